This design comes from an exercise in tuning for small area on the open sky130 flow, not from production work. Where RTL was checked, it was by simulation tests only, not by an equivalence proof against the original. The runs stand in the order in which they began. Some may have run side by side, so a run need not build on the results above it, and the first need not be the original design. Not every run is shown, and edits may drop behaviour that the tests do not exercise. The RTL of runs 3 to 6 was laid out without a check of its function. No activity file was given, so power comes from the tool's default toggle rates.

File: flow/design.v
module reefmon_bus #(
    parameter NUM_CHANNELS = 8,
    parameter MAX_PAYLOAD  = 32,
    parameter [7:0] OP_SETCHANNELS           = 8'hA0,
    parameter [7:0] OP_GET_TEMP              = 8'hA1,
    parameter [7:0] OP_GET_AIR_TEMP_HUMIDITY = 8'hA2,
    parameter [7:0] OP_GET_DEPTH             = 8'hA3
) (
    input  wire                      clk,
    input  wire                      rst,
    input  wire                      ev_valid,
    input  wire [2:0]                ev_type,
    input  wire [7:0]                ev_data,
    output reg                       rd_valid,
    output reg  [7:0]                rd_data,
    input  wire                      clr_err,
    input  wire                      en_we,
    input  wire                      en_val,
    input  wire                      pub_valid,
    input  wire [15:0]               pub_raw,
    input  wire [15:0]               pub_hum_t,
    input  wire [15:0]               pub_hum_h,
    input  wire [15:0]               pub_depth,
    output reg                       error,
    output wire [8*NUM_CHANNELS-1:0] channels
);
    localparam RX_CAP = MAX_PAYLOAD + 3;
    localparam SET_L  = 1 + NUM_CHANNELS;
    localparam EV_WR = 3'd0, EV_RX = 3'd1, EV_WC = 3'd2, EV_RD = 3'd3, EV_SP = 3'd4;
    localparam S_IDLE = 2'd0, S_WRITE = 2'd1, S_READ = 2'd2, S_WRITEREAD = 2'd3;
    function [7:0] pec_step(input [7:0] s, input [7:0] b);
        integer i;
        reg [7:0] c;
        begin
            c = s ^ b;
            for (i = 0; i < 8; i = i + 1)
                c = c[7] ? ((c << 1) ^ 8'h07) : (c << 1);
            pec_step = c;
        end
    endfunction
    reg [1:0]  state;
    reg [7:0]  rx_buf [0:RX_CAP-1];
    reg [5:0]  rx_count;
    reg [7:0]  tx_buf [0:4];
    reg [2:0]  tx_len;
    reg [2:0]  tx_count;
    reg        enable;
    reg [15:0] snap_raw, snap_hum_t, snap_hum_h, snap_depth;
    reg [7:0]  chan [0:NUM_CHANNELS-1];
    genvar g;
    generate
        for (g = 0; g < NUM_CHANNELS; g = g + 1) begin : g_chan
            assign channels[8*g +: 8] = chan[g];
        end
    endgenerate
    wire [7:0] op      = rx_buf[0];
    wire       is_set  = (op == OP_SETCHANNELS);
    wire       is_temp = (op == OP_GET_TEMP);
    wire       is_air  = (op == OP_GET_AIR_TEMP_HUMIDITY);
    wire       is_dep  = (op == OP_GET_DEPTH);
    wire       is_get  = is_temp | is_air | is_dep;
    reg [7:0] pec_get, pec_set;
    integer k;
    always @* begin
        pec_get = pec_step(8'hFF, rx_buf[0]);
        pec_set = 8'hFF;
        for (k = 0; k < SET_L; k = k + 1)
            pec_set = pec_step(pec_set, rx_buf[k]);
    end
    wire set_long  = is_set && (rx_count == SET_L + 1);
    wire set_ok    = set_long && (rx_buf[SET_L] == pec_set);
    wire get_short = is_get && (rx_count == 1);
    wire get_long  = is_get && (rx_count == 2);
    wire get_ok    = get_short || (get_long && (rx_buf[1] == pec_get));
    reg [7:0] resp [0:3];
    reg [2:0] resp_len;
    reg [7:0] resp_pec2, resp_pec4;
    always @* begin
        if (is_air) begin
            resp[0] = snap_hum_t[15:8]; resp[1] = snap_hum_t[7:0];
            resp[2] = snap_hum_h[15:8]; resp[3] = snap_hum_h[7:0];
            resp_len = 3'd5;
        end else if (is_dep) begin
            resp[0] = snap_depth[15:8]; resp[1] = snap_depth[7:0];
            resp[2] = 8'h00;            resp[3] = 8'h00;
            resp_len = 3'd3;
        end else begin
            resp[0] = snap_raw[15:8];   resp[1] = snap_raw[7:0];
            resp[2] = 8'h00;            resp[3] = 8'h00;
            resp_len = 3'd3;
        end
        resp_pec2 = pec_step(pec_step(8'hFF, resp[0]), resp[1]);
        resp_pec4 = pec_step(pec_step(resp_pec2, resp[2]), resp[3]);
    end
    wire ev_wr = ev_valid && (ev_type == EV_WR);
    wire ev_rx = ev_valid && (ev_type == EV_RX);
    wire ev_wc = ev_valid && (ev_type == EV_WC);
    wire ev_rd = ev_valid && (ev_type == EV_RD);
    wire ev_sp = ev_valid && (ev_type == EV_SP);
    wire rx_store    = ev_rx && (state == S_WRITE) && (rx_count < RX_CAP);
    wire rx_overflow = ev_rx && (state == S_WRITE) && (rx_count == RX_CAP);
    wire wc_active   = ev_wc && (state == S_WRITE);
    wire wc_set      = wc_active && set_ok;
    wire wc_get      = wc_active && get_ok;
    wire wc_fail     = wc_active && !set_ok && !get_ok;
    wire rd_ok       = ev_rd && (state == S_READ) && (tx_count < tx_len);
    wire rd_fail     = ev_rd && !rd_ok;
    wire fail        = rx_overflow || wc_fail || rd_fail;
    integer i;
    always @(posedge clk) begin
        if (rst) begin
            state      <= S_IDLE;
            rx_count   <= 6'd0;
            tx_len     <= 3'd0;
            tx_count   <= 3'd0;
            enable     <= 1'b1;
            error      <= 1'b0;
            rd_valid   <= 1'b0;
            rd_data    <= 8'h00;
            snap_raw   <= 16'h0000;
            snap_hum_t <= 16'h0000;
            snap_hum_h <= 16'h0000;
            snap_depth <= 16'h0000;
            for (i = 0; i < NUM_CHANNELS; i = i + 1)
                chan[i] <= 8'h00;
        end else begin
            rd_valid <= ev_rd;
            if (ev_wr && enable && (state == S_IDLE || state == S_WRITEREAD)) begin
                state    <= S_WRITE;
                rx_count <= 6'd0;
            end
            if (rx_store) begin
                rx_buf[rx_count] <= ev_data;
                rx_count         <= rx_count + 6'd1;
            end
            if (wc_set) begin
                for (i = 0; i < NUM_CHANNELS; i = i + 1)
                    chan[i] <= rx_buf[1 + i];
                state <= S_IDLE;
            end
            if (wc_get) begin
                tx_buf[0] <= resp[0];
                tx_buf[1] <= resp[1];
                tx_buf[2] <= is_air ? resp[2] : resp_pec2;
                tx_buf[3] <= resp[3];
                tx_buf[4] <= resp_pec4;
                tx_len    <= resp_len;
                tx_count  <= 3'd0;
                state     <= S_READ;
            end
            if (rd_ok) begin
                rd_data  <= tx_buf[tx_count];
                tx_count <= tx_count + 3'd1;
            end else if (ev_rd) begin
                rd_data  <= 8'hFF;
            end
            if (fail || ev_sp)
                state <= S_IDLE;
            if (fail)
                error <= 1'b1;
            else if (clr_err)
                error <= 1'b0;
            if (en_we)
                enable <= en_val;
            if (pub_valid) begin
                snap_raw   <= pub_raw;
                snap_hum_t <= pub_hum_t;
                snap_hum_h <= pub_hum_h;
                snap_depth <= pub_depth;
            end
        end
    end
endmodule
module reefmon_ow (
    input  wire        clk,
    input  wire        rst,
    input  wire        tick_us,
    input  wire        ow_start,
    input  wire        ow_in,
    output wire        ow_drive_low,
    output reg         ow_busy,
    output reg         ow_done,
    output reg         ow_ok,
    output wire [15:0] ow_raw,
    output wire [7:0]  ow_int,
    output wire [15:0] ow_frac
);
    localparam [9:0] T_RSTL    = 10'd480;
    localparam [9:0] T_PDS     = 10'd60;
    localparam [9:0] T_RSTSLOT = 10'd960;
    localparam [9:0] T_W1L     = 10'd5;
    localparam [9:0] T_SLOT    = 10'd60;
    localparam [9:0] T_RL      = 10'd1;
    localparam [9:0] T_RS      = 10'd14;
    localparam [9:0] T_REC     = 10'd1;     
    localparam [7:0] SKIP_ROM        = 8'hCC;
    localparam [7:0] CONVERT_T       = 8'h44;
    localparam [7:0] READ_SCRATCHPAD = 8'hBE;
    localparam SLOT_RESET = 2'd0, SLOT_WRITE = 2'd1, SLOT_READ = 2'd2;
    localparam [3:0] SQ_IDLE = 4'd0,  SQ_RESET1 = 4'd1, SQ_SKIP1  = 4'd2,
                     SQ_CONVERT = 4'd3, SQ_POLL = 4'd4, SQ_RESET2 = 4'd5,
                     SQ_SKIP2 = 4'd6,  SQ_READCMD = 4'd7, SQ_READSP = 4'd8,
                     SQ_RESET3 = 4'd9, SQ_DONE = 4'd10;
    function [7:0] ow_step(input [7:0] s, input [7:0] b);
        integer i;
        reg [7:0] c;
        begin
            c = s ^ b;
            for (i = 0; i < 8; i = i + 1)
                c = c[0] ? ((c >> 1) ^ 8'h8C) : (c >> 1);
            ow_step = c;
        end
    endfunction
    reg [3:0] seq;
    reg [1:0] slot_type;
    reg       slot_active;
    reg [9:0] t;
    reg       sample;
    reg [2:0] bit_idx;
    reg [3:0] byte_idx;
    reg [7:0] scratch [0:8];
    reg [7:0] wr_byte;
    always @* begin
        case (seq)
            SQ_CONVERT: wr_byte = CONVERT_T;
            SQ_READCMD: wr_byte = READ_SCRATCHPAD;
            default:    wr_byte = SKIP_ROM;
        endcase
    end
    wire wr_bit = wr_byte[bit_idx];
    reg [9:0] low_len, sample_at, slot_len;
    always @* begin
        case (slot_type)
            SLOT_RESET: begin
                low_len = T_RSTL; sample_at = T_RSTL + T_PDS; slot_len = T_RSTSLOT;
            end
            SLOT_WRITE: begin
                low_len = wr_bit ? T_W1L : T_SLOT - T_REC; sample_at = 10'd0; slot_len = T_SLOT;
            end
            default: begin
                low_len = T_RL; sample_at = T_RL + T_RS; slot_len = T_SLOT;
            end
        endcase
    end
    assign ow_drive_low = slot_active && (t < low_len);
    wire [9:0] t_next   = t + 10'd1;
    wire       slot_end = slot_active && tick_us && (t_next == slot_len);
    reg [7:0] crc;
    integer k;
    always @* begin
        crc = 8'h00;
        for (k = 0; k < 8; k = k + 1)
            crc = ow_step(crc, scratch[k]);
    end
    wire crc_ok = (crc == scratch[8]);
    assign ow_raw  = {scratch[1], scratch[0]};
    assign ow_int  = ow_raw[11:4];
    assign ow_frac = ow_raw[3:0] * 16'd625;
    always @(posedge clk) begin
        if (rst) begin
            seq         <= SQ_IDLE;
            slot_type   <= SLOT_RESET;
            slot_active <= 1'b0;
            t           <= 10'd0;
            sample      <= 1'b1;
            bit_idx     <= 3'd0;
            byte_idx    <= 4'd0;
            ow_busy     <= 1'b0;
            ow_done     <= 1'b0;
            ow_ok       <= 1'b0;
        end else if (ow_start && !ow_busy) begin
            seq         <= SQ_RESET1;
            slot_type   <= SLOT_RESET;
            slot_active <= 1'b1;
            t           <= 10'd0;
            ow_busy     <= 1'b1;
            ow_done     <= 1'b0;
            ow_ok       <= 1'b0;
        end else if (slot_active && tick_us) begin
            if (t_next == sample_at && slot_type != SLOT_WRITE)
                sample <= ow_in;
            if (!slot_end) begin
                t <= t_next;
            end else begin
                t <= 10'd0;
                case (seq)
                    SQ_RESET1: begin
                        if (sample) begin
                            seq         <= SQ_DONE;
                            slot_active <= 1'b0;
                            ow_busy     <= 1'b0;
                            ow_done     <= 1'b1;
                            ow_ok       <= 1'b0;
                        end else begin
                            seq       <= SQ_SKIP1;
                            bit_idx   <= 3'd0;
                            slot_type <= SLOT_WRITE;
                        end
                    end
                    SQ_SKIP1, SQ_CONVERT, SQ_SKIP2, SQ_READCMD: begin
                        bit_idx <= bit_idx + 3'd1;
                        if (bit_idx == 3'd7) begin
                            case (seq)
                                SQ_SKIP1: begin
                                    seq <= SQ_CONVERT;
                                end
                                SQ_CONVERT: begin
                                    seq       <= SQ_POLL;
                                    slot_type <= SLOT_READ;
                                end
                                SQ_SKIP2: begin
                                    seq <= SQ_READCMD;
                                end
                                default: begin
                                    seq       <= SQ_READSP;
                                    byte_idx  <= 4'd0;
                                    slot_type <= SLOT_READ;
                                end
                            endcase
                        end
                    end
                    SQ_POLL: begin
                        if (sample) begin
                            seq       <= SQ_RESET2;
                            slot_type <= SLOT_RESET;
                        end
                    end
                    SQ_RESET2: begin
                        seq       <= SQ_SKIP2;
                        bit_idx   <= 3'd0;
                        slot_type <= SLOT_WRITE;
                    end
                    SQ_READSP: begin
                        scratch[byte_idx][bit_idx] <= sample;
                        bit_idx <= bit_idx + 3'd1;
                        if (bit_idx == 3'd7) begin
                            byte_idx <= byte_idx + 4'd1;
                            if (byte_idx == 4'd8) begin
                                seq       <= SQ_RESET3;
                                slot_type <= SLOT_RESET;
                            end
                        end
                    end
                    SQ_RESET3: begin
                        seq         <= SQ_DONE;
                        slot_active <= 1'b0;
                        ow_busy     <= 1'b0;
                        ow_done     <= 1'b1;
                        ow_ok       <= crc_ok;
                    end
                    default: begin
                        slot_active <= 1'b0;
                    end
                endcase
            end
        end
    end
endmodule
module reefmon_core (
    input  wire        clk,
    input  wire        rst,
    input  wire        ev_valid,
    input  wire [2:0]  ev_type,
    input  wire [7:0]  ev_data,
    output wire        rd_valid,
    output wire [7:0]  rd_data,
    input  wire        clr_err,
    input  wire        en_we,
    input  wire        en_val,
    input  wire        pub_valid,
    input  wire [15:0] pub_raw,
    input  wire [15:0] pub_hum_t,
    input  wire [15:0] pub_hum_h,
    input  wire [15:0] pub_depth,
    output wire        error,
    output wire [63:0] channels,
    input  wire        tick_us,
    input  wire        ow_start,
    input  wire        ow_in,
    output wire        ow_drive_low,
    output wire        ow_busy,
    output wire        ow_done,
    output wire        ow_ok,
    output wire [15:0] ow_raw,
    output wire [7:0]  ow_int,
    output wire [15:0] ow_frac
);
    reefmon_bus #(
        .NUM_CHANNELS (8),
        .MAX_PAYLOAD  (32)
    ) u_bus (
        .clk       (clk),
        .rst       (rst),
        .ev_valid  (ev_valid),
        .ev_type   (ev_type),
        .ev_data   (ev_data),
        .rd_valid  (rd_valid),
        .rd_data   (rd_data),
        .clr_err   (clr_err),
        .en_we     (en_we),
        .en_val    (en_val),
        .pub_valid (pub_valid),
        .pub_raw   (pub_raw),
        .pub_hum_t (pub_hum_t),
        .pub_hum_h (pub_hum_h),
        .pub_depth (pub_depth),
        .error     (error),
        .channels  (channels)
    );
    reefmon_ow u_ow (
        .clk          (clk),
        .rst          (rst),
        .tick_us      (tick_us),
        .ow_start     (ow_start),
        .ow_in        (ow_in),
        .ow_drive_low (ow_drive_low),
        .ow_busy      (ow_busy),
        .ow_done      (ow_done),
        .ow_ok        (ow_ok),
        .ow_raw       (ow_raw),
        .ow_int       (ow_int),
        .ow_frac      (ow_frac)
    );
endmodule
File: flow/run.sh
#!/bin/bash
# synth_recipe.tcl (not shown) runs the flow's synth.tcl, then flattens the netlist and writes it again
# the make line also repeats each setting of config.mk as NAME=value (left out here)
make -C /OpenROAD-flow-scripts/flow DESIGN_CONFIG=/design/flow/config.mk WORK_HOME=/design/flow/orfs CLKGATE_MAP_FILE= SYNTH_SCRIPT=/design/flow/synth_recipe.tcl finish
File: flow/config.mk
export PLATFORM = sky130hd
export DESIGN_NAME = reefmon_core
export DESIGN_NICKNAME = reefmon_core
export VERILOG_FILES = /design/flow/design.v
export SDC_FILE = /design/flow/constraint.sdc
export NUM_CORES = 4
export LEC_CHECK = 0
export CAP_MARGIN = 20
export CORE_MARGIN = 2
export CORE_UTILIZATION = 40
export SLEW_MARGIN = 20
File: flow/constraint.sdc
create_clock -name core_clock -period 10.0 [get_ports {clk}]
set_input_delay 2.0000 -clock core_clock [delete_from_list [all_inputs] [get_ports {clk}]]
set_output_delay 2.0000 -clock core_clock [all_outputs]
set_load 0.01 [all_outputs]
==> impl_metrics.env, run 1 <==
export IMPL_io_buffers=200
export IMPL_r2r_start="u_bus.rx_buf[0][6]"
export IMPL_die_y_um=232
export IMPL_relSlewSlack_pct=29.1
export IMPL_cp_slowest_cell="buf_4"
export IMPL_dr_pass1_iters=5
export IMPL_gr_total_overflow=0
export IMPL_vias_per_cell=5.18
export IMPL_arrival_ns=7.02
export IMPL_clock_path_buffers=3
export IMPL_tightest_slew_ns=1.06
export IMPL_drv_cap=0
export IMPL_layout_min_cycle_time_ns=6.53
export IMPL_first_iter_violations=1052
export IMPL_postCtsHoldBufs=0
export IMPL_root_buffer="clkbuf_16"
export IMPL_slowest_delay_ns=0.54
export IMPL_wirelength_um=52800
export IMPL_synth_distinct_cells=64
export IMPL_reg2reg_to="u_bus.chan[6][5]"
export IMPL_start_kind="flop"
export IMPL_routedWlPerCell_um=19.1
export IMPL_vias=14347
export IMPL_cp_data_required_time_ns=10.49
export IMPL_synth_edf_count=192
export IMPL_start_util_pct=40.5
export IMPL_antennaDiodeCount=0
export IMPL_die_width_um=232
export IMPL_synthTopCellsByArea="edfxtp_1, dfxtp_1, xnor2_1, xnor3_1, nor2_1"
export IMPL_cts_tree="done"
export IMPL_grt_pass1_vias=14269
export IMPL_ys_flop_type="edfxtp_1"
export IMPL_hold_viol=0
export IMPL_ant_nets=0
export IMPL_clock_latency_ns=0.56
export IMPL_r2r_slack_ns=3.47
export IMPL_clk_pin_slew_ns=0.06
export IMPL_min_delay_worst_endpoint="u_ow.ow_done"
export IMPL_syn_avg_cell_area_um2=10.9
export IMPL_post_route_drc_count=0
export IMPL_register_area_um2=9390
export IMPL_cp_cell_sequence="inv_1, ha_1, xnor3_1, ha_1, xnor2_1, xnor2_2, xnor3_1, xor3_1, xnor3_2, xor2_1, xor3_1, xnor3_1, nand2_1, o32ai_1, or2_2, buf_4, nand4_1, a21oi_1"
export IMPL_yosysSeqAreaShare_pct=45.2
export IMPL_synth_top_cell_by_area="edfxtp_1"
export IMPL_end_kind="flop"
export IMPL_crit_family="XOR/XNOR gates"
export IMPL_postCtsSetupBuffers=0
export IMPL_finalSetupViolations=0
export IMPL_numCtsBuffers=43
export IMPL_nets=2193
export IMPL_hold_path_class="flop to flop"
export IMPL_maxSlewViolCount=0
export IMPL_leakagePower_uw=0.00955
export IMPL_area_delta_synth_final_pct=18.8
export IMPL_pre_cts_ws_ns=3.55
export IMPL_gp_congestion=0.879
export IMPL_dp_hpwl_um=38500
export IMPL_ios=203
export IMPL_hp_start="u_ow.ow_done"
export IMPL_finalSetupTns_ns=0
export IMPL_critPathBufInv=2
export IMPL_rsz0062_at_grt="false"
export IMPL_status="finished clean"
export IMPL_grt_pass1_wl_um=82300
export IMPL_final_layout_size_suffix_gt1_share_pct=4.84
export IMPL_reg2reg_depth=18
export IMPL_ys_warn_count=5
export IMPL_fp_coreArea_um2=51300
export IMPL_grt_max_degree=112
export IMPL_synthCells=1904
export IMPL_multiInputGateArea_um2=10800
export IMPL_antenna_found_initial=6
export IMPL_power_density_nw_per_um2=148
export IMPL_cpMostUsedCell="xnor3_1"
export IMPL_cts_resized=0
export IMPL_path_class="flop to flop"
export IMPL_syn_area_um2=20800
export IMPL_cts_sinks=373
export IMPL_setup_ws_ns=3.47
export IMPL_fillers=4666
export IMPL_synth_top_area_share_pct=27.7
export IMPL_grt_use_total_pct=19.6
export IMPL_ir_drop_uv=91.0
export IMPL_max_freq_ghz=0.153
export IMPL_async_flop_share_pct=0
export IMPL_holdPathStages=2
export IMPL_synth_seq_cells=373
export IMPL_rows=83
export IMPL_path_max_fanout=52
export IMPL_h_tree_depth=2
export IMPL_finalCritPeriodShare_pct=65.3
export IMPL_dieArea_um2=53800
export IMPL_skew_ns=0.0198
-- per-layer routing --
layer	up-vias	part of all wire [%]	global-route usage, %
met5	-	0.087	0
li1	6950	-	-
met3	68	6.3	4.27
met4	8	1.8	4.85
met1	6901	46	26.8
met2	420	46	31.5
-- final cells by class --
cell class / count / area share, %
multi-input combinational: 1382 / 43.7
sequential: 373 / 38.0
timing repair buffer: 212 / 8.48
clock buffer: 59 / 4.97
tap: 680 / 3.44
clock inverter: 21 / 0.810
inverter: 41 / 0.623
-- metrics by stage --
stage | hold slack (ns) | instance area (µm²) | instances | util (%) | total power (µW)
2_1_floorplan | 0.431 | 20800 | 1905 | - | 2030
3_3_place_gp | 0.445 | 23200 | 2686 | 45.3 | 2120
3_5_place_dp | 0.442 | 23200 | 2686 | 45.3 | 2130
4_1_cts | 0.450 | 24700 | 2766 | 48.1 | 3710
5_1_grt | 0.487 | 24700 | 2768 | 48.1 | 3810
6_report | 0.450 | 24700 | 2768 | 48.1 | 3670
-- power by group --
group	switching, µW	internal [µW]	total (µW)
logic	217	211	429
registers	13.8	1650	1660
clock network	637	940	1580
total	868	2800	3670
-- how the worst max path moves through the flow --
| stage | slack, ns | cells past startpoint | startpoint | endpoint |
|---|---|---|---|---|
| after floorplan | 4.64 | 18 | u_bus.rx_buf[0][6] | u_bus.chan[5][0] |
| after global placement | 3.66 | 18 | u_bus.rx_buf[0][6] | u_bus.chan[6][5] |
| after detailed placement | 3.55 | 18 | u_bus.rx_buf[0][6] | u_bus.chan[1][5] |
| after CTS | 3.45 | 18 | u_ow.seq[1] | ow_drive_low |
| after global routing | 3.10 | 18 | u_bus.rx_buf[0][6] | u_bus.chan[6][5] |
| final | 3.47 | 18 | u_bus.rx_buf[0][6] | u_bus.chan[6][5] |
-- cells in the mapped netlist (16+ instances only) --
master    instances
and2_1           17
o21ai_0          56
nand4_1          72
o21ai_1          40
nor3_1           16
nor2_1          256
ha_1             52
nand2_1          82
inv_1            41
xor2_1           78
a21oi_1         118
xnor2_1         248
dfxtp_1         181
edfxtp_1        192
nand3_1          25
buf_4            16
xnor3_1          81
mux2i_1          89
clkbuf_1         75
-- flip-flops by register name, summed over array words and instances, names as in the netlist, 2 cells and up --
signal / count
u_ow.slot_type: 2
u_bus.rd_data: 8
u_bus.snap_hum_h: 16
u_bus.snap_depth: 16
u_ow.bit_idx: 3
u_ow.scratch: 72
u_bus.snap_raw: 16
u_bus.tx_count: 3
u_bus.tx_buf: 40
u_bus.rx_count: 6
u_bus.tx_len: 3
u_bus.chan: 64
u_bus.rx_buf: 80
u_ow.seq: 4
u_bus.snap_hum_t: 16
u_ow.byte_idx: 4
u_ow.t: 10
u_bus.state: 2
-- kinds of logic (layout without fill, tap and decap cells) --
logic type / count (synthesis) / in the layout / share of synthesized area, %
xor+xnor: 426 / 426 / 24.5
other cells: 1 / 2 / 0.0180
compound gates: 271 / 271 / 7.37
simple gates: 538 / 538 / 12.0
mux: 90 / 90 / 4.34
fa+ha+maj: 55 / 55 / 3.42
buf+inv: 150 / 333 / 3.20
flops: 373 / 373 / 45.2
-- cell usage in the layout, fill, tap and decap left out, drive strengths merged, types with 4 or more instances in the layout --
master	instances
edfxtp	192
and2	19
nand3b	5
clkdlybuf4s50	198
clkinvlp	5
a221oi	8
nand2	82
nand4	72
a311oi	10
nor4	5
or3	7
inv	42
clkbuf	59
ha	52
or2	6
clkinv	12
nor2	256
xor3	12
xnor3	82
nor2b	14
a211oi	4
xor2	80
a31oi	5
nor3	17
a22oi	11
o21ai	96
nand3	25
buf	14
dfxtp	181
a21oi	118
xnor2	252
nand2b	11
and3	10
mux2i	89
-- worst min-delay path, stage by stage (launching register included) --
cell     delay [ns]
dfxtp_1        0.30
inv_1          0.05
a21oi_1        0.05
==> inputs of run 2 (changes only) <==
==> flow/design.v (replaced) <==
module reefmon_bus (
    input  wire        clk,
    input  wire        rst,
    input  wire        ev_valid,
    input  wire [2:0]  ev_type,
    input  wire [7:0]  ev_data,
    output reg         rd_valid,
    output wire [7:0]  rd_data,
    input  wire        clr_err,
    input  wire        en_we,
    input  wire        en_val,
    input  wire        pub_valid,
    input  wire [15:0] pub_raw,
    input  wire [15:0] pub_hum_t,
    input  wire [15:0] pub_hum_h,
    input  wire [15:0] pub_depth,
    output reg         error,
    output wire [63:0] channels
);
    function [7:0] pec_step(input [7:0] s, input [7:0] b);
        integer i;
        reg [7:0] c;
        begin
            c = s ^ b;
            for (i = 0; i < 8; i = i + 1)
                c = c[7] ? ((c << 1) ^ 8'h07) : (c << 1);
            pec_step = c;
        end
    endfunction
    reg        st_wr, st_rd;      
    reg [5:0]  cnt;               
    reg [7:0]  crc;               
    reg        op_ok;             
    reg [1:0]  op;                
    reg [63:0] sh;                
    reg        enable;
    reg        snap_zero;         
    reg [15:0] snap_raw, snap_hum_t, snap_hum_h, snap_depth;
    reg [63:0] chan;
    assign channels = chan;
    wire ev_wr = ev_valid && (ev_type == 3'd0);
    wire ev_rx = ev_valid && (ev_type == 3'd1);
    wire ev_wc = ev_valid && (ev_type == 3'd2);
    wire ev_rd = ev_valid && (ev_type == 3'd3);
    wire ev_sp = ev_valid && (ev_type == 3'd4);
    wire is_air   = (op == 2'd2);
    wire [2:0] tx_len = is_air ? 3'd5 : 3'd3;
    wire wr_start  = ev_wr && enable && !st_wr && !st_rd;
    wire rx_full   = (cnt == 6'd35);
    wire rx_store  = ev_rx && st_wr && !rx_full;
    wire rx_ovf    = ev_rx && st_wr && rx_full;
    wire crc_zero  = (crc == 8'h00);
    wire set_ok    = op_ok && (op == 2'd0) && (cnt == 6'd10) && crc_zero;
    wire get_ok    = op_ok && (op != 2'd0) &&
                     ((cnt == 6'd1) || ((cnt == 6'd2) && crc_zero));
    wire wc_set    = ev_wc && st_wr && set_ok;
    wire wc_get    = ev_wc && st_wr && get_ok;
    wire wc_fail   = ev_wc && st_wr && !set_ok && !get_ok;
    wire rd_ok     = ev_rd && st_rd && (cnt[2:0] < tx_len);
    wire rd_fail   = ev_rd && !rd_ok;
    wire fail      = rx_ovf || wc_fail || rd_fail;
    wire rd_last   = (cnt[2:0] == tx_len - 3'd1);
    assign rd_data = !st_rd ? 8'hFF : (cnt[2:0] == tx_len) ? crc : sh[7:0];
    wire [15:0] resp_hi = snap_zero  ? 16'h0000 :
                          (op == 2'd1) ? snap_raw :
                          (op == 2'd2) ? snap_hum_t : snap_depth;
    wire [15:0] resp_lo = snap_zero ? 16'h0000 : snap_hum_h;
    wire [7:0] crc_in = st_wr ? ev_data : sh[15:8];
    always @(posedge clk) begin
        if (rst) begin
            st_wr     <= 1'b0;
            st_rd     <= 1'b0;
            enable    <= 1'b1;
            error     <= 1'b0;
            rd_valid  <= 1'b0;
            snap_zero <= 1'b1;
            chan      <= 64'd0;
        end else begin
            rd_valid <= ev_rd;
            if (wr_start) begin
                st_wr <= 1'b1;
                cnt   <= 6'd0;
                crc   <= 8'hFF;
            end
            if (rx_store) begin
                cnt <= cnt + 6'd1;
                crc <= pec_step(crc, crc_in);
                if (cnt == 6'd0) begin
                    op_ok <= (ev_data[7:2] == 6'b101000);
                    op    <= ev_data[1:0];
                end
                if (cnt < 6'd9)
                    sh <= {ev_data, sh[63:8]};
            end
            if (wc_set) begin
                chan  <= sh;
                st_wr <= 1'b0;
            end
            if (wc_get) begin
                sh[39:8] <= {resp_lo[7:0], resp_lo[15:8], resp_hi[7:0], resp_hi[15:8]};
                cnt       <= 6'd0;
                crc       <= 8'hFF;
                st_wr     <= 1'b0;
                st_rd     <= 1'b1;
            end
            if (rd_ok) begin
                sh  <= {8'h00, sh[63:8]};
                cnt <= cnt + 6'd1;
                if (!rd_last)
                    crc <= pec_step(crc, crc_in);
            end
            if (fail || ev_sp) begin
                st_wr <= 1'b0;
                st_rd <= 1'b0;
            end
            if (fail)
                error <= 1'b1;
            else if (clr_err)
                error <= 1'b0;
            if (en_we)
                enable <= en_val;
            if (pub_valid)
                snap_zero <= 1'b0;
        end
    end
    always @(posedge clk) begin
        if (pub_valid) begin
            snap_raw   <= pub_raw;
            snap_hum_t <= pub_hum_t;
            snap_hum_h <= pub_hum_h;
            snap_depth <= pub_depth;
        end
    end
endmodule
module reefmon_ow (
    input  wire        clk,
    input  wire        rst,
    input  wire        tick_us,
    input  wire        ow_start,
    input  wire        ow_in,
    output wire        ow_drive_low,
    output reg         ow_busy,
    output reg         ow_done,
    output reg         ow_ok,
    output wire [15:0] ow_raw,
    output wire [7:0]  ow_int,
    output wire [15:0] ow_frac
);
    localparam [2:0] PH_RST1 = 3'b000, PH_RST2 = 3'b001, PH_RST3 = 3'b010,
                     PH_WR1  = 3'b100, PH_WR2  = 3'b101,
                     PH_POLL = 3'b110, PH_RDSP = 3'b111;
    reg [2:0]  ph;
    reg [5:0]  lo;
    reg [6:0]  n;
    reg        sample;
    reg [7:0]  crc;
    reg [15:0] raw;
    wire is_rst = !ph[2];
    wire is_wr  = ph[2] && !ph[1];
    wire is_rd  = ph[2] && ph[1];
    wire wr_bit = !n[3] ? n[1] :
                  !ph[0] ? (n[1] && !n[0]) :
                  !((n[2:0] == 3'd0) || (n[2:0] == 3'd6));
    assign ow_drive_low = ow_busy && (is_rst ? !n[3] :
                                      is_wr  ? (wr_bit ? (lo < 6'd5) : (lo != 6'd59)) :
                                               (lo == 6'd0));
    wire unit_end = tick_us && (lo == 6'd59);
    wire slot_end = unit_end && (!is_rst || (n[3:0] == 4'd15));
    wire smp      = tick_us && (is_rst ? (n[3:0] == 4'd8 && lo == 6'd59)
                                       : (is_rd && lo == 6'd14));
    wire crc_fb = crc[0] ^ sample;
    assign ow_raw  = raw;
    assign ow_int  = raw[11:4];
    assign ow_frac = raw[3:0] * 16'd625;
    always @(posedge clk) begin
        if (rst) begin
            ow_busy <= 1'b0;
            ow_done <= 1'b0;
            ow_ok   <= 1'b0;
        end else if (ow_start && !ow_busy) begin
            ph      <= PH_RST1;
            lo      <= 6'd0;
            n       <= 7'd0;
            ow_busy <= 1'b1;
            ow_done <= 1'b0;
            ow_ok   <= 1'b0;
        end else if (ow_busy && tick_us) begin
            if (smp)
                sample <= ow_in;
            lo <= unit_end ? 6'd0 : lo + 6'd1;
            if (unit_end && is_rst)
                n <= n + 7'd1;
            if (slot_end) begin
                case (ph)
                    PH_RST1: begin
                        n <= 7'd0;
                        if (sample) begin
                            ow_busy <= 1'b0;
                            ow_done <= 1'b1;
                        end else
                            ph <= PH_WR1;
                    end
                    PH_RST2: begin
                        n  <= 7'd0;
                        ph <= PH_WR2;
                    end
                    PH_RST3: begin
                        ow_busy <= 1'b0;
                        ow_done <= 1'b1;
                        ow_ok   <= (crc == 8'h00);
                    end
                    PH_WR1, PH_WR2: begin
                        n <= n + 7'd1;
                        if (n[3:0] == 4'd15) begin
                            n   <= 7'd0;
                            crc <= 8'h00;
                            ph  <= ph[0] ? PH_RDSP : PH_POLL;
                        end
                    end
                    PH_POLL: begin
                        if (sample) begin
                            n  <= 7'd0;
                            ph <= PH_RST2;
                        end
                    end
                    default: begin  
                        n   <= n + 7'd1;
                        crc <= {crc_fb, crc[7:5], crc[4:3] ^ {2{crc_fb}}, crc[2:1]};
                        if (n[6:4] == 3'd0)
                            raw <= {sample, raw[15:1]};
                        if (n == 7'd71) begin
                            n  <= 7'd0;
                            ph <= PH_RST3;
                        end
                    end
                endcase
            end
        end
    end
endmodule
module reefmon_core (
    input  wire        clk,
    input  wire        rst,
    input  wire        ev_valid,
    input  wire [2:0]  ev_type,
    input  wire [7:0]  ev_data,
    output wire        rd_valid,
    output wire [7:0]  rd_data,
    input  wire        clr_err,
    input  wire        en_we,
    input  wire        en_val,
    input  wire        pub_valid,
    input  wire [15:0] pub_raw,
    input  wire [15:0] pub_hum_t,
    input  wire [15:0] pub_hum_h,
    input  wire [15:0] pub_depth,
    output wire        error,
    output wire [63:0] channels,
    input  wire        tick_us,
    input  wire        ow_start,
    input  wire        ow_in,
    output wire        ow_drive_low,
    output wire        ow_busy,
    output wire        ow_done,
    output wire        ow_ok,
    output wire [15:0] ow_raw,
    output wire [7:0]  ow_int,
    output wire [15:0] ow_frac
);
    reefmon_bus u_bus (
        .clk       (clk),
        .rst       (rst),
        .ev_valid  (ev_valid),
        .ev_type   (ev_type),
        .ev_data   (ev_data),
        .rd_valid  (rd_valid),
        .rd_data   (rd_data),
        .clr_err   (clr_err),
        .en_we     (en_we),
        .en_val    (en_val),
        .pub_valid (pub_valid),
        .pub_raw   (pub_raw),
        .pub_hum_t (pub_hum_t),
        .pub_hum_h (pub_hum_h),
        .pub_depth (pub_depth),
        .error     (error),
        .channels  (channels)
    );
    reefmon_ow u_ow (
        .clk          (clk),
        .rst          (rst),
        .tick_us      (tick_us),
        .ow_start     (ow_start),
        .ow_in        (ow_in),
        .ow_drive_low (ow_drive_low),
        .ow_busy      (ow_busy),
        .ow_done      (ow_done),
        .ow_ok        (ow_ok),
        .ow_raw       (ow_raw),
        .ow_int       (ow_int),
        .ow_frac      (ow_frac)
    );
endmodule
==> run 2 against run 1 <==
Against the previous run: worst setup slack better by 0.65 ns; cell count is 42% lower; global-route usage shrank 1.2 points; non-clock buffer count shrank 2; die area fell by 43%; clock-buffer cell count decreased by 18; utilization increased by 3.1 points; fmax is 11% higher; clock skew decreased by 0.00076 ns; sequential share of layout area rose by 9.7 points; combinational power down 74%; clock power down 38%; critical path type is now flop to primary output.
==> impl_metrics.env, run 2 <==
export IMPL_vias_per_cell=5.16
export IMPL_dr_pass1_iters=5
export IMPL_ys_warn_count=2
export IMPL_grt_max_degree=75
export IMPL_grt_pass1_vias=7999
export IMPL_finalSetupTns_ns=0
export IMPL_antennaDiodeCount=0
export IMPL_grt_use_total_pct=18.3
export IMPL_root_buffer="clkbuf_16"
export IMPL_start_util_pct=40.8
export IMPL_layout_min_cycle_time_ns=5.88
export IMPL_ios=203
export IMPL_leakagePower_uw=0.00513
export IMPL_die_width_um=175
export IMPL_drv_cap=0
export IMPL_cts_resized=0
export IMPL_register_area_um2=7050
export IMPL_status="finished clean"
export IMPL_power_density_nw_per_um2=154
export IMPL_dieArea_um2=30700
export IMPL_netlist_top_cells_count="edfxtp_1, nand2_1, a21oi_1"
export IMPL_syn_avg_cell_area_um2=11.5
export IMPL_first_iter_violations=619
export IMPL_hold_viol=0
export IMPL_numCtsBuffers=28
export IMPL_end_kind="primary output"
export IMPL_tightest_slew_ns=1.14
export IMPL_max_freq_ghz=0.170
export IMPL_finalInstanceArea_um2=14800
export IMPL_nets=1310
export IMPL_rsz0062_at_grt="false"
export IMPL_post_route_drc_count=0
export IMPL_synth_seq_cells=259
export IMPL_syn_area_um2=11700
export IMPL_skew_ns=0.0191
export IMPL_post_dp_cell_area_um2=13900
export IMPL_arrival_ns=3.88
export IMPL_finalCritPeriodShare_pct=58.8
export IMPL_postCtsHoldBufs=0
export IMPL_final_layout_size_suffix_gt1_share_pct=6.66
export IMPL_path_class="flop to primary output"
export IMPL_h_tree_depth=1
export IMPL_ant_nets=0
export IMPL_ir_drop_uv=111
export IMPL_die_y_um=175
export IMPL_routedWlPerCell_um=17.8
export IMPL_async_flop_share_pct=0
export IMPL_start_kind="flop"
export IMPL_maxSlewViolCount=0
export IMPL_hold_path_class="flop to flop"
export IMPL_gr_total_overflow=0
export IMPL_area_delta_synth_final_pct=25.8
export IMPL_cts_tree="done"
export IMPL_dp_hpwl_um=19200
export IMPL_synth_top_area_share_pct=47.6
export IMPL_grt_pass1_wl_um=44700
export IMPL_synth_distinct_cells=66
export IMPL_wirelength_um=28500
export IMPL_post_synth_top_count_cell="edfxtp_1"
export IMPL_cts_sinks=259
export IMPL_top_regs="u_bus.chan: 64 flops, u_bus.sh: 64 flops"
export IMPL_mostFrequentLayoutCell="clkdlybuf4s50_1"
export IMPL_synth_edf_count=186
export IMPL_multiInputGateArea_um2=4150
export IMPL_postCtsSetupBuffers=0
export IMPL_gp_congestion=0.876
export IMPL_ys_flop_type="edfxtp_1"
export IMPL_vias=8248
export IMPL_path_max_fanout=7
export IMPL_synthTopCellsByArea="edfxtp_1, dfxtp_1, nand2_1, a21oi_1, ha_1"
export IMPL_clock_path_buffers=3
export IMPL_relSlewSlack_pct=23.2
export IMPL_antenna_found_initial=0
export IMPL_layout_common_cells="clkdlybuf4s50_1, edfxtp_1, nand2_1"
export IMPL_yosysSeqAreaShare_pct=60.1
export IMPL_fp_coreArea_um2=28800
export IMPL_clk_pin_slew_ns=0.05
export IMPL_synth_top_cell_by_area="edfxtp_1"
export IMPL_fillers=2549
export IMPL_io_buffers=200
export IMPL_power_uw=2280
export IMPL_clock_latency_ns=0.54
export IMPL_synthCells=1019
export IMPL_finalSetupViolations=0
export IMPL_rows=62
export IMPL_cp_data_required_time_ns=8.00
==> run 2: cell count changes in the layout (fill, tap and decap cells not counted), moves of 39 or more <==
cell / previous run / this run
mux2i_1: 89 / 30
xnor3_1: 81 / 1
xnor2_1: 248 / 23
o21ai_1: 39 / 0
xor2_1: 78 / 13
nand2_1: 82 / 166
nand4_1: 72 / 5
dfxtp_1: 181 / 73
nor2_1: 255 / 39
==> run 2: final timing paths <==
kind / from / to / slack, ns / cells past startpoint
max: u_ow.raw[1] / ow_frac[12] / 4.12 / 11
min: u_ow.raw[12] / u_ow.raw[11] / 0.45 / 0
max reg2reg: u_bus.st_wr / u_bus.cnt[5] / 6.81 / 5
min reg2reg: u_ow.raw[12] / u_ow.raw[11] / 0.45 / 0
==> run 2: cells by family after synthesis <==
kind of cell / count (synthesis) / share of synthesized area (%)
simple gates: 353 / 14.7
flops: 259 / 60.1
compound gates: 184 / 9.53
buf+inv: 107 / 4.78
mux: 47 / 4.51
xor+xnor: 37 / 2.88
fa+ha+maj: 31 / 3.50
other cells: 1 / 0.0320
==> run 2: final cells by class <==
class	count	share of cell area, %
timing repair buffer	210	14.0
clock buffer	41	5.21
inverter	41	1.04
sequential	259	47.7
clock inverter	11	0.619
tap	384	3.25
multi-input combinational	654	28.1
==> run 2: stage by stage <==
step	util, %	worst slack [ns]	hold slack, ns	std cells
floorplan	-	5.19	0.426	1020
global placement	48.3	4.64	0.432	1548
detailed placement	48.3	4.61	0.437	1548
CTS	51.3	4.05	0.451	1600
global route	51.3	3.89	0.466	1600
finish	51.3	4.12	0.448	1600
==> run 2: routing by layer <==
layer  share of wire, %  global-route usage (%)
met5                  0                       0
met3                6.7                    3.16
met4                2.9                    5.83
met2                 44                    28.2
met1                 46                    26.5
==> run 2: critical path: stages, from the launching register on <==
cell and delay [ns]:
edfxtp_1 0.48, inv_1 0.15, fa_1 0.55, inv_1 0.04
ha_1 0.32, fa_1 0.47, a21o_1 0.17, a21oi_1 0.20
nor2b_1 0.07, o21ai_0 0.19, xnor2_1 0.15, clkdlybuf4s50_1 0.56
==> run 2: report_power, final <==
part | total, µW | internal, µW | switching, µW
combinational | 112 | 58.8 | 52.7
sequential | 1190 | 1180 | 19.3
clock | 972 | 559 | 413
==> inputs of run 3 (changes only) <==
--- a/flow/design.v
+++ b/flow/design.v
@@ -104,7 +104,7 @@
                 st_rd     <= 1'b1;
             end
             if (rd_ok) begin
-                sh  <= {8'h00, sh[63:8]};
+                sh  <= {ev_data, sh[63:8]};
                 cnt <= cnt + 6'd1;
                 if (!rd_last)
                     crc <= pec_step(crc, crc_in);
==> flow/flow/run.sh (new file) <==
#!/bin/bash
# Layout: the standard flow (standard.sh), with the port buffers made
# from the smallest buffer cell rather than the one buffer_ports picks.
set -o pipefail
export BUFFER_PORTS_ARGS="-buffer_cell sky130_fd_sc_hd__buf_1"
bash standard.sh > standard.log 2>&1
==> flow/standard.sh (new file) <==
#!/bin/bash
# synth_recipe.tcl (not shown) runs the flow's synth.tcl, then flattens the netlist and writes it again
# the make line also repeats each setting of config.mk as NAME=value (left out here)
make -C /OpenROAD-flow-scripts/flow DESIGN_CONFIG=/design/flow/config.mk WORK_HOME=/design/flow/orfs CLKGATE_MAP_FILE= SYNTH_SCRIPT=/design/flow/synth_recipe.tcl "${@:-finish}"
--- a/flow/config.mk
+++ b/flow/config.mk
@@ -5,7 +5,9 @@
 export SDC_FILE = /design/flow/constraint.sdc
 export NUM_CORES = 4
 export LEC_CHECK = 0
+export ABC_AREA = 1
 export CAP_MARGIN = 20
 export CORE_MARGIN = 2
-export CORE_UTILIZATION = 40
+export CORE_UTILIZATION = 60
+export CTS_BUF_LIST = sky130_fd_sc_hd__clkbuf_4 sky130_fd_sc_hd__clkbuf_8
 export SLEW_MARGIN = 20
removed: flow/run.sh
==> run 3 against run 2 <==
Against the previous run: still clean; first-iteration DRC count is 5.7% higher; cell area is 5.5% lower; cell count grew 15%; via count up 12%; worst hold slack got worse by 0.0028 ns; utilization grew 18 points; fmax increased by 4.5%; clock power down 2%; clock-buffer cell count grew 26; flip-flop and latch count did not move; critical path type unchanged.
==> impl_metrics.env, run 3 <==
export IMPL_relSlewSlack_pct=24.4
export IMPL_post_synth_top_count_cell="nand2_1"
export IMPL_post_route_drc_count=0
export IMPL_ys_warn_count=2
export IMPL_clock_path_buffers=3
export IMPL_p_switching_uw=493
export IMPL_ir_drop_uv=131
export IMPL_start_kind="flop"
export IMPL_max_freq_ghz=0.178
export IMPL_root_buffer="clkbuf_8"
export IMPL_gp_congestion=0.876
export IMPL_yosys_area_share_simple_pct=18.9
export IMPL_drv_cap=0
export IMPL_top_regs="u_bus.chan: 64 flops, u_bus.sh: 64 flops"
export IMPL_die_y_um=146
export IMPL_muxShareOfSynthArea_pct=0
export IMPL_grt_pass1_vias=8631
export IMPL_mostFrequentLayoutCell="nand2_1"
export IMPL_io_buffers=200
export IMPL_p_clk_share_pct=42.6
export IMPL_postCtsSetupBuffers=0
export IMPL_path_class="flop to primary output"
export IMPL_synthCells=1350
export IMPL_die_width_um=146
export IMPL_clk_pin_slew_ns=0.05
export IMPL_internal_power_uw=1750
export IMPL_antenna_found_initial=0
export IMPL_final_layout_size_suffix_gt1_share_pct=6.60
export IMPL_vias_per_cell=5.01
export IMPL_layout_min_cycle_time_ns=5.63
export IMPL_hold_viol=0
export IMPL_status="finished clean"
export IMPL_ios=203
export IMPL_skew_ns=0.0291
export IMPL_dp_hpwl_um=18900
export IMPL_synth_distinct_cells=35
export IMPL_grt_use_total_pct=24.8
export IMPL_pre_cts_ws_ns=4.89
export IMPL_path_max_fanout=18
export IMPL_seq_power_share_pct=53.0
export IMPL_postCtsHoldBufs=0
export IMPL_cts_resized=0
export IMPL_synthAdderAreaFrac_pct=3.38
export IMPL_synth_top_area_share_pct=46.0
export IMPL_synth_edf_count=186
export IMPL_rsz0062_at_grt="false"
export IMPL_hold_path_class="flop to flop"
export IMPL_yosysSeqAreaShare_pct=58.0
export IMPL_synth_compound_area_share_pct=8.87
export IMPL_maxSlewViolCount=0
export IMPL_dieArea_um2=21400
export IMPL_clock_latency_ns=0.56
export IMPL_area_delta_synth_final_pct=14.8
export IMPL_async_flop_share_pct=0
export IMPL_grt_max_degree=81
export IMPL_fp_coreArea_um2=20000
export IMPL_power_density_nw_per_um2=161
export IMPL_setup_ws_ns=4.37
export IMPL_leakagePower_uw=0.00585
export IMPL_numCtsBuffers=42
export IMPL_ys_flop_type="edfxtp_1"
export IMPL_cts_tree="done"
export IMPL_end_kind="primary output"
export IMPL_grt_pass1_wl_um=42400
export IMPL_start_util_pct=60.6
export IMPL_finalSetupTns_ns=0
export IMPL_cts_sinks=259
export IMPL_finalSetupViolations=0
export IMPL_swShare_pct=21.9
export IMPL_combPwrFrac_pct=4.4
export IMPL_first_iter_violations=654
export IMPL_yosys_area_share_xor_xnor_pct=1.08
export IMPL_synth_comb_area_leader="simple AND/OR/NAND/NOR gates"
export IMPL_vias=9259
export IMPL_tightest_slew_ns=1.12
export IMPL_cp_data_required_time_ns=8.00
export IMPL_dr_pass1_iters=6
export IMPL_syn_area_um2=12200
export IMPL_wirelength_um=26600
export IMPL_netlist_top_cells_count="nand2_1, inv_1, edfxtp_1"
export IMPL_synth_top_cell_by_area="edfxtp_1"
export IMPL_ant_nets=0
export IMPL_gr_total_overflow=0
export IMPL_nets=1658
export IMPL_finalCritPeriodShare_pct=56.3
export IMPL_h_tree_depth=2
export IMPL_routedWlPerCell_um=14.4
export IMPL_arrival_ns=3.63
export IMPL_rows=52
export IMPL_synthTopCellsByArea="edfxtp_1, dfxtp_1, nand2_1, inv_1, o21ai_0"
export IMPL_layout_common_cells="nand2_1, inv_1, buf_1"
export IMPL_syn_avg_cell_area_um2=9.00
export IMPL_synth_seq_cells=259
run 3: cell count changes after synthesis, sizes merged, moves of 30 or more:
cell / delta
nand2: +165
inv: +192
o21ai: +88
a211oi: -35
nand3: +36
nor2b: -37
a21oi: -47
nor2: +86
mux2i: -30
run 3: per-stage QoR:
stage                     total power, µW  cell area (µm²)  hold WS [ns]  cells  utilization (%)
after floorplan                      1270            12200         0.421   1351                -
after global placement               1310            13000         0.426   1767             65.0
after detailed placement             1310            13000         0.431   1767             65.0
after CTS                            2270            13900         0.442   1845             69.4
after global routing                 2330            13900         0.455   1846             69.6
final                                2250            13900         0.446   1847             69.6
run 3: power by group through the flow:
stage                     Sequential (µW)  Combinational, µW  Clock (µW)
after floorplan                      1210               61.9           0
after CTS                            1190               99.5         978
after detailed placement             1210               99.0           0
after global routing                 1190                114        1030
final                                1190               99.2         957
after global placement               1210               97.2           0
run 3: layer usage:
| layer | wire length (µm) | vias up | global-route usage [%] |
|---|---|---|---|
| li1 | - | 4728 | - |
| met1 | 11400 | 4124 | 33.0 |
| met2 | 12400 | 353 | 40.3 |
| met3 | 1990 | 54 | 5.09 |
| met4 | 798 | 0 | 10.2 |
| met5 | 0 | - | 0 |
run 3: worst max-delay path, cell delays in order (launching register included):
cell	delay [ns]
edfxtp_1	0.41
nor2_2	0.53
clkinv_1	0.58
ha_1	0.48
nand2_1	0.09
nor2_1	0.11
clkinv_1	0.37
o211ai_1	0.32
buf_1	0.18
run 3: layout make-up:
class | count | area, µm²
inverter | 235 | 882
fill | 1687 | 6090
sequential | 259 | 7050
timing repair buffer | 206 | 817
multi-input combinational | 798 | 3960
clock inverter | 11 | 82.6
clock buffer | 67 | 816
tap | 270 | 338
antenna | 1 | 2.50
run 3: cell families after synthesis:
| kind of cell | Yosys count |
|---|---|
| simple gates | 561 |
| flops | 259 |
| other cells | 1 |
| xor+xnor | 15 |
| fa+ha+maj | 31 |
| buf+inv | 294 |
| compound gates | 189 |
run 3: final timing paths:
| path | to | slack (ns) | start | depth (start not counted) |
|---|---|---|---|---|
| worst max-delay path | rd_data[6] | 4.37 | u_bus.op[0] | 8 |
| worst min-delay path | u_bus.sh[46] | 0.45 | u_bus.sh[54] | 0 |
| worst max register to register | u_bus.sh[43] | 5.89 | u_bus.op[0] | 8 |
| worst min register to register | u_bus.sh[46] | 0.45 | u_bus.sh[54] | 0 |
==> inputs of run 4 (changes only) <==
--- a/flow/config.mk
+++ b/flow/config.mk
@@ -8,6 +8,7 @@
 export ABC_AREA = 1
 export CAP_MARGIN = 20
 export CORE_MARGIN = 2
-export CORE_UTILIZATION = 60
-export CTS_BUF_LIST = sky130_fd_sc_hd__clkbuf_4 sky130_fd_sc_hd__clkbuf_8
+export CORE_UTILIZATION = 70
+export CTS_BUF_LIST = sky130_fd_sc_hd__clkbuf_2 sky130_fd_sc_hd__clkbuf_4
+export CTS_CLUSTER_SIZE = 30
 export SLEW_MARGIN = 20
==> run 4 against run 3 <==
Against the previous run: sequential share of layout area grew 0.23 points; worst setup slack lost 0.15 ns; fmax is 2.5% lower; critical path type unchanged; largest power group unchanged.
==> impl_metrics.env, run 4 <==
export IMPL_status="finished clean"
export IMPL_start_kind="flop"
export IMPL_cts_sinks=259
export IMPL_yosys_area_share_simple_pct=18.9
export IMPL_power_density_nw_per_um2=161
export IMPL_hold_viol=0
export IMPL_postCtsSetupBuffers=0
export IMPL_h_tree_depth=3
export IMPL_synthCells=1350
export IMPL_critPathBufInv=3
export IMPL_gp_congestion=0.926
export IMPL_routedWlPerCell_um=14.6
export IMPL_final_layout_size_suffix_gt1_share_pct=8.34
export IMPL_top_regs="u_bus.chan: 64 flops, u_bus.sh: 64 flops"
export IMPL_arrival_ns=3.78
export IMPL_syn_avg_cell_area_um2=9.00
export IMPL_hold_path_class="flop to flop"
export IMPL_root_buffer="clkbuf_4"
export IMPL_dr_pass1_iters=7
export IMPL_grt_use_total_pct=29.3
export IMPL_post_route_drc_count=0
export IMPL_clock_latency_ns=0.69
export IMPL_cts_resized=0
export IMPL_async_flop_share_pct=0
export IMPL_start_util_pct=71.0
export IMPL_cts_tree="done"
export IMPL_synthAdderAreaFrac_pct=3.38
export IMPL_end_kind="primary output"
export IMPL_io_buffers=200
export IMPL_fp_coreArea_um2=17100
export IMPL_dieArea_um2=18400
export IMPL_clk_pin_slew_ns=0.06
export IMPL_path_class="flop to primary output"
export IMPL_slowest_delay_ns=0.57
export IMPL_finalSetupTns_ns=0
export IMPL_crit_family="buffers and inverters"
export IMPL_ant_nets=0
export IMPL_finalCritPeriodShare_pct=57.8
export IMPL_die_width_um=136
export IMPL_max_freq_ghz=0.173
export IMPL_muxShareOfSynthArea_pct=0
export IMPL_synth_distinct_cells=35
export IMPL_setup_ws_ns=4.22
export IMPL_synth_compound_area_share_pct=8.87
export IMPL_first_iter_violations=723
export IMPL_mostFrequentLayoutCell="nand2_1"
export IMPL_pre_cts_ws_ns=4.92
export IMPL_area_delta_synth_final_pct=14.2
export IMPL_synth_seq_cells=259
export IMPL_grt_pass1_vias=9039
export IMPL_die_y_um=136
export IMPL_ys_warn_count=2
export IMPL_synth_comb_area_leader="simple AND/OR/NAND/NOR gates"
export IMPL_vias=9630
export IMPL_ir_drop_uv=135
export IMPL_gr_total_overflow=0
export IMPL_cpMostUsedCell="clkinv_1"
export IMPL_synthTopCellsByArea="edfxtp_1, dfxtp_1, nand2_1, inv_1, o21ai_0"
export IMPL_cp_slowest_cell="clkinv_1"
export IMPL_synth_top_cell_by_area="edfxtp_1"
export IMPL_cp_data_required_time_ns=8.00
export IMPL_synth_top_area_share_pct=46.0
export IMPL_tightest_slew_ns=1.06
export IMPL_syn_area_um2=12200
export IMPL_ios=203
export IMPL_antenna_found_initial=1
export IMPL_clock_path_buffers=3
export IMPL_ys_flop_type="edfxtp_1"
export IMPL_netlist_top_cells_count="nand2_1, inv_1, edfxtp_1"
export IMPL_yosys_area_share_xor_xnor_pct=1.08
export IMPL_dp_cells=1722
export IMPL_path_max_fanout=18
export IMPL_skew_ns=0.0403
export IMPL_rsz0062_at_grt="false"
export IMPL_synth_edf_count=186
export IMPL_wirelength_um=26900
export IMPL_vias_per_cell=5.22
export IMPL_relSlewSlack_pct=28.7
export IMPL_nets=1683
export IMPL_post_synth_top_count_cell="nand2_1"
export IMPL_postCtsHoldBufs=0
export IMPL_layout_common_cells="nand2_1, inv_1, buf_1"
export IMPL_finalSetupViolations=0
export IMPL_grt_max_degree=81
export IMPL_cp_cell_sequence="nor2_2, clkinv_1, ha_1, nand2_1, nor2_1, clkinv_1, o211ai_1, buf_1"
export IMPL_grt_pass1_wl_um=42200
export IMPL_dp_hpwl_um=18600
export IMPL_maxSlewViolCount=0
export IMPL_stdcell_count=1844
export IMPL_rows=48
export IMPL_leakagePower_uw=0.00590
export IMPL_yosysSeqAreaShare_pct=58.0
export IMPL_numCtsBuffers=67
export IMPL_drv_cap=0
export IMPL_layout_min_cycle_time_ns=5.78
## run 4: changes by cell type in the layout (fill, tap and decap cells not counted), sizes merged
cell      change
clkinvlp      +1
clkbuf       +30
clkinv        +9
bufinv        +2
## run 4: power by group
group,internal [µW],leakage (µW),switching (µW)
combinational,32.0,0.00304,68.4
sequential,1180,0.00233,14.7
clock,526,0.000529,424
## run 4: worst paths after layout
path / start / end / slack, ns / cells past startpoint
setup / recovery: u_bus.op[0] / rd_data[0] / 4.22 / 8
hold / removal: u_bus.sh[54] / u_bus.sh[46] / 0.44 / 0
setup reg to reg: u_bus.op[0] / u_bus.sh[26] / 5.92 / 9
hold reg to reg: u_bus.sh[54] / u_bus.sh[46] / 0.44 / 0
## run 4: metal layers
metal,track usage (%),wire length (µm),up-vias
met3,6.40,1930,63
met1,37.0,10900,4362
met4,14.6,801,0
met5,0,0,-
li1,-,-,4812
met2,47.9,13300,393
## run 4: cells by family after synthesis
| group | count (synthesis) |
|---|---|
| buf+inv | 294 |
| compound gates | 189 |
| flops | 259 |
| xor+xnor | 15 |
| other cells | 1 |
| fa+ha+maj | 31 |
| simple gates | 561 |
## run 4: worst register-to-register path: stages, from the launching register on
cell and delay [ns]:
edfxtp_1 0.42, nor2_2 0.54, clkinv_1 0.57, ha_1 0.47, nand2_1 0.11, nor2_1 0.05, clkinv_1 0.27, nand4_1 0.37
a31oi_4 0.70, buf_8 0.27
## run 4: area by class of cell
cell class                      count  area (µm²)
Tap cell                          225         282
Sequential cell                   259        7050
Antenna cell                        1        2.50
Multi-Input combinational cell    798        3960
Inverter                          235         882
Fill cell                        1165        3230
Clock inverter                     23         175
Timing Repair Buffer              206         805
Clock buffer                       97         728
## run 4: stage by stage
step | util, % | cell area [µm²] | power, µW | hold WS [ns]
floorplan | - | 12200 | 1270 | 0.421
global placement | 75.7 | 13000 | 1310 | 0.427
detailed placement | 75.7 | 13000 | 1310 | 0.429
CTS | 81.0 | 13900 | 2260 | 0.440
global route | 81.1 | 13900 | 2320 | 0.457
finish | 81.1 | 13900 | 2240 | 0.443
==> inputs of run 5 (changes only) <==
--- a/flow/design.v
+++ b/flow/design.v
@@ -171,7 +171,23 @@
     wire crc_fb = crc[0] ^ sample;
     assign ow_raw  = raw;
     assign ow_int  = raw[11:4];
-    assign ow_frac = raw[3:0] * 16'd625;
+    wire [15:0] dec = 16'd1 << raw[3:0];
+    assign ow_frac[0] = |(dec & 16'hAAAA);
+    assign ow_frac[1] = |(dec & 16'hCCCC);
+    assign ow_frac[2] = |(dec & 16'hF0F0);
+    assign ow_frac[3] = |(dec & 16'hFF00);
+    assign ow_frac[4] = |(dec & 16'hAAAA);
+    assign ow_frac[5] = |(dec & 16'h6666);
+    assign ow_frac[6] = |(dec & 16'h1E1E);
+    assign ow_frac[7] = |(dec & 16'hAB54);
+    assign ow_frac[8] = |(dec & 16'h3398);
+    assign ow_frac[9] = |(dec & 16'h694A);
+    assign ow_frac[10] = |(dec & 16'hB26C);
+    assign ow_frac[11] = |(dec & 16'h3C70);
+    assign ow_frac[12] = |(dec & 16'h3F80);
+    assign ow_frac[13] = |(dec & 16'hC000);
+    assign ow_frac[14] = 1'b0;
+    assign ow_frac[15] = 1'b0;
     always @(posedge clk) begin
         if (rst) begin
             ow_busy <= 1'b0;
==> flow/flow/run.sh (replaced) <==
#!/bin/bash
# Layout: the standard flow (standard.sh) with two changes that only
# shrink buffering: the port buffers use the smallest buffer cell, and the
# clock tree uses larger sink clusters of clkbuf_8 and no dummy loads.
set -o pipefail
export BUFFER_PORTS_ARGS="-buffer_cell sky130_fd_sc_hd__buf_1"
export CTS_ARGS="-sink_clustering_enable -repair_clock_nets -dont_use_dummy_load -buf_list sky130_fd_sc_hd__clkbuf_16 -sink_clustering_size 30 -sink_clustering_max_diameter 120"
bash standard.sh > standard.log 2>&1
==> flow/config.mk (replaced) <==
export PLATFORM = sky130hd
export DESIGN_NAME = reefmon_core
export DESIGN_NICKNAME = reefmon_core
export VERILOG_FILES = /design/flow/design.v
export SDC_FILE = /design/flow/constraint.sdc
export NUM_CORES = 4
export LEC_CHECK = 0
export CAP_MARGIN = 20
export CORE_MARGIN = 2
export CORE_UTILIZATION = 60
export SLEW_MARGIN = 20
==> run 5 against run 4 <==
Against the previous run: still clean; worst setup slack improved by 1.1 ns; non-clock buffer count increased by 5; first-iteration DRC count decreased by 33%; clock power decreased by 46%; cell area decreased by 9.7%; critical path depth decreased by 1; global-route usage decreased by 5.2 points; total power decreased by 20%; synthesized cell count decreased by 26%; sequential power about the same; sequential share of layout area increased by 5.4 points; critical path type unchanged.
==> impl_metrics.env, run 5 <==
export IMPL_cts_resized=0
export IMPL_post_dp_cell_area_um2=12200
export IMPL_cts_sinks=259
export IMPL_gp_congestion=0.891
export IMPL_finalSetupViolations=0
export IMPL_hold_path_class="flop to flop"
export IMPL_ys_flop_type="edfxtp_1"
export IMPL_final_layout_size_suffix_gt1_share_pct=4.58
export IMPL_startpoint="u_bus.op[0]"
export IMPL_synth_edf_count=186
export IMPL_grt_pass1_wl_um=38200
export IMPL_max_freq_ghz=0.214
export IMPL_ir_drop_uv=105
export IMPL_vias_per_cell=5.66
export IMPL_cp_endpoint="rd_data[7]"
export IMPL_register_area_um2=7050
export IMPL_layout_common_cells="buf_1, edfxtp_1, nand2_1"
export IMPL_synth_top_area_share_pct=49.0
export IMPL_cp_slowest_cell="buf_4"
export IMPL_r2r_start="u_bus.op[0]"
export IMPL_hold_viol=0
export IMPL_crit_family="buffers and inverters"
export IMPL_synth_seq_cells=259
export IMPL_gr_total_overflow=0
export IMPL_critPathBufInv=3
export IMPL_start_kind="flop"
export IMPL_syn_avg_cell_area_um2=11.4
export IMPL_mostFrequentLayoutCell="buf_1"
export IMPL_maxSlewViolCount=0
export IMPL_arrival_ns=2.67
export IMPL_worst_path_stages=7
export IMPL_ios=203
export IMPL_use_met3_pct=2.50
export IMPL_clock_latency_ns=0.48
export IMPL_use_met1_pct=35.9
export IMPL_cp_cell_sequence="buf_4, nand2b_1, inv_1, ha_1, nand3_1, o211ai_1, buf_1"
export IMPL_finalSetupTns_ns=0
export IMPL_start_util_pct=61.1
export IMPL_r2r_slack_ns=6.68
export IMPL_syn_area_um2=11400
export IMPL_synth_distinct_cells=63
export IMPL_root_buffer="clkbuf_16"
export IMPL_skew_ns=0.0310
export IMPL_rsz0062_at_grt="false"
export IMPL_finalInstanceArea_um2=12500
export IMPL_postCtsHoldBufs=0
export IMPL_grt_use_total_pct=24.0
export IMPL_reg2reg_depth=11
export IMPL_use_met2_pct=39.0
export IMPL_antennaDiodeCount=0
export IMPL_h_tree_depth=1
export IMPL_wirelength_um=24400
export IMPL_fp_coreArea_um2=18600
export IMPL_tightest_slew_ns=0.878
export IMPL_numCtsBuffers=12
export IMPL_grt_max_degree=76
export IMPL_slowest_delay_ns=0.46
export IMPL_post_synth_top_count_cell="edfxtp_1"
export IMPL_netlist_top_cells_count="edfxtp_1, nand2_1, a21oi_1"
export IMPL_top_regs="u_bus.chan: 64 flops, u_bus.sh: 64 flops"
export IMPL_reg2reg_to="u_bus.sh[8]"
export IMPL_end_kind="primary output"
export IMPL_power_density_nw_per_um2=144
export IMPL_postCtsSetupBuffers=0
export IMPL_vias=7872
export IMPL_relSlewSlack_pct=41.0
export IMPL_die_width_um=142
export IMPL_dr_pass1_iters=4
export IMPL_synth_top_cell_by_area="edfxtp_1"
export IMPL_routedWlPerCell_um=17.5
export IMPL_grt_pass1_vias=7148
export IMPL_synthCells=1003
export IMPL_dieArea_um2=20100
export IMPL_async_flop_share_pct=0
export IMPL_clk_pin_slew_ns=0.11
export IMPL_path_class="flop to primary output"
export IMPL_io_buffers=200
export IMPL_ys_warn_count=2
export IMPL_finalCritPeriodShare_pct=46.7
export IMPL_antenna_found_initial=0
export IMPL_nets=1260
export IMPL_cts_tree="done"
export IMPL_drv_cap=0
export IMPL_path_max_fanout=51
export IMPL_dp_hpwl_um=16900
export IMPL_multiInputGateArea_um2=3910
export IMPL_fillers=1543
export IMPL_status="finished clean"
export IMPL_die_y_um=142
export IMPL_first_iter_violations=486
export IMPL_yosysSeqAreaShare_pct=61.9
export IMPL_cp_data_required_time_ns=8.00
export IMPL_clock_path_buffers=3
export IMPL_leakagePower_uw=0.00413
export IMPL_layout_min_cycle_time_ns=4.67
export IMPL_ant_nets=0
export IMPL_post_route_drc_count=0
export IMPL_power_uw=1800
export IMPL_synthTopCellsByArea="edfxtp_1, dfxtp_1, nand2_1, a21oi_1, mux2i_1"
export IMPL_grt_busiest_layer="met2"
export IMPL_rows=50
export IMPL_area_delta_synth_final_pct=10.1
## run 5: metal layers
| metal | wire [µm] | vias to the layer above |
|---|---|---|
| met5 | 0 | - |
| met4 | 350 | 0 |
| met3 | 1120 | 22 |
| met2 | 11600 | 221 |
| met1 | 11300 | 3771 |
| li1 | - | 3858 |
## run 5: worst min-delay path by stage
stage,start,end,cells after the start
after global placement,u_ow.raw[12],u_ow.raw[11],0
after detailed placement,u_bus.sh[62],u_bus.sh[54],0
after global routing,u_ow.raw[15],u_ow.raw[14],0
after floorplan,u_bus.sh[48],u_bus.sh[40],0
after CTS,u_ow.raw[15],u_ow.raw[14],0
final,u_ow.raw[15],u_ow.raw[14],0
## run 5: cell families (layout without fill, tap and decap cells)
kind of cell	Yosys count	in the layout	synth area share (%)
buf+inv	107	261	4.02
other cells	1	2	0.0329
fa+ha+maj	16	16	1.74
compound gates	197	197	10.9
simple gates	338	338	13.9
flops	259	259	61.9
xor+xnor	39	39	3.36
mux	46	46	4.23
## run 5: worst register-to-register path, stage by stage (launching register included)
cell      delay [ns]
edfxtp_1        0.34
buf_4           0.46
nand2b_1        0.21
inv_1           0.05
ha_1            0.33
a21o_1          0.21
a211oi_1        0.30
a31oi_1         0.09
nor2_2          0.09
buf_4           0.37
a21o_1          0.14
buf_4           0.39
## run 5: layout make-up
cell class	instances	share of cell area, %
Clock buffer	12	2.39
Inverter	38	1.14
Multi-Input combinational cell	638	31.2
Sequential cell	259	56.2
Tap cell	234	2.34
Timing Repair Buffer	211	6.73
## run 5: where the power goes
part / internal, µW / switching [µW]
sequential: 1170 / 19.7
combinational: 38.4 / 53.3
clock: 218 / 299
## run 5: stage by stage
step                      setup WS [ns]  hold WS [ns]  util, %  cells
after floorplan                    4.88         0.426        -   1004
after global placement             5.59         0.430     65.5   1379
after detailed placement           5.49         0.434     65.5   1379
after CTS                          5.04         0.434     67.1   1391
after global routing               5.10         0.468     67.3   1392
final                              5.33         0.445     67.3   1392
==> inputs of run 6 (changes only) <==
==> flow/flow/run.sh (replaced) <==
#!/bin/bash
# Layout: the standard flow (standard.sh) with two changes that only
# shrink buffering: the port buffers use the smallest buffer cell, and the
# clock tree uses larger sink clusters of clkbuf_8 and no dummy loads.
set -o pipefail
export BUFFER_PORTS_ARGS="-buffer_cell sky130_fd_sc_hd__buf_1"
export CTS_ARGS="-sink_clustering_enable -repair_clock_nets -dont_use_dummy_load -buf_list sky130_fd_sc_hd__clkbuf_8 -sink_clustering_size 20 -sink_clustering_max_diameter 100"
bash standard.sh > standard.log 2>&1
==> run 6 against run 5 <==
Against the previous run: routed wire length is 0.14% lower; still clean on timing, DRC and antenna; non-clock buffer count unchanged; critical path depth increased by 1; largest cell class unchanged; largest power group unchanged.
==> impl_metrics.env, run 6 <==
export IMPL_layout_min_cycle_time_ns=4.70
export IMPL_pre_cts_ws_ns=5.49
export IMPL_yosysSeqAreaShare_pct=61.9
export IMPL_post_route_drc_count=0
export IMPL_h_tree_depth=1
export IMPL_postCtsSetupBuffers=0
export IMPL_vias=7911
export IMPL_layout_common_cells="buf_1, edfxtp_1, nand2_1"
export IMPL_clock_latency_ns=0.52
export IMPL_netlist_top_cells_count="edfxtp_1, nand2_1, a21oi_1"
export IMPL_end_kind="primary output"
export IMPL_postCtsHoldBufs=0
export IMPL_arrival_ns=2.70
export IMPL_grt_pass1_wl_um=38200
export IMPL_power_density_nw_per_um2=139
export IMPL_nets=1264
export IMPL_synth_top_area_share_pct=49.0
export IMPL_synthTopCellsByArea="edfxtp_1, dfxtp_1, nand2_1, a21oi_1, mux2i_1"
export IMPL_rsz0062_at_grt="false"
export IMPL_stdcell_count=1396
export IMPL_root_buffer="clkbuf_8"
export IMPL_maxSlewViolCount=0
export IMPL_first_iter_violations=543
export IMPL_relSlewSlack_pct=37.0
export IMPL_vias_per_cell=5.67
export IMPL_cts_resized=0
export IMPL_hold_path_class="flop to flop"
export IMPL_ir_drop_uv=128
export IMPL_post_synth_top_count_cell="edfxtp_1"
export IMPL_finalSetupTns_ns=0
export IMPL_syn_avg_cell_area_um2=11.4
export IMPL_numCtsBuffers=16
export IMPL_top_regs="u_bus.chan: 64 flops, u_bus.sh: 64 flops"
export IMPL_r2r_slack_ns=6.67
export IMPL_clk_pin_slew_ns=0.12
export IMPL_max_freq_ghz=0.213
export IMPL_routedWlPerCell_um=17.4
export IMPL_finalSetupViolations=0
export IMPL_ant_nets=0
export IMPL_mostFrequentLayoutCell="buf_1"
export IMPL_dp_hpwl_um=16900
export IMPL_synth_seq_cells=259
export IMPL_synthCells=1003
export IMPL_antenna_found_initial=0
export IMPL_path_class="flop to primary output"
export IMPL_rows=50
export IMPL_tightest_slew_ns=0.943
export IMPL_ys_warn_count=2
export IMPL_cts_tree="done"
export IMPL_wirelength_um=24400
export IMPL_skew_ns=0.0148
export IMPL_antennaDiodeCount=0
export IMPL_cts_sinks=259
export IMPL_grt_pass1_vias=7073
export IMPL_path_max_fanout=51
export IMPL_dr_pass1_iters=5
export IMPL_dieArea_um2=20100
export IMPL_cp_data_required_time_ns=8.00
export IMPL_grt_use_total_pct=24.0
export IMPL_gr_total_overflow=0
export IMPL_synth_top_cell_by_area="edfxtp_1"
export IMPL_ios=203
export IMPL_io_buffers=200
export IMPL_final_layout_size_suffix_gt1_share_pct=4.91
export IMPL_syn_area_um2=11400
export IMPL_start_util_pct=61.1
export IMPL_fin_util_pct=66.8
export IMPL_fillers=1546
export IMPL_fp_coreArea_um2=18600
export IMPL_ys_flop_type="edfxtp_1"
export IMPL_dp_cells=1379
export IMPL_async_flop_share_pct=0
export IMPL_status="finished clean"
export IMPL_die_width_um=142
export IMPL_synth_edf_count=186
export IMPL_whs_ns=0.459
export IMPL_area_delta_synth_final_pct=9.37
export IMPL_drv_cap=0
export IMPL_finalCritPeriodShare_pct=47.0
export IMPL_leakagePower_uw=0.00410
export IMPL_setup_ws_ns=5.30
export IMPL_hold_viol=0
export IMPL_die_y_um=142
export IMPL_register_area_um2=7050
export IMPL_synth_distinct_cells=63
export IMPL_multiInputGateArea_um2=3910
export IMPL_gp_congestion=0.891
export IMPL_grt_max_degree=76
export IMPL_clock_path_buffers=3
export IMPL_start_kind="flop"
==> run 6: logic make-up after synthesis <==
logic type,share of synthesized area (%)
AOI/OAI and AO/OA,10.9
xor gates and xnor gates,3.36
adders and majority gates,1.74
buffers and inverters,4.02
DFF,61.9
muxes,4.23
other,0.0329
and+or+nand+nor,13.9
==> run 6: power by group <==
group          leakage, µW  internal [µW]  switching [µW]
Combinational      0.00166           38.4            53.5
Sequential         0.00233           1170            19.8
Clock             0.000115            146             300
==> run 6: path summary, 6_finish.rpt <==
| path | to | depth (start not counted) | startpoint |
|---|---|---|---|
| setup / recovery | rd_data[6] | 8 | u_bus.op[0] |
| hold / removal | u_bus.sh[51] | 0 | u_bus.sh[59] |
| setup reg to reg | u_bus.sh[20] | 11 | u_bus.op[0] |
| hold reg to reg | u_bus.sh[51] | 0 | u_bus.sh[59] |
==> run 6: through the flow <==
| step | power, µW | instance area (µm²) |
|---|---|---|
| after global placement | 1310 | 12200 |
| after floorplan | 1270 | 11400 |
| after global routing | 1800 | 12500 |
| after CTS | 1750 | 12400 |
| after detailed placement | 1310 | 12200 |
| final | 1730 | 12500 |
==> run 6: cell type report <==
type / instances / area share [%]
Timing Repair Buffer: 211 / 6.77
Multi-Input combinational cell: 638 / 31.4
Sequential cell: 259 / 56.6
Clock buffer: 16 / 1.77
Inverter: 38 / 1.14
Tap cell: 234 / 2.35
==> run 6: critical path: stages, from the launching register on <==
cell	delay [ns]
edfxtp_1	0.34
buf_4	0.45
nand2b_1	0.20
inv_1	0.05
ha_1	0.33
nand3_1	0.34
nand2_1	0.18
nand3_1	0.12
buf_1	0.17
==> run 6: layer usage <==
metal  wire (µm)  up-vias  global-route usage [%]  part of all wire [%]
met3        1270       28                    2.53                   5.2
met1       11300     3789                    36.7                    46
met4         365        0                    4.68                   1.5
met5           0        -                       0                     0
met2       11400      227                    38.0                    47
li1            -     3867                       -                     -
==> inputs of run 7 (changes only) <==
--- a/flow/design.v
+++ b/flow/design.v
@@ -146,26 +146,29 @@
     output wire [7:0]  ow_int,
     output wire [15:0] ow_frac
 );
-    localparam [2:0] PH_RST1 = 3'b000, PH_RST2 = 3'b001, PH_RST3 = 3'b010,
-                     PH_WR1  = 3'b100, PH_WR2  = 3'b101,
-                     PH_POLL = 3'b110, PH_RDSP = 3'b111;
+    localparam [2:0] PH_RST1 = 3'd0, PH_WR1 = 3'd1, PH_POLL = 3'd2,
+                     PH_RST2 = 3'd3, PH_WR2 = 3'd4, PH_RDSP = 3'd5,
+                     PH_RST3 = 3'd6;
     reg [2:0]  ph;
     reg [5:0]  lo;
     reg [6:0]  n;
     reg        sample;
     reg [7:0]  crc;
     reg [15:0] raw;
-    wire is_rst = !ph[2];
-    wire is_wr  = ph[2] && !ph[1];
-    wire is_rd  = ph[2] && ph[1];
+    wire is_rst = (ph == PH_RST1) || (ph == PH_RST2) || (ph == PH_RST3);
+    wire is_wr  = (ph == PH_WR1) || (ph == PH_WR2);
+    wire is_rd  = (ph == PH_POLL) || (ph == PH_RDSP);
+    wire second = ph[2];           
     wire wr_bit = !n[3] ? n[1] :
-                  !ph[0] ? (n[1] && !n[0]) :
+                  !second ? (n[1] && !n[0]) :
                   !((n[2:0] == 3'd0) || (n[2:0] == 3'd6));
     assign ow_drive_low = ow_busy && (is_rst ? !n[3] :
                                       is_wr  ? (wr_bit ? (lo < 6'd5) : (lo != 6'd59)) :
                                                (lo == 6'd0));
     wire unit_end = tick_us && (lo == 6'd59);
-    wire slot_end = unit_end && (!is_rst || (n[3:0] == 4'd15));
+    wire n15      = (n[3:0] == 4'd15);
+    wire ph_last  = is_rd ? (second ? (n[6] && (n[2:0] == 3'd7)) : sample) : n15;
+    wire ph_end   = unit_end && ph_last;
     wire smp      = tick_us && (is_rst ? (n[3:0] == 4'd8 && lo == 6'd59)
                                        : (is_rd && lo == 6'd14));
     wire crc_fb = crc[0] ^ sample;
@@ -204,52 +207,23 @@
             if (smp)
                 sample <= ow_in;
             lo <= unit_end ? 6'd0 : lo + 6'd1;
-            if (unit_end && is_rst)
-                n <= n + 7'd1;
-            if (slot_end) begin
-                case (ph)
-                    PH_RST1: begin
-                        n <= 7'd0;
-                        if (sample) begin
-                            ow_busy <= 1'b0;
-                            ow_done <= 1'b1;
-                        end else
-                            ph <= PH_WR1;
-                    end
-                    PH_RST2: begin
-                        n  <= 7'd0;
-                        ph <= PH_WR2;
-                    end
-                    PH_RST3: begin
-                        ow_busy <= 1'b0;
-                        ow_done <= 1'b1;
-                        ow_ok   <= (crc == 8'h00);
-                    end
-                    PH_WR1, PH_WR2: begin
-                        n <= n + 7'd1;
-                        if (n[3:0] == 4'd15) begin
-                            n   <= 7'd0;
-                            crc <= 8'h00;
-                            ph  <= ph[0] ? PH_RDSP : PH_POLL;
-                        end
-                    end
-                    PH_POLL: begin
-                        if (sample) begin
-                            n  <= 7'd0;
-                            ph <= PH_RST2;
-                        end
-                    end
-                    default: begin  
-                        n   <= n + 7'd1;
-                        crc <= {crc_fb, crc[7:5], crc[4:3] ^ {2{crc_fb}}, crc[2:1]};
-                        if (n[6:4] == 3'd0)
-                            raw <= {sample, raw[15:1]};
-                        if (n == 7'd71) begin
-                            n  <= 7'd0;
-                            ph <= PH_RST3;
-                        end
-                    end
-                endcase
+            if (unit_end) begin
+                n <= ph_last ? 7'd0 : n + 7'd1;
+                if (is_wr)
+                    crc <= 8'h00;
+                if (ph == PH_RDSP) begin
+                    crc <= {crc_fb, crc[7:5], crc[4:3] ^ {2{crc_fb}}, crc[2:1]};
+                    if (n[6:4] == 3'd0)
+                        raw <= {sample, raw[15:1]};
+                end
+            end
+            if (ph_end) begin
+                ph <= ph + 3'd1;
+                if ((ph == PH_RST1 && sample) || ph == PH_RST3) begin
+                    ow_busy <= 1'b0;
+                    ow_done <= 1'b1;
+                    ow_ok   <= (ph == PH_RST3) && (crc == 8'h00);
+                end
             end
         end
     end
==> flow/flow/run.sh (replaced) <==
#!/bin/bash
# Layout: the standard flow (standard.sh) with two changes that only
# shrink buffering: the port buffers use the smallest buffer cell, and the
# clock tree uses larger sink clusters of clkbuf_16 and no dummy loads.
set -o pipefail
export BUFFER_PORTS_ARGS="-buffer_cell sky130_fd_sc_hd__buf_1"
export CTS_ARGS="-sink_clustering_enable -repair_clock_nets -dont_use_dummy_load -buf_list sky130_fd_sc_hd__clkbuf_16 -sink_clustering_size 30 -sink_clustering_max_diameter 120"
bash standard.sh > standard.log 2>&1
==> run 7 against run 6 <==
Against the previous run: still clean; sequential power hardly changed; combinational power is 13% lower; routed wire length is 6.4% lower; cell area is 1.3% lower; sequential share of layout area is 0.75 points higher; worst setup slack better by 0.14 ns; register-to-register slack worse by 0.14 ns; clock power is 17% higher; first-iteration DRC count is 2.4% higher; largest power group unchanged.
==> impl_metrics.env, run 7 <==
export IMPL_cp_cell_sequence="buf_4, nand2b_1, inv_1, ha_1, and3_1, nand2_1, nand3_1, buf_1"
export IMPL_routedWlPerCell_um=16.9
export IMPL_clock_latency_ns=0.48
export IMPL_reg2reg_to="u_bus.sh[16]"
export IMPL_drv_cap=0
export IMPL_first_iter_violations=556
export IMPL_yosysSeqAreaShare_pct=62.8
export IMPL_register_area_um2=7050
export IMPL_cts_sinks=259
export IMPL_synth_comb_area_leader="simple AND/OR/NAND/NOR gates"
export IMPL_synth_distinct_cells=60
export IMPL_leakagePower_uw=0.00411
export IMPL_vias_per_cell=5.58
export IMPL_mostFrequentLayoutCell="buf_1"
export IMPL_async_flop_share_pct=0
export IMPL_relSlewSlack_pct=30.5
export IMPL_post_route_drc_count=0
export IMPL_fillers=1405
export IMPL_grt_use_total_pct=22.6
export IMPL_arrival_ns=2.57
export IMPL_postCtsHoldBufs=0
export IMPL_maxSlewViolCount=0
export IMPL_start_util_pct=61.8
export IMPL_antennaDiodeCount=0
export IMPL_status="finished clean"
export IMPL_rsz0062_at_grt="false"
export IMPL_gp_congestion=0.855
export IMPL_multiInputGateArea_um2=3690
export IMPL_root_buffer="clkbuf_16"
export IMPL_hold_path_class="flop to flop"
export IMPL_layout_min_cycle_time_ns=4.57
export IMPL_end_kind="primary output"
export IMPL_layout_common_cells="buf_1, edfxtp_1, nand2_1"
export IMPL_clk_pin_slew_ns=0.11
export IMPL_final_layout_size_suffix_gt1_share_pct=3.20
export IMPL_tightest_slew_ns=1.03
export IMPL_clock_path_buffers=3
export IMPL_r2r_slack_ns=6.53
export IMPL_path_max_fanout=51
export IMPL_slowest_delay_ns=0.47
export IMPL_ys_warn_count=2
export IMPL_nets=1231
export IMPL_numCtsBuffers=12
export IMPL_max_freq_ghz=0.219
export IMPL_start_kind="flop"
export IMPL_yosys_area_share_simple_pct=13.9
export IMPL_hp_start="u_ow.ow_done"
export IMPL_netlist_top_cells_count="edfxtp_1, nand2_1, a21oi_1"
export IMPL_rows=49
export IMPL_yosys_area_share_xor_xnor_pct=3.20
export IMPL_ios=203
export IMPL_grt_pass1_vias=6934
export IMPL_h_tree_depth=1
export IMPL_post_synth_top_count_cell="edfxtp_1"
export IMPL_synth_seq_cells=259
export IMPL_cts_tree="done"
export IMPL_dp_cells=1340
export IMPL_vias=7554
export IMPL_synthCells=971
export IMPL_antenna_found_initial=0
export IMPL_fp_coreArea_um2=18100
export IMPL_synth_compound_area_share_pct=8.97
export IMPL_dp_hpwl_um=15900
export IMPL_die_y_um=141
export IMPL_finalSetupViolations=0
export IMPL_path_class="flop to primary output"
export IMPL_ir_drop_uv=120
export IMPL_postCtsSetupBuffers=0
export IMPL_gr_total_overflow=0
export IMPL_synth_top_area_share_pct=49.8
export IMPL_syn_avg_cell_area_um2=11.5
export IMPL_syn_area_um2=11200
export IMPL_stdcell_count=1353
export IMPL_top_regs="u_bus.chan: 64 flops, u_bus.sh: 64 flops"
export IMPL_grt_pass1_wl_um=35900
export IMPL_cp_data_required_time_ns=8.00
export IMPL_muxShareOfSynthArea_pct=4.21
export IMPL_r2r_start="u_bus.st_wr"
export IMPL_finalCritPeriodShare_pct=45.7
export IMPL_dieArea_um2=19800
export IMPL_cts_resized=0
export IMPL_reg2reg_depth=6
export IMPL_min_delay_worst_endpoint="u_ow.ow_done"
export IMPL_finalSetupTns_ns=0
export IMPL_synth_top_cell_by_area="edfxtp_1"
export IMPL_power_density_nw_per_um2=146
export IMPL_ys_flop_type="edfxtp_1"
export IMPL_grt_max_degree=75
export IMPL_die_width_um=141
export IMPL_io_buffers=200
export IMPL_dr_pass1_iters=5
export IMPL_synthAdderAreaFrac_pct=2.32
export IMPL_area_delta_synth_final_pct=9.64
export IMPL_wirelength_um=22800
export IMPL_cp_slowest_cell="buf_4"
export IMPL_ant_nets=0
export IMPL_hold_viol=0
export IMPL_skew_ns=0.0504
export IMPL_synth_edf_count=186
export IMPL_synthTopCellsByArea="edfxtp_1, dfxtp_1, nand2_1, a21oi_1, mux2i_1"
export IMPL_holdPathStages=2
## run 7: cell count changes after synthesis, sizes merged, moves of 5 or more
cell    previous run  this run
ha                15        20
xnor2             20        27
o21ai             36        27
buf               20        32
or3               10         5
and3               5        10
clkbuf            49        38
## run 7: how the worst max path moves through the flow
stage	start	end	slack [ns]	depth (start not counted)
CTS	u_bus.op[1]	rd_data[2]	5.15	6
global placement	ev_type[2]	u_bus.sh[35]	5.34	7
global route	u_bus.op[0]	rd_data[2]	5.19	8
detailed placement	ev_type[2]	u_bus.sh[35]	5.25	7
finish	u_bus.op[0]	rd_data[1]	5.43	8
floorplan	ev_type[2]	u_bus.sh[10]	4.71	5
## run 7: routing by layer
metal | vias up | share of wire, % | global-route usage (%)
met1 | 3557 | 45 | 32.7
met5 | - | 0 | 0
li1 | 3716 | - | -
met3 | 31 | 4.9 | 2.55
met2 | 250 | 48 | 37.0
met4 | 0 | 2.4 | 5.84
## run 7: critical path: cells and delay by family, from the launching register on
| kind | cells | cell delay (ns) |
|---|---|---|
| adder cells (fa/ha/maj) | 1 | 0.33 |
| flip-flops | 1 | 0.34 |
| AND/OR/NAND/NOR | 4 | 0.74 |
| buffers and inverters | 3 | 0.69 |
## run 7: cells by family (layout without fill, tap and decap cells)
family	count (synthesis)	in the layout
adder cells (fa/ha/maj)	21	21
XOR/XNOR	41	41
AND/OR/NAND/NOR	333	333
other	1	2
multiplexers	45	45
flip-flops	259	259
buffers and inverters	104	256
AO/OA/AOI/OAI	167	167
## run 7: area by class of cell
cell class | instances | area share [%]
Multi-Input combinational cell | 609 | 30.0
Timing Repair Buffer | 210 | 6.90
Tap cell | 229 | 2.33
Sequential cell | 259 | 57.3
Clock buffer | 12 | 2.44
Inverter | 34 | 1.04
## run 7: per-stage QoR
stage	util (%)	hold slack, ns	total power, µW	setup WS, ns	cell area (µm²)
after floorplan	-	0.426	1260	4.71	11200
after global placement	65.9	0.432	1290	5.34	12000
after detailed placement	65.9	0.432	1290	5.25	12000
after CTS	67.6	0.455	1800	5.15	12300
after global routing	67.8	0.471	1850	5.19	12300
final	67.8	0.452	1790	5.43	12300
## run 7: power breakdown
part           leakage [µW]  internal (µW)  switching, µW
Sequential          0.00233           1170           17.3
Combinational       0.00163           33.4           46.8
Clock              0.000148            218            302
Total               0.00411           1420            367
==> inputs of run 8 (changes only) <==
--- a/flow/design.v
+++ b/flow/design.v
@@ -34,7 +34,6 @@
     reg [1:0]  op;                
     reg [63:0] sh;                
     reg        enable;
-    reg        snap_zero;         
     reg [15:0] snap_raw, snap_hum_t, snap_hum_h, snap_depth;
     reg [63:0] chan;
     assign channels = chan;
@@ -61,10 +60,9 @@
     wire fail      = rx_ovf || wc_fail || rd_fail;
     wire rd_last   = (cnt[2:0] == tx_len - 3'd1);
     assign rd_data = !st_rd ? 8'hFF : (cnt[2:0] == tx_len) ? crc : sh[7:0];
-    wire [15:0] resp_hi = snap_zero  ? 16'h0000 :
-                          (op == 2'd1) ? snap_raw :
+    wire [15:0] resp_hi = (op == 2'd1) ? snap_raw :
                           (op == 2'd2) ? snap_hum_t : snap_depth;
-    wire [15:0] resp_lo = snap_zero ? 16'h0000 : snap_hum_h;
+    wire [15:0] resp_lo = snap_hum_h;
     wire [7:0] crc_in = st_wr ? ev_data : sh[15:8];
     always @(posedge clk) begin
         if (rst) begin
@@ -73,7 +71,7 @@
             enable    <= 1'b1;
             error     <= 1'b0;
             rd_valid  <= 1'b0;
-            snap_zero <= 1'b1;
+            cnt       <= 6'd0;
             chan      <= 64'd0;
         end else begin
             rd_valid <= ev_rd;
@@ -119,12 +117,15 @@
                 error <= 1'b0;
             if (en_we)
                 enable <= en_val;
-            if (pub_valid)
-                snap_zero <= 1'b0;
         end
     end
     always @(posedge clk) begin
-        if (pub_valid) begin
+        if (rst) begin
+            snap_raw   <= 16'h0000;
+            snap_hum_t <= 16'h0000;
+            snap_hum_h <= 16'h0000;
+            snap_depth <= 16'h0000;
+        end else if (pub_valid) begin
             snap_raw   <= pub_raw;
             snap_hum_t <= pub_hum_t;
             snap_hum_h <= pub_hum_h;
@@ -193,6 +194,10 @@
     assign ow_frac[15] = 1'b0;
     always @(posedge clk) begin
         if (rst) begin
+            ph      <= PH_RST1;
+            lo      <= 6'd0;
+            n       <= 7'd0;
+            sample  <= 1'b1;
             ow_busy <= 1'b0;
             ow_done <= 1'b0;
             ow_ok   <= 1'b0;
==> run 8 against run 7 <==
Against the previous run: worst setup slack improved by 0.19 ns; critical path type unchanged; fmax rose by 4.3%; total power fell by 2.9%; highest routed layer unchanged; sequential share of layout area fell by 6.2 points.
==> impl_metrics.env, run 8 <==
export IMPL_stdcell_count=1474
export IMPL_finalSetupTns_ns=0
export IMPL_arrival_ns=2.38
export IMPL_antennaDiodeCount=0
export IMPL_final_layout_size_suffix_gt1_share_pct=3.86
export IMPL_postCtsHoldBufs=0
export IMPL_area_delta_synth_final_pct=9.88
export IMPL_yosysSeqAreaShare_pct=56.2
export IMPL_synth_top_cell_by_area="dfxtp_1"
export IMPL_ant_nets=0
export IMPL_synth_edf_count=99
export IMPL_ys_flop_type="dfxtp_1"
export IMPL_postCtsSetupBuffers=0
export IMPL_end_kind="primary output"
export IMPL_netlist_top_cells_count="nand2_1, dfxtp_1, a21oi_1"
export IMPL_dieArea_um2=19400
export IMPL_die_y_um=139
export IMPL_grt_pass1_wl_um=39600
export IMPL_synth_top_area_share_pct=29.0
export IMPL_gr_total_overflow=0
export IMPL_layout_min_cycle_time_ns=4.38
export IMPL_path_class="flop to primary output"
export IMPL_dr_pass1_iters=5
export IMPL_ys_warn_count=2
export IMPL_first_iter_violations=558
export IMPL_skew_ns=0.0445
export IMPL_h_tree_depth=1
export IMPL_numCtsBuffers=12
export IMPL_grt_max_degree=81
export IMPL_start_util_pct=61.0
export IMPL_leakagePower_uw=0.00440
export IMPL_wirelength_um=24800
export IMPL_top_regs="u_bus.chan: 64 flops, u_bus.sh: 64 flops"
export IMPL_rsz0062_at_grt="false"
export IMPL_hold_path_class="flop to flop"
export IMPL_async_flop_share_pct=0
export IMPL_dp_hpwl_um=17300
export IMPL_reg2reg_to="u_bus.sh[35]"
export IMPL_routedWlPerCell_um=16.9
export IMPL_rows=49
export IMPL_grt_use_total_pct=24.8
export IMPL_fp_coreArea_um2=18000
export IMPL_synth_seq_cells=258
export IMPL_io_buffers=200
export IMPL_clock_latency_ns=0.50
export IMPL_layout_common_cells="nand2_1, buf_1, dfxtp_1"
export IMPL_post_synth_top_count_cell="nand2_1"
export IMPL_maxSlewViolCount=0
export IMPL_holdPathStages=0
export IMPL_ir_drop_uv=173
export IMPL_cts_sinks=258
export IMPL_finalCritPeriodShare_pct=43.8
export IMPL_reg2reg_depth=7
export IMPL_startpoint="u_bus.op[0]"
export IMPL_synthCells=1100
export IMPL_synthTopCellsByArea="dfxtp_1, edfxtp_1, nand2_1, mux2i_1, a21oi_1"
export IMPL_start_kind="flop"
export IMPL_syn_avg_cell_area_um2=9.96
export IMPL_power_density_nw_per_um2=145
export IMPL_r2r_slack_ns=6.56
export IMPL_clk_pin_slew_ns=0.12
export IMPL_r2r_start="u_bus.cnt[0]"
export IMPL_gp_congestion=0.890
export IMPL_die_width_um=139
export IMPL_root_buffer="clkbuf_16"
export IMPL_syn_area_um2=11000
export IMPL_clock_path_buffers=3
export IMPL_drv_cap=0
export IMPL_cp_endpoint="rd_data[1]"
export IMPL_nets=1352
export IMPL_path_max_fanout=9
export IMPL_antenna_found_initial=0
export IMPL_dp_cells=1462
export IMPL_vias=8173
export IMPL_ios=203
export IMPL_tightest_slew_ns=1.11
export IMPL_synth_distinct_cells=64
export IMPL_grt_pass1_vias=7695
export IMPL_post_route_drc_count=0
export IMPL_cp_data_required_time_ns=8.00
export IMPL_hold_viol=0
export IMPL_cts_tree="done"
export IMPL_vias_per_cell=5.54
export IMPL_cts_resized=0
export IMPL_mostFrequentLayoutCell="nand2_1"
export IMPL_relSlewSlack_pct=26.3
export IMPL_max_freq_ghz=0.229
export IMPL_finalSetupViolations=0
export IMPL_status="finished clean"
## run 8: changes by cell type after synthesis, moves of 21 or more
cell	change
nor2_1	+60
nand2_1	+71
a21oi_1	+26
dfxtp_1	+86
mux2i_1	+50
a211oi_1	-31
nand3_1	-21
edfxtp_1	-87
## run 8: worst max-delay path: stages, from the launching register on
cell and delay (ns):
edfxtp_1 0.41, nor2b_1 0.27, inv_1 0.08, ha_1 0.36, nand3_1 0.30, o211ai_1 0.29, buf_1 0.18
## run 8: area by class of cell
class / count / area, µm²
well taps: 229 / 287
inverters: 19 / 71.3
flip-flops and latches: 258 / 6160
fillers: 1548 / 5920
multi-input cells: 745 / 4390
clock buffers: 12 / 300
repair buffers: 211 / 841
## run 8: kinds of logic (layout without fill, tap and decap cells)
family / after synthesis / count (layout) / synth area share, %
buf+inv: 98 / 242 / 4.10
compound gates: 181 / 181 / 10.1
simple gates: 422 / 422 / 16.7
mux: 79 / 79 / 7.23
xor+xnor: 40 / 40 / 3.32
other cells: 1 / 2 / 0.0342
fa+ha+maj: 21 / 21 / 2.37
flops: 258 / 258 / 56.2
## run 8: routing by layer
metal  up-vias  GRT usage [%]  part of all wire [%]
met5         -              0                     0
met4         0           5.58                   2.0
met3        27           3.94                   5.9
met2       255           39.8                    46
met1      3856           36.0                    46
li1       4035              -                     -
## run 8: worst min-delay path by stage
stage,endpoint,from,slack [ns]
after global routing,u_ow.raw[14],u_ow.raw[15],0.42
after global placement,u_ow.raw[12],u_ow.raw[13],0.43
after floorplan,u_bus.sh[40],u_bus.sh[48],0.43
final,u_ow.raw[14],u_ow.raw[15],0.41
after CTS,u_ow.raw[14],u_ow.raw[15],0.43
after detailed placement,u_bus.sh[51],u_bus.sh[59],0.43
## run 8: per-stage QoR
step	power [µW]	hold slack (ns)	utilization, %	instance area, µm²	setup slack (ns)
2_1_floorplan	1200	0.426	-	11000	4.98
4_1_cts	1750	0.428	67.0	12000	5.58
3_3_place_gp	1230	0.431	65.4	11700	5.30
5_1_grt	1790	0.423	67.0	12000	5.42
6_report	1740	0.413	67.0	12000	5.62
3_5_place_dp	1240	0.433	65.4	11700	5.25
## run 8: report_power, final
part	internal, µW	switching [µW]
clock network	218	309
registers	1100	13.2
logic	42.3	54.2
==> inputs of run 9 (changes only) <==
==> flow/flow/run.sh (replaced) <==
#!/bin/bash
# Layout flow: the standard flow (standard.sh), with three changes that
# only affect how the same registers are laid out:
#  1. after the standard synthesis, the logic between the registers is
#     re-mapped for area (ABC's area mapper, area.abc); the registers, their
#     names and cell types are kept as the standard synthesis made them;
#  2. the port buffers use the smallest buffer cell;
#  3. the clock tree uses sink clusters of clkbuf_16 and no dummy loads.
# Each tool writes its full output to a log file in this folder.
set -euo pipefail
export BUFFER_PORTS_ARGS="-buffer_cell sky130_fd_sc_hd__buf_1"
export CTS_ARGS="-sink_clustering_enable -repair_clock_nets -dont_use_dummy_load -buf_list sky130_fd_sc_hd__clkbuf_16 -sink_clustering_size 25 -sink_clustering_max_diameter 120"

bash standard.sh synth > synth.log 2>&1

R=$PWD/orfs/results/sky130hd/reefmon_core/base
LIB=$FLOW_HOME/platforms/sky130hd/lib/sky130_fd_sc_hd__tt_025C_1v80.lib
DONT_USE=$(awk '/^export DONT_USE_CELLS/ {f=1} f {print; if ($0 !~ /\\$/) exit}' $FLOW_HOME/platforms/sky130hd/config.mk \
           | tr -s ' \t\\' '\n' | grep '^sky130' | sed 's/^/-dont_use /' | tr '\n' ' ')
cp $R/1_2_yosys.v standard_synth.v
cat > reopt.ys <<EOS
read_liberty -ignore_miss_func $LIB
read_verilog standard_synth.v
hierarchy -top $FLOW_TOP
# registers (and the tie cell) stay as they are; the logic cells become gates
blackbox sky130_fd_sc_hd__dfxtp_1 sky130_fd_sc_hd__edfxtp_1 sky130_fd_sc_hd__conb_1
flatten
rename -hide w:* i:* %d o:* %d
opt_clean -purge
abc -liberty $LIB $DONT_USE -script $PWD/flow/area.abc
opt_clean -purge
hilomap -singleton -hicell sky130_fd_sc_hd__conb_1 HI -locell sky130_fd_sc_hd__conb_1 LO
splitnets
opt_clean -purge
insbuf -buf sky130_fd_sc_hd__buf_4 A X
tee -o reopt_stat.txt stat -liberty $LIB
write_verilog -noattr -noexpr -nohex -nodec reopt.v
EOS
yosys -s reopt.ys > reopt.log 2>&1

# a register the standard synthesis made must not be lost or renamed
grep -oE 'sky130_fd_sc_hd__e?dfxtp_1 +[^ ]+' standard_synth.v | sort > regs_std.txt
grep -oE 'sky130_fd_sc_hd__e?dfxtp_1 +[^ ]+' reopt.v | sort > regs_reopt.txt
cmp regs_std.txt regs_reopt.txt

cp reopt.v $R/1_2_yosys.v
rm -f $R/1_synth.odb $R/1_synth.sdc
bash standard.sh > standard.log 2>&1
==> flow/flow/area.abc (new file) <==
&get -n
&st
&dch -f
&put
amap
topo
==> run 9 against run 8 <==
Against the previous run: first-iteration DRC count increased by 37%; synthesized area is 10% lower; cell count fell by 11%; fmax down 24%; worst setup slack got worse by 1.4 ns; clock skew increased by 0.016 ns; routed wire length shrank 3.0%.
==> impl_metrics.env, run 9 <==
export IMPL_setup_ws_ns=4.22
export IMPL_pre_cts_ws_ns=3.78
export IMPL_path_class="primary input to flop"
export IMPL_antennaDiodeCount=0
export IMPL_tightest_slew_ns=1.03
export IMPL_finalSetupViolations=0
export IMPL_relSlewSlack_pct=30.8
export IMPL_cts_resized=0
export IMPL_hp_start="u_ow.raw[14]"
export IMPL_dr_pass1_iters=6
export IMPL_arrival_ns=5.88
export IMPL_syn_avg_cell_area_um2=11.2
export IMPL_leakagePower_uw=0.00371
export IMPL_postCtsHoldBufs=0
export IMPL_cts_tree="done"
export IMPL_routedWlPerCell_um=18.4
export IMPL_start_util_pct=61.8
export IMPL_drv_cap=0
export IMPL_finalCritPeriodShare_pct=57.8
export IMPL_rows=46
export IMPL_fp_coreArea_um2=15900
export IMPL_layout_common_cells="buf_1, dfxtp_1, nor2_1"
export IMPL_synthCells=881
export IMPL_post_route_drc_count=0
export IMPL_startpoint="ev_type[1]"
export IMPL_hold_viol=0
export IMPL_ys_warn_count=2
export IMPL_start_kind="primary input"
export IMPL_cts_sinks=258
export IMPL_mostFrequentLayoutCell="buf_1"
export IMPL_vias=7961
export IMPL_end_kind="flop"
export IMPL_gp_congestion=0.877
export IMPL_max_freq_ghz=0.173
export IMPL_layout_min_cycle_time_ns=5.78
export IMPL_clock_path_buffers=3
export IMPL_area_delta_synth_final_pct=14.1
export IMPL_power_density_nw_per_um2=158
export IMPL_grt_max_degree=79
export IMPL_cp_data_required_time_ns=10.10
export IMPL_numCtsBuffers=14
export IMPL_postCtsSetupBuffers=0
export IMPL_ios=203
export IMPL_clock_latency_ns=0.48
export IMPL_hold_path_class="flop to flop"
export IMPL_io_buffers=200
export IMPL_gr_total_overflow=0
export IMPL_r2r_start="u_bus.st_wr"
export IMPL_dp_hpwl_um=16300
export IMPL_first_iter_violations=763
export IMPL_maxSlewViolCount=0
export IMPL_syn_area_um2=9850
export IMPL_fin_util_pct=70.5
export IMPL_vias_per_cell=6.09
export IMPL_grt_use_total_pct=26.9
export IMPL_antenna_found_initial=0
export IMPL_skew_ns=0.0602
export IMPL_status="finished clean"
export IMPL_path_max_fanout=38
export IMPL_die_y_um=132
export IMPL_die_width_um=132
export IMPL_clk_pin_slew_ns=0.10
export IMPL_ant_nets=0
export IMPL_rsz0062_at_grt="false"
export IMPL_grt_pass1_vias=7213
export IMPL_nets=1179
export IMPL_root_buffer="clkbuf_16"
export IMPL_h_tree_depth=1
export IMPL_top_regs="u_bus.chan: 64 flops, u_bus.sh: 64 flops"
export IMPL_finalSetupTns_ns=0
export IMPL_final_layout_size_suffix_gt1_share_pct=3.02
export IMPL_grt_pass1_wl_um=38300
export IMPL_wirelength_um=24100
export IMPL_dieArea_um2=17500
export IMPL_ir_drop_uv=137
## run 9: cell count changes in the layout (fill, tap and decap cells not counted), moves of 19 or more
cell      before  now
nand2_1      235   35
mux2i_1       78    0
o22ai_1        0   76
o221a_1        0   64
clkinv_1       0   63
a21oi_1      105   44
nor2_1       104  143
o21ai_0        8   35
ha_1          20    0
inv_1         19    0
o22a_1         2   21
xnor2_1       20    1
xor2_1        19    0
## run 9: path summary, 6_finish.rpt
| kind | slack (ns) | to | cells past startpoint |
|---|---|---|---|
| worst max register to register | 4.89 | u_bus.sh[21] | 6 |
| worst min-delay path | 0.44 | u_ow.raw[13] | 0 |
| worst max-delay path | 4.22 | u_bus.sh[21] | 7 |
| worst min register to register | 0.44 | u_ow.raw[13] | 0 |
## run 9: layout make-up
class | instances | area (µm²)
repair buffers | 210 | 828
clock buffers | 14 | 350
multi-input cells | 544 | 3380
inverters | 66 | 249
flip-flops and latches | 258 | 6160
fillers | 1319 | 4710
well taps | 216 | 270
## run 9: where the power goes
group | internal (µW) | switching (µW) | leakage, µW
clock | 252 | 317 | 0.000173
sequential | 1110 | 13.7 | 0.00221
combinational | 34.5 | 54.8 | 0.00132
## run 9: per-layer routing
metal | track usage (%) | vias to the layer above | share of wire (%)
li1 | - | 3846 | -
met1 | 41.2 | 3786 | 46
met2 | 40.8 | 303 | 44
met3 | 4.73 | 26 | 7.8
met4 | 4.89 | 0 | 1.6
met5 | 0 | - | 0
## run 9: critical path: stages
cell and delay (ns):
buf_1 0.11, clkinv_1 0.10, nor4_1 0.41, clkinv_1 0.26, nor2_4 0.75, clkinv_1 1.04
o21ai_4 1.15
## run 9: through the flow
step | hold slack, ns | area, µm² | total power, µW | cells
after floorplan | 0.421 | 9850 | 1190 | 882
after global placement | 0.428 | 10900 | 1230 | 1294
after detailed placement | 0.436 | 10900 | 1230 | 1294
after CTS | 0.442 | 11200 | 1780 | 1308
after global routing | 0.459 | 11200 | 1830 | 1308
final | 0.442 | 11200 | 1780 | 1308
==> inputs of run 10 (changes only) <==
--- a/flow/design.v
+++ b/flow/design.v
@@ -28,7 +28,7 @@
         end
     endfunction
     reg        st_wr, st_rd;      
-    reg [5:0]  cnt;               
+    reg [5:0]  cnt;
     reg [7:0]  crc;               
     reg        op_ok;             
     reg [1:0]  op;                
@@ -42,24 +42,28 @@
     wire ev_wc = ev_valid && (ev_type == 3'd2);
     wire ev_rd = ev_valid && (ev_type == 3'd3);
     wire ev_sp = ev_valid && (ev_type == 3'd4);
+    localparam [5:0] C_0 = 6'b000000, C_1 = 6'b000001, C_2 = 6'b000011,
+                     C_9 = 6'b110111, C_10 = 6'b101111, C_35 = 6'b000110;
+    wire [5:0] cnt_inc = {cnt[4:0], ~(cnt[5] ^ cnt[4])};
     wire is_air   = (op == 2'd2);
-    wire [2:0] tx_len = is_air ? 3'd5 : 3'd3;
+    wire rd_more  = is_air ? !cnt[4] : !cnt[2];                  
+    wire rd_last  = is_air ? (cnt[3] && !cnt[4]) : (cnt[1] && !cnt[2]);  
+    wire rd_pec   = is_air ? cnt[4] : cnt[2];                    
     wire wr_start  = ev_wr && enable && !st_wr && !st_rd;
-    wire rx_full   = (cnt == 6'd35);
+    wire rx_full   = (cnt == C_35);
     wire rx_store  = ev_rx && st_wr && !rx_full;
     wire rx_ovf    = ev_rx && st_wr && rx_full;
     wire crc_zero  = (crc == 8'h00);
-    wire set_ok    = op_ok && (op == 2'd0) && (cnt == 6'd10) && crc_zero;
+    wire set_ok    = op_ok && (op == 2'd0) && (cnt == C_10) && crc_zero;
     wire get_ok    = op_ok && (op != 2'd0) &&
-                     ((cnt == 6'd1) || ((cnt == 6'd2) && crc_zero));
+                     ((cnt == C_1) || ((cnt == C_2) && crc_zero));
     wire wc_set    = ev_wc && st_wr && set_ok;
     wire wc_get    = ev_wc && st_wr && get_ok;
     wire wc_fail   = ev_wc && st_wr && !set_ok && !get_ok;
-    wire rd_ok     = ev_rd && st_rd && (cnt[2:0] < tx_len);
+    wire rd_ok     = ev_rd && st_rd && rd_more;
     wire rd_fail   = ev_rd && !rd_ok;
     wire fail      = rx_ovf || wc_fail || rd_fail;
-    wire rd_last   = (cnt[2:0] == tx_len - 3'd1);
-    assign rd_data = !st_rd ? 8'hFF : (cnt[2:0] == tx_len) ? crc : sh[7:0];
+    assign rd_data = !st_rd ? 8'hFF : rd_pec ? crc : sh[7:0];
     wire [15:0] resp_hi = (op == 2'd1) ? snap_raw :
                           (op == 2'd2) ? snap_hum_t : snap_depth;
     wire [15:0] resp_lo = snap_hum_h;
@@ -81,13 +85,13 @@
                 crc   <= 8'hFF;
             end
             if (rx_store) begin
-                cnt <= cnt + 6'd1;
+                cnt <= cnt_inc;
                 crc <= pec_step(crc, crc_in);
-                if (cnt == 6'd0) begin
+                if (cnt == C_0) begin
                     op_ok <= (ev_data[7:2] == 6'b101000);
                     op    <= ev_data[1:0];
                 end
-                if (cnt < 6'd9)
+                if (cnt != C_9)
                     sh <= {ev_data, sh[63:8]};
             end
             if (wc_set) begin
@@ -103,7 +107,7 @@
             end
             if (rd_ok) begin
                 sh  <= {ev_data, sh[63:8]};
-                cnt <= cnt + 6'd1;
+                cnt <= cnt_inc;
                 if (!rd_last)
                     crc <= pec_step(crc, crc_in);
             end
@@ -151,11 +155,15 @@
                      PH_RST2 = 3'd3, PH_WR2 = 3'd4, PH_RDSP = 3'd5,
                      PH_RST3 = 3'd6;
     reg [2:0]  ph;
-    reg [5:0]  lo;
+    reg [5:0]  lo;                 
     reg [6:0]  n;
     reg        sample;
     reg [7:0]  crc;
     reg [15:0] raw;
+    localparam [5:0] L_0 = 6'b000000, L_14 = 6'b110011, L_59 = 6'b010100;
+    wire [5:0] lo_inc = {lo[4:0], ~(lo[5] ^ lo[4])};
+    wire lo_lt5 = (lo[5:4] == 2'b00) && ((lo[3:0] == 4'b0000) || (lo[3:0] == 4'b0001) ||
+                  (lo[3:0] == 4'b0011) || (lo[3:0] == 4'b0111) || (lo[3:0] == 4'b1111));
     wire is_rst = (ph == PH_RST1) || (ph == PH_RST2) || (ph == PH_RST3);
     wire is_wr  = (ph == PH_WR1) || (ph == PH_WR2);
     wire is_rd  = (ph == PH_POLL) || (ph == PH_RDSP);
@@ -164,14 +172,14 @@
                   !second ? (n[1] && !n[0]) :
                   !((n[2:0] == 3'd0) || (n[2:0] == 3'd6));
     assign ow_drive_low = ow_busy && (is_rst ? !n[3] :
-                                      is_wr  ? (wr_bit ? (lo < 6'd5) : (lo != 6'd59)) :
-                                               (lo == 6'd0));
-    wire unit_end = tick_us && (lo == 6'd59);
+                                      is_wr  ? (wr_bit ? lo_lt5 : (lo != L_59)) :
+                                               (lo == L_0));
+    wire unit_end = tick_us && (lo == L_59);
     wire n15      = (n[3:0] == 4'd15);
     wire ph_last  = is_rd ? (second ? (n[6] && (n[2:0] == 3'd7)) : sample) : n15;
     wire ph_end   = unit_end && ph_last;
-    wire smp      = tick_us && (is_rst ? (n[3:0] == 4'd8 && lo == 6'd59)
-                                       : (is_rd && lo == 6'd14));
+    wire smp      = tick_us && (is_rst ? (n[3:0] == 4'd8 && lo == L_59)
+                                       : (is_rd && lo == L_14));
     wire crc_fb = crc[0] ^ sample;
     assign ow_raw  = raw;
     assign ow_int  = raw[11:4];
@@ -211,7 +219,7 @@
         end else if (ow_busy && tick_us) begin
             if (smp)
                 sample <= ow_in;
-            lo <= unit_end ? 6'd0 : lo + 6'd1;
+            lo <= unit_end ? L_0 : lo_inc;
             if (unit_end) begin
                 n <= ph_last ? 7'd0 : n + 7'd1;
                 if (is_wr)
--- a/flow/flow/run.sh
+++ b/flow/flow/run.sh
@@ -9,7 +9,7 @@
 # Each tool writes its full output to a log file in this folder.
 set -euo pipefail
 export BUFFER_PORTS_ARGS="-buffer_cell sky130_fd_sc_hd__buf_1"
-export CTS_ARGS="-sink_clustering_enable -repair_clock_nets -dont_use_dummy_load -buf_list sky130_fd_sc_hd__clkbuf_16 -sink_clustering_size 25 -sink_clustering_max_diameter 120"
+export CTS_ARGS="-sink_clustering_enable -repair_clock_nets -dont_use_dummy_load -buf_list sky130_fd_sc_hd__clkbuf_8 -sink_clustering_size 16 -sink_clustering_max_diameter 80"
 
 bash standard.sh synth > synth.log 2>&1
 
==> run 10 against run 9 <==
Against the previous run: still clean; clock power down 14%; worst hold slack better by 0.0065 ns; global-route usage up 0.10 points; via count up 0.33%; critical path depth up 1; synthesized cell count down 2.4%; cell count down 0.99%; clock-buffer cell count up 6.
==> impl_metrics.env, run 10 <==
export IMPL_status="finished clean"
export IMPL_highest_layer="met4"
export IMPL_max_freq_ghz=0.204
export IMPL_relSlewSlack_pct=32.5
export IMPL_synthCells=860
export IMPL_layout_common_cells="buf_1, dfxtp_1, nor2_1"
export IMPL_crit_family="buffers and inverters"
export IMPL_dieArea_um2=17300
export IMPL_path_class="flop to primary output"
export IMPL_ant_nets=0
export IMPL_critPathBufInv=4
export IMPL_route_layer_met1_wl_um=11100
export IMPL_vias_per_cell=6.17
export IMPL_start_kind="flop"
export IMPL_whs_ns=0.449
export IMPL_rsz0062_at_grt="false"
export IMPL_wirelength_um=24100
export IMPL_clk_pin_slew_ns=0.10
export IMPL_dp_hpwl_um=16200
export IMPL_antennaDiodeCount=0
export IMPL_arrival_ns=2.89
export IMPL_finalCritPeriodShare_pct=48.9
export IMPL_dr_pass1_iters=8
export IMPL_io_buffers=200
export IMPL_clock_path_buffers=3
export IMPL_end_kind="primary output"
export IMPL_swShare_pct=22.4
export IMPL_internal_power_uw=1320
export IMPL_slowest_delay_ns=0.50
export IMPL_ir_drop_uv=131
export IMPL_cp_data_required_time_ns=8.00
export IMPL_r2r_start="u_bus.st_wr"
export IMPL_grt_pass1_vias=7116
export IMPL_skew_ns=0.0477
export IMPL_cts_resized=0
export IMPL_gp_congestion=0.886
export IMPL_finalSetupViolations=0
export IMPL_cp_slowest_cell="clkinv_1"
export IMPL_p_switching_uw=383
export IMPL_hold_viol=0
export IMPL_clock_latency_ns=0.52
export IMPL_final_layout_size_suffix_gt1_share_pct=3.71
export IMPL_routedWlPerCell_um=18.6
export IMPL_grt_pass1_wl_um=38100
export IMPL_power_density_nw_per_um2=154
export IMPL_h_tree_depth=1
export IMPL_cts_sinks=258
export IMPL_drv_cap=0
export IMPL_post_route_drc_count=0
export IMPL_die_y_um=132
export IMPL_ios=203
export IMPL_antenna_found_initial=0
export IMPL_seq_power_share_pct=65.7
export IMPL_leakagePower_uw=0.00362
export IMPL_dr_wl_met3_um=1980
export IMPL_syn_avg_cell_area_um2=11.4
export IMPL_startpoint="u_bus.op[1]"
export IMPL_hold_path_class="flop to flop"
export IMPL_cts_tree="done"
export IMPL_hp_start="u_ow.raw[15]"
export IMPL_tightest_slew_ns=1.01
export IMPL_ys_warn_count=2
export IMPL_numCtsBuffers=20
export IMPL_maxSlewViolCount=0
export IMPL_grt_max_degree=79
export IMPL_power_uw=1710
export IMPL_fp_coreArea_um2=15900
export IMPL_area_delta_synth_final_pct=13.7
export IMPL_root_buffer="clkbuf_8"
export IMPL_finalSetupTns_ns=0
export IMPL_gr_total_overflow=0
export IMPL_p_clk_share_pct=28.7
export IMPL_grt_use_total_pct=27.0
export IMPL_nets=1166
export IMPL_postCtsSetupBuffers=0
export IMPL_combPwrFrac_pct=5.6
export IMPL_layout_min_cycle_time_ns=4.89
export IMPL_rows=46
export IMPL_first_iter_violations=795
export IMPL_vias=7987
export IMPL_met2_length_um=10700
export IMPL_syn_area_um2=9760
export IMPL_top_regs="u_bus.chan: 64 flops, u_bus.sh: 64 flops"
export IMPL_fillers=1266
export IMPL_path_max_fanout=19
export IMPL_postCtsHoldBufs=0
export IMPL_mostFrequentLayoutCell="buf_1"
export IMPL_start_util_pct=61.5
export IMPL_cp_cell_sequence="nand2_1, clkinv_1, o22ai_1, buf_4, clkinv_1, o22ai_1, nand2_1, buf_1"
export IMPL_die_width_um=132
==> run 10: path summary, 6_finish.rpt <==
check,depth (start not counted),slack (ns),to
min reg2reg,0,0.45,u_ow.raw[14]
min,0,0.45,u_ow.raw[14]
max,8,5.11,rd_data[5]
max reg2reg,6,5.85,u_bus.sh[30]
==> run 10: per-layer routing <==
| layer | GRT usage (%) | up-vias |
|---|---|---|
| li1 | - | 3814 |
| met1 | 41.5 | 3806 |
| met2 | 40.8 | 345 |
| met3 | 5.09 | 22 |
| met4 | 4.11 | 0 |
| met5 | 0 | - |
==> run 10: power groups by stage <==
stage	logic, µW	registers (µW)	clock network [µW]
after floorplan	56.2	1140	0
after global routing	109	1120	529
after CTS	95.6	1120	495
after detailed placement	95.3	1150	0
after global placement	93.8	1140	0
final	96.2	1120	489
==> run 10: worst reg2reg max path: cells and delay by family, from the launching register on <==
family / cells / cell delay [ns]
buffers and inverters: 2 / 0.76
DFF: 1 / 0.68
AOI/OAI and AO/OA: 3 / 1.63
and+or+nand+nor: 1 / 0.69
==> run 10: area by class of cell <==
type	instances	area, µm²	share of cell area, %
Clock buffer	20	275	2.48
Sequential cell	258	6160	55.4
Inverter	55	209	1.88
Tap cell	216	270	2.43
Multi-Input combinational cell	534	3330	30.0
Timing Repair Buffer	212	863	7.77
==> run 10: stage by stage <==
step	util [%]	cells	setup WS [ns]	cell area, µm²
after floorplan	-	861	3.57	9770
after global placement	68.0	1274	4.64	10800
after detailed placement	68.0	1274	4.44	10800
after CTS	69.7	1294	4.99	11100
after global routing	69.9	1295	4.86	11100
final	69.9	1295	5.11	11100
==> inputs of run 11 (changes only) <==
--- a/flow/flow/run.sh
+++ b/flow/flow/run.sh
@@ -9,7 +9,7 @@
 # Each tool writes its full output to a log file in this folder.
 set -euo pipefail
 export BUFFER_PORTS_ARGS="-buffer_cell sky130_fd_sc_hd__buf_1"
-export CTS_ARGS="-sink_clustering_enable -repair_clock_nets -dont_use_dummy_load -buf_list sky130_fd_sc_hd__clkbuf_8 -sink_clustering_size 16 -sink_clustering_max_diameter 80"
+export CTS_ARGS="-sink_clustering_enable -repair_clock_nets -dont_use_dummy_load -buf_list sky130_fd_sc_hd__clkbuf_16 -sink_clustering_size 25 -sink_clustering_max_diameter 120"
 
 bash standard.sh synth > synth.log 2>&1
 
--- a/flow/config.mk
+++ b/flow/config.mk
@@ -7,5 +7,5 @@
 export LEC_CHECK = 0
 export CAP_MARGIN = 20
 export CORE_MARGIN = 2
-export CORE_UTILIZATION = 60
+export CORE_UTILIZATION = 70
 export SLEW_MARGIN = 20
==> run 11 against run 10 <==
Against the previous run: worst hold slack better by 0.0019 ns; largest cell class unchanged; total power grew 4.4%; global-route usage grew 5.8 points; combinational power rose by 2%; critical path depth grew 1; cell area is 0.27% higher; sequential share of layout area shrank 0.15 points; synthesized cell count is the same; fmax up 0.32%; clock power rose by 15%.
==> impl_metrics.env, run 11 <==
export IMPL_grt_use_total_pct=32.8
export IMPL_dp_cells=1238
export IMPL_hold_path_class="flop to flop"
export IMPL_status="finished clean"
export IMPL_crit_family="buffers and inverters"
export IMPL_maxSlewViolCount=0
export IMPL_antenna_found_initial=0
export IMPL_gp_congestion=0.908
export IMPL_finalSetupTns_ns=0
export IMPL_die_y_um=122
export IMPL_grt_pass1_wl_um=38400
export IMPL_layout_common_cells="buf_1, dfxtp_1, nor2_1"
export IMPL_stdcell_count=1253
export IMPL_ant_nets=0
export IMPL_max_freq_ghz=0.205
export IMPL_fp_coreArea_um2=13800
export IMPL_start_util_pct=70.9
export IMPL_r2r_slack_ns=6.03
export IMPL_finalSetupViolations=0
export IMPL_clock_path_buffers=3
export IMPL_postCtsSetupBuffers=0
export IMPL_post_route_drc_count=0
export IMPL_cp_slowest_cell="clkinv_1"
export IMPL_gr_total_overflow=0
export IMPL_ys_warn_count=2
export IMPL_reg2reg_depth=10
export IMPL_finalCritPeriodShare_pct=48.8
export IMPL_r2r_start="u_bus.op[0]"
export IMPL_antennaDiodeCount=0
export IMPL_cts_resized=0
export IMPL_mostFrequentLayoutCell="buf_1"
export IMPL_clk_pin_slew_ns=0.09
export IMPL_arrival_ns=2.88
export IMPL_routedWlPerCell_um=19.7
export IMPL_top_regs="u_bus.chan: 64 flops, u_bus.sh: 64 flops"
export IMPL_rsz0062_at_grt="false"
export IMPL_synthCells=860
export IMPL_hold_viol=0
export IMPL_first_iter_violations=1111
export IMPL_cts_sinks=258
export IMPL_ios=203
export IMPL_postCtsHoldBufs=0
export IMPL_power_density_nw_per_um2=160
export IMPL_path_class="flop to primary output"
export IMPL_hp_start="u_ow.raw[14]"
export IMPL_power_uw=1780
export IMPL_cp_data_required_time_ns=8.00
export IMPL_startpoint="u_bus.op[0]"
export IMPL_rows=43
export IMPL_numCtsBuffers=14
export IMPL_vias=8283
export IMPL_cp_endpoint="rd_data[4]"
export IMPL_ir_drop_uv=152
export IMPL_dp_hpwl_um=16100
export IMPL_pre_cts_ws_ns=4.63
export IMPL_wirelength_um=24600
export IMPL_path_max_fanout=19
export IMPL_grt_max_degree=78
export IMPL_drv_cap=0
export IMPL_syn_area_um2=9760
export IMPL_clock_latency_ns=0.48
export IMPL_io_buffers=200
export IMPL_layout_min_cycle_time_ns=4.88
export IMPL_vias_per_cell=6.61
export IMPL_start_kind="flop"
export IMPL_worst_path_stages=9
export IMPL_leakagePower_uw=0.00365
export IMPL_cpMostUsedCell="clkinv_1"
export IMPL_root_buffer="clkbuf_16"
export IMPL_syn_avg_cell_area_um2=11.4
export IMPL_area_delta_synth_final_pct=14.1
export IMPL_critPathBufInv=5
export IMPL_final_layout_size_suffix_gt1_share_pct=3.17
export IMPL_grt_pass1_vias=7392
export IMPL_die_width_um=122
export IMPL_relSlewSlack_pct=30.2
export IMPL_skew_ns=0.0397
export IMPL_dieArea_um2=14900
export IMPL_nets=1160
export IMPL_whs_ns=0.451
export IMPL_cts_tree="done"
export IMPL_slowest_delay_ns=0.53
export IMPL_cp_cell_sequence="clkinv_1, nand2_1, clkinv_1, o22ai_1, buf_4, clkinv_1, o22ai_1, nand2_1, buf_1"
export IMPL_reg2reg_to="u_bus.sh[38]"
export IMPL_tightest_slew_ns=1.04
export IMPL_dr_pass1_iters=7
export IMPL_h_tree_depth=1
export IMPL_setup_ws_ns=5.12
export IMPL_end_kind="primary output"
## run 11: cell count changes in the layout (fill, tap and decap cells not counted)
cell | previous run | this run
clkbuf_8 | 20 | 0
clkbuf_16 | 0 | 14
buf_2 | 1 | 0
clkbuf_2 | 1 | 2
## run 11: cell type report
| class | instances | area [µm²] |
|---|---|---|
| Sequential cell | 258 | 6160 |
| Multi-Input combinational cell | 534 | 3330 |
| Fill cell | 876 | 2640 |
| Timing Repair Buffer | 212 | 863 |
| Clock buffer | 14 | 350 |
| Tap cell | 180 | 225 |
| Inverter | 55 | 209 |
## run 11: per-layer routing
| metal | up-vias | routed length (µm) | global-route usage [%] |
|---|---|---|---|
| li1 | 3809 | - | - |
| met1 | 3932 | 10200 | 48.7 |
| met2 | 492 | 11200 | 50.4 |
| met3 | 50 | 2580 | 5.99 |
| met4 | 0 | 612 | 8.05 |
| met5 | - | 0 | 0 |
## run 11: how the worst min path moves through the flow
stage                              end  slack (ns)  depth (start not counted)
after floorplan           u_bus.sh[40]        0.43                          0
after global placement    u_ow.raw[13]        0.43                          0
after detailed placement  u_ow.raw[11]        0.44                          0
after CTS                 u_ow.raw[13]        0.45                          0
after global routing      u_ow.raw[13]        0.46                          0
final                     u_ow.raw[13]        0.45                          0
## run 11: power by group
part	total (µW)	leakage [µW]	internal [µW]	switching, µW
Combinational	97.9	0.00134	37.8	60.0
Clock	562	0.000173	252	310
Sequential	1120	0.00213	1110	15.7
Total	1780	0.00365	1400	386
## run 11: through the flow
| stage | area [µm²] | util, % |
|---|---|---|
| floorplan | 9770 | - |
| global placement | 10800 | 78.1 |
| detailed placement | 10800 | 78.1 |
| CTS | 11100 | 80.6 |
| global route | 11100 | 80.9 |
| finish | 11100 | 80.9 |
==> inputs of run 12 (changes only) <==
--- a/flow/flow/run.sh
+++ b/flow/flow/run.sh
@@ -2,14 +2,14 @@
 # Layout flow: the standard flow (standard.sh), with three changes that
 # only affect how the same registers are laid out:
 #  1. after the standard synthesis, the logic between the registers is
-#     re-mapped for area (ABC's area mapper, area.abc); the registers, their
+#     re-mapped for area (ABC's area mapper, six rounds, area.abc); the registers, their
 #     names and cell types are kept as the standard synthesis made them;
 #  2. the port buffers use the smallest buffer cell;
-#  3. the clock tree uses sink clusters of clkbuf_16 and no dummy loads.
+#  3. the clock tree uses sink clusters of clkbuf_8 and no dummy loads.
 # Each tool writes its full output to a log file in this folder.
 set -euo pipefail
 export BUFFER_PORTS_ARGS="-buffer_cell sky130_fd_sc_hd__buf_1"
-export CTS_ARGS="-sink_clustering_enable -repair_clock_nets -dont_use_dummy_load -buf_list sky130_fd_sc_hd__clkbuf_16 -sink_clustering_size 25 -sink_clustering_max_diameter 120"
+export CTS_ARGS="-sink_clustering_enable -repair_clock_nets -dont_use_dummy_load -buf_list sky130_fd_sc_hd__clkbuf_8 -sink_clustering_size 16 -sink_clustering_max_diameter 80"
 
 bash standard.sh synth > synth.log 2>&1
 
==> flow/flow/area.abc (replaced) <==
&get -n
&st
&dch -f
&put
amap
&get -n
&st
&dch -f
&put
amap
&get -n
&st
&dch -f
&put
amap
&get -n
&st
&dch -f
&put
amap
&get -n
&st
&dch -f
&put
amap
&get -n
&st
&dch -f
&put
amap
topo
--- a/flow/config.mk
+++ b/flow/config.mk
@@ -7,5 +7,5 @@
 export LEC_CHECK = 0
 export CAP_MARGIN = 20
 export CORE_MARGIN = 2
-export CORE_UTILIZATION = 70
+export CORE_UTILIZATION = 60
 export SLEW_MARGIN = 20
==> run 12 against run 11 <==
Against the previous run: still clean on timing, DRC and antenna; clock skew up 0.015 ns; global-route usage down 5.8 points; fmax up 0.28%; non-clock buffer count down 2; cell area down 1.9%; via count down 2.4%; cell count up 7.8%; die area up 14%; critical endpoint is now u_bus.crc[2].
==> impl_metrics.env, run 12 <==
export IMPL_layout_min_cycle_time_ns=4.86
export IMPL_gp_congestion=0.858
export IMPL_holdPathStages=0
export IMPL_die_y_um=131
export IMPL_finalSetupViolations=0
export IMPL_path_class="primary input to flop"
export IMPL_tightest_slew_ns=1.07
export IMPL_path_max_fanout=40
export IMPL_finalInstanceArea_um2=10900
export IMPL_max_freq_ghz=0.206
export IMPL_fin_util_pct=69.3
export IMPL_rows=46
export IMPL_gr_total_overflow=0
export IMPL_relSlewSlack_pct=28.6
export IMPL_arrival_ns=5.15
export IMPL_post_dp_cell_area_um2=10600
export IMPL_start_kind="primary input"
export IMPL_hold_viol=0
export IMPL_final_layout_size_suffix_gt1_share_pct=3.44
export IMPL_rsz0062_at_grt="false"
export IMPL_top_regs="u_bus.chan: 64 flops, u_bus.sh: 64 flops"
export IMPL_mostFrequentLayoutCell="nor2_1"
export IMPL_pre_cts_ws_ns=4.63
export IMPL_end_kind="flop"
export IMPL_finalSetupTns_ns=0
export IMPL_synthCells=918
export IMPL_cts_tree="done"
export IMPL_grt_max_degree=93
export IMPL_first_iter_violations=672
export IMPL_seq_power_share_pct=66.1
export IMPL_reg2reg_depth=5
export IMPL_status="finished clean"
export IMPL_vias_per_cell=5.98
export IMPL_dr_pass1_iters=5
export IMPL_syn_area_um2=9600
export IMPL_dr_wl_met3_um=1930
export IMPL_routedWlPerCell_um=17.5
export IMPL_layout_common_cells="nor2_1, buf_1, dfxtp_1"
export IMPL_highest_layer="met4"
export IMPL_dp_hpwl_um=15800
export IMPL_hold_path_class="flop to flop"
export IMPL_root_buffer="clkbuf_8"
export IMPL_grt_pass1_vias=7009
export IMPL_syn_avg_cell_area_um2=10.5
export IMPL_dieArea_um2=17000
export IMPL_antennaDiodeCount=0
export IMPL_nets=1222
export IMPL_clock_path_buffers=3
export IMPL_power_density_nw_per_um2=155
export IMPL_p_clk_share_pct=28.7
export IMPL_grt_use_total_pct=26.9
export IMPL_grt_pass1_wl_um=36400
export IMPL_vias=8084
export IMPL_maxSlewViolCount=0
export IMPL_io_buffers=200
export IMPL_area_delta_synth_final_pct=13.8
export IMPL_cp_data_required_time_ns=10.29
export IMPL_fillers=1313
export IMPL_postCtsSetupBuffers=0
export IMPL_h_tree_depth=1
export IMPL_postCtsHoldBufs=0
export IMPL_die_width_um=131
export IMPL_internal_power_uw=1320
export IMPL_cts_resized=0
export IMPL_finalCritPeriodShare_pct=48.6
export IMPL_ant_nets=0
export IMPL_cts_sinks=258
export IMPL_fp_coreArea_um2=15800
export IMPL_cp_slowest_cell="nor3_1"
export IMPL_p_switching_uw=375
export IMPL_leakagePower_uw=0.00370
export IMPL_start_util_pct=60.9
export IMPL_ir_drop_uv=123
export IMPL_clock_latency_ns=0.51
export IMPL_skew_ns=0.0544
export IMPL_slowest_delay_ns=0.96
export IMPL_clk_pin_slew_ns=0.11
export IMPL_swShare_pct=22.1
export IMPL_drv_cap=0
export IMPL_register_area_um2=6160
export IMPL_setup_ws_ns=5.14
export IMPL_multiInputGateArea_um2=3210
export IMPL_combPwrFrac_pct=5.2
export IMPL_cp_cell_sequence="buf_1, clkinv_1, nand3_1, nor3_1, nand2_1, buf_4, clkinv_1, nor3_1, nor2_1, a211o_1"
export IMPL_ys_warn_count=2
export IMPL_numCtsBuffers=20
export IMPL_post_route_drc_count=0
export IMPL_ios=203
export IMPL_route_layer_met1_wl_um=10600
export IMPL_wirelength_um=23700
export IMPL_antenna_found_initial=0
export IMPL_met2_length_um=10700
[run 12: layout make-up]
class / count / share of cell area [%]
flip-flops and latches: 258 / 56.3
multi-input cells: 598 / 29.4
repair buffers: 210 / 7.60
clock buffers: 20 / 2.52
inverters: 49 / 1.69
well taps: 216 / 2.47
[run 12: per-stage QoR]
stage | hold slack, ns | total power, µW | std cells
2_1_floorplan | 0.428 | 1190 | 919
3_3_place_gp | 0.430 | 1230 | 1331
3_5_place_dp | 0.434 | 1230 | 1331
4_1_cts | 0.459 | 1700 | 1351
5_1_grt | 0.475 | 1760 | 1351
6_report | 0.453 | 1700 | 1351
[run 12: final timing paths]
| check | startpoint | to | slack [ns] |
|---|---|---|---|
| max | ev_type[2] | u_bus.crc[2] | 5.14 |
| min | u_ow.raw[14] | u_ow.raw[13] | 0.45 |
| max reg2reg | u_bus.st_wr | u_bus.sh[19] | 5.94 |
| min reg2reg | u_ow.raw[14] | u_ow.raw[13] | 0.45 |
[run 12: power by group through the flow]
| stage | Clock (µW) | Combinational (µW) | Sequential [µW] |
|---|---|---|---|
| after floorplan | 0 | 48.7 | 1140 |
| after global placement | 0 | 86.4 | 1140 |
| after detailed placement | 0 | 87.8 | 1140 |
| after CTS | 497 | 88.1 | 1120 |
| after global routing | 534 | 100 | 1120 |
| final | 486 | 89.0 | 1120 |
[run 12: worst max-delay path: cells and delay by family]
family,cells,cell delay (ns)
AND/OR/NAND/NOR,5,1.38
buffers and inverters,4,1.48
AO/OA/AOI/OAI,1,0.29
[run 12: metal layers]
metal / vias to the layer above / GRT usage [%]
li1: 3897 / -
met1: 3788 / 40.7
met2: 365 / 42.0
met3: 34 / 3.79
met4: 0 / 5.69
met5: - / 0
==> inputs of run 13 (changes only) <==
--- a/flow/config.mk
+++ b/flow/config.mk
@@ -5,7 +5,7 @@
 export SDC_FILE = /design/flow/constraint.sdc
 export NUM_CORES = 4
 export LEC_CHECK = 0
-export CAP_MARGIN = 20
+export CAP_MARGIN = 0
 export CORE_MARGIN = 2
 export CORE_UTILIZATION = 60
-export SLEW_MARGIN = 20
+export SLEW_MARGIN = 0
==> run 13 against run 12 <==
Against the previous run: fmax about the same; utilization decreased by 0.079 points; cell count unchanged; sequential share of layout area increased by 0.065 points; register-to-register slack improved by 0.02 ns; critical path depth unchanged; synthesized cell count unchanged; cell area decreased by 0.11%; clock skew increased by 0.0020 ns; total power about the same; worst hold slack got worse by 0.017 ns; non-clock buffer count unchanged; critical path type unchanged.
==> impl_metrics.env, run 13 <==
export IMPL_min_delay_worst_endpoint="u_ow.raw[13]"
export IMPL_syn_area_um2=9600
export IMPL_post_dp_cell_area_um2=10600
export IMPL_final_layout_size_suffix_gt1_share_pct=3.35
export IMPL_dp_hpwl_um=15800
export IMPL_cp_slowest_cell="nor3_1"
export IMPL_slowest_delay_ns=0.96
export IMPL_grt_use_total_pct=26.6
export IMPL_arrival_ns=5.15
export IMPL_seq_power_share_pct=66.1
export IMPL_path_max_fanout=40
export IMPL_nets=1222
export IMPL_gp_congestion=0.858
export IMPL_power_density_nw_per_um2=155
export IMPL_mostFrequentLayoutCell="nor2_1"
export IMPL_hold_path_class="flop to flop"
export IMPL_tightest_slew_ns=1.27
export IMPL_ir_drop_uv=132
export IMPL_dr_pass1_iters=6
export IMPL_critPathBufInv=4
export IMPL_cts_tree="done"
export IMPL_die_width_um=131
export IMPL_whs_ns=0.436
export IMPL_r2r_start="u_bus.st_wr"
export IMPL_hold_viol=0
export IMPL_rsz0062_at_grt="false"
export IMPL_layout_min_cycle_time_ns=4.86
export IMPL_start_kind="primary input"
export IMPL_reg2reg_to="u_bus.sh[23]"
export IMPL_p_switching_uw=374
export IMPL_leakagePower_uw=0.00370
export IMPL_cp_data_required_time_ns=10.29
export IMPL_clock_path_buffers=3
export IMPL_path_class="primary input to flop"
export IMPL_holdPathStages=0
export IMPL_syn_avg_cell_area_um2=10.5
export IMPL_vias=8001
export IMPL_numCtsBuffers=20
export IMPL_start_util_pct=60.9
export IMPL_finalSetupViolations=0
export IMPL_drv_cap=0
export IMPL_fp_coreArea_um2=15800
export IMPL_layout_common_cells="nor2_1, buf_1, dfxtp_1"
export IMPL_vias_per_cell=5.92
export IMPL_internal_power_uw=1320
export IMPL_area_delta_synth_final_pct=13.7
export IMPL_relSlewSlack_pct=15.1
export IMPL_reg2reg_depth=5
export IMPL_synthCells=918
export IMPL_rows=46
export IMPL_cts_resized=0
export IMPL_ys_warn_count=2
export IMPL_fin_util_pct=69.2
export IMPL_io_buffers=200
export IMPL_wirelength_um=23400
export IMPL_clk_pin_slew_ns=0.10
export IMPL_routedWlPerCell_um=17.4
export IMPL_post_route_drc_count=0
export IMPL_gr_total_overflow=0
export IMPL_cp_cell_sequence="buf_1, clkinv_1, nand3_1, nor3_1, nand2_1, buf_4, clkinv_1, nor3_1, nor2_1, a211o_1"
export IMPL_top_regs="u_bus.chan: 64 flops, u_bus.sh: 64 flops"
export IMPL_antennaDiodeCount=0
export IMPL_clock_latency_ns=0.50
export IMPL_skew_ns=0.0564
export IMPL_status="finished clean"
export IMPL_end_kind="flop"
export IMPL_grt_pass1_vias=7010
export IMPL_die_y_um=131
export IMPL_ios=203
export IMPL_r2r_slack_ns=5.96
export IMPL_max_freq_ghz=0.206
export IMPL_ant_nets=0
export IMPL_maxSlewViolCount=0
export IMPL_h_tree_depth=1
export IMPL_combPwrFrac_pct=5.3
export IMPL_cts_sinks=258
export IMPL_antenna_found_initial=0
export IMPL_p_clk_share_pct=28.6
export IMPL_finalSetupTns_ns=0
export IMPL_root_buffer="clkbuf_8"
export IMPL_hp_start="u_ow.raw[14]"
export IMPL_postCtsHoldBufs=0
export IMPL_grt_max_degree=93
export IMPL_grt_pass1_wl_um=35900
export IMPL_first_iter_violations=686
export IMPL_dieArea_um2=17000
export IMPL_finalInstanceArea_um2=10900
export IMPL_crit_family="buffers and inverters"
export IMPL_swShare_pct=22.1
export IMPL_postCtsSetupBuffers=0
export IMPL_finalCritPeriodShare_pct=48.6
==> run 13: cell count changes in the layout (fill, tap and decap cells not counted) <==
cell / delta
nor3_1: +1
inv_2: +1
clkinv_2: -1
nor3_4: -1
==> run 13: metrics by stage <==
step                setup slack (ns)  instances  total power (µW)
floorplan                       3.92        919              1190
global placement                4.74       1331              1230
detailed placement              4.61       1331              1230
CTS                             5.19       1351              1700
global route                    4.76       1351              1750
finish                          5.14       1351              1690
==> run 13: how the worst max path moves through the flow <==
stage	end	cells after the start	start	slack, ns
3_5_place_dp	u_bus.crc[2]	10	ev_type[2]	4.61
4_1_cts	u_bus.crc[2]	10	ev_type[2]	5.19
3_3_place_gp	u_bus.crc[2]	10	ev_type[2]	4.74
6_report	u_bus.crc[2]	10	ev_type[2]	5.14
2_1_floorplan	u_bus.sh[10]	6	ev_type[2]	3.92
5_1_grt	u_bus.crc[2]	10	ev_type[0]	4.76
==> run 13: power by group through the flow <==
stage	Clock, µW	Sequential [µW]	Combinational, µW
4_1_cts	496	1120	88.1
2_1_floorplan	0	1140	48.7
3_3_place_gp	0	1140	86.4
6_report	485	1120	89.1
3_5_place_dp	0	1140	87.9
5_1_grt	530	1120	100
==> run 13: area by class of cell <==
cell class / instances / area, µm²
repair buffers: 210 / 831
flip-flops and latches: 258 / 6160
clock buffers: 20 / 275
inverters: 49 / 184
well taps: 216 / 270
multi-input cells: 598 / 3200
fillers: 1308 / 4860
==> run 13: per-layer routing <==
layer	vias up	track usage, %	part of all wire, %
met4	0	6.38	1.8
met2	299	41.5	45
met3	31	3.79	6.9
met5	-	0	0
li1	3896	-	-
met1	3775	39.8	46
==> inputs of run 14 (changes only) <==
--- a/flow/flow/run.sh
+++ b/flow/flow/run.sh
@@ -2,8 +2,10 @@
 # Layout flow: the standard flow (standard.sh), with three changes that
 # only affect how the same registers are laid out:
 #  1. after the standard synthesis, the logic between the registers is
-#     re-mapped for area (ABC's area mapper, six rounds, area.abc); the registers, their
-#     names and cell types are kept as the standard synthesis made them;
+#     re-mapped for area (ABC's area mapper, six rounds, area.abc), and the
+#     load/hold/reset logic in front of plain flip-flops is rebuilt as a22o
+#     cells (a22o_rewrite.py); the registers, their names and cell types are
+#     kept as the standard synthesis made them;
 #  2. the port buffers use the smallest buffer cell;
 #  3. the clock tree uses sink clusters of clkbuf_8 and no dummy loads.
 # Each tool writes its full output to a log file in this folder.
@@ -29,6 +31,18 @@
 opt_clean -purge
 abc -liberty $LIB $DONT_USE -script $PWD/flow/area.abc
 opt_clean -purge
+write_verilog -noattr -noexpr -nohex -nodec reopt1.v
+EOS
+yosys -s reopt.ys > reopt.log 2>&1
+
+# load/hold/reset logic in front of plain flip-flops as a22o cells
+python3 flow/a22o_rewrite.py $LIB reopt1.v reopt2.v > a22o_rewrite.log 2>&1
+
+cat > finish_netlist.ys <<EOS
+read_liberty -lib $LIB
+read_verilog reopt2.v
+hierarchy -top $FLOW_TOP
+opt_clean -purge
 hilomap -singleton -hicell sky130_fd_sc_hd__conb_1 HI -locell sky130_fd_sc_hd__conb_1 LO
 splitnets
 opt_clean -purge
@@ -36,13 +50,32 @@
 tee -o reopt_stat.txt stat -liberty $LIB
 write_verilog -noattr -noexpr -nohex -nodec reopt.v
 EOS
-yosys -s reopt.ys > reopt.log 2>&1
+yosys -s finish_netlist.ys > finish_netlist.log 2>&1
 
 # a register the standard synthesis made must not be lost or renamed
 grep -oE 'sky130_fd_sc_hd__e?dfxtp_1 +[^ ]+' standard_synth.v | sort > regs_std.txt
 grep -oE 'sky130_fd_sc_hd__e?dfxtp_1 +[^ ]+' reopt.v | sort > regs_reopt.txt
 cmp regs_std.txt regs_reopt.txt
 
-cp reopt.v $R/1_2_yosys.v
+cat > equiv.ys <<EOS
+read_liberty -ignore_miss_func $LIB
+read_verilog standard_synth.v
+rename $FLOW_TOP gold
+read_verilog reopt.v
+rename $FLOW_TOP gate
+flatten gold gate
+opt_clean
+equiv_make gold gate eq
+hierarchy -top eq
+equiv_simple -seq 2
+equiv_induct
+equiv_status -assert
+EOS
+if yosys -s equiv.ys > equiv.log 2>&1; then
+  cp reopt.v $R/1_2_yosys.v
+else
+  echo "re-mapped netlist not proven equivalent: using the standard one" >> equiv.log
+  cp standard_synth.v $R/1_2_yosys.v
+fi
 rm -f $R/1_synth.odb $R/1_synth.sdc
 bash standard.sh > standard.log 2>&1
==> flow/flow/a22o_rewrite.py (new file) <==
#!/usr/bin/env python3
"""Rewrite the load/hold/reset logic in front of flip-flops as a22o cells.

usage: a22o_rewrite.py LIBERTY IN.v OUT.v

For each D flip-flop (sky130_fd_sc_hd__dfxtp_1) whose D input computes
    D = R & (S ? X : Q)
(Q its own output; R and S nets of either polarity, X a net), found by
evaluating the logic cone in front of D, the flip-flop's D is driven instead
by a22o(LD, X, HD, Q) with LD = R & S and HD = R & !S, made once for each
(R, S) pair. The old logic is left in place for yosys to remove if nothing
else uses it. Only the logic in front of D changes; the registers do not.
"""
import itertools
import re
import sys

PFX = 'sky130_fd_sc_hd__'


def parse_lib(path):
    """cell -> (inputs, {output: function})"""
    txt = open(path).read()
    cells = {}
    for m in re.finditer(r'\n    cell \("(' + PFX + r'\w+)"\) \{', txt):
        name = m.group(1)
        start = m.end()
        nxt = txt.find('\n    cell ("', start)
        body = txt[start:nxt if nxt > 0 else len(txt)]
        ins, outs = [], {}
        for pm in re.finditer(r'\n        pin \("(\w+)"\) \{(.*?)\n        \}', body, re.S):
            pin, pb = pm.group(1), pm.group(2)
            d = re.search(r'direction : "(\w+)"', pb)
            if not d:
                continue
            if d.group(1) == 'input':
                ins.append(pin)
            elif d.group(1) == 'output':
                f = re.search(r'\n            function : "([^"]*)"', pb)
                if f:
                    outs[pin] = f.group(1)
        cells[name] = (ins, outs)
    return cells


def func_to_py(f):
    f = f.replace('!', ' not ').replace('&', ' and ').replace('|', ' or ')
    f = f.replace('^', ' != ')
    return compile(f, '<f>', 'eval')


def parse_netlist(txt):
    insts = []
    for m in re.finditer(r'\n  (' + PFX + r'\w+) (\\\S+ |\S+) \((.*?)\n  \);', txt, re.S):
        typ, name, body = m.group(1), m.group(2), m.group(3)
        pins = {p: n.strip() for p, n in re.findall(r'\.(\w+)\(([^()]*)\)', body)}
        insts.append((typ, name, pins, m.start(), m.end()))
    return insts


def main():
    lib, inp, outp = sys.argv[1:4]
    cells = parse_lib(lib)
    code = {}
    for c, (ins, outs) in cells.items():
        for o, f in outs.items():
            code[(c, o)] = func_to_py(f)
    txt = open(inp).read()
    insts = parse_netlist(txt)
    drv = {}
    for typ, name, pins, _, _ in insts:
        if typ not in cells:
            continue
        for p, n in pins.items():
            if p in cells[typ][1]:
                drv[n] = (typ, name, pins, p)

    def cuts(net, depth):
        """list of (leaves, evaluator) for the cuts of net, at most 5 leaves"""
        res = [(frozenset([net]), (lambda env, n=net: env[n]))]
        if depth == 0 or net not in drv or 'dfxtp' in drv[net][0] or 'conb' in drv[net][0]:
            return res
        typ, name, pins, op = drv[net]
        ins = cells[typ][0]
        cd = code[(typ, op)]
        sub = [cuts(pins[i], depth - 1) for i in ins]
        for combo in itertools.product(*sub):
            leaves = frozenset().union(*[c[0] for c in combo])
            if len(leaves) > 5:
                continue
            fs = [c[1] for c in combo]

            def ev(env, ins=ins, fs=fs, cd=cd):
                return bool(eval(cd, {}, {i: f(env) for i, f in zip(ins, fs)}))
            res.append((leaves, ev))
        return res

    found = {}
    for typ, name, pins, _, _ in insts:
        if typ != PFX + 'dfxtp_1':
            continue
        d, q = pins['D'], pins['Q']
        best = None
        seen = set()
        for leaves, ev in cuts(d, 4):
            if q not in leaves or len(leaves) != 4 or leaves in seen:
                continue
            seen.add(leaves)
            leaves = sorted(leaves)
            tt = {}
            for vals in itertools.product((False, True), repeat=len(leaves)):
                tt[vals] = ev(dict(zip(leaves, vals)))
            others = [l for l in leaves if l != q]
            for r, s, x in itertools.permutations(others, 3):
                for rp, sp in itertools.product((False, True), repeat=2):
                    ok = True
                    for vals, out in tt.items():
                        env = dict(zip(leaves, vals))
                        rv = env[r] != rp
                        sv = env[s] != sp
                        want = rv and (env[x] if sv else env[q])
                        if want != out:
                            ok = False
                            break
                    if ok:
                        best = (r, rp, s, sp, x)
                        break
                if best:
                    break
            if best:
                break
        if best:
            found[name] = (pins, best)

    # build the shared LD/HD nets and the a22o cells
    groups = {}
    new = []
    k = 0
    for name, (pins, (r, rp, s, sp, x)) in sorted(found.items()):
        key = (r, rp, s, sp)
        if key not in groups:
            g = len(groups)
            ld, hd = '_a22o_ld%d_' % g, '_a22o_hd%d_' % g
            # LD = R' & S', HD = R' & !S'  (R' = r xor rp, S' = s xor sp)
            def and_cell(inst, p_inv, p, q_inv, qn, out):
                if not p_inv and not q_inv:
                    return '  %sand2_1 %s (\n    .A(%s),\n    .B(%s),\n    .X(%s)\n  );\n' % (PFX, inst, p, qn, out)
                if p_inv and q_inv:
                    return '  %snor2_1 %s (\n    .A(%s),\n    .B(%s),\n    .Y(%s)\n  );\n' % (PFX, inst, p, qn, out)
                if p_inv:
                    return '  %sand2b_1 %s (\n    .A_N(%s),\n    .B(%s),\n    .X(%s)\n  );\n' % (PFX, inst, p, qn, out)
                return '  %sand2b_1 %s (\n    .A_N(%s),\n    .B(%s),\n    .X(%s)\n  );\n' % (PFX, inst, qn, p, out)
            new.append(and_cell('_a22o_ldc%d_' % g, rp, r, sp, s, ld))
            new.append(and_cell('_a22o_hdc%d_' % g, rp, r, not sp, s, hd))
            groups[key] = (ld, hd)
        ld, hd = groups[key]
        dn = '_a22o_d%d_' % k
        new.append('  %sa22o_1 _a22o_c%d_ (\n    .A1(%s),\n    .A2(%s),\n    .B1(%s),\n    .B2(%s),\n    .X(%s)\n  );\n'
                   % (PFX, k, ld, x, hd, pins['Q'], dn))
        found[name] = (pins, dn)
        k += 1

    out = []
    pos = 0
    for typ, name, pins, st, en in insts:
        if name in found:
            seg = txt[st:en]
            oldd = pins['D']
            seg = seg.replace('.D(%s)' % oldd, '.D(%s)' % found[name][1])
            out.append(txt[pos:st])
            out.append(seg)
            pos = en
    out.append(txt[pos:])
    res = ''.join(out)
    decl = ''.join('  wire %s;\n' % w for w in
                   [g for pair in groups.values() for g in pair] + ['_a22o_d%d_' % i for i in range(k)])
    i = res.index('\nendmodule')
    res = res[:i] + '\n' + ''.join(new) + res[i:]
    j = res.index(';\n', res.index('module ')) + 2
    res = res[:j] + decl + res[j:]
    open(outp, 'w').write(res)
    print('a22o_rewrite: %d flip-flops in %d groups' % (k, len(groups)), file=sys.stderr)


main()
--- a/flow/config.mk
+++ b/flow/config.mk
@@ -5,7 +5,7 @@
 export SDC_FILE = /design/flow/constraint.sdc
 export NUM_CORES = 4
 export LEC_CHECK = 0
-export CAP_MARGIN = 0
+export CAP_MARGIN = 20
 export CORE_MARGIN = 2
 export CORE_UTILIZATION = 60
-export SLEW_MARGIN = 0
+export SLEW_MARGIN = 20
==> run 14 against run 13 <==
Against the previous run: still clean; die area down 1.2%; critical path depth down 3; via count is 7.8% lower; flip-flop and latch count unchanged; worst hold slack improved by 0.019 ns; non-clock buffer count fell by 4; register-to-register slack got worse by 0.50 ns; combinational power fell by 15%; worst setup slack got worse by 0.78 ns; synthesized area down 1.2%; sequential share of layout area grew 0.56 points; first-iteration DRC count decreased by 12%; critical path type is now flop to primary output; critical endpoint is now rd_data[2].
==> impl_metrics.env, run 14 <==
export IMPL_vias_per_cell=6.04
export IMPL_tightest_slew_ns=1.07
export IMPL_first_iter_violations=605
export IMPL_ant_nets=0
export IMPL_grt_use_total_pct=26.5
export IMPL_cp_endpoint="rd_data[2]"
export IMPL_cts_resized=0
export IMPL_gp_congestion=0.896
export IMPL_syn_avg_cell_area_um2=11.9
export IMPL_grt_pass1_wl_um=35400
export IMPL_layout_min_cycle_time_ns=5.64
export IMPL_rsz0062_at_grt="false"
export IMPL_fin_util_pct=70.6
export IMPL_die_y_um=130
export IMPL_post_route_drc_count=0
export IMPL_dp_hpwl_um=15700
export IMPL_hold_path_class="flop to flop"
export IMPL_skew_ns=0.0678
export IMPL_start_kind="flop"
export IMPL_ir_drop_uv=117
export IMPL_ios=203
export IMPL_ys_warn_count=2
export IMPL_grt_max_degree=65
export IMPL_final_layout_size_suffix_gt1_share_pct=3.57
export IMPL_synthCells=795
export IMPL_numCtsBuffers=20
export IMPL_fp_coreArea_um2=15300
export IMPL_syn_area_um2=9490
export IMPL_reg2reg_to="u_bus.sh[37]"
export IMPL_clock_latency_ns=0.53
export IMPL_max_freq_ghz=0.177
export IMPL_cts_tree="done"
export IMPL_leakagePower_uw=0.00373
export IMPL_nets=1095
export IMPL_finalSetupViolations=0
export IMPL_hold_viol=0
export IMPL_power_uw=1680
export IMPL_end_kind="primary output"
export IMPL_mostFrequentLayoutCell="buf_1"
export IMPL_cts_sinks=258
export IMPL_antenna_found_initial=1
export IMPL_area_delta_synth_final_pct=13.9
export IMPL_clk_pin_slew_ns=0.09
export IMPL_vias=7373
export IMPL_h_tree_depth=1
export IMPL_r2r_start="u_bus.op[1]"
export IMPL_io_buffers=200
export IMPL_reg2reg_depth=8
export IMPL_cp_data_required_time_ns=8.00
export IMPL_postCtsHoldBufs=0
export IMPL_maxSlewViolCount=0
export IMPL_path_class="flop to primary output"
export IMPL_startpoint="u_bus.op[1]"
export IMPL_layout_common_cells="buf_1, dfxtp_1, a22o_1"
export IMPL_dr_pass1_iters=5
export IMPL_rows=45
export IMPL_arrival_ns=3.64
export IMPL_root_buffer="clkbuf_8"
export IMPL_relSlewSlack_pct=28.2
export IMPL_finalCritPeriodShare_pct=56.4
export IMPL_power_density_nw_per_um2=156
export IMPL_gr_total_overflow=0
export IMPL_dieArea_um2=16800
export IMPL_finalSetupTns_ns=0
export IMPL_postCtsSetupBuffers=0
export IMPL_r2r_slack_ns=5.46
export IMPL_top_regs="u_bus.chan: 64 flops, u_bus.sh: 64 flops"
export IMPL_holdPathStages=0
export IMPL_wirelength_um=23400
export IMPL_drv_cap=0
export IMPL_clock_path_buffers=3
export IMPL_path_max_fanout=20
export IMPL_die_width_um=130
export IMPL_status="finished clean"
export IMPL_routedWlPerCell_um=19.2
export IMPL_start_util_pct=61.9
export IMPL_grt_pass1_vias=6789
run 14: worst min path at each step:
stage                       from            to  slack [ns]
floorplan           u_bus.sh[48]  u_bus.sh[40]        0.43
global placement    u_ow.raw[15]  u_ow.raw[14]        0.43
detailed placement  u_ow.raw[15]  u_ow.raw[14]        0.43
CTS                 u_bus.sh[58]  u_bus.sh[50]        0.45
global route        u_bus.sh[58]  u_bus.sh[50]        0.46
finish              u_bus.sh[58]  u_bus.sh[50]        0.46
run 14: where the power goes:
group | leakage (µW) | total (µW) | switching (µW) | internal, µW
clock network | 0.000144 | 491 | 311 | 180
registers | 0.00217 | 1110 | 12.7 | 1100
logic | 0.00142 | 75.4 | 44.0 | 31.4
run 14: metrics by stage:
| stage | hold slack [ns] | cells | cell area (µm²) | setup WS [ns] |
|---|---|---|---|---|
| after CTS | 0.450 | 1218 | 10800 | 4.43 |
| after floorplan | 0.428 | 796 | 9490 | 3.92 |
| after global placement | 0.426 | 1198 | 10500 | 4.90 |
| after global routing | 0.457 | 1219 | 10800 | 4.02 |
| final | 0.455 | 1220 | 10800 | 4.36 |
| after detailed placement | 0.433 | 1198 | 10500 | 4.71 |
run 14: final cells by class:
class	instances	area, µm²
Clock buffer	20	275
Inverter	48	180
Timing Repair Buffer	206	816
Fill cell	1164	4510
Antenna cell	1	2.50
Sequential cell	258	6160
Tap cell	211	264
Multi-Input combinational cell	476	3110
run 14: worst max-delay path, cell delays in order, from the launching register on:
cell	delay [ns]
edfxtp_1	0.42
nor2b_2	0.88
clkinv_1	0.25
o22ai_1	0.66
clkinv_1	0.41
o22ai_1	0.27
nand2_1	0.08
buf_1	0.14
run 14: layer usage:
metal  share of wire [%]  global-route usage, %  up-vias
li1                    -                      -     3498
met1                  45                   39.3     3503
met2                  45                   41.0      334
met3                 7.4                   4.10       38
met4                 2.4                   7.46        0
met5                   0                      0        -
==> inputs of run 15 (changes only) <==
--- a/flow/flow/run.sh
+++ b/flow/flow/run.sh
@@ -11,7 +11,7 @@
 # Each tool writes its full output to a log file in this folder.
 set -euo pipefail
 export BUFFER_PORTS_ARGS="-buffer_cell sky130_fd_sc_hd__buf_1"
-export CTS_ARGS="-sink_clustering_enable -repair_clock_nets -dont_use_dummy_load -buf_list sky130_fd_sc_hd__clkbuf_8 -sink_clustering_size 16 -sink_clustering_max_diameter 80"
+export CTS_ARGS="-sink_clustering_enable -repair_clock_nets -dont_use_dummy_load -buf_list sky130_fd_sc_hd__clkbuf_8 -sink_clustering_size 20 -sink_clustering_max_diameter 60"
 
 bash standard.sh synth > synth.log 2>&1
 
==> run 15 against run 14 <==
Against the previous run: still clean on timing, DRC and antenna; routed wire length fell by 0.74%; clock-buffer cell count fell by 3; via count fell by 0.19%; total power fell by 2.1%; global-route usage fell by 0.29 points; utilization fell by 0.27 points; synthesized area did not move; fmax barely moved; cell count fell by 0.25%; highest routed layer unchanged.
==> impl_metrics.env, run 15 <==
export IMPL_status="finished clean"
export IMPL_hold_path_class="flop to flop"
export IMPL_syn_area_um2=9490
export IMPL_grt_pass1_vias=6743
export IMPL_ir_drop_uv=109
export IMPL_whs_ns=0.446
export IMPL_hold_viol=0
export IMPL_relSlewSlack_pct=28.8
export IMPL_wirelength_um=23200
export IMPL_rows=45
export IMPL_layout_min_cycle_time_ns=5.63
export IMPL_gp_congestion=0.896
export IMPL_routedWlPerCell_um=19.1
export IMPL_postCtsHoldBufs=0
export IMPL_dr_pass1_iters=5
export IMPL_ios=203
export IMPL_grt_pass1_wl_um=35100
export IMPL_grt_max_degree=65
export IMPL_finalCritPeriodShare_pct=56.3
export IMPL_top_regs="u_bus.chan: 64 flops, u_bus.sh: 64 flops"
export IMPL_drv_cap=0
export IMPL_path_max_fanout=20
export IMPL_finalSetupTns_ns=0
export IMPL_power_density_nw_per_um2=153
export IMPL_ys_warn_count=2
export IMPL_finalSetupViolations=0
export IMPL_ant_nets=0
export IMPL_cts_tree="done"
export IMPL_clock_latency_ns=0.52
export IMPL_post_route_drc_count=0
export IMPL_leakagePower_uw=0.00371
export IMPL_vias_per_cell=6.05
export IMPL_skew_ns=0.0416
export IMPL_start_util_pct=61.9
export IMPL_fin_util_pct=70.3
export IMPL_numCtsBuffers=17
export IMPL_arrival_ns=3.63
export IMPL_cts_resized=0
export IMPL_die_width_um=130
export IMPL_synthCells=795
export IMPL_io_buffers=200
export IMPL_cp_endpoint="rd_data[2]"
export IMPL_cp_data_required_time_ns=8.00
export IMPL_grt_use_total_pct=26.2
export IMPL_dieArea_um2=16800
export IMPL_clock_path_buffers=3
export IMPL_mostFrequentLayoutCell="buf_1"
export IMPL_layout_common_cells="buf_1, dfxtp_1, a22o_1"
export IMPL_die_y_um=130
export IMPL_cts_sinks=258
export IMPL_h_tree_depth=1
export IMPL_stdcell_count=1217
export IMPL_start_kind="flop"
export IMPL_reg2reg_to="u_bus.sh[38]"
export IMPL_fp_coreArea_um2=15300
export IMPL_path_class="flop to primary output"
export IMPL_maxSlewViolCount=0
export IMPL_reg2reg_depth=8
export IMPL_syn_avg_cell_area_um2=11.9
export IMPL_gr_total_overflow=0
export IMPL_antenna_found_initial=0
export IMPL_r2r_start="u_bus.op[1]"
export IMPL_rsz0062_at_grt="false"
export IMPL_dp_hpwl_um=15700
export IMPL_first_iter_violations=643
export IMPL_r2r_slack_ns=5.47
export IMPL_tightest_slew_ns=1.06
export IMPL_clk_pin_slew_ns=0.11
export IMPL_postCtsSetupBuffers=0
export IMPL_end_kind="primary output"
export IMPL_nets=1092
export IMPL_max_freq_ghz=0.178
export IMPL_power_uw=1650
export IMPL_root_buffer="clkbuf_8"
export IMPL_area_delta_synth_final_pct=13.5
export IMPL_dp_cells=1198
export IMPL_vias=7359
export IMPL_startpoint="u_bus.op[1]"
export IMPL_final_layout_size_suffix_gt1_share_pct=3.28
-- run 15: cell types whose count changed in the layout (fill, tap and decap cells not counted) --
cell      change
clkbuf_8      -3
-- run 15: worst min path at each step --
| stage | from | end | cells past startpoint |
|---|---|---|---|
| final | u_bus.sh[53] | u_bus.sh[45] | 0 |
| after global routing | u_bus.sh[53] | u_bus.sh[45] | 0 |
| after CTS | u_bus.sh[53] | u_bus.sh[45] | 0 |
| after detailed placement | u_ow.raw[15] | u_ow.raw[14] | 0 |
| after global placement | u_ow.raw[15] | u_ow.raw[14] | 0 |
| after floorplan | u_bus.sh[48] | u_bus.sh[40] | 0 |
-- run 15: layer usage --
metal  vias to the layer above  track usage (%)  share of wire (%)
met3                        34             3.40                6.9
li1                       3493                -                  -
met4                         0             7.27                2.7
met1                      3494             39.1                 45
met2                       338             40.8                 46
met5                         -                0                  0
-- run 15: report_power, final --
part / switching, µW / internal (µW) / leakage, µW / total [µW]
Clock: 301 / 155 / 0.000122 / 456
Combinational: 44.2 / 31.4 / 0.00142 / 75.6
Sequential: 12.8 / 1100 / 0.00217 / 1120
-- run 15: cell type report --
| cell class | instances | area [µm²] |
|---|---|---|
| timing repair buffer | 206 | 816 |
| clock buffer | 17 | 234 |
| antenna | 1 | 2.50 |
| fill | 1169 | 4550 |
| tap | 211 | 264 |
| inverter | 48 | 180 |
| sequential | 258 | 6160 |
| multi-input combinational | 476 | 3110 |
-- run 15: critical path: stages (launching register included) --
cell	delay (ns)
edfxtp_1	0.42
nor2b_2	0.88
clkinv_1	0.25
o22ai_1	0.66
clkinv_1	0.42
o22ai_1	0.27
nand2_1	0.08
buf_1	0.14
-- run 15: stage by stage --
stage / instance area, µm² / worst slack (ns)
global placement: 10500 / 4.90
detailed placement: 10500 / 4.71
floorplan: 9490 / 3.92
CTS: 10700 / 4.43
global route: 10800 / 4.02
finish: 10800 / 4.37
==> inputs of run 16 (changes only) <==
--- a/flow/flow/run.sh
+++ b/flow/flow/run.sh
@@ -11,7 +11,7 @@
 # Each tool writes its full output to a log file in this folder.
 set -euo pipefail
 export BUFFER_PORTS_ARGS="-buffer_cell sky130_fd_sc_hd__buf_1"
-export CTS_ARGS="-sink_clustering_enable -repair_clock_nets -dont_use_dummy_load -buf_list sky130_fd_sc_hd__clkbuf_8 -sink_clustering_size 20 -sink_clustering_max_diameter 60"
+export CTS_ARGS="-sink_clustering_enable -repair_clock_nets -dont_use_dummy_load -buf_list sky130_fd_sc_hd__clkbuf_4 -sink_clustering_size 10 -sink_clustering_max_diameter 50"
 
 bash standard.sh synth > synth.log 2>&1
 
==> run 16 against run 15 <==
Against the previous run: synthesized cell count unchanged; via count up 1.5%; global-route usage is 0.22 points higher; cell count increased by 1.1%; clock power decreased by 3%; non-clock buffer count unchanged; fmax fell by 2.5%; utilization down 0.090 points.
==> impl_metrics.env, run 16 <==
export IMPL_vias_per_cell=6.07
export IMPL_grt_max_degree=65
export IMPL_use_met1_pct=38.7
export IMPL_use_met2_pct=41.4
export IMPL_post_route_drc_count=0
export IMPL_slowest_delay_ns=0.89
export IMPL_drv_cap=0
export IMPL_multiInputGateArea_um2=3110
export IMPL_routedWlPerCell_um=19.0
export IMPL_grt_use_total_pct=26.4
export IMPL_ir_drop_uv=102
export IMPL_skew_ns=0.0610
export IMPL_ios=203
export IMPL_power_density_nw_per_um2=152
export IMPL_maxSlewViolCount=0
export IMPL_gr_total_overflow=0
export IMPL_pre_cts_ws_ns=4.71
export IMPL_die_y_um=130
export IMPL_finalSetupTns_ns=0
export IMPL_finalSetupViolations=0
export IMPL_start_kind="flop"
export IMPL_dr_pass1_iters=5
export IMPL_rsz0062_at_grt="false"
export IMPL_clock_path_buffers=3
export IMPL_fillers=1185
export IMPL_cp_slowest_cell="nor2b_2"
export IMPL_h_tree_depth=1
export IMPL_whs_ns=0.428
export IMPL_numCtsBuffers=29
export IMPL_cts_resized=0
export IMPL_grt_pass1_wl_um=35400
export IMPL_layout_common_cells="buf_1, dfxtp_1, a22o_1"
export IMPL_wirelength_um=23300
export IMPL_cp_data_required_time_ns=8.00
export IMPL_area_delta_synth_final_pct=13.3
export IMPL_max_freq_ghz=0.173
export IMPL_io_buffers=200
export IMPL_clock_latency_ns=0.67
export IMPL_start_util_pct=61.9
export IMPL_leakagePower_uw=0.00372
export IMPL_mostFrequentLayoutCell="buf_1"
export IMPL_crit_family="simple AND/OR/NAND/NOR gates"
export IMPL_cts_tree="done"
export IMPL_ys_warn_count=2
export IMPL_critPathBufInv=3
export IMPL_syn_area_um2=9490
export IMPL_ant_nets=0
export IMPL_use_met3_pct=3.40
export IMPL_clk_pin_slew_ns=0.11
export IMPL_cp_cell_sequence="nor2b_2, clkinv_1, o22ai_1, clkinv_1, o22ai_1, nand2_1, buf_1"
export IMPL_top_regs="u_bus.chan: 64 flops, u_bus.sh: 64 flops"
export IMPL_end_kind="primary output"
export IMPL_fp_coreArea_um2=15300
export IMPL_path_max_fanout=20
export IMPL_finalCritPeriodShare_pct=57.8
export IMPL_relSlewSlack_pct=27.0
export IMPL_grt_busiest_layer="met2"
export IMPL_hold_viol=0
export IMPL_fin_util_pct=70.2
export IMPL_arrival_ns=3.78
export IMPL_dieArea_um2=16800
export IMPL_root_buffer="clkbuf_4"
export IMPL_dp_hpwl_um=15700
export IMPL_die_width_um=130
export IMPL_postCtsHoldBufs=0
export IMPL_setup_ws_ns=4.22
export IMPL_antenna_found_initial=1
export IMPL_path_class="flop to primary output"
export IMPL_vias=7467
export IMPL_gp_congestion=0.896
export IMPL_hold_path_class="flop to flop"
export IMPL_nets=1104
export IMPL_synthCells=795
export IMPL_syn_avg_cell_area_um2=11.9
export IMPL_rows=45
export IMPL_register_area_um2=6160
export IMPL_grt_pass1_vias=6883
export IMPL_tightest_slew_ns=1.09
export IMPL_first_iter_violations=657
export IMPL_status="finished clean"
export IMPL_postCtsSetupBuffers=0
export IMPL_cts_sinks=258
export IMPL_final_layout_size_suffix_gt1_share_pct=4.42
export IMPL_layout_min_cycle_time_ns=5.78
run 16: cell types whose count changed in the layout (fill, tap and decap cells not counted):
| cell | delta |
|---|---|
| diode_2 | +1 |
| clkbuf_8 | -17 |
| clkbuf_4 | +29 |
run 16: final cells by class:
type                    count  area share (%)
diodes                      2          0.0465
inverters                  48            1.68
well taps                 211            2.46
flip-flops and latches    258            57.3
repair buffers            206            7.59
clock buffers              29            2.02
multi-input cells         476            29.0
run 16: power by group:
group          internal, µW  switching (µW)
clock                   133             308
combinational          31.4            44.1
sequential             1100            12.6
total                  1270             365
run 16: through the flow:
stage | cell area (µm²) | instances | total power (µW)
5_1_grt | 10700 | 1229 | 1690
4_1_cts | 10700 | 1227 | 1640
2_1_floorplan | 9490 | 796 | 1180
3_5_place_dp | 10500 | 1198 | 1210
6_report | 10800 | 1230 | 1630
3_3_place_gp | 10500 | 1198 | 1210
run 16: worst paths after layout:
kind / from / end / slack [ns] / cells past startpoint
setup / recovery: u_bus.op[1] / rd_data[2] / 4.22 / 7
hold / removal: u_bus.sh[53] / u_bus.sh[45] / 0.43 / 0
hold reg to reg: u_bus.sh[53] / u_bus.sh[45] / 0.43 / 0
setup reg to reg: u_bus.op[1] / u_bus.sh[35] / 5.45 / 8
run 16: metal layers:
layer  routed length, µm  share of wire [%]
met5                   0                  0
met4                 586                2.5
met3                1560                6.7
met2               10800                 46
met1               10400                 45
==> inputs of run 17 (changes only) <==
--- a/flow/flow/run.sh
+++ b/flow/flow/run.sh
@@ -11,7 +11,7 @@
 # Each tool writes its full output to a log file in this folder.
 set -euo pipefail
 export BUFFER_PORTS_ARGS="-buffer_cell sky130_fd_sc_hd__buf_1"
-export CTS_ARGS="-sink_clustering_enable -repair_clock_nets -dont_use_dummy_load -buf_list sky130_fd_sc_hd__clkbuf_4 -sink_clustering_size 10 -sink_clustering_max_diameter 50"
+export CTS_ARGS="-sink_clustering_enable -repair_clock_nets -dont_use_dummy_load -buf_list {sky130_fd_sc_hd__clkbuf_4 sky130_fd_sc_hd__clkbuf_8} -sink_clustering_size 10 -sink_clustering_max_diameter 50"
 
 bash standard.sh synth > synth.log 2>&1
 
==> run 17 against run 16 <==
Against the previous run: cell area rose by 1.7%; synthesized area did not move; worst setup slack improved by 0.15 ns; still clean.
==> impl_metrics.env, run 17 <==
export IMPL_status="finished clean"
export IMPL_dp_hpwl_um=15700
export IMPL_leakagePower_uw=0.00380
export IMPL_gr_total_overflow=0
export IMPL_cts_tree="done"
export IMPL_end_kind="primary output"
export IMPL_finalSetupViolations=0
export IMPL_layout_min_cycle_time_ns=5.63
export IMPL_start_util_pct=61.9
export IMPL_synthCells=795
export IMPL_relSlewSlack_pct=28.0
export IMPL_syn_area_um2=9490
export IMPL_register_area_um2=6160
export IMPL_rsz0062_at_grt="false"
export IMPL_clk_pin_slew_ns=0.07
export IMPL_clock_path_buffers=3
export IMPL_ys_warn_count=2
export IMPL_ir_drop_uv=114
export IMPL_die_y_um=130
export IMPL_tightest_slew_ns=1.07
export IMPL_cp_data_required_time_ns=8.00
export IMPL_grt_pass1_wl_um=35600
export IMPL_grt_use_total_pct=26.6
export IMPL_mostFrequentLayoutCell="buf_1"
export IMPL_finalSetupTns_ns=0
export IMPL_antenna_found_initial=0
export IMPL_power_uw=1780
export IMPL_finalCritPeriodShare_pct=56.3
export IMPL_dieArea_um2=16800
export IMPL_ios=203
export IMPL_cts_sinks=258
export IMPL_h_tree_depth=1
export IMPL_start_kind="flop"
export IMPL_r2r_slack_ns=5.47
export IMPL_nets=1104
export IMPL_maxSlewViolCount=0
export IMPL_first_iter_violations=604
export IMPL_fillers=1152
export IMPL_postCtsHoldBufs=0
export IMPL_drv_cap=0
export IMPL_postCtsSetupBuffers=0
export IMPL_hold_viol=0
export IMPL_routedWlPerCell_um=19.3
export IMPL_top_regs="u_bus.chan: 64 flops, u_bus.sh: 64 flops"
export IMPL_numCtsBuffers=29
export IMPL_power_density_nw_per_um2=163
export IMPL_vias_per_cell=6.08
export IMPL_path_max_fanout=20
export IMPL_vias=7467
export IMPL_rows=45
export IMPL_hold_path_class="flop to flop"
export IMPL_path_class="flop to primary output"
export IMPL_skew_ns=0.0409
export IMPL_post_route_drc_count=0
export IMPL_wirelength_um=23700
export IMPL_io_buffers=200
export IMPL_die_width_um=130
export IMPL_final_layout_size_suffix_gt1_share_pct=4.42
export IMPL_dr_pass1_iters=7
export IMPL_area_delta_synth_final_pct=15.2
export IMPL_syn_avg_cell_area_um2=11.9
export IMPL_grt_pass1_vias=6928
export IMPL_root_buffer="clkbuf_8"
export IMPL_layout_common_cells="buf_1, dfxtp_1, a22o_1"
export IMPL_grt_max_degree=65
export IMPL_clock_latency_ns=0.55
export IMPL_ant_nets=0
export IMPL_gp_congestion=0.896
export IMPL_max_freq_ghz=0.178
export IMPL_fp_coreArea_um2=15300
export IMPL_arrival_ns=3.63
export IMPL_cts_resized=0
export IMPL_multiInputGateArea_um2=3110
==> run 17: cell types whose count changed in the layout (fill, tap and decap cells not counted) <==
cell / change
clkbuf_4: -29
clkbuf_8: +29
diode_2: -1
==> run 17: layout make-up <==
class | count | area share (%)
antenna | 1 | 0.0229
tap | 211 | 2.42
sequential | 258 | 56.3
clock buffer | 29 | 3.65
inverter | 48 | 1.65
timing repair buffer | 206 | 7.46
multi-input combinational | 476 | 28.5
==> run 17: final timing paths <==
path                      from  depth (start not counted)      endpoint
setup / recovery   u_bus.op[1]                          7    rd_data[2]
hold / removal    u_bus.sh[53]                          0  u_bus.sh[45]
setup reg to reg   u_bus.op[1]                          8  u_bus.sh[35]
hold reg to reg   u_bus.sh[53]                          0  u_bus.sh[45]
==> run 17: power breakdown <==
group          internal [µW]  switching (µW)
Combinational           31.4            44.6
Sequential              1100            12.8
Clock                    257             330
==> run 17: critical path, stage by stage, from the launching register on <==
cell and delay [ns]:
edfxtp_1 0.41, nor2b_2 0.88, clkinv_1 0.24, o22ai_1 0.65, clkinv_1 0.42, o22ai_1 0.27
nand2_1 0.08, buf_1 0.14
==> run 17: per-layer routing <==
layer	vias up	part of all wire (%)	track usage (%)
li1	3524	-	-
met1	3554	45	38.6
met2	341	46	41.8
met3	48	6.8	3.53
met4	0	3.0	8.79
met5	-	0	0
==> run 17: through the flow <==
step | setup slack, ns | hold slack (ns) | util [%] | area, µm² | cells
final | 4.37 | 0.427 | 71.4 | 10900 | 1229
after CTS | 4.42 | 0.437 | 71.1 | 10900 | 1227
after detailed placement | 4.71 | 0.433 | 68.5 | 10500 | 1198
after floorplan | 3.92 | 0.428 | - | 9490 | 796
after global routing | 4.02 | 0.462 | 71.4 | 10900 | 1228
after global placement | 4.90 | 0.426 | 68.5 | 10500 | 1198
==> inputs of run 18 (changes only) <==
--- a/flow/flow/run.sh
+++ b/flow/flow/run.sh
@@ -7,11 +7,11 @@
 #     cells (a22o_rewrite.py); the registers, their names and cell types are
 #     kept as the standard synthesis made them;
 #  2. the port buffers use the smallest buffer cell;
-#  3. the clock tree uses sink clusters of clkbuf_8 and no dummy loads.
+#  3. the clock tree uses small sink clusters of clkbuf_4 and no dummy loads.
 # Each tool writes its full output to a log file in this folder.
 set -euo pipefail
 export BUFFER_PORTS_ARGS="-buffer_cell sky130_fd_sc_hd__buf_1"
-export CTS_ARGS="-sink_clustering_enable -repair_clock_nets -dont_use_dummy_load -buf_list {sky130_fd_sc_hd__clkbuf_4 sky130_fd_sc_hd__clkbuf_8} -sink_clustering_size 10 -sink_clustering_max_diameter 50"
+export CTS_ARGS="-sink_clustering_enable -repair_clock_nets -dont_use_dummy_load -buf_list sky130_fd_sc_hd__clkbuf_4 -sink_clustering_size 8 -sink_clustering_max_diameter 40"
 
 bash standard.sh synth > synth.log 2>&1
 
==> run 18 against run 17 <==
Against the previous run: critical path depth is the same; utilization shrank 0.68 points; largest cell class unchanged; largest power group unchanged; synthesized area is the same.
==> impl_metrics.env, run 18 <==
export IMPL_grt_pass1_vias=6998
export IMPL_stdcell_count=1240
export IMPL_wirelength_um=23600
export IMPL_dp_hpwl_um=15700
export IMPL_whs_ns=0.443
export IMPL_min_delay_worst_endpoint="u_ow.raw[12]"
export IMPL_holdPathStages=0
export IMPL_ys_warn_count=2
export IMPL_numCtsBuffers=39
export IMPL_path_max_fanout=20
export IMPL_routedWlPerCell_um=19.0
export IMPL_hold_viol=0
export IMPL_grt_use_total_pct=27.1
export IMPL_rsz0062_at_grt="false"
export IMPL_dieArea_um2=16800
export IMPL_vias_per_cell=6.05
export IMPL_tightest_slew_ns=1.06
export IMPL_critPathBufInv=3
export IMPL_end_kind="primary output"
export IMPL_skew_ns=0.0626
export IMPL_area_delta_synth_final_pct=14.1
export IMPL_root_buffer="clkbuf_4"
export IMPL_cts_tree="done"
export IMPL_leakagePower_uw=0.00377
export IMPL_nets=1114
export IMPL_vias=7506
export IMPL_crit_family="compound AO/OA/AOI/OAI gates"
export IMPL_cts_resized=0
export IMPL_finalSetupViolations=0
export IMPL_postCtsHoldBufs=0
export IMPL_relSlewSlack_pct=28.6
export IMPL_layout_common_cells="buf_1, dfxtp_1, a22o_1"
export IMPL_gr_total_overflow=0
export IMPL_die_width_um=130
export IMPL_finalSetupTns_ns=0
export IMPL_seq_power_share_pct=65.6
export IMPL_rows=45
export IMPL_die_y_um=130
export IMPL_first_iter_violations=658
export IMPL_p_switching_uw=386
export IMPL_ios=203
export IMPL_final_layout_size_suffix_gt1_share_pct=5.36
export IMPL_hold_path_class="flop to flop"
export IMPL_finalCritPeriodShare_pct=57.1
export IMPL_drv_cap=0
export IMPL_syn_avg_cell_area_um2=11.9
export IMPL_syn_area_um2=9490
export IMPL_mostFrequentLayoutCell="buf_1"
export IMPL_io_buffers=200
export IMPL_power_density_nw_per_um2=157
export IMPL_r2r_start="u_bus.op[0]"
export IMPL_start_kind="flop"
export IMPL_internal_power_uw=1310
export IMPL_cts_sinks=258
export IMPL_reg2reg_to="u_bus.sh[18]"
export IMPL_clock_path_buffers=3
export IMPL_maxSlewViolCount=0
export IMPL_dr_pass1_iters=7
export IMPL_top_regs="u_bus.chan: 64 flops, u_bus.sh: 64 flops"
export IMPL_max_freq_ghz=0.175
export IMPL_post_dp_cell_area_um2=10500
export IMPL_ant_nets=0
export IMPL_combPwrFrac_pct=4.4
export IMPL_antenna_found_initial=1
export IMPL_cp_slowest_cell="nor2b_2"
export IMPL_status="finished clean"
export IMPL_post_route_drc_count=0
export IMPL_layout_min_cycle_time_ns=5.71
export IMPL_cp_data_required_time_ns=8.00
export IMPL_hp_start="u_ow.raw[13]"
export IMPL_reg2reg_depth=8
export IMPL_r2r_slack_ns=5.47
export IMPL_fp_coreArea_um2=15300
export IMPL_path_class="flop to primary output"
export IMPL_postCtsSetupBuffers=0
export IMPL_slowest_delay_ns=0.84
export IMPL_finalInstanceArea_um2=10800
export IMPL_grt_max_degree=65
export IMPL_swShare_pct=22.7
export IMPL_gp_congestion=0.896
export IMPL_start_util_pct=61.9
export IMPL_cp_cell_sequence="nor2b_2, clkinv_1, o22ai_1, clkinv_1, o22ai_1, nand2_1, buf_1"
export IMPL_grt_pass1_wl_um=35700
export IMPL_p_clk_share_pct=30.0
export IMPL_arrival_ns=3.71
export IMPL_clock_latency_ns=0.65
export IMPL_ir_drop_uv=89.2
export IMPL_h_tree_depth=2
export IMPL_dp_cells=1198
export IMPL_synthCells=795
export IMPL_clk_pin_slew_ns=0.09
export IMPL_power_uw=1700
[run 18: cell types whose count changed in the layout (fill, tap and decap cells not counted), sizes merged]
cell and change:
clkbuf +10, diode +1
[run 18: layout make-up]
type	count	area, µm²
diodes	2	5.00
clock buffers	39	293
fillers	1178	4490
inverters	48	180
multi-input cells	476	3110
flip-flops and latches	258	6160
well taps	211	264
repair buffers	206	816
[run 18: power groups by stage]
stage                     registers [µW]  logic (µW)  clock network, µW
after floorplan                     1130        45.5                  0
after global placement              1140        71.0                  0
after detailed placement            1140        74.1                  0
after CTS                           1110        74.6                523
after global routing                1120        82.4                566
final                               1110        75.5                510
[run 18: worst max path at each step]
stage / startpoint / end / slack (ns) / cells after the start
floorplan: ev_type[2] / u_bus.sh[10] / 3.92 / 6
detailed placement: ev_type[2] / u_bus.sh[9] / 4.71 / 7
CTS: u_bus.op[0] / rd_data[2] / 4.31 / 7
global route: u_bus.op[0] / rd_data[7] / 3.91 / 7
finish: u_bus.op[0] / rd_data[2] / 4.29 / 7
global placement: ev_type[2] / u_bus.sh[16] / 4.90 / 7
[run 18: routing by layer]
metal	wire, µm	GRT usage [%]	up-vias
met5	0	0	-
met4	692	9.99	0
met3	1930	5.29	51
met2	10700	41.5	355
met1	10300	38.8	3553
li1	-	-	3547
[run 18: metrics by stage]
step | util (%) | worst slack, ns
2_1_floorplan | - | 3.92
3_3_place_gp | 68.5 | 4.90
3_5_place_dp | 68.5 | 4.71
4_1_cts | 70.4 | 4.31
5_1_grt | 70.7 | 3.91
6_report | 70.7 | 4.29
==> inputs of run 19 (changes only) <==
--- a/flow/flow/run.sh
+++ b/flow/flow/run.sh
@@ -11,7 +11,7 @@
 # Each tool writes its full output to a log file in this folder.
 set -euo pipefail
 export BUFFER_PORTS_ARGS="-buffer_cell sky130_fd_sc_hd__buf_1"
-export CTS_ARGS="-sink_clustering_enable -repair_clock_nets -dont_use_dummy_load -buf_list sky130_fd_sc_hd__clkbuf_4 -sink_clustering_size 8 -sink_clustering_max_diameter 40"
+export CTS_ARGS="-sink_clustering_enable -repair_clock_nets -dont_use_dummy_load -buf_list sky130_fd_sc_hd__clkbuf_4 -sink_clustering_size 10 -sink_clustering_max_diameter 50"
 
 bash standard.sh synth > synth.log 2>&1
 
==> run 19 against run 18 <==
Against the previous run: clock power decreased by 14%; sequential power about the same; via count decreased by 0.52%; critical path type unchanged.
==> impl_metrics.env, run 19 <==
export IMPL_status="finished clean"
export IMPL_max_freq_ghz=0.173
export IMPL_gp_congestion=0.896
export IMPL_leakagePower_uw=0.00372
export IMPL_vias=7467
export IMPL_fillers=1185
export IMPL_multiInputGateArea_um2=3110
export IMPL_arrival_ns=3.78
export IMPL_cts_sinks=258
export IMPL_ant_nets=0
export IMPL_final_layout_size_suffix_gt1_share_pct=4.42
export IMPL_dieArea_um2=16800
export IMPL_register_area_um2=6160
export IMPL_vias_per_cell=6.07
export IMPL_dp_hpwl_um=15700
export IMPL_layout_common_cells="buf_1, dfxtp_1, a22o_1"
export IMPL_path_max_fanout=20
export IMPL_hold_viol=0
export IMPL_rsz0062_at_grt="false"
export IMPL_numCtsBuffers=29
export IMPL_fp_coreArea_um2=15300
export IMPL_h_tree_depth=1
export IMPL_drv_cap=0
export IMPL_post_route_drc_count=0
export IMPL_skew_ns=0.0610
export IMPL_nets=1104
export IMPL_top_regs="u_bus.chan: 64 flops, u_bus.sh: 64 flops"
export IMPL_cp_data_required_time_ns=8.00
export IMPL_die_y_um=130
export IMPL_mostFrequentLayoutCell="buf_1"
export IMPL_syn_area_um2=9490
export IMPL_rows=45
export IMPL_finalCritPeriodShare_pct=57.8
export IMPL_postCtsSetupBuffers=0
export IMPL_synthCells=795
export IMPL_finalSetupViolations=0
export IMPL_critPathBufInv=3
export IMPL_end_kind="primary output"
export IMPL_power_density_nw_per_um2=152
export IMPL_cts_tree="done"
export IMPL_io_buffers=200
export IMPL_grt_pass1_wl_um=35400
export IMPL_postCtsHoldBufs=0
export IMPL_grt_pass1_vias=6883
export IMPL_clock_latency_ns=0.67
export IMPL_root_buffer="clkbuf_4"
export IMPL_hold_path_class="flop to flop"
export IMPL_tightest_slew_ns=1.09
export IMPL_syn_avg_cell_area_um2=11.9
export IMPL_ir_drop_uv=102
export IMPL_gr_total_overflow=0
export IMPL_grt_max_degree=65
export IMPL_dr_pass1_iters=5
export IMPL_cts_resized=0
export IMPL_antenna_found_initial=1
export IMPL_routedWlPerCell_um=19.0
export IMPL_clock_path_buffers=3
export IMPL_area_delta_synth_final_pct=13.3
export IMPL_clk_pin_slew_ns=0.11
export IMPL_finalSetupTns_ns=0
export IMPL_maxSlewViolCount=0
export IMPL_cp_slowest_cell="nor2b_2"
export IMPL_start_kind="flop"
export IMPL_wirelength_um=23300
export IMPL_slowest_delay_ns=0.89
export IMPL_relSlewSlack_pct=27.0
export IMPL_path_class="flop to primary output"
export IMPL_first_iter_violations=657
export IMPL_start_util_pct=61.9
export IMPL_setup_ws_ns=4.22
export IMPL_cp_cell_sequence="nor2b_2, clkinv_1, o22ai_1, clkinv_1, o22ai_1, nand2_1, buf_1"
export IMPL_ys_warn_count=2
export IMPL_pre_cts_ws_ns=4.71
export IMPL_grt_use_total_pct=26.4
export IMPL_ios=203
export IMPL_layout_min_cycle_time_ns=5.78
export IMPL_crit_family="simple AND/OR/NAND/NOR gates"
export IMPL_die_width_um=130
==> run 19: cell types whose count changed in the layout (fill, tap and decap cells not counted) <==
cell | previous run | this run
clkbuf_4 | 39 | 29
==> run 19: path summary, 6_finish.rpt <==
path	from	end	slack (ns)	cells past startpoint
hold / removal	u_bus.sh[53]	u_bus.sh[45]	0.43	0
setup reg to reg	u_bus.op[1]	u_bus.sh[35]	5.45	8
hold reg to reg	u_bus.sh[53]	u_bus.sh[45]	0.43	0
setup / recovery	u_bus.op[1]	rd_data[2]	4.22	7
==> run 19: where the power goes <==
part / leakage (µW) / internal, µW / switching, µW
Combinational: 0.00142 / 31.4 / 44.1
Clock: 0.000133 / 133 / 308
Sequential: 0.00217 / 1100 / 12.6
Total: 0.00372 / 1270 / 365
==> run 19: worst reg2reg max path: cells and delay by family, from the launching register on <==
family                 cells  cell delay [ns]
AO/OA/AOI/OAI              4             2.21
buffers and inverters      1             0.25
flip-flops                 1             0.42
AND/OR/NAND/NOR            3             1.31
==> run 19: through the flow <==
step | std cells | utilization (%) | power [µW] | hold WS [ns] | cell area [µm²]
after detailed placement | 1198 | 68.5 | 1210 | 0.433 | 10500
after floorplan | 796 | - | 1180 | 0.428 | 9490
after global routing | 1229 | 70.2 | 1690 | 0.460 | 10700
after CTS | 1227 | 69.9 | 1640 | 0.448 | 10700
final | 1230 | 70.2 | 1630 | 0.428 | 10800
after global placement | 1198 | 68.5 | 1210 | 0.426 | 10500
==> run 19: cell type report <==
type	count	share of cell area [%]
diodes	2	0.0465
clock buffers	29	2.02
inverters	48	1.68
multi-input cells	476	29.0
flip-flops and latches	258	57.3
well taps	211	2.46
repair buffers	206	7.59
==> run 19: per-layer routing <==
layer / GRT usage (%) / share of wire (%) / wire [µm] / vias to the layer above
met5: 0 / 0 / 0 / -
met4: 8.60 / 2.5 / 586 / 0
met3: 3.40 / 6.7 / 1560 / 36
met2: 41.4 / 46 / 10800 / 349
met1: 38.7 / 45 / 10400 / 3546
li1: - / - / - / 3536
==> inputs of run 20 (changes only) <==
--- a/flow/config.mk
+++ b/flow/config.mk
@@ -7,5 +7,5 @@
 export LEC_CHECK = 0
 export CAP_MARGIN = 20
 export CORE_MARGIN = 2
-export CORE_UTILIZATION = 60
+export CORE_UTILIZATION = 75
 export SLEW_MARGIN = 20
==> run 20 against run 19 <==
Against the previous run: clock skew shrank 0.030 ns; clock power about the same; die area decreased by 19%; worst setup slack improved by 0.59 ns; cell count is 3.1% lower; utilization is 16 points higher; synthesized cell count did not move; combinational power up 1%; sequential power hardly changed; clock-buffer cell count unchanged; critical path type unchanged; total power barely moved; non-clock buffer count grew 3.
==> impl_metrics.env, run 20 <==
export IMPL_grt_max_degree=65
export IMPL_maxSlewViolCount=0
export IMPL_grt_pass1_vias=7011
export IMPL_routedWlPerCell_um=19.7
export IMPL_relSlewSlack_pct=29.6
export IMPL_drv_cap=0
export IMPL_layout_common_cells="buf_1, dfxtp_1, a22o_1"
export IMPL_path_class="flop to primary output"
export IMPL_tightest_slew_ns=1.05
export IMPL_vias_per_cell=6.46
export IMPL_clock_latency_ns=0.65
export IMPL_path_max_fanout=20
export IMPL_stdcell_count=1192
export IMPL_rsz0062_at_grt="false"
export IMPL_syn_avg_cell_area_um2=11.9
export IMPL_post_route_drc_count=0
export IMPL_cts_resized=0
export IMPL_syn_area_um2=9490
export IMPL_die_y_um=116
export IMPL_synthCells=795
export IMPL_ys_warn_count=2
export IMPL_root_buffer="clkbuf_4"
export IMPL_power_density_nw_per_um2=153
export IMPL_finalSetupTns_ns=0
export IMPL_antennaDiodeCount=0
export IMPL_antenna_found_initial=0
export IMPL_die_width_um=116
export IMPL_dp_cells=1163
export IMPL_leakagePower_uw=0.00373
export IMPL_cp_data_required_time_ns=8.00
export IMPL_dp_hpwl_um=15900
export IMPL_area_delta_synth_final_pct=12.8
export IMPL_status="finished clean"
export IMPL_vias=7705
export IMPL_clk_pin_slew_ns=0.10
export IMPL_wirelength_um=23500
export IMPL_clock_path_buffers=3
export IMPL_mostFrequentLayoutCell="buf_1"
export IMPL_h_tree_depth=1
export IMPL_start_kind="flop"
export IMPL_ios=203
export IMPL_postCtsSetupBuffers=0
export IMPL_ir_drop_uv=106
export IMPL_first_iter_violations=714
export IMPL_dieArea_um2=13600
export IMPL_ant_nets=0
export IMPL_io_buffers=200
export IMPL_skew_ns=0.0313
export IMPL_finalSetupViolations=0
export IMPL_rows=41
export IMPL_dr_pass1_iters=5
export IMPL_postCtsHoldBufs=0
export IMPL_end_kind="primary output"
export IMPL_gr_total_overflow=0
export IMPL_fp_coreArea_um2=12500
export IMPL_arrival_ns=3.19
export IMPL_layout_min_cycle_time_ns=5.19
export IMPL_top_regs="u_bus.chan: 64 flops, u_bus.sh: 64 flops"
export IMPL_gp_congestion=0.936
export IMPL_cts_sinks=258
export IMPL_start_util_pct=76.1
export IMPL_numCtsBuffers=29
export IMPL_max_freq_ghz=0.193
export IMPL_final_layout_size_suffix_gt1_share_pct=4.61
export IMPL_cts_tree="done"
export IMPL_hold_path_class="flop to flop"
export IMPL_hold_viol=0
export IMPL_grt_pass1_wl_um=35300
export IMPL_nets=1107
export IMPL_finalCritPeriodShare_pct=51.9
export IMPL_grt_use_total_pct=33.3
==> run 20: layer usage <==
metal	vias to the layer above	GRT usage [%]	wire (µm)
met5	-	0	0
met4	0	9.68	494
met3	58	6.43	2390
met2	494	54.3	11400
met1	3624	46.3	9210
li1	3529	-	-
==> run 20: worst max-delay path, stage by stage, from the launching register on <==
cell	delay, ns
edfxtp_1	0.46
nor2b_2	0.13
buf_4	0.29
clkinv_1	0.14
o22ai_1	0.61
clkinv_1	0.42
o22ai_1	0.27
nand2_1	0.09
buf_1	0.14
==> run 20: metrics by stage <==
step                      setup WS [ns]  cell area (µm²)  util [%]  hold WS (ns)  power [µW]
final                              4.81            10700      85.8         0.466        1630
after global routing               4.59            10700      85.8         0.473        1680
after CTS                          4.84            10700      85.7         0.464        1630
after detailed placement           5.17            10500      84.0         0.441        1210
after global placement             5.38            10500      84.0         0.429        1210
after floorplan                    3.92             9490         -         0.428        1180
==> run 20: layout make-up <==
type	instances	area, µm²
Multi-Input combinational cell	476	3110
Inverter	48	180
Clock buffer	29	218
Sequential cell	258	6160
Timing Repair Buffer	209	818
Fill cell	648	1770
Tap cell	172	215
==> run 20: worst paths after layout <==
kind	from	endpoint	slack, ns	depth (start not counted)
worst max-delay path	u_bus.op[0]	rd_data[4]	4.81	8
worst min register to register	u_bus.sh[62]	u_bus.sh[54]	0.47	0
worst min-delay path	u_bus.sh[62]	u_bus.sh[54]	0.47	0
worst max register to register	u_bus.op[0]	u_bus.sh[17]	6.07	10
==> run 20: power breakdown <==
group          internal [µW]  switching (µW)  total, µW
registers               1100            13.7       1120
clock network            133             306        439
logic                   31.7            44.9       76.6
==> inputs of run 21 (changes only) <==
--- a/flow/flow/run.sh
+++ b/flow/flow/run.sh
@@ -11,7 +11,7 @@
 # Each tool writes its full output to a log file in this folder.
 set -euo pipefail
 export BUFFER_PORTS_ARGS="-buffer_cell sky130_fd_sc_hd__buf_1"
-export CTS_ARGS="-sink_clustering_enable -repair_clock_nets -dont_use_dummy_load -buf_list sky130_fd_sc_hd__clkbuf_4 -sink_clustering_size 10 -sink_clustering_max_diameter 50"
+export CTS_ARGS="-sink_clustering_enable -repair_clock_nets -dont_use_dummy_load -buf_list sky130_fd_sc_hd__clkbuf_4 -sink_clustering_size 10 -sink_clustering_max_diameter 35"
 
 bash standard.sh synth > synth.log 2>&1
 
--- a/flow/config.mk
+++ b/flow/config.mk
@@ -7,5 +7,5 @@
 export LEC_CHECK = 0
 export CAP_MARGIN = 20
 export CORE_MARGIN = 2
-export CORE_UTILIZATION = 75
+export CORE_UTILIZATION = 60
 export SLEW_MARGIN = 20
==> run 21 against run 20 <==
Against the previous run: die area rose by 24%; routed wire length rose by 0.50%; total power rose by 3.0%; critical path depth fell by 1; clock skew rose by 0.039 ns; fmax fell by 9.0%.
==> impl_metrics.env, run 21 <==
export IMPL_grt_pass1_vias=6902
export IMPL_dp_hpwl_um=15700
export IMPL_gp_congestion=0.896
export IMPL_max_freq_ghz=0.175
export IMPL_combPwrFrac_pct=4.5
export IMPL_mostFrequentLayoutCell="buf_1"
export IMPL_ant_nets=0
export IMPL_first_iter_violations=662
export IMPL_ys_warn_count=2
export IMPL_dp_cells=1198
export IMPL_die_y_um=130
export IMPL_setup_ws_ns=4.30
export IMPL_top_regs="u_bus.chan: 64 flops, u_bus.sh: 64 flops"
export IMPL_cts_resized=0
export IMPL_hold_viol=0
export IMPL_area_delta_synth_final_pct=13.9
export IMPL_status="finished clean"
export IMPL_p_clk_share_pct=29.2
export IMPL_dr_pass1_iters=7
export IMPL_pre_cts_ws_ns=4.71
export IMPL_maxSlewViolCount=0
export IMPL_rows=45
export IMPL_layout_min_cycle_time_ns=5.70
export IMPL_internal_power_uw=1300
export IMPL_grt_max_degree=65
export IMPL_nets=1111
export IMPL_grt_pass1_wl_um=35700
export IMPL_p_switching_uw=381
export IMPL_cts_tree="done"
export IMPL_vias_per_cell=6.07
export IMPL_dieArea_um2=16800
export IMPL_arrival_ns=3.70
export IMPL_rsz0062_at_grt="false"
export IMPL_seq_power_share_pct=66.3
export IMPL_hold_path_class="flop to flop"
export IMPL_gr_total_overflow=0
export IMPL_root_buffer="clkbuf_4"
export IMPL_io_buffers=200
export IMPL_finalSetupTns_ns=0
export IMPL_fin_util_pct=70.5
export IMPL_ios=203
export IMPL_layout_common_cells="buf_1, dfxtp_1, a22o_1"
export IMPL_ir_drop_uv=91.1
export IMPL_vias=7504
export IMPL_syn_area_um2=9490
export IMPL_finalCritPeriodShare_pct=57.0
export IMPL_final_layout_size_suffix_gt1_share_pct=5.08
export IMPL_synthCells=795
export IMPL_numCtsBuffers=36
export IMPL_cp_data_required_time_ns=8.00
export IMPL_antenna_found_initial=1
export IMPL_leakagePower_uw=0.00376
export IMPL_h_tree_depth=2
export IMPL_relSlewSlack_pct=28.8
export IMPL_syn_avg_cell_area_um2=11.9
export IMPL_stdcell_count=1236
export IMPL_path_class="flop to primary output"
export IMPL_die_width_um=130
export IMPL_postCtsHoldBufs=0
export IMPL_grt_use_total_pct=27.0
export IMPL_post_route_drc_count=0
export IMPL_finalSetupViolations=0
export IMPL_fp_coreArea_um2=15300
export IMPL_clock_path_buffers=3
export IMPL_cts_sinks=258
export IMPL_swShare_pct=22.7
export IMPL_tightest_slew_ns=1.06
export IMPL_power_density_nw_per_um2=156
export IMPL_start_kind="flop"
export IMPL_start_util_pct=61.9
export IMPL_end_kind="primary output"
export IMPL_path_max_fanout=20
export IMPL_routedWlPerCell_um=19.1
export IMPL_clock_latency_ns=0.65
export IMPL_fillers=1173
export IMPL_drv_cap=0
export IMPL_postCtsSetupBuffers=0
export IMPL_skew_ns=0.0699
export IMPL_wirelength_um=23600
export IMPL_clk_pin_slew_ns=0.10
==> run 21: path summary, 6_finish.rpt <==
check	from	to	slack (ns)	cells past startpoint
setup / recovery	u_bus.op[0]	rd_data[2]	4.30	7
hold / removal	u_ow.raw[15]	u_ow.raw[14]	0.40	0
setup reg to reg	u_bus.op[0]	u_bus.sh[36]	5.49	8
hold reg to reg	u_ow.raw[15]	u_ow.raw[14]	0.40	0
==> run 21: worst max-delay path, cell delays in order, from the launching register on <==
cell	delay (ns)
edfxtp_1	0.44
nor2b_2	0.84
clkinv_1	0.24
o22ai_1	0.66
clkinv_1	0.41
o22ai_1	0.27
nand2_1	0.08
buf_1	0.14
==> run 21: layout make-up <==
type	count	area, µm²	share of cell area, %
repair buffers	206	816	7.55
well taps	211	264	2.44
clock buffers	36	270	2.50
diodes	1	2.50	0.0232
flip-flops and latches	258	6160	57.0
multi-input cells	476	3110	28.8
inverters	48	180	1.67
==> run 21: metrics by stage <==
stage | hold slack, ns | instance area [µm²] | total power (µW)
6_report | 0.400 | 10800 | 1680
5_1_grt | 0.418 | 10800 | 1740
4_1_cts | 0.398 | 10800 | 1690
3_5_place_dp | 0.433 | 10500 | 1210
3_3_place_gp | 0.426 | 10500 | 1210
2_1_floorplan | 0.428 | 9490 | 1180
==> run 21: per-layer routing <==
| metal | wire length [µm] | GRT usage [%] | share of wire [%] |
|---|---|---|---|
| met3 | 1770 | 5.37 | 7.5 |
| met2 | 10700 | 41.3 | 45 |
| met5 | 0 | 0 | 0 |
| met4 | 589 | 9.23 | 2.5 |
| met1 | 10500 | 39.0 | 45 |
==> run 21: power by group through the flow <==
stage	Combinational [µW]	Clock (µW)	Sequential, µW
6_report	75.6	490	1120
5_1_grt	82.6	543	1120
4_1_cts	74.8	503	1110
3_5_place_dp	74.1	0	1140
3_3_place_gp	71.0	0	1140
2_1_floorplan	45.5	0	1130

[afterwards: timing with drivers on the ports]
The flow's constraints put no driver on any port. The routed layouts listed below were extracted and timed again, unchanged, in two steps.
Step 1 assumes that a clkbuf_16 drives the clock port and a buf_2 every other input.
Step 2 times the ports against the registers' clock, not the clock port: input delays grow and output delays shrink by t, the midpoint of the rising clock arrivals with the driver on.
Slacks: ideal ports / drivers / drivers and shift; pairs: ideal ports / drivers.
| run | t, ns | setup WS [ns] | hold slack, ns | worst setup path after step 2 | slew at the worst register clock pin (ns) |
|---|---|---|---|---|---|
| run 1 | 0.611 | 3.472 / 3.420 / 3.472 | 0.450 / 0.450 / 0.450 | register to register | 0.06 / 0.06 |
| run 2 | 0.577 | 4.118 / 4.070 / 4.648 | 0.448 / 0.448 / 0.448 | register to output | 0.07 / 0.07 |
| run 3 | 0.593 | 4.370 / 4.327 / 4.920 | 0.446 / 0.446 / 0.446 | register to output | 0.07 / 0.07 |
| run 4 | 0.707 | 4.223 / 4.182 / 4.889 | 0.443 / 0.443 / 0.443 | register to output | 0.07 / 0.07 |
| run 5 | 0.510 | 5.327 / 5.278 / 5.491 | 0.445 / 0.445 / 0.445 | input to register | 0.11 / 0.11 |
| run 6 | 0.557 | 5.296 / 5.252 / 5.489 | 0.459 / 0.459 / 0.459 | input to register | 0.12 / 0.12 |
| run 7 | 0.505 | 5.434 / 5.387 / 5.263 | 0.452 / 0.452 / 0.452 | input to register | 0.12 / 0.12 |
| run 8 | 0.520 | 5.625 / 5.578 / 5.203 | 0.413 / 0.413 / 0.413 | input to register | 0.12 / 0.12 |
| run 9 | 0.501 | 4.218 / 4.237 / 3.736 | 0.442 / 0.442 / 0.442 | input to register | 0.10 / 0.10 |
| run 10 | 0.536 | 5.109 / 5.068 / 4.761 | 0.449 / 0.449 / 0.449 | input to register | 0.10 / 0.10 |
| run 11 | 0.505 | 5.124 / 5.080 / 4.970 | 0.451 / 0.451 / 0.451 | input to register | 0.10 / 0.10 |
| run 12 | 0.530 | 5.137 / 5.153 / 4.623 | 0.453 / 0.453 / 0.453 | input to register | 0.11 / 0.11 |
| run 13 | 0.520 | 5.140 / 5.153 / 4.632 | 0.436 / 0.436 / 0.436 | input to register | 0.10 / 0.10 |
| run 14 | 0.532 | 4.364 / 4.326 / 4.858 | 0.455 / 0.455 / 0.455 | register to output | 0.11 / 0.11 |
| run 15 | 0.537 | 4.369 / 4.331 / 4.868 | 0.446 / 0.446 / 0.446 | register to output | 0.12 / 0.12 |
| run 16 | 0.678 | 4.225 / 4.186 / 4.865 | 0.428 / 0.428 / 0.428 | register to output | 0.12 / 0.12 |
| run 17 | 0.573 | 4.370 / 4.332 / 4.904 | 0.427 / 0.427 / 0.427 | register to output | 0.08 / 0.08 |
| run 18 | 0.655 | 4.291 / 4.252 / 4.907 | 0.443 / 0.443 / 0.443 | register to output | 0.10 / 0.10 |
| run 19 | 0.678 | 4.225 / 4.186 / 4.865 | 0.428 / 0.428 / 0.428 | register to output | 0.12 / 0.12 |
| run 20 | 0.675 | 4.814 / 4.774 / 5.103 | 0.466 / 0.466 / 0.466 | input to register | 0.12 / 0.12 |
| run 21 | 0.647 | 4.301 / 4.263 / 4.910 | 0.400 / 0.400 / 0.400 | register to output | 0.11 / 0.11 |
After both steps every run listed still meets setup and hold. The setup slack of run 12, which loses most, moves by +0.016 ns with the drivers and by -0.514 ns with both steps.
